This design comes from an exercise in tuning for small area on the open sky130 flow, not from production work. Function was checked by simulation only, so behaviour that the tests miss may differ from the original. The runs stand in the order in which they began. Some may have run side by side, so a run need not build on the results above it, and the first need not be the original design. Some runs may be left out. An edit can pass the tests and still lose a function that they never use. The clock port is modelled as an ideal driver; clocking choices that lean on that would not hold on a real chip. No activity file was given, so power comes from the tool's default toggle rates.

==> flow/config.mk <==
export PLATFORM = sky130hd
export DESIGN_NAME = owir
export DESIGN_NICKNAME = owir
export VERILOG_FILES = /design/flow/design.v
export SDC_FILE = /design/flow/constraint.sdc
export NUM_CORES = 4
export LEC_CHECK = 0
export CAP_MARGIN = 20
export CORE_MARGIN = 2
export CORE_UTILIZATION = 40
export SLEW_MARGIN = 20
==> flow/constraint.sdc <==
create_clock -name core_clock -period 10.0 [get_ports {clk}]
set_input_delay 2.0000 -clock core_clock [delete_from_list [all_inputs] [get_ports {clk}]]
set_output_delay 2.0000 -clock core_clock [all_outputs]
set_load 0.01 [all_outputs]
==> flow/design.v <==
module owir_sync #(
    parameter WIDTH  = 1,
    parameter STAGES = 2,
    parameter [WIDTH-1:0] RESET_VAL = {WIDTH{1'b1}}
) (
    input  wire             clk,
    input  wire             rst,
    input  wire [WIDTH-1:0] d,
    output wire [WIDTH-1:0] q
);
    reg [WIDTH-1:0] stage [0:STAGES-1];
    integer i;
    always @(posedge clk) begin
        if (rst) begin
            for (i = 0; i < STAGES; i = i + 1)
                stage[i] <= RESET_VAL;
        end else begin
            stage[0] <= d;
            for (i = 1; i < STAGES; i = i + 1)
                stage[i] <= stage[i-1];
        end
    end
    assign q = stage[STAGES-1];
endmodule
module owir_onewire #(
    parameter CLK_PER_US = 1,
    parameter T_RSTL_US  = 480,
    parameter T_MSP_US   = 40,
    parameter T_PRES_US  = 300,
    parameter T_W1L_US   = 5,
    parameter T_W1R_US   = 56,
    parameter T_W0L_US   = 60,
    parameter T_W0R_US   = 1,
    parameter T_RL_US    = 1,
    parameter T_RS_US    = 10,
    parameter T_RREST_US = 50,
    parameter CW         = 9           
) (
    input  wire        clk,
    input  wire        rst,
    input  wire        cmd_wr,        
    input  wire [15:0] cmd_v,
    input  wire        line,          
    output reg  [1:0]  role,
    output reg         idle_high,
    output reg         busy,
    output reg  [2:0]  op,
    output reg  [2:0]  bitno,
    output reg  [1:0]  result,
    output reg  [7:0]  rdata,
    output wire        done_flag,     
    output wire        err_flag       
);
    localparam [CW-1:0] D_RSTL  = T_RSTL_US  * CLK_PER_US;
    localparam [CW-1:0] D_MSP   = T_MSP_US   * CLK_PER_US;
    localparam [CW-1:0] D_PRES  = T_PRES_US  * CLK_PER_US;
    localparam [CW-1:0] D_W1L   = T_W1L_US   * CLK_PER_US;
    localparam [CW-1:0] D_W1R   = T_W1R_US   * CLK_PER_US;
    localparam [CW-1:0] D_W0L   = T_W0L_US   * CLK_PER_US;
    localparam [CW-1:0] D_W0R   = T_W0R_US   * CLK_PER_US;
    localparam [CW-1:0] D_RL    = T_RL_US    * CLK_PER_US;
    localparam [CW-1:0] D_RS    = T_RS_US    * CLK_PER_US;
    localparam [CW-1:0] D_RREST = T_RREST_US * CLK_PER_US;
    localparam [1:0] ROLE_REL = 2'd0, ROLE_LOW = 2'd1, ROLE_HIGH = 2'd2;
    localparam [3:0] PH_NONE = 4'd0, PH_RST_LOW = 4'd1, PH_RST_REC = 4'd2,
                     PH_RST_PRES = 4'd3, PH_WR_LOW = 4'd4, PH_WR_REL = 4'd5,
                     PH_RD_LOW = 4'd6, PH_RD_SAMP = 4'd7, PH_RD_REST = 4'd8;
    localparam [2:0] OP_NOP = 3'd0, OP_RESET = 3'd1, OP_WRBIT = 3'd2, OP_RDBIT = 3'd3,
                     OP_WRBYTE = 3'd4, OP_RDBYTE = 3'd5, OP_DRVHI = 3'd6, OP_REL = 3'd7;
    reg [3:0]    phase;
    reg [CW-1:0] cnt;
    reg [7:0]    wdata;
    reg [7:0]    shift;
    reg          s1;
    wire       rsv_ok  = (cmd_v[7:3] == 5'd0);
    wire       accept  = cmd_wr && !busy && rsv_ok;
    wire [2:0] new_op  = cmd_v[2:0];
    wire       timed   = (new_op >= OP_RESET) && (new_op <= OP_RDBYTE);
    wire [7:0] new_wdata = (new_op == OP_WRBYTE) ? cmd_v[15:8] :
                           (new_op == OP_WRBIT)  ? {7'd0, cmd_v[8]} : wdata;
    wire       last    = busy && (cnt <= 1);
    wire       more_bits = (bitno < 3'd7);
    wire       cur_b   = wdata[bitno];
    wire       next_b  = wdata[bitno + 3'd1];
    wire finish = last && ((phase == PH_RST_PRES) ||
                           (phase == PH_WR_REL  && !(op == OP_WRBYTE && more_bits)) ||
                           (phase == PH_RD_REST && !(op == OP_RDBYTE && more_bits)));
    assign done_flag = finish;
    assign err_flag  = cmd_wr && (busy || !rsv_ok);
    always @(posedge clk) begin
        if (rst) begin
            role      <= ROLE_REL;
            idle_high <= 1'b0;
            busy      <= 1'b0;
            op        <= OP_NOP;
            phase     <= PH_NONE;
            cnt       <= {CW{1'b0}};
            bitno     <= 3'd0;
            wdata     <= 8'd0;
            shift     <= 8'd0;
            s1        <= 1'b0;
            result    <= 2'd0;
            rdata     <= 8'd0;
        end else begin
            if (busy) begin
                if (cnt > 1) begin
                    cnt <= cnt - 1'b1;
                end else begin
                    case (phase)
                        PH_RST_LOW: begin
                            phase <= PH_RST_REC; cnt <= D_MSP; role <= ROLE_REL;
                        end
                        PH_RST_REC: begin
                            s1 <= line;
                            phase <= PH_RST_PRES; cnt <= D_PRES; role <= ROLE_REL;
                        end
                        PH_RST_PRES: begin
                            if (!line)      result <= 2'd3;    
                            else if (!s1)   result <= 2'd1;    
                            else            result <= 2'd2;    
                        end
                        PH_WR_LOW: begin
                            phase <= PH_WR_REL; role <= ROLE_REL;
                            cnt <= cur_b ? D_W1R : D_W0R;
                        end
                        PH_WR_REL: begin
                            if (op == OP_WRBYTE && more_bits) begin
                                bitno <= bitno + 3'd1;
                                phase <= PH_WR_LOW; role <= ROLE_LOW;
                                cnt <= next_b ? D_W1L : D_W0L;
                            end
                        end
                        PH_RD_LOW: begin
                            phase <= PH_RD_SAMP; cnt <= D_RS; role <= ROLE_REL;
                        end
                        PH_RD_SAMP: begin
                            shift[bitno] <= line;
                            phase <= PH_RD_REST; cnt <= D_RREST; role <= ROLE_REL;
                        end
                        PH_RD_REST: begin
                            if (op == OP_RDBYTE && more_bits) begin
                                bitno <= bitno + 3'd1;
                                phase <= PH_RD_LOW; cnt <= D_RL; role <= ROLE_LOW;
                            end
                        end
                        default: ;
                    endcase
                    if (finish) begin
                        busy  <= 1'b0;
                        phase <= PH_NONE;
                        cnt   <= {CW{1'b0}};
                        role  <= idle_high ? ROLE_HIGH : ROLE_REL;
                        if (op == OP_RDBIT || op == OP_RDBYTE)
                            rdata <= shift;
                    end
                end
            end
            if (accept) begin
                case (new_op)
                    OP_DRVHI: begin
                        idle_high <= 1'b1; role <= ROLE_HIGH; op <= OP_DRVHI;
                    end
                    OP_REL: begin
                        idle_high <= 1'b0; role <= ROLE_REL; op <= OP_REL;
                    end
                    default: begin
                        if (timed) begin
                            busy  <= 1'b1;
                            op    <= new_op;
                            bitno <= 3'd0;
                            shift <= 8'd0;
                            wdata <= new_wdata;
                            role  <= ROLE_LOW;
                            if (new_op == OP_RESET) begin
                                result <= 2'd0;
                                phase  <= PH_RST_LOW;
                                cnt    <= D_RSTL;
                            end else if (new_op == OP_WRBIT || new_op == OP_WRBYTE) begin
                                phase  <= PH_WR_LOW;
                                cnt    <= new_wdata[0] ? D_W1L : D_W0L;
                            end else begin
                                phase  <= PH_RD_LOW;
                                cnt    <= D_RL;
                            end
                        end
                    end
                endcase
            end
        end
    end
endmodule
module owir_tick #(
    parameter SLOT_CYCLES     = 1000,
    parameter DEBOUNCE_WINDOW = 20,
    parameter HOLD_WINDOW     = 48,
    parameter DIV_W           = 10
) (
    input  wire        clk,
    input  wire        rst,
    input  wire        tick_en,
    input  wire        btn_en,
    input  wire [3:0]  btn,         
    output wire        beat,
    output reg  [15:0] beat_cnt,
    output reg  [3:0]  local_val,
    output reg  [15:0] hold,
    output wire [3:0]  db_nz,
    output wire        btn_flag     
);
    reg [DIV_W-1:0] div;
    reg [15:0]      db [0:3];
    reg [3:0]       btn_prev;
    assign beat = tick_en && (div == SLOT_CYCLES - 1);
    reg  [15:0] dbd [0:3];
    reg  [3:0]  honour;
    integer k;
    always @(*) begin
        for (k = 0; k < 4; k = k + 1) begin
            dbd[k]    = (beat && db[k] != 16'd0) ? db[k] - 16'd1 : db[k];
            honour[k] = btn_en && btn_prev[k] && !btn[k] && (dbd[k] == 16'd0);
        end
    end
    assign btn_flag = |honour;
    assign db_nz = {db[3] != 16'd0, db[2] != 16'd0, db[1] != 16'd0, db[0] != 16'd0};
    wire [15:0] hold_d  = (beat && hold != 16'd0) ? hold - 16'd1 : hold;
    wire [3:0]  local_d = (beat && hold_d == 16'd0) ? 4'd0 : local_val;
    wire [3:0] pressed_id = honour[0] ? 4'd1 :
                            honour[1] ? 4'd2 :
                            honour[2] ? 4'd3 : 4'd4;
    always @(posedge clk) begin
        if (rst) begin
            div       <= {DIV_W{1'b0}};
            beat_cnt  <= 16'd0;
            btn_prev  <= 4'hF;
            local_val <= 4'd0;
            hold      <= 16'd0;
            for (k = 0; k < 4; k = k + 1)
                db[k] <= 16'd0;
        end else begin
            if (!tick_en)
                div <= {DIV_W{1'b0}};
            else if (beat)
                div <= {DIV_W{1'b0}};
            else
                div <= div + 1'b1;
            if (beat)
                beat_cnt <= beat_cnt + 16'd1;
            btn_prev <= btn;
            for (k = 0; k < 4; k = k + 1)
                db[k] <= honour[k] ? DEBOUNCE_WINDOW[15:0] : dbd[k];
            if (btn_flag) begin
                local_val <= pressed_id;
                hold      <= HOLD_WINDOW[15:0];
            end else begin
                local_val <= local_d;
                hold      <= hold_d;
            end
        end
    end
endmodule
module owir_irtx #(
    parameter FRAME_PERIOD        = 12,
    parameter CARRIER_HALF_CYCLES = 13,
    parameter CAR_W               = 4
) (
    input  wire       clk,
    input  wire       rst,
    input  wire       tick_en,
    input  wire       tx_en,
    input  wire       beat,
    input  wire [3:0] local_val,
    output reg  [7:0] slot,
    output reg  [3:0] snap,
    output reg        frame_active,
    output reg        transmit,
    output wire       ir_tx_o
);
    reg [CAR_W-1:0] car_cnt;
    reg             car_phase;
    wire [7:0] q       = (slot == FRAME_PERIOD - 1) ? 8'd0 : slot + 8'd1;
    wire       start   = (q == 8'd0);
    wire [3:0] snap_n  = start ? local_val : snap;
    wire       fa_n    = start ? (tx_en && local_val != 4'd0) : frame_active;
    reg slot_on;
    always @(*) begin
        case (q)
            8'd0, 8'd5: slot_on = 1'b1;
            8'd1:       slot_on = !snap_n[3];
            8'd2:       slot_on = !snap_n[2];
            8'd3:       slot_on = !snap_n[1];
            8'd4:       slot_on = !snap_n[0];
            default:    slot_on = 1'b0;
        endcase
    end
    always @(posedge clk) begin
        if (rst) begin
            slot         <= FRAME_PERIOD - 1;
            snap         <= 4'd0;
            frame_active <= 1'b0;
            transmit     <= 1'b0;
            car_cnt      <= {CAR_W{1'b0}};
            car_phase    <= 1'b1;
        end else begin
            if (!tick_en) begin
                slot         <= FRAME_PERIOD - 1;
                transmit     <= 1'b0;
                frame_active <= 1'b0;
            end else if (beat) begin
                slot         <= q;
                snap         <= snap_n;
                frame_active <= fa_n;
                transmit     <= fa_n && slot_on;
            end
            if (!transmit) begin
                car_cnt   <= {CAR_W{1'b0}};
                car_phase <= 1'b1;
            end else if (car_cnt == CARRIER_HALF_CYCLES - 1) begin
                car_cnt   <= {CAR_W{1'b0}};
                car_phase <= !car_phase;
            end else begin
                car_cnt   <= car_cnt + 1'b1;
            end
        end
    end
    assign ir_tx_o = transmit && car_phase;
endmodule
module owir_irrx #(
    parameter RX_SLOT_CYCLES = 1000,
    parameter RX_HALF_CYCLES = 500,
    parameter SILENCE        = 24,
    parameter AGE_MAX        = 25,
    parameter RCW            = 10
) (
    input  wire       clk,
    input  wire       rst,
    input  wire       rx_en,
    input  wire       beat,
    input  wire       line,          
    output reg  [2:0] rx_state,
    output reg  [3:0] rx_acc,
    output reg  [3:0] peer_val,
    output reg        peer_valid,
    output reg  [7:0] age,
    output wire       rx_flag,       
    output wire       err_flag       
);
    localparam [2:0] S_IDLE = 3'd0, S_START = 3'd1, S_B0 = 3'd2, S_B1 = 3'd3,
                     S_B2 = 3'd4, S_B3 = 3'd5, S_MARK = 3'd6, S_STOP = 3'd7;
    reg           rx_prev;
    reg [RCW-1:0] rx_cnt;
    wire fall   = rx_prev && !line;
    wire firing = rx_en && (rx_state != S_IDLE) && (rx_cnt <= 1);
    assign rx_flag  = firing && (rx_state == S_STOP) && line;
    assign err_flag = firing && (((rx_state == S_START) && line) ||
                                 ((rx_state == S_STOP)  && !line));
    wire [7:0] age_d = (age >= AGE_MAX) ? AGE_MAX[7:0] : age + 8'd1;
    always @(posedge clk) begin
        if (rst) begin
            rx_prev    <= 1'b1;
            rx_state   <= S_IDLE;
            rx_cnt     <= {RCW{1'b0}};
            rx_acc     <= 4'd0;
            peer_val   <= 4'd0;
            peer_valid <= 1'b0;
            age        <= AGE_MAX[7:0];
        end else begin
            rx_prev <= line;
            if (beat) begin
                age <= age_d;
                if (age_d > SILENCE) begin
                    peer_val   <= 4'd0;
                    peer_valid <= 1'b0;
                end
            end
            if (!rx_en) begin
                rx_state <= S_IDLE;
                rx_cnt   <= {RCW{1'b0}};
            end else if (rx_state == S_IDLE) begin
                if (fall) begin
                    rx_state <= S_START;
                    rx_cnt   <= RX_HALF_CYCLES;
                    rx_acc   <= 4'd0;
                end
            end else if (rx_cnt > 1) begin
                rx_cnt <= rx_cnt - 1'b1;
            end else begin
                case (rx_state)
                    S_START: begin
                        if (!line) begin
                            rx_state <= S_B0;
                            rx_cnt   <= RX_SLOT_CYCLES;
                        end else begin
                            rx_state <= S_IDLE;
                            rx_cnt   <= {RCW{1'b0}};
                        end
                    end
                    S_B0, S_B1, S_B2, S_B3: begin
                        rx_acc   <= {rx_acc[2:0], line};
                        rx_cnt   <= RX_SLOT_CYCLES;
                        rx_state <= rx_state + 3'd1;
                    end
                    S_MARK: begin
                        rx_state <= S_STOP;
                        rx_cnt   <= RX_SLOT_CYCLES;
                    end
                    default: begin  
                        rx_state <= S_IDLE;
                        rx_cnt   <= {RCW{1'b0}};
                        if (line) begin
                            peer_val   <= rx_acc;
                            peer_valid <= 1'b1;
                            age        <= 8'd0;
                        end
                    end
                endcase
            end
        end
    end
endmodule
module owir (
    input  wire        clk,
    input  wire        rst,
    input  wire        bus_sel,
    input  wire        bus_we,
    input  wire [4:0]  bus_off,
    input  wire [15:0] bus_wdata,
    input  wire        bus_size,
    output reg  [15:0] bus_rdata,
    output wire        ow_oe,
    output wire        ow_o,
    input  wire        ow_i,
    output wire        ir_tx_o,
    input  wire        ir_rx_i,
    input  wire [3:0]  btn_i,
    output wire        irq_tick,
    output wire        irq_ow,
    output wire        irq_rx,
    output wire        irq_btn
);
    localparam FRAME_PERIOD = 12;
    localparam SILENCE      = 2 * FRAME_PERIOD;
    localparam AGE_MAX      = SILENCE + 1;
    wire ow_s, ir_s;
    wire [3:0] btn_s;
    owir_sync #(.WIDTH(6), .STAGES(2), .RESET_VAL(6'h3F)) u_sync (
        .clk(clk), .rst(rst),
        .d({btn_i, ir_rx_i, ow_i}),
        .q({btn_s, ir_s, ow_s})
    );
    wire [3:0] reg_idx = bus_off[4:1];
    wire       wr      = bus_sel && bus_we;
    wire       wr_ctrl = wr && (reg_idx == 4'd0);
    wire       wr_ifg  = wr && (reg_idx == 4'd1);
    wire       wr_cmd  = wr && (reg_idx == 4'd2);
    reg [15:0] ctrl;
    reg [5:0]  ifg;
    wire tick_en = ctrl[0];
    wire tx_en   = ctrl[1];
    wire rx_en   = ctrl[2];
    wire btn_en  = ctrl[3];
    wire        beat;
    wire [15:0] beat_cnt;
    wire [3:0]  local_val;
    wire [15:0] hold;
    wire [3:0]  db_nz;
    wire        btn_flag;
    owir_tick #(.SLOT_CYCLES(1000), .DEBOUNCE_WINDOW(20), .HOLD_WINDOW(48)) u_tick (
        .clk(clk), .rst(rst), .tick_en(tick_en), .btn_en(btn_en), .btn(btn_s),
        .beat(beat), .beat_cnt(beat_cnt), .local_val(local_val), .hold(hold),
        .db_nz(db_nz), .btn_flag(btn_flag)
    );
    wire [7:0] slot;
    wire [3:0] snap;
    wire       frame_active, transmit;
    owir_irtx #(.FRAME_PERIOD(FRAME_PERIOD), .CARRIER_HALF_CYCLES(13)) u_tx (
        .clk(clk), .rst(rst), .tick_en(tick_en), .tx_en(tx_en), .beat(beat),
        .local_val(local_val), .slot(slot), .snap(snap),
        .frame_active(frame_active), .transmit(transmit), .ir_tx_o(ir_tx_o)
    );
    wire [2:0] rx_state;
    wire [3:0] rx_acc, peer_val;
    wire       peer_valid;
    wire [7:0] age;
    wire       rx_flag, rx_err_flag;
    owir_irrx #(.RX_SLOT_CYCLES(1000), .RX_HALF_CYCLES(500),
                .SILENCE(SILENCE), .AGE_MAX(AGE_MAX)) u_rx (
        .clk(clk), .rst(rst), .rx_en(rx_en), .beat(beat), .line(ir_s),
        .rx_state(rx_state), .rx_acc(rx_acc), .peer_val(peer_val),
        .peer_valid(peer_valid), .age(age), .rx_flag(rx_flag), .err_flag(rx_err_flag)
    );
    wire [1:0] ow_role, ow_result;
    wire       ow_idle_high, ow_busy;
    wire [2:0] ow_op, ow_bit;
    wire [7:0] ow_rdata;
    wire       ow_done_flag, ow_err_flag;
    owir_onewire u_ow (
        .clk(clk), .rst(rst), .cmd_wr(wr_cmd), .cmd_v(bus_wdata), .line(ow_s),
        .role(ow_role), .idle_high(ow_idle_high), .busy(ow_busy), .op(ow_op),
        .bitno(ow_bit), .result(ow_result), .rdata(ow_rdata),
        .done_flag(ow_done_flag), .err_flag(ow_err_flag)
    );
    wire [5:0] ifg_set = {ow_err_flag, rx_err_flag, btn_flag, rx_flag, ow_done_flag, beat};
    wire [5:0] ifg_clr = wr_ifg ? bus_wdata[5:0] : 6'd0;
    always @(posedge clk) begin
        if (rst) begin
            ctrl <= 16'h0000;
            ifg  <= 6'd0;
        end else begin
            if (wr_ctrl)
                ctrl <= bus_wdata & 16'h0F0F;
            ifg <= (ifg & ~ifg_clr) | ifg_set;
        end
    end
    assign ow_oe = (ow_role != 2'd0);
    assign ow_o  = (ow_role == 2'd2);
    assign irq_tick = ifg[0] && ctrl[8];
    assign irq_ow   = ifg[1] && ctrl[9];
    assign irq_rx   = ifg[2] && ctrl[10];
    assign irq_btn  = ifg[3] && ctrl[11];
    always @(*) begin
        case (reg_idx)
            4'h0: bus_rdata = ctrl;
            4'h1: bus_rdata = {10'd0, ifg};
            4'h2: bus_rdata = 16'h0000;
            4'h3: bus_rdata = {2'b00, ow_bit, ow_op, 1'b0, ow_s, ow_result,
                               ow_idle_high, ow_role, ow_busy};
            4'h4: bus_rdata = {8'h00, ow_rdata};
            4'h5: bus_rdata = {5'd0, ir_tx_o, frame_active, transmit, snap, local_val};
            4'h6: bus_rdata = {7'd0, ir_s, rx_acc, 1'b0, rx_state};
            4'h7: bus_rdata = {age, 3'b000, peer_valid, peer_val};
            4'h8: bus_rdata = beat_cnt;
            4'h9: bus_rdata = {8'h00, slot};
            4'hA: bus_rdata = {4'h0, btn_s, 4'h0, db_nz};
            4'hB: bus_rdata = hold;
            default: bus_rdata = 16'h0000;
        endcase
    end
endmodule
==> flow/run.sh <==
#!/bin/bash
# synth_recipe.tcl (not shown) runs the flow's synth.tcl, then flattens the netlist and writes it again
# the make line also repeats each setting of config.mk as NAME=value (left out here)
make -C /OpenROAD-flow-scripts/flow DESIGN_CONFIG=/design/flow/config.mk WORK_HOME=/design/flow/orfs CLKGATE_MAP_FILE= SYNTH_SCRIPT=/design/flow/synth_recipe.tcl finish
==> results of run 1 <==
stage by stage:
stage	cells	util
2_1_floorplan	1696	-
3_3_place_gp	2115	0.428
3_5_place_dp	2115	0.428
4_1_cts	2167	0.458
5_1_grt	2167	0.458
6_report	2167	0.458
critical path, cell delays in order:
cell             delay, ns
clkdlybuf4s50_1       0.45
inv_1                 0.10
ha_1                  0.85
inv_1                 0.14
nor2_1                0.45
o21ai_0               0.23
a31oi_1               0.32
clkdlybuf4s50_1       0.60
worst paths after layout:
| kind | slack (ns) | end | cells after the start | from |
|---|---|---|---|---|
| max | 2.85 | bus_rdata[2] | 8 | bus_off[3] |
| min | 0.41 | u_sync.stage[1][4] | 1 | u_sync.stage[0][4] |
| max reg2reg | 6.26 | u_tick.db[3][0] | 8 | u_tick.db[3][6] |
| min reg2reg | 0.41 | u_sync.stage[1][4] | 1 | u_sync.stage[0][4] |
Yosys cell counts (25+ instances only):
library cell / n
xnor2_1: 47
nand2_1: 164
clkbuf_1: 70
nor3_1: 59
dfxtp_1: 239
a21oi_1: 111
a22oi_1: 25
xor2_1: 45
nand3_1: 54
ha_1: 34
inv_1: 47
nand4_1: 28
o21ai_0: 67
or2_2: 26
nor4_1: 32
nor2_1: 239
mux2i_1: 34
area by class of cell:
cell class,instances,share of cell area
flip-flops and latches,239,0.311
well taps,448,0.0364
repair buffers,62,0.0382
multi-input cells,1317,0.538
inverters,49,0.0120
clock buffers,43,0.0573
clock inverters,9,0.00691
layer usage:
metal	vias to the layer above	routed length, µm
met5	-	0
met4	0	1110
met3	75	2400
met2	347	17400
met1	5900	17300
li1	6106	-
registers in the layout, summed over array words and instances, names as in the netlist, 6 cells and up:
name             flops
u_tick.beat_cnt     16
u_tick.div          10
u_sync.stage        12
u_tick.db           64
ifg                  6
u_tx.slot            8
ctrl                 7
u_tick.hold         16
u_ow.cnt             9
u_rx.rx_cnt         10
u_ow.shift           8
u_ow.rdata           8
u_ow.wdata           8
u_rx.age             8
cells by family (layout without fill, tap and decap cells):
family | after synthesis | count (layout) | synth area share
compound gates | 343 | 343 | 0.165
flops | 239 | 239 | 0.350
fa+ha+maj | 34 | 34 | 0.0311
xor+xnor | 92 | 92 | 0.0590
simple gates | 788 | 788 | 0.299
buf+inv | 140 | 163 | 0.0442
mux | 60 | 60 | 0.0513
power groups by stage:
stage	registers, mW	clock network (mW)	logic, mW
2_1_floorplan	0.978	0	0.0507
3_3_place_gp	0.982	0	0.0801
3_5_place_dp	0.982	0	0.0804
4_1_cts	0.961	1.11	0.0808
5_1_grt	0.961	1.15	0.0878
6_report	0.961	1.08	0.0813
placed cells by master, fill, tap and decap left out, types with 7 or more instances in the layout:
cell type / count
nor2_1: 239
dfxtp_1: 239
nand2_1: 164
a21oi_1: 111
o21ai_0: 67
nor3_1: 59
nand3_1: 54
clkdlybuf4s50_1: 50
inv_1: 47
xnor2_1: 47
xor2_1: 45
mux2i_1: 34
ha_1: 34
nor4_1: 32
clkbuf_16: 31
nand4_1: 28
or2_2: 26
a22oi_1: 25
or3_1: 23
mux2_2: 20
nor2b_1: 20
and2_1: 19
and3_1: 17
a31oi_1: 17
nand2b_1: 16
or4_1: 13
nand3b_1: 12
nor3_2: 12
o22ai_1: 11
buf_4: 11
a211oi_1: 10
a222oi_1: 8
o211ai_1: 8
a22o_1: 8
nor3b_1: 7
==> run_results.csv, run 1 <==
group,metric,value,unit
setup_path,cp_max_fo,29,
yosys,syn_nets,1762,
yosys,netlist.area_leader.share,0.350,
run_status,status,"complete, no violations",
clocking,ctsResizeCount,0,
drt,drt_iter0_drc,1198,
sta,rsz0062_at_grt,"false",
placement,portBuffers,52,
sta,final.min_clock_period,7.15,ns
yosys,synth_area_leaders,"dfxtp_1 (35%), nor2_1 (6.6%), nand2_1 (4.5%)",
placement,dpl_cell_area,0.0144,mm²
floorplan,chipHeight,189,µm
global_routing,grt_use_met2,0.338,
sta,worst_pin_slew,1.04,ns
floorplan,io_pins,55,
layout,fin_area,0.0154,mm²
yosys,seq_area_frac_synth,0.350,
clocking,clock_latency,0.57,ns
placement,dp_slack,2.99,ns
power_and_ir_drop,power,2.13,mW
yosys,yosysWarnings,9,
floorplan,coreArea,0.0336,mm²
power_and_ir_drop,intPower,1.64,mW
power_and_ir_drop,p_clk_frac,0.510,
global_routing,grt_start_max_net_pins,69,
sta,tns,0,ns
layout,syn2layout_area_growth,12.6,%
clocking,clkTransAtPathRegs,0.06,ns
drt,ant_nets,0,
global_routing,grt_pass1_wl,61200,µm
yosys,syn_inst,1696,
sta,hold_viol_final,0,
power_and_ir_drop,p_seq_frac,0.452,
setup_path,end_kind,"primary output",
power_and_ir_drop,pwr-share-comb,0.038,
setup_path,cp.arrival,5.15,ns
yosys,syn_avg_cell_area,8.05,µm²
setup_path,path_class,"in2out",
global_routing,grt_usage,0.210,
floorplan,fp.dieW,189,µm
drt,wl_per_cell,17.6,µm
clocking,cts_buffers,30,
layout,drive_gt1_frac,0.0931,
layout,fill_cells,3326,
global_routing,grt-busiest-layer,"met2",
sta,finalMaxSlewViolations,0,
floorplan,die_area,0.0356,mm²
min_path,hold_path.class,"reg2reg",
layout,ff_latch_area,0.00478,mm²
layout,nNetsFinal,1765,
placement,globalplace.congestion,0.901,
power_and_ir_drop,vdd_drop_max,0.123,mV
sta,timing.hold.ws,0.410,ns
power_and_ir_drop,power_density,138,mW/mm²
sta,relSlewSlack,0.308,
global_routing,grt_pass1_vias,11500,
yosys,ys.flop_type,"dfxtp_1",
sta,layout_worst_path_cycle_share,0.715,
setup_path,start_kind,"input pin",
power_and_ir_drop,power_leakage,5.59,nW
yosys,synth_cell_types,102,
drt,totalWireLength,38200,µm
global_routing,gr-total-overflow,0,
clocking,cts_tree,"built",
yosys,syn_area,0.0137,mm²
layout,n_antenna_cell,0,
sta,final.setup.worst_slack,2.85,ns
yosys,ys_seq_elements,239,
clocking,root_buffer,"clkbuf_16",
sta,timing.fmax,0.140,GHz
yosys,ys_async_sr_fraction,0,
floorplan,rows,67,
global_routing,grtUsageMet1,0.287,
drt,vias,12400,
power_and_ir_drop,switchingPower,483,µW
clocking,hold_buffers,0,
floorplan,start_util,0.406,
flow_run,drv_cap,0,
clocking,htree_num_levels,1,
sta,setup_viol,0,
global_routing,globalRouteMet3Util,0.0373,
placement,dp_hpwl,27400,µm
yosys,yosysTopAreaCell,"dfxtp_1",
clocking,post_cts_buffers,0,
drt,vias_per_cell,5.74,
setup_path,cp.required,8.00,ns
clocking,cts.sinks,239,
clocking,clockBufferDepth,3,
yosys,synth_edf_count,0,
drt,drc_errors,0,
drt,drt_pass1_iterations,6,
global_routing,grt_antenna_before_repair,0,
sta,fin_skew,0.0107,ns
layout,multiInputGateArea,0.00828,mm²
power_and_ir_drop,p_sw_frac,0.227,
==> inputs of run 2 (changes only) <==
==> flow/design.v (replaced) <==
module owir_sync #(
    parameter WIDTH  = 1,
    parameter STAGES = 2,
    parameter [WIDTH-1:0] RESET_VAL = {WIDTH{1'b1}}
) (
    input  wire             clk,
    input  wire             rst,
    input  wire [WIDTH-1:0] d,
    output wire [WIDTH-1:0] q
);
    reg [WIDTH-1:0] stage [0:STAGES-1];
    integer i;
    always @(posedge clk) begin
        if (rst) begin
            for (i = 0; i < STAGES; i = i + 1)
                stage[i] <= RESET_VAL;
        end else begin
            stage[0] <= d;
            for (i = 1; i < STAGES; i = i + 1)
                stage[i] <= stage[i-1];
        end
    end
    assign q = stage[STAGES-1];
endmodule
module owir_onewire (
    input  wire        clk,
    input  wire        rst,
    input  wire        cmd_wr,        
    input  wire [15:0] cmd_v,
    input  wire        line,          
    output wire [1:0]  role,
    output reg         idle_high,
    output wire        busy,
    output reg  [2:0]  op,
    output reg  [2:0]  bitno,
    output reg  [1:0]  result,
    output reg  [7:0]  rdata,
    output wire        done_flag,     
    output wire        err_flag       
);
    localparam [8:0] CNT_END  = 9'b100010000;
    localparam [8:0] CNT_MASK = 9'b011101111;
    localparam [8:0] C480 = 9'b000001110;
    localparam [8:0] C40  = 9'b110111100;
    localparam [8:0] C300 = 9'b111101010;
    localparam [8:0] C5   = 9'b011110001;
    localparam [8:0] C56  = 9'b001010001;
    localparam [8:0] C60  = 9'b110000101;
    localparam [8:0] C1   = 9'b100010000;
    localparam [8:0] C10  = 9'b110010111;
    localparam [8:0] C50  = 9'b001010111;
    reg [1:0] ph;         
    reg [8:0] cnt;
    reg [7:0] sh;
    assign busy = !(ph[1] && ph[0]);
    assign role = busy ? {1'b0, ph == 2'd0} : {idle_high, 1'b0};
    wire is_rst  = !op[2] && !op[1] && op[0];
    wire is_wr   = !op[0];
    wire is_byte = op[2];
    wire rsv_ok  = (cmd_v[7:3] == 5'd0);
    wire accept  = cmd_wr && !busy && rsv_ok;
    wire [2:0] new_op = cmd_v[2:0];
    wire timed   = (new_op != 3'd0) && !(new_op[2] && new_op[1]);
    wire last = busy && ((cnt & CNT_MASK) == (CNT_END & CNT_MASK));
    wire more = is_byte && !(&bitno);
    wire end1 = last && ph == 2'd1;
    wire end2 = last && ph == 2'd2;
    wire next_bit = more && ((end1 && is_wr) || (end2 && !is_wr && !is_rst));
    wire finish   = (end1 && is_wr && !more) || (end2 && (is_rst || !more));
    assign done_flag = finish;
    assign err_flag  = cmd_wr && (busy || !rsv_ok);
    reg [8:0] cnt_ld;
    always @(*) begin
        if (!busy) begin
            if (new_op == 3'd1)      cnt_ld = C480;
            else if (!new_op[0])     cnt_ld = cmd_v[8] ? C5 : C60;
            else                     cnt_ld = C1;
        end else if (ph == 2'd0) begin
            if (is_rst)              cnt_ld = C40;
            else if (is_wr)          cnt_ld = sh[0] ? C56 : C1;
            else                     cnt_ld = C10;
        end else if (ph == 2'd1) begin
            if (is_rst)              cnt_ld = C300;
            else if (is_wr)          cnt_ld = sh[1] ? C5 : C60;
            else                     cnt_ld = C50;
        end else begin
            cnt_ld = C1;
        end
    end
    always @(posedge clk) begin
        if (!busy || last)
            cnt <= cnt_ld;
        else
            cnt <= {cnt[7:0], ~(cnt[8] ^ cnt[4])};
    end
    always @(posedge clk) begin
        if (!busy)
            sh <= cmd_v[15:8];
        else if (end1)
            sh <= {line, sh[7:1]};
    end
    always @(posedge clk) begin
        if (rst) begin
            ph        <= 2'd3;
            idle_high <= 1'b0;
            op        <= 3'd0;
            bitno     <= 3'd0;
            result    <= 2'd0;
            rdata     <= 8'd0;
        end else begin
            if (last)
                ph <= (finish || next_bit) ? {finish, finish} : ph + 2'd1;
            if (next_bit)
                bitno <= bitno + 3'd1;
            if (end2 && is_rst)
                result <= !line ? 2'd3 : !sh[7] ? 2'd1 : 2'd2;
            if (finish && !is_wr && !is_rst)
                rdata <= is_byte ? sh : {7'd0, sh[7]};
            if (accept && new_op != 3'd0) begin
                op <= new_op;
                if (new_op[2] && new_op[1]) begin
                    idle_high <= !new_op[0];
                end else begin
                    ph    <= 2'd0;
                    bitno <= 3'd0;
                    if (new_op == 3'd1)
                        result <= 2'd0;
                end
            end
        end
    end
endmodule
module owir_tick (
    input  wire        clk,
    input  wire        rst,
    input  wire        tick_en,
    input  wire        btn_en,
    input  wire [3:0]  btn,         
    output wire        beat,
    output reg  [15:0] beat_cnt,
    output reg  [2:0]  local_val,   
    output reg  [5:0]  hold,        
    output wire [3:0]  db_nz,
    output wire        btn_flag     
);
    localparam [9:0] DIV_S0   = 10'b0110111011;
    localparam [9:0] DIV_END  = 10'b1011011011;
    localparam [9:0] DIV_MASK = 10'b1011111011;
    localparam [4:0] DB_LOAD  = 5'b00010;
    localparam [4:0] DB_ZMASK = 5'b10111;
    localparam [4:0] DB_LAST  = 5'b10000;
    localparam [4:0] DB_LMASK = 5'b11101;
    reg [9:0] div;
    reg [4:0] db [0:3];
    reg [3:0] btn_prev;
    assign beat = tick_en && ((div & DIV_MASK) == (DIV_END & DIV_MASK));
    wire [9:0] div_nx = {div[8:0], ~(div[9] ^ div[6])};
    reg  [4:0] db_n [0:3];
    reg  [3:0] honour, nz;
    integer k;
    always @(*) begin
        for (k = 0; k < 4; k = k + 1) begin
            nz[k]     = (db[k] & DB_ZMASK) != 5'd0;
            honour[k] = btn_en && btn_prev[k] && !btn[k] &&
                        (!nz[k] || (beat && (db[k] & DB_LMASK) == (DB_LAST & DB_LMASK)));
            db_n[k]   = honour[k] ? DB_LOAD :
                        (beat && nz[k]) ? {db[k][3:0], ~(db[k][4] ^ db[k][2])} : db[k];
        end
    end
    assign btn_flag = |honour;
    assign db_nz = nz;
    wire       hold_nz = hold != 6'd0;
    wire [5:0] hold_d  = (beat && hold_nz) ? hold - 6'd1 : hold;
    wire       collapse = beat && (hold[5:1] == 5'd0);
    wire [2:0] pressed_id = honour[0] ? 3'd1 :
                            honour[1] ? 3'd2 :
                            honour[2] ? 3'd3 : 3'd4;
    always @(posedge clk) begin
        if (!tick_en || beat)
            div <= DIV_S0;
        else
            div <= div_nx;
    end
    always @(posedge clk) begin
        if (rst) begin
            beat_cnt  <= 16'd0;
            btn_prev  <= 4'hF;
            local_val <= 3'd0;
            hold      <= 6'd0;
            for (k = 0; k < 4; k = k + 1)
                db[k] <= 5'd0;
        end else begin
            if (beat)
                beat_cnt <= beat_cnt + 16'd1;
            btn_prev <= btn;
            for (k = 0; k < 4; k = k + 1)
                db[k] <= db_n[k];
            if (btn_flag) begin
                local_val <= pressed_id;
                hold      <= 6'd48;
            end else begin
                if (collapse)
                    local_val <= 3'd0;
                hold <= hold_d;
            end
        end
    end
endmodule
module owir_irtx (
    input  wire       clk,
    input  wire       rst,
    input  wire       tick_en,
    input  wire       tx_en,
    input  wire       beat,
    input  wire [2:0] local_val,    
    output reg  [3:0] slot,
    output reg  [2:0] snap,
    output reg        frame_active,
    output wire       transmit,
    output wire       ir_tx_o
);
    localparam [3:0] CAR_END  = 4'b1010;
    localparam [3:0] CAR_MASK = 4'b1101;
    reg [3:0] car_cnt;
    reg       car_phase;
    wire start = slot[3] && slot[1] && slot[0];    
    reg slot_on;
    always @(*) begin
        case (slot)
            4'd0, 4'd1, 4'd5: slot_on = 1'b1;
            4'd2:             slot_on = !snap[2];
            4'd3:             slot_on = !snap[1];
            4'd4:             slot_on = !snap[0];
            default:          slot_on = 1'b0;
        endcase
    end
    assign transmit = frame_active && slot_on;
    always @(posedge clk) begin
        if (rst) begin
            slot         <= 4'd11;
            snap         <= 3'd0;
            frame_active <= 1'b0;
        end else if (!tick_en) begin
            slot         <= 4'd11;
            frame_active <= 1'b0;
        end else if (beat) begin
            if (start) begin
                slot         <= 4'd0;
                snap         <= local_val;
                frame_active <= tx_en && (local_val != 3'd0);
            end else begin
                slot         <= slot + 4'd1;
            end
        end
    end
    always @(posedge clk) begin
        if (!transmit) begin
            car_cnt   <= 4'd0;
            car_phase <= 1'b1;
        end else if ((car_cnt & CAR_MASK) == (CAR_END & CAR_MASK)) begin
            car_cnt   <= 4'd0;
            car_phase <= !car_phase;
        end else begin
            car_cnt   <= {car_cnt[2:0], ~(car_cnt[3] ^ car_cnt[2])};
        end
    end
    assign ir_tx_o = transmit && car_phase;
endmodule
module owir_irrx (
    input  wire       clk,
    input  wire       rst,
    input  wire       rx_en,
    input  wire       beat,
    input  wire       line,          
    output reg  [2:0] rx_state,
    output reg  [3:0] rx_acc,
    output reg  [3:0] peer_val,
    output wire       peer_valid,
    output reg  [4:0] age,           
    output wire       rx_flag,       
    output wire       err_flag       
);
    localparam [2:0] S_IDLE = 3'd0, S_START = 3'd1, S_B0 = 3'd2, S_B1 = 3'd3,
                     S_B2 = 3'd4, S_B3 = 3'd5, S_MARK = 3'd6, S_STOP = 3'd7;
    localparam [9:0] RX_HALF  = 10'b1011110101;
    localparam [9:0] RX_SLOT  = 10'b0110111011;
    localparam [9:0] RX_END   = 10'b1011011011;
    localparam [9:0] RX_MASK  = 10'b1011111011;
    reg       rx_prev;
    reg [9:0] rx_cnt;
    wire idle   = (rx_state == S_IDLE);
    wire fall   = rx_prev && !line;
    wire firing = rx_en && !idle && ((rx_cnt & RX_MASK) == (RX_END & RX_MASK));
    assign rx_flag  = firing && (rx_state == S_STOP) && line;
    assign err_flag = firing && (((rx_state == S_START) && line) ||
                                 ((rx_state == S_STOP)  && !line));
    wire age_sat = age[4] && age[3] && age[0];       
    assign peer_valid = !age_sat;
    always @(posedge clk) begin
        if (idle)
            rx_cnt <= RX_HALF;
        else if (firing)
            rx_cnt <= RX_SLOT;
        else
            rx_cnt <= {rx_cnt[8:0], ~(rx_cnt[9] ^ rx_cnt[6])};
    end
    always @(posedge clk) begin
        if (rst) begin
            rx_prev    <= 1'b1;
            rx_state   <= S_IDLE;
            rx_acc     <= 4'd0;
            peer_val   <= 4'd0;
            age        <= 5'd25;
        end else begin
            rx_prev <= line;
            if (beat) begin
                if (!age_sat)
                    age <= age + 5'd1;
                if (age[4] && age[3])                      
                    peer_val <= 4'd0;
            end
            if (!rx_en) begin
                rx_state <= S_IDLE;
            end else if (idle) begin
                if (fall) begin
                    rx_state <= S_START;
                    rx_acc   <= 4'd0;
                end
            end else if (firing) begin
                case (rx_state)
                    S_START: rx_state <= line ? S_IDLE : S_B0;
                    S_B0, S_B1, S_B2, S_B3: begin
                        rx_acc   <= {rx_acc[2:0], line};
                        rx_state <= rx_state + 3'd1;
                    end
                    S_MARK:  rx_state <= S_STOP;
                    default: begin  
                        rx_state <= S_IDLE;
                        if (line) begin
                            peer_val <= rx_acc;
                            age      <= 5'd0;
                        end
                    end
                endcase
            end
        end
    end
endmodule
module owir (
    input  wire        clk,
    input  wire        rst,
    input  wire        bus_sel,
    input  wire        bus_we,
    input  wire [4:0]  bus_off,
    input  wire [15:0] bus_wdata,
    input  wire        bus_size,
    output reg  [15:0] bus_rdata,
    output wire        ow_oe,
    output wire        ow_o,
    input  wire        ow_i,
    output wire        ir_tx_o,
    input  wire        ir_rx_i,
    input  wire [3:0]  btn_i,
    output wire        irq_tick,
    output wire        irq_ow,
    output wire        irq_rx,
    output wire        irq_btn
);
    wire ow_s, ir_s;
    wire [3:0] btn_s;
    owir_sync #(.WIDTH(6), .STAGES(2), .RESET_VAL(6'h3F)) u_sync (
        .clk(clk), .rst(rst),
        .d({btn_i, ir_rx_i, ow_i}),
        .q({btn_s, ir_s, ow_s})
    );
    wire [3:0] reg_idx = bus_off[4:1];
    wire       wr      = bus_sel && bus_we;
    wire       wr_ctrl = wr && (reg_idx == 4'd0);
    wire       wr_ifg  = wr && (reg_idx == 4'd1);
    wire       wr_cmd  = wr && (reg_idx == 4'd2);
    reg [3:0] ctrl_en, ctrl_ie;
    reg [5:0] ifg;
    wire tick_en = ctrl_en[0];
    wire tx_en   = ctrl_en[1];
    wire rx_en   = ctrl_en[2];
    wire btn_en  = ctrl_en[3];
    wire        beat;
    wire [15:0] beat_cnt;
    wire [2:0]  local_val;
    wire [5:0]  hold;
    wire [3:0]  db_nz;
    wire        btn_flag;
    owir_tick u_tick (
        .clk(clk), .rst(rst), .tick_en(tick_en), .btn_en(btn_en), .btn(btn_s),
        .beat(beat), .beat_cnt(beat_cnt), .local_val(local_val), .hold(hold),
        .db_nz(db_nz), .btn_flag(btn_flag)
    );
    wire [3:0] slot;
    wire [2:0] snap;
    wire       frame_active, transmit;
    owir_irtx u_tx (
        .clk(clk), .rst(rst), .tick_en(tick_en), .tx_en(tx_en), .beat(beat),
        .local_val(local_val), .slot(slot), .snap(snap),
        .frame_active(frame_active), .transmit(transmit), .ir_tx_o(ir_tx_o)
    );
    wire [2:0] rx_state;
    wire [3:0] rx_acc, peer_val;
    wire       peer_valid;
    wire [4:0] age;
    wire       rx_flag, rx_err_flag;
    owir_irrx u_rx (
        .clk(clk), .rst(rst), .rx_en(rx_en), .beat(beat), .line(ir_s),
        .rx_state(rx_state), .rx_acc(rx_acc), .peer_val(peer_val),
        .peer_valid(peer_valid), .age(age), .rx_flag(rx_flag), .err_flag(rx_err_flag)
    );
    wire [1:0] ow_role, ow_result;
    wire       ow_idle_high, ow_busy;
    wire [2:0] ow_op, ow_bit;
    wire [7:0] ow_rdata;
    wire       ow_done_flag, ow_err_flag;
    owir_onewire u_ow (
        .clk(clk), .rst(rst), .cmd_wr(wr_cmd), .cmd_v(bus_wdata), .line(ow_s),
        .role(ow_role), .idle_high(ow_idle_high), .busy(ow_busy), .op(ow_op),
        .bitno(ow_bit), .result(ow_result), .rdata(ow_rdata),
        .done_flag(ow_done_flag), .err_flag(ow_err_flag)
    );
    wire [5:0] ifg_set = {ow_err_flag, rx_err_flag, btn_flag, rx_flag, ow_done_flag, beat};
    wire [5:0] ifg_clr = wr_ifg ? bus_wdata[5:0] : 6'd0;
    always @(posedge clk) begin
        if (rst) begin
            ctrl_en <= 4'd0;
            ctrl_ie <= 4'd0;
            ifg     <= 6'd0;
        end else begin
            if (wr_ctrl) begin
                ctrl_en <= bus_wdata[3:0];
                ctrl_ie <= bus_wdata[11:8];
            end
            ifg <= (ifg & ~ifg_clr) | ifg_set;
        end
    end
    assign ow_oe = ow_role[0] || ow_role[1];
    assign ow_o  = ow_role[1];
    assign irq_tick = ifg[0] && ctrl_ie[0];
    assign irq_ow   = ifg[1] && ctrl_ie[1];
    assign irq_rx   = ifg[2] && ctrl_ie[2];
    assign irq_btn  = ifg[3] && ctrl_ie[3];
    always @(*) begin
        case (reg_idx)
            4'h0: bus_rdata = {4'd0, ctrl_ie, 4'd0, ctrl_en};
            4'h1: bus_rdata = {10'd0, ifg};
            4'h3: bus_rdata = {2'b00, ow_bit, ow_op, 1'b0, ow_s, ow_result,
                               ow_idle_high, ow_role, ow_busy};
            4'h4: bus_rdata = {8'h00, ow_rdata};
            4'h5: bus_rdata = {5'd0, ir_tx_o, frame_active, transmit, 1'b0, snap, 1'b0, local_val};
            4'h6: bus_rdata = {7'd0, ir_s, rx_acc, 1'b0, rx_state};
            4'h7: bus_rdata = {3'd0, age, 3'b000, peer_valid, peer_val};
            4'h8: bus_rdata = beat_cnt;
            4'h9: bus_rdata = {12'h000, slot};
            4'hA: bus_rdata = {4'h0, btn_s, 4'h0, db_nz};
            4'hB: bus_rdata = {10'd0, hold};
            default: bus_rdata = 16'h0000;
        endcase
    end
endmodule
==> run_results.csv, run 2 <==
group,metric,value,unit
layout,drive_gt1_frac,0.0960,
sta,hold_viol_final,0,
setup_path,critical_path_depth,9,
global_routing,grt_antenna_before_repair,0,
floorplan,die_area,0.0212,mm²
floorplan,io_pins,55,
setup_path,regToRegEndpoint,"u_rx.peer_val[3]",
sta,timing.fmax,0.145,GHz
floorplan,fp.dieW,146,µm
clocking,post_cts_buffers,0,
layout,fill_cells,1931,
sta,fin_skew,0.00772,ns
power_and_ir_drop,power_leakage,3.31,nW
drt,drt_pass1_iterations,6,
yosys,yosysWarnings,9,
placement,dp_hpwl,15200,µm
floorplan,start_util,0.409,
yosys,synth_cell_types,78,
flow_run,drv_cap,0,
placement,portBuffers,52,
global_routing,grt_usage,0.204,
global_routing,grt_pass1_wl,34500,µm
layout,final_common_cell,"dfxtp_1",
setup_path,cp.arrival,4.90,ns
setup_path,cp_top_family,"buffers and inverters",
global_routing,gr-total-overflow,0,
layout,utilization,0.476,
placement,globalplace.congestion,0.919,
yosys,ys.flop_type,"dfxtp_1",
drt,ant_nets,0,
floorplan,rows,51,
setup_path,cp_slowest_cell,"ha_1",
layout,top_register,"u_tick.db",
setup_path,path_class,"in2out",
floorplan,chipHeight,146,µm
clocking,cts_buffers,17,
layout,reg_top3,"u_tick.db x20, u_tick.beat_cnt x16, u_sync.stage x12",
yosys,syn_inst,937,
global_routing,grt_start_max_net_pins,68,
yosys,syn_area,0.00801,mm²
setup_path,worstPathCellList,"clkdlybuf4s50_1 > inv_1 > ha_1 > nor2b_1 > a22oi_1 > nor2_1 > a31oi_1 > a31oi_1 > clkdlybuf4s50_1",
sta,layout_worst_path_cycle_share,0.690,
layout,nNetsFinal,1026,
placement,dpl_cell_area,0.00872,mm²
yosys,syn_avg_cell_area,8.55,µm²
yosys,synth.most_common_cell,"dfxtp_1",
setup_path,cp_max_fo,19,
run_status,status,"complete, no violations",
sta,relSlewSlack,0.261,
layout,syn2layout_area_growth,16.4,%
yosys,seq_area_frac_synth,0.412,
drt,drt_iter0_drc,551,
clocking,cts_tree,"built",
layout,largest_reg_flops,20,
clocking,root_buffer,"clkbuf_16",
setup_path,r2r_start,"u_rx.rx_state[0]",
yosys,netlist.area_leader.share,0.382,
clocking,htree_num_levels,4,
drt,wl_per_cell,17.0,µm
clocking,clock_latency,0.44,ns
layout,mostFrequentLayoutCells,"dfxtp_1 (153), nand2_1 (101), nor2_1 (83), a21oi_1 (68), clkdlybuf4s50_1 (51)",
sta,final.min_clock_period,6.90,ns
yosys,syn_nets,997,
setup_path,critPathLaunch,"bus_off[4]",
yosys,yosysTopAreaCell,"dfxtp_1",
setup_path,start_kind,"input pin",
sta,final.setup.worst_slack,3.10,ns
placement,dp_slack,3.20,ns
clocking,hold_buffers,0,
sta,rsz0062_at_grt,"false",
yosys,netlist_top_cells_count,"dfxtp_1 (153), nand2_1 (101), nor2_1 (83)",
drt,vias,6849,
layout,multiInputGateArea,0.00438,mm²
sta,tns,0,ns
drt,totalWireLength,21200,µm
setup_path,worst-r2r-cell-count,7,
yosys,ys_async_sr_fraction,0,
power_and_ir_drop,power_density,149,mW/mm²
yosys,ys_seq_elements,161,
floorplan,coreArea,0.0196,mm²
clocking,cts.sinks,161,
clocking,ctsResizeCount,0,
layout,n_antenna_cell,0,
layout,ff_latch_area,0.00330,mm²
yosys,synth_area_leaders,"dfxtp_1 (38%), nand2_1 (4.7%), ha_1 (4.4%)",
power_and_ir_drop,power,1.39,mW
setup_path,cp_num_buf_inv,3,
sta,setup_viol,0,
global_routing,grt_pass1_vias,6309,
yosys,synth_edf_count,8,
min_path,hold_path.class,"reg2reg",
clocking,clkTransAtPathRegs,0.06,ns
setup_path,cp.required,8.00,ns
setup_path,max_stage_delay,0.62,ns
sta,finalMaxSlewViolations,0,
power_and_ir_drop,vdd_drop_max,0.0965,mV
setup_path,cp-endpoint,"bus_rdata[4]",
clocking,clockBufferDepth,2,
layout,fin_area,0.00933,mm²
drt,drc_errors,0,
setup_path,rrSetupSlack,7.06,ns
drt,vias_per_cell,5.51,
setup_path,end_kind,"primary output",
sta,worst_pin_slew,1.09,ns
==> run 2: how the worst min path moves through the flow <==
stage | cells past startpoint | start | endpoint
finish | 1 | u_sync.stage[0][2] | u_sync.stage[1][2]
global route | 1 | u_sync.stage[0][2] | u_sync.stage[1][2]
CTS | 1 | u_sync.stage[0][2] | u_sync.stage[1][2]
detailed placement | 1 | u_sync.stage[0][2] | u_sync.stage[1][2]
global placement | 1 | u_sync.stage[0][4] | u_sync.stage[1][4]
floorplan | 1 | u_sync.stage[0][0] | u_sync.stage[1][0]
==> run 2: layer usage <==
metal	GRT usage	wire, µm	vias to the layer above
met5	0	0	-
met4	0.0637	418	0
met3	0.0458	1180	38
met2	0.310	9290	181
met1	0.287	10300	3246
li1	-	-	3384
==> run 2: logic make-up (layout without fill, tap and decap cells) <==
kind of cell	count (synthesis)	in the layout	share of synthesized area
adder cells (fa/ha/maj)	28	28	0.0437
buffers and inverters	88	130	0.0429
multiplexers	45	45	0.0587
flip-flops	161	161	0.412
XOR/XNOR	24	24	0.0262
AO/OA/AOI/OAI	205	205	0.164
AND/OR/NAND/NOR	386	386	0.252
==> run 2: power by group <==
group	internal, mW	switching, mW	leakage [nW]	total (mW)
logic	0.0291	0.0383	1.70	0.0674
clock network	0.378	0.286	0.287	0.664
registers	0.653	0.00571	1.32	0.659
total	1.06	0.330	3.31	1.39
==> run 2: metrics by stage <==
stage	hold slack [ns]	cells
finish	0.409	1244
global route	0.431	1244
CTS	0.409	1244
detailed placement	0.394	1212
global placement	0.397	1212
floorplan	0.389	937
==> run 2: cell type report <==
type	instances	share of cell area
multi-input combinational	688	0.470
sequential	161	0.354
timing repair buffer	60	0.0617
clock buffer	18	0.0471
tap	265	0.0356
clock inverter	14	0.0166
inverter	38	0.0153
==> inputs of run 3 (changes only) <==
--- a/flow/design.v
+++ b/flow/design.v
@@ -138,7 +138,7 @@
     input  wire [3:0]  btn,         
     output wire        beat,
     output reg  [15:0] beat_cnt,
-    output reg  [2:0]  local_val,   
+    output wire [2:0]  local_val,   
     output reg  [5:0]  hold,        
     output wire [3:0]  db_nz,
     output wire        btn_flag     
@@ -151,6 +151,7 @@
     localparam [4:0] DB_LAST  = 5'b10000;
     localparam [4:0] DB_LMASK = 5'b11101;
     reg [9:0] div;
+    reg [1:0] lv;          
     reg [4:0] db [0:3];
     reg [3:0] btn_prev;
     assign beat = tick_en && ((div & DIV_MASK) == (DIV_END & DIV_MASK));
@@ -172,9 +173,12 @@
     wire       hold_nz = hold != 6'd0;
     wire [5:0] hold_d  = (beat && hold_nz) ? hold - 6'd1 : hold;
     wire       collapse = beat && (hold[5:1] == 5'd0);
-    wire [2:0] pressed_id = honour[0] ? 3'd1 :
-                            honour[1] ? 3'd2 :
-                            honour[2] ? 3'd3 : 3'd4;
+    wire [1:0] pressed_id = honour[0] ? 2'd1 :
+                            honour[1] ? 2'd2 :
+                            honour[2] ? 2'd3 : 2'd0;
+    assign local_val = {hold_nz && lv == 2'd0, lv};
+    always @(posedge clk)
+        btn_prev <= btn;
     always @(posedge clk) begin
         if (!tick_en || beat)
             div <= DIV_S0;
@@ -184,23 +188,21 @@
     always @(posedge clk) begin
         if (rst) begin
             beat_cnt  <= 16'd0;
-            btn_prev  <= 4'hF;
-            local_val <= 3'd0;
+            lv        <= 2'd0;
             hold      <= 6'd0;
             for (k = 0; k < 4; k = k + 1)
                 db[k] <= 5'd0;
         end else begin
             if (beat)
                 beat_cnt <= beat_cnt + 16'd1;
-            btn_prev <= btn;
             for (k = 0; k < 4; k = k + 1)
                 db[k] <= db_n[k];
             if (btn_flag) begin
-                local_val <= pressed_id;
+                lv        <= pressed_id;
                 hold      <= 6'd48;
             end else begin
                 if (collapse)
-                    local_val <= 3'd0;
+                    lv <= 2'd0;
                 hold <= hold_d;
             end
         end
@@ -282,10 +284,10 @@
 );
     localparam [2:0] S_IDLE = 3'd0, S_START = 3'd1, S_B0 = 3'd2, S_B1 = 3'd3,
                      S_B2 = 3'd4, S_B3 = 3'd5, S_MARK = 3'd6, S_STOP = 3'd7;
-    localparam [9:0] RX_HALF  = 10'b1011110101;
-    localparam [9:0] RX_SLOT  = 10'b0110111011;
-    localparam [9:0] RX_END   = 10'b1011011011;
-    localparam [9:0] RX_MASK  = 10'b1011111011;
+    localparam [9:0] RX_HALF  = 10'b1000001110;
+    localparam [9:0] RX_SLOT  = 10'b1000101110;
+    localparam [9:0] RX_END   = 10'b0111010101;
+    localparam [9:0] RX_MASK  = 10'b1111111111;
     reg       rx_prev;
     reg [9:0] rx_cnt;
     wire idle   = (rx_state == S_IDLE);
@@ -304,15 +306,15 @@
         else
             rx_cnt <= {rx_cnt[8:0], ~(rx_cnt[9] ^ rx_cnt[6])};
     end
+    always @(posedge clk)
+        rx_prev <= line;
     always @(posedge clk) begin
         if (rst) begin
-            rx_prev    <= 1'b1;
             rx_state   <= S_IDLE;
             rx_acc     <= 4'd0;
             peer_val   <= 4'd0;
             age        <= 5'd25;
         end else begin
-            rx_prev <= line;
             if (beat) begin
                 if (!age_sat)
                     age <= age + 5'd1;
==> flow/flow/run.sh (new file) <==
#!/bin/bash
# Own layout flow: the standard flow (standard.sh) with
#  - synthesis: the standard script with an area-oriented abc mapping script,
#  - port buffers: buf_1 instead of the default pick,
#  - CTS: clkbuf_8 leaf buffers, clkbuf_16 root, no dummy loads.
set -euo pipefail
W=$(pwd)
export FLOW_WORK=$W
export MY_ABC_SCRIPT=$W/flow/area.abc
export BUFFER_PORTS_ARGS="-buffer_cell sky130_fd_sc_hd__buf_1"
export CTS_ARGS="-sink_clustering_enable -repair_clock_nets -dont_use_dummy_load -buf_list sky130_fd_sc_hd__clkbuf_8 -root_buf sky130_fd_sc_hd__clkbuf_16"
sed "s#SYNTH_SCRIPT=[^ ]*#SYNTH_SCRIPT=$W/flow/my_synth.tcl#" standard.sh > my_standard.sh
grep -q "SYNTH_SCRIPT=$W/flow/my_synth.tcl" my_standard.sh
bash my_standard.sh synth > synth.log 2>&1
bash my_standard.sh > layout.log 2>&1
test -f out/final.def
==> flow/flow/area.abc (new file) <==
strash
dc2
&get -n
&st
&dch -f
&nf -R 1000
&put
strash
dc2
&get -n
&st
&dch -f
&nf -R 1000
&put
topo
==> flow/flow/my_synth.tcl (new file) <==
# The standard synthesis (synth_recipe.tcl, sourced unchanged), with only the abc
# technology-mapping script replaced by an area-oriented one (flow/area.abc).
proc abc {args} {
  set i [lsearch -exact $args -script]
  if {$i >= 0} { lset args [expr {$i + 1}] $::env(MY_ABC_SCRIPT) }
  yosys abc {*}$args
}
source $::env(FLOW_WORK)/synth_recipe.tcl
==> flow/standard.sh (new file) <==
#!/bin/bash
# synth_recipe.tcl (not shown) runs the flow's synth.tcl, then flattens the netlist and writes it again
# the make line also repeats each setting of config.mk as NAME=value (left out here)
make -C /OpenROAD-flow-scripts/flow DESIGN_CONFIG=/design/flow/config.mk WORK_HOME=/design/flow/orfs CLKGATE_MAP_FILE= SYNTH_SCRIPT=/design/flow/synth_recipe.tcl "${@:-finish}"
removed: flow/run.sh
==> run_results.csv, run 3 <==
group,metric,value,unit
run_status,status,"complete, no violations",
drt,wl_met1,9460,µm
setup_path,crit_top_cell,"buf_1",
power_and_ir_drop,p_clk_frac,0.342,
drt,totalWireLength,19600,µm
layout,nNetsFinal,952,
floorplan,fp.dieW,137,µm
layout,final_common_cell,"dfxtp_1",
setup_path,cp.arrival,4.21,ns
sta,hold_viol_final,0,
yosys,ys_async_sr_fraction,0,
yosys,synth_edf_count,8,
drt,vias_per_cell,5.57,
layout,reg_top3,"u_tick.db x20, u_tick.beat_cnt x16, u_sync.stage x12",
drt,ant_nets,0,
yosys,yosysWarnings,9,
layout,syn2layout_area_growth,11.2,%
yosys,ys.flop_type,"dfxtp_1",
power_and_ir_drop,power_leakage,2.84,nW
floorplan,io_pins,55,
power_and_ir_drop,power_density,136,mW/mm²
setup_path,cp_top_family,"simple AND/OR/NAND/NOR gates",
drt,drc_errors,0,
floorplan,rows,48,
floorplan,die_area,0.0187,mm²
yosys,syn_avg_cell_area,8.63,µm²
global_routing,grt_start_max_net_pins,69,
yosys,netlist.area_leader.share,0.432,
global_routing,grt_antenna_before_repair,0,
power_and_ir_drop,p_seq_frac,0.618,
placement,portBuffers,52,
sta,finalMaxSlewViolations,0,
clocking,cts_tree,"built",
setup_path,end_kind,"primary output",
placement,dpl_cell_area,0.00758,mm²
setup_path,start_kind,"input pin",
sta,tns,0,ns
placement,dp_slack,3.80,ns
layout,largest_reg_flops,20,
yosys,syn_nets,874,
power_and_ir_drop,p_sw_frac,0.224,
setup_path,worstPathCellList,"buf_1 > nand2b_1 > nor2_1 > o21ai_0 > nand3_1 > a221oi_1 > a21oi_1 > buf_1",
setup_path,cp_num_buf_inv,2,
sta,timing.fmax,0.161,GHz
floorplan,coreArea,0.0172,mm²
yosys,seq_area_frac_synth,0.467,
sta,timing.hold.ws,0.411,ns
clocking,clock_latency,0.38,ns
sta,fin_skew,0.0235,ns
flow_run,drv_cap,0,
min_path,min_from,"u_sync.stage[0][3]",
sta,setup_viol,0,
layout,top_register,"u_tick.db",
clocking,ctsResizeCount,0,
placement,dp_hpwl,14200,µm
floorplan,chipHeight,137,µm
drt,top_layer_used,"met4",
setup_path,path_class,"in2out",
setup_path,cp.required,8.00,ns
sta,final.setup.worst_slack,3.79,ns
sta,layout_worst_path_cycle_share,0.621,
floorplan,start_util,0.408,
yosys,syn_inst,815,
setup_path,critPathLaunch,"bus_off[2]",
yosys,syn_area,0.00704,mm²
yosys,netlist_top_cells_count,"dfxtp_1 (152), nor2_1 (108), nand2_1 (100)",
sta,rsz0062_at_grt,"false",
yosys,synth_cell_types,51,
drt,drt_pass1_iterations,5,
clocking,hold_buffers,0,
clocking,cts.sinks,160,
clocking,post_cts_buffers,0,
power_and_ir_drop,pwr-share-comb,0.040,
layout,n_antenna_cell,0,
layout,fin_area,0.00782,mm²
drt,wl_per_cell,17.5,µm
drt,vias,6215,
clocking,clkTransAtPathRegs,0.06,ns
min_path,hold_path.class,"reg2reg",
clocking,cts_buffers,17,
global_routing,gr-total-overflow,0,
setup_path,max_stage_delay,0.59,ns
yosys,synth_area_leaders,"dfxtp_1 (43%), nor2_1 (5.8%), nand2_1 (5.3%)",
setup_path,r2r_start,"ctrl_en[0]",
layout,fill_cells,1731,
global_routing,grt_pass1_wl,31000,µm
layout,drive_gt1_frac,0.0303,
drt,met3_length,1280,µm
setup_path,cp_max_fo,13,
layout,mostFrequentLayoutCells,"dfxtp_1 (152), nor2_1 (108), nand2_1 (100), a21oi_1 (68), buf_1 (51)",
sta,worst_pin_slew,1.01,ns
placement,globalplace.congestion,0.944,
power_and_ir_drop,intPower,823,µW
yosys,synth.most_common_cell,"dfxtp_1",
drt,dr_wl_met2,8490,µm
drt,drt_iter0_drc,545,
clocking,clockBufferDepth,2,
global_routing,grt_usage,0.219,
sta,relSlewSlack,0.324,
power_and_ir_drop,vdd_drop_max,0.0901,mV
clocking,root_buffer,"clkbuf_16",
setup_path,cp_slowest_cell,"nor2_1",
yosys,ys_seq_elements,160,
yosys,yosysTopAreaCell,"dfxtp_1",
global_routing,grt_pass1_vias,5665,
power_and_ir_drop,switchingPower,237,µW
sta,final.min_clock_period,6.21,ns
clocking,htree_num_levels,4,
run 3: changes by cell type in the layout (fill, tap and decap cells not counted), sizes merged, moves of 16 or more:
cell,previous run,this run
mux2i,29,8
a22oi,6,24
clkinv,6,35
buf,9,58
nor2,84,108
clkdlybuf4s50,51,0
o21ai,45,29
inv,41,0
run 3: cell families (layout without fill, tap and decap cells):
kind of cell               after synthesis  count (layout)  share of synthesized area
muxes                                   14              14                     0.0210
and+or+nand+nor                        370             370                      0.251
DFF                                    160             160                      0.467
buffers and inverters                   35             111                     0.0187
xor gates and xnor gates                11              11                     0.0137
adders and majority gates               27              27                     0.0480
AOI/OAI and AO/OA                      198             198                      0.181
run 3: through the flow:
| stage | total power, mW | utilization | cells |
|---|---|---|---|
| after global routing | 1.10 | 0.454 | 1116 |
| after global placement | 0.712 | 0.440 | 1099 |
| after detailed placement | 0.712 | 0.440 | 1099 |
| after floorplan | 0.687 | - | 815 |
| final | 1.06 | 0.454 | 1116 |
| after CTS | 1.07 | 0.454 | 1116 |
run 3: path summary, 6_finish.rpt:
| path | end | slack (ns) | depth (start not counted) |
|---|---|---|---|
| worst max-delay path | bus_rdata[3] | 3.79 | 8 |
| worst min-delay path | u_sync.stage[1][3] | 0.41 | 1 |
| worst max register to register | u_tick.beat_cnt[15] | 6.58 | 15 |
| worst min register to register | u_sync.stage[1][3] | 0.41 | 1 |
run 3: cell type report:
type	instances	area, µm²	area share
Clock buffer	17	245	0.0313
Inverter	35	131	0.0168
Multi-Input combinational cell	620	3630	0.464
Sequential cell	160	3280	0.420
Tap cell	225	282	0.0360
Timing Repair Buffer	59	249	0.0318
run 3: per-layer routing:
layer  global-route usage  vias to the layer above
li1                     -                     3094
met4               0.0671                        0
met3               0.0500                       28
met1                0.315                     2914
met2                0.324                      179
met5                    0                        -
run 3: power by group through the flow:
stage	sequential, mW	combinational (mW)	clock [mW]
4_1_cts	0.655	0.0422	0.374
6_report	0.656	0.0421	0.363
3_3_place_gp	0.670	0.0420	0
3_5_place_dp	0.670	0.0421	0
2_1_floorplan	0.667	0.0196	0
5_1_grt	0.656	0.0466	0.399
run 3: worst reg2reg max path, cell delays in order (launching register included):
cell	delay (ns)
dfxtp_1	0.54
clkinv_1	0.34
nor4_2	0.34
buf_4	0.36
and2_0	0.25
nand4_1	0.12
clkinv_1	0.07
and2_0	0.16
and3_1	0.23
nand4_1	0.12
clkinv_1	0.08
and3_1	0.20
nor2b_1	0.19
and2_0	0.17
o21ai_0	0.07
a21oi_1	0.12
==> inputs of run 4 (changes only) <==
--- a/flow/flow/run.sh
+++ b/flow/flow/run.sh
@@ -1,6 +1,6 @@
 #!/bin/bash
 # Own layout flow: the standard flow (standard.sh) with
-#  - synthesis: the standard script with an area-oriented abc mapping script,
+#  - synthesis: the standard script without adder cells and with an area-oriented abc script,
 #  - port buffers: buf_1 instead of the default pick,
 #  - CTS: clkbuf_8 leaf buffers, clkbuf_16 root, no dummy loads.
 set -euo pipefail
==> flow/flow/area.abc (replaced) <==
strash
&get -n
&st
&syn4
&dch -f
&nf -R 1000 -p -F 20 -A 10 -C 32 -E 10
&put
strash
dc2
&get -n
&st
&dch -f
&nf -R 1000 -p -F 20 -A 10 -C 32 -E 10
&put
topo
==> flow/flow/my_synth.tcl (replaced) <==
# The standard synthesis (synth_recipe.tcl, sourced unchanged), with only the
# combinational mapping changed: no adder extraction into ha/fa cells (ADDER_MAP_FILE
# cleared) and an area-oriented abc script (flow/area.abc). Registers are untouched.
proc abc {args} {
  set i [lsearch -exact $args -script]
  if {$i >= 0} { lset args [expr {$i + 1}] $::env(MY_ABC_SCRIPT) }
  yosys abc {*}$args
}
set ::env(ADDER_MAP_FILE) ""
source $::env(FLOW_WORK)/synth_recipe.tcl
==> run_results.csv, run 4 <==
group,metric,value,unit
sta,hold_viol_final,0,
setup_path,cp.required,8.00,ns
yosys,ys_seq_elements,160,
yosys,synth_cell_types,51,
clocking,cts_buffers,17,
drt,ant_nets,0,
sta,final.min_clock_period,6.02,ns
sta,layout_worst_path_cycle_share,0.602,
sta,rsz0062_at_grt,"false",
yosys,netlist.area_leader.share,0.485,
power_and_ir_drop,power,1.05,mW
drt,vias,5538,
clocking,root_buffer,"clkbuf_16",
min_path,hold_path.class,"reg2reg",
yosys,yosysTopAreaCell,"dfxtp_1",
layout,n_antenna_cell,0,
placement,globalplace.congestion,0.915,
clocking,ctsResizeCount,0,
setup_path,cp_num_buf_inv,2,
setup_path,crit_top_cell,"buf_1",
global_routing,grt_antenna_before_repair,0,
setup_path,cp.arrival,4.02,ns
clocking,hold_buffers,0,
yosys,syn_inst,654,
global_routing,grt-busiest-layer,"met2",
power_and_ir_drop,vdd_drop_max,0.0928,mV
power_and_ir_drop,intPower,823,µW
layout,largest_reg_flops,20,
yosys,syn_nets,686,
layout,mostFrequentLayoutCells,"dfxtp_1 (152), nor2_1 (59), nand2_1 (58), buf_1 (51), a22o_1 (48)",
layout,utilization,0.462,
clocking,htree_num_levels,4,
global_routing,gr-total-overflow,0,
layout,syn2layout_area_growth,12.2,%
sta,worst_pin_slew,1.12,ns
yosys,ys_async_sr_fraction,0,
floorplan,die_area,0.0167,mm²
yosys,netlist_top_cells_count,"dfxtp_1 (152), nor2_1 (59), nand2_1 (58)",
sta,tns,0,ns
drt,drt_iter0_drc,575,
power_and_ir_drop,pwr-share-comb,0.037,
power_and_ir_drop,power_density,149,mW/mm²
floorplan,chipHeight,129,µm
layout,reg_top3,"u_tick.db x20, u_tick.beat_cnt x16, u_sync.stage x12",
global_routing,grt_start_max_net_pins,54,
clocking,clockBufferDepth,2,
setup_path,cp_max_fo,16,
yosys,syn_avg_cell_area,9.60,µm²
global_routing,grt_pass1_vias,5213,
setup_path,worstPathCellList,"buf_1 > nand2b_1 > nor3_2 > a222oi_1 > nand3_1 > buf_1",
sta,setup_viol,0,
yosys,synth.most_common_cell,"dfxtp_1",
sta,relSlewSlack,0.252,
yosys,ys.flop_type,"dfxtp_1",
setup_path,cp_slowest_cell,"nor3_2",
global_routing,grt_usage,0.214,
drt,totalWireLength,17300,µm
global_routing,grtUsageMet1,0.292,
yosys,seq_area_frac_synth,0.523,
yosys,synth_area_leaders,"dfxtp_1 (48%), a22o_1 (6.7%), edfxtp_1 (3.8%)",
setup_path,start_kind,"input pin",
floorplan,start_util,0.411,
yosys,synth_edf_count,8,
placement,portBuffers,52,
layout,final_common_cell,"dfxtp_1",
global_routing,grt_pass1_wl,27500,µm
global_routing,grt_use_met2,0.323,
power_and_ir_drop,p_seq_frac,0.626,
flow_run,drv_cap,0,
floorplan,fp.dieW,129,µm
power_and_ir_drop,p_sw_frac,0.214,
drt,wl_per_cell,18.4,µm
drt,drt_pass1_iterations,9,
yosys,syn_area,0.00628,mm²
layout,top_register,"u_tick.db",
clocking,cts.sinks,160,
sta,timing.fmax,0.166,GHz
power_and_ir_drop,switchingPower,224,µW
drt,vias_per_cell,5.89,
run_status,status,"complete, no violations",
power_and_ir_drop,p_clk_frac,0.337,
drt,drc_errors,0,
setup_path,cp_top_family,"simple AND/OR/NAND/NOR gates",
sta,finalMaxSlewViolations,0,
floorplan,io_pins,55,
global_routing,globalRouteMet3Util,0.0566,
setup_path,end_kind,"primary output",
yosys,yosysWarnings,9,
floorplan,rows,45,
placement,dp_hpwl,12800,µm
layout,drive_gt1_frac,0.0356,
setup_path,max_stage_delay,0.88,ns
power_and_ir_drop,power_leakage,2.49,nW
clocking,post_cts_buffers,0,
floorplan,coreArea,0.0153,mm²
clocking,clkTransAtPathRegs,0.06,ns
layout,nNetsFinal,764,
clocking,cts_tree,"built",
setup_path,path_class,"in2out",
sta,fin_skew,0.0303,ns
clocking,clock_latency,0.38,ns
==> run 4: power groups by stage <==
| stage | logic (mW) | registers (mW) | clock network (mW) |
|---|---|---|---|
| floorplan | 0.0190 | 0.667 | 0 |
| global placement | 0.0377 | 0.669 | 0 |
| detailed placement | 0.0384 | 0.669 | 0 |
| CTS | 0.0385 | 0.655 | 0.365 |
| global route | 0.0431 | 0.655 | 0.392 |
| finish | 0.0388 | 0.655 | 0.353 |
==> run 4: layout make-up <==
class | count | area [µm²]
multi-input cells | 482 | 2960
well taps | 211 | 264
repair buffers | 59 | 249
clock buffers | 17 | 245
flip-flops and latches | 160 | 3280
fillers | 1472 | 8220
inverters | 12 | 45.0
==> run 4: cell families (layout without fill, tap and decap cells) <==
logic type	count (synthesis)	after routing	synth area share
XOR/XNOR	13	13	0.0181
buffers and inverters	12	88	0.00717
flip-flops	160	160	0.523
AND/OR/NAND/NOR	273	273	0.221
AO/OA/AOI/OAI	186	186	0.214
multiplexers	10	10	0.0175
==> run 4: per-layer routing <==
metal,vias up,part of all wire
li1,2643,-
met1,2650,0.45
met2,214,0.45
met3,31,0.075
met4,0,0.026
met5,-,0
==> run 4: final timing paths <==
path,from,endpoint,slack [ns],cells after the start
worst max-delay path,bus_off[4],bus_rdata[3],3.98,6
worst min-delay path,u_sync.stage[1][3],u_tick.btn_prev[1],0.40,0
worst max register to register,u_tick.div[7],u_tick.beat_cnt[15],6.08,16
worst min register to register,u_sync.stage[1][3],u_tick.btn_prev[1],0.40,0
==> run 4: through the flow <==
step	setup slack [ns]	instance area, µm²	hold WS [ns]	cells
2_1_floorplan	4.56	6280	0.350	654
3_5_place_dp	4.06	6800	0.397	924
3_3_place_gp	4.04	6800	0.393	924
4_1_cts	4.05	7040	0.407	941
6_report	3.98	7040	0.403	941
5_1_grt	3.87	7040	0.415	941
==> run 4: worst reg2reg max path, stage by stage, from the launching register on <==
cell	delay (ns)
dfxtp_1	0.33
nand3_1	0.08
nor4bb_1	0.34
nand3_1	0.20
nor2b_1	0.14
buf_4	0.27
and3_1	0.24
and2_0	0.25
and3_1	0.23
and2_0	0.25
and3_1	0.23
and2_0	0.25
and3_1	0.23
and2_0	0.23
and3_1	0.28
and3_1	0.18
nor3_1	0.04
==> inputs of run 5 (changes only) <==
==> flow/flow/run.sh (replaced) <==
#!/bin/bash
# Own layout flow: the standard flow (standard.sh) with
#  - synthesis: the standard script without adder cells and with the smallest of several area-oriented abc mappings,
#  - port buffers: buf_1 instead of the default pick,
#  - CTS: clkbuf_8 leaf buffers, clkbuf_16 root, no dummy loads.
set -euo pipefail
W=$(pwd)
export FLOW_WORK=$W
export MY_ABC_DIR=$W/flow
export BUFFER_PORTS_ARGS="-buffer_cell sky130_fd_sc_hd__buf_1"
export CTS_ARGS="-sink_clustering_enable -repair_clock_nets -dont_use_dummy_load -buf_list sky130_fd_sc_hd__clkbuf_8 -root_buf sky130_fd_sc_hd__clkbuf_16"
sed "s#SYNTH_SCRIPT=[^ ]*#SYNTH_SCRIPT=$W/flow/my_synth.tcl#" standard.sh > my_standard.sh
grep -q "SYNTH_SCRIPT=$W/flow/my_synth.tcl" my_standard.sh
bash my_standard.sh synth > synth.log 2>&1
bash my_standard.sh > layout.log 2>&1
test -f out/final.def
==> flow/flow/my_synth.tcl (replaced) <==
# The standard synthesis (synth_recipe.tcl, sourced unchanged), with only the
# combinational mapping changed: no adder extraction into ha/fa cells (ADDER_MAP_FILE
# cleared), and abc run with each area-oriented script in flow/*.abc, keeping the
# mapping with the smallest cell area. Registers are untouched.
proc abc {args} {
  set i [lsearch -exact $args -script]
  if {$i < 0} { return [yosys abc {*}$args] }
  set libargs {}
  foreach lib $::env(LIB_FILES) { lappend libargs -liberty $lib }
  yosys design -save pre_abc
  set best ""; set best_area 1e18
  foreach s [lsort [glob $::env(MY_ABC_DIR)/*.abc]] {
    yosys design -load pre_abc
    lset args [expr {$i + 1}] $s
    yosys abc {*}$args
    set f $::env(OBJECTS_DIR)/abc_try.txt
    yosys tee -q -o $f stat {*}$libargs
    set fh [open $f r]; set txt [read $fh]; close $fh
    if {[regexp {Chip area for module '[^']*': ([0-9.]+)} $txt -> a]} {
      puts "ABC_TRY [file tail $s] area $a"
      if {$a < $best_area} { set best_area $a; set best $s }
    }
  }
  puts "ABC_BEST [file tail $best] area $best_area"
  yosys design -load pre_abc
  lset args [expr {$i + 1}] $best
  yosys abc {*}$args
}
set ::env(ADDER_MAP_FILE) ""
source $::env(FLOW_WORK)/synth_recipe.tcl
==> flow/flow/s14.abc (new file) <==
strash
dc2
&get -n
&st
&dch -f
&nf -R 1000
&put
strash
dc2
&get -n
&st
&dch -f
&nf -R 1000
&put
topo
==> flow/flow/s22.abc (new file) <==
strash
&get -n
&st
&syn4
&dch -f
&nf -R 1000
&put
strash
dc2
&get -n
&st
&dch -f
&nf -R 1000
&put
topo
==> flow/flow/s26.abc (new file) <==
strash
&get -n
&st
&syn4
&dch -f
&nf -R 1000 -p -F 10 -A 6 -C 32
&put
strash
dc2
&get -n
&st
&dch -f
&nf -R 1000 -p -F 10 -A 6 -C 32
&put
topo
==> flow/flow/s29.abc (new file) <==
strash
&get -n
&st
&syn4
&dch -f
&nf -R 1000 -p -F 10 -A 6 -C 32
&put
strash
dc2
&get -n
&st
&dch -f
&nf -R 1000 -p -F 10 -A 6 -C 32
&put
strash
dc2
&get -n
&st
&dch -f
&nf -R 1000 -p -F 10 -A 6 -C 32
&put
topo
==> flow/flow/s32.abc (new file) <==
strash
&get -n
&st
&syn4
&dch -f
&nf -R 1000 -p -F 20 -A 10 -C 32 -E 10
&put
strash
dc2
&get -n
&st
&dch -f
&nf -R 1000 -p -F 20 -A 10 -C 32 -E 10
&put
topo
==> flow/flow/t01.abc (new file) <==
strash
&get -n
&st
&syn4
&dch -f
&nf -R 1000 -p -F 30 -A 20 -C 32 -E 30
&put
strash
dc2
&get -n
&st
&dch -f
&nf -R 1000 -p -F 30 -A 20 -C 32 -E 30
&put
topo
==> flow/flow/t02.abc (new file) <==
strash
&get -n
&st
&syn2
&dch -f
&nf -R 1000 -p -F 20 -A 10 -C 32 -E 10
&put
strash
dc2
&get -n
&st
&dch -f
&nf -R 1000 -p -F 20 -A 10 -C 32 -E 10
&put
topo
==> flow/flow/t03.abc (new file) <==
strash
&get -n
&st
&dc2
&syn4
&dch -f
&nf -R 1000 -p -F 20 -A 10 -C 32 -E 10
&put
strash
&get -n
&st
&syn4
&dch -f
&nf -R 1000 -p -F 20 -A 10 -C 32 -E 10
&put
topo
==> flow/flow/t04.abc (new file) <==
strash
&get -n
&st
&syn4
&dch -f
&nf -R 1000 -p -F 20 -A 10 -C 32 -E 10
&put
strash
dc2
&get -n
&st
&dch -f
&nf -R 1000 -p -F 20 -A 10 -C 32 -E 10
&put
strash
dc2
&get -n
&st
&dch -f
&nf -R 1000 -p -F 20 -A 10 -C 32 -E 10
&put
topo
==> flow/flow/t05.abc (new file) <==
strash
dc2
resub -K 8
rewrite
refactor
&get -n
&st
&syn4
&dch -f
&nf -R 1000 -p -F 10 -A 6 -C 32
&put
strash
dc2
&get -n
&st
&dch -f
&nf -R 1000 -p -F 10 -A 6 -C 32
&put
topo
==> flow/flow/t06.abc (new file) <==
strash
&get -n
&st
&synch2
&dch -f
&nf -R 1000 -p -F 20 -A 10 -C 32 -E 10
&put
strash
&get -n
&st
&syn4
&dch -f
&nf -R 1000 -p -F 20 -A 10 -C 32 -E 10
&put
topo
==> flow/flow/t07.abc (new file) <==
strash
&get -n
&st
&syn4
&dch -f
&nf -R 1000
&put
strash
dc2
&get -n
&st
&dch -f
&nf -R 1000 -p -F 20 -A 10 -C 32 -E 10
&put
topo
==> flow/flow/t08.abc (new file) <==
strash
&get -n
&st
&syn4
&syn4
&dch -f
&nf -R 1000 -p -F 10 -A 6 -C 32
&put
strash
dc2
&get -n
&st
&dch -f
&nf -R 1000 -p -F 10 -A 6 -C 32
&put
topo
--- a/flow/config.mk
+++ b/flow/config.mk
@@ -7,5 +7,5 @@
 export LEC_CHECK = 0
 export CAP_MARGIN = 20
 export CORE_MARGIN = 2
-export CORE_UTILIZATION = 40
+export CORE_UTILIZATION = 65
 export SLEW_MARGIN = 20
removed: flow/flow/area.abc
==> run_results.csv, run 5 <==
group,metric,value,unit
floorplan,die_area,0.0105,mm²
yosys,synth_edf_count,8,
drt,totalWireLength,16600,µm
setup_path,max_stage_delay,0.84,ns
sta,tns,0,ns
global_routing,grt_antenna_before_repair,0,
drt,drt_pass1_iterations,8,
floorplan,fp.dieW,102,µm
sta,timing.hold.ws,0.396,ns
yosys,synthSimpleGateAreaFrac,0.221,
clocking,clockBufferDepth,2,
clocking,clkTransAtPathRegs,0.07,ns
layout,mostFrequentLayoutCells,"dfxtp_1 (152), nor2_1 (59), nand2_1 (58), buf_1 (51), a22o_1 (48)",
sta,finalMaxSlewViolations,0,
layout,drive_gt1_frac,0.0343,
yosys,synth-compound-area-share,0.214,
layout,reg_top3,"u_tick.db x20, u_tick.beat_cnt x16, u_sync.stage x12",
setup_path,cp_num_buf_inv,2,
sta,setup_viol,0,
run_status,status,"complete, no violations",
power_and_ir_drop,power_leakage,2.48,nW
global_routing,grt_pass1_wl,26300,µm
sta,layout_worst_path_cycle_share,0.591,
yosys,syn_inst,654,
global_routing,grt_pass1_vias,5228,
yosys,syn_nets,686,
yosys,synth_cell_types,51,
yosys,seq_area_frac_synth,0.523,
clocking,clock_latency,0.38,ns
sta,final.min_clock_period,5.91,ns
clocking,cts.sinks,160,
global_routing,gr-total-overflow,0,
setup_path,cp_slowest_cell,"nor3_2",
setup_path,start_kind,"input pin",
layout,n_antenna_cell,0,
yosys,synth.most_common_cell,"dfxtp_1",
clocking,cts_tree,"built",
layout,largest_reg_flops,20,
clocking,post_cts_buffers,0,
yosys,synth_comb_area_leader,"simple AND/OR/NAND/NOR gates",
setup_path,crit_top_cell,"buf_1",
global_routing,grt_start_max_net_pins,55,
drt,drc_errors,0,
placement,dp_slack,4.15,ns
yosys,yosysWarnings,9,
drt,ant_nets,0,
sta,fin_skew,0.0279,ns
yosys,synthAdderAreaFrac,0,
drt,vias_per_cell,6.53,
power_and_ir_drop,power_density,152,mW/mm²
layout,top_register,"u_tick.db",
yosys,syn_area,0.00628,mm²
sta,relSlewSlack,0.284,
global_routing,grt_usage,0.332,
drt,wl_per_cell,19.4,µm
yosys,ys.flop_type,"dfxtp_1",
layout,final_common_cell,"dfxtp_1",
placement,dp_hpwl,11800,µm
floorplan,coreArea,0.00933,mm²
sta,timing.fmax,0.169,GHz
power_and_ir_drop,power,1.05,mW
clocking,ctsResizeCount,0,
setup_path,cp.arrival,3.91,ns
setup_path,path_class,"in2out",
sta,hold_viol_final,0,
floorplan,rows,35,
floorplan,start_util,0.673,
setup_path,cp_top_family,"simple AND/OR/NAND/NOR gates",
drt,vias,5599,
yosys,yosysTopAreaCell,"dfxtp_1",
setup_path,cp.required,8.00,ns
layout,fin_area,0.00693,mm²
placement,portBuffers,52,
clocking,cts_buffers,17,
layout,nNetsFinal,762,
setup_path,worstPathCellList,"buf_1 > nand2b_1 > nor3_2 > a222oi_1 > nand3_1 > buf_1",
placement,globalplace.congestion,0.989,
yosys,synth_xor_area_frac,0.0181,
clocking,htree_num_levels,4,
yosys,synth.mux.area_fraction,0.0175,
clocking,hold_buffers,0,
setup_path,end_kind,"primary output",
flow_run,drv_cap,0,
min_path,hold_path.class,"reg2reg",
yosys,netlist_top_cells_count,"dfxtp_1 (152), nor2_1 (59), nand2_1 (58)",
layout,syn2layout_area_growth,10.4,%
yosys,ys_seq_elements,160,
floorplan,io_pins,55,
placement,dpl_cell_area,0.00668,mm²
power_and_ir_drop,vdd_drop_max,0.118,mV
floorplan,chipHeight,102,µm
yosys,synth_area_leaders,"dfxtp_1 (48%), a22o_1 (6.7%), edfxtp_1 (3.8%)",
sta,worst_pin_slew,1.07,ns
yosys,syn_avg_cell_area,9.60,µm²
sta,final.setup.worst_slack,4.09,ns
yosys,netlist.area_leader.share,0.485,
clocking,root_buffer,"clkbuf_16",
setup_path,cp_max_fo,16,
sta,rsz0062_at_grt,"false",
drt,drt_iter0_drc,560,
yosys,ys_async_sr_fraction,0,
-- run 5: per-stage QoR --
stage	util	std cells
finish	0.743	857
global route	0.743	857
CTS	0.742	857
detailed placement	0.716	840
global placement	0.716	840
floorplan	-	654
-- run 5: cell families after synthesis --
logic type      after synthesis
simple gates                273
compound gates              186
flops                       160
xor+xnor                     13
buf+inv                      12
mux                          10
-- run 5: report_power, final --
group | internal (mW) | switching [mW] | leakage [nW]
clock network | 0.161 | 0.200 | 0.127
registers | 0.649 | 0.00519 | 1.32
logic | 0.0122 | 0.0259 | 1.03
total | 0.822 | 0.232 | 2.48
-- run 5: metal layers --
| layer | vias up | track usage | routed length, µm |
|---|---|---|---|
| li1 | 2643 | - | - |
| met1 | 2602 | 0.427 | 6850 |
| met2 | 305 | 0.546 | 7730 |
| met3 | 49 | 0.0787 | 1650 |
| met4 | 0 | 0.126 | 408 |
| met5 | - | 0 | 0 |
-- run 5: final timing paths --
path	from	end	slack, ns	cells past startpoint
hold / removal	u_sync.stage[1][5]	u_tick.btn_prev[3]	0.40	0
hold reg to reg	u_sync.stage[1][5]	u_tick.btn_prev[3]	0.40	0
setup reg to reg	u_tick.div[3]	u_tick.beat_cnt[15]	5.94	16
setup / recovery	bus_off[3]	bus_rdata[1]	4.09	6
-- run 5: cell type report --
class / instances / area, µm²
clock buffers: 17 / 245
multi-input cells: 482 / 2960
repair buffers: 57 / 234
inverters: 12 / 45.0
flip-flops and latches: 160 / 3280
well taps: 129 / 161
fillers: 720 / 2400
==> inputs of run 6 (changes only) <==
--- a/flow/config.mk
+++ b/flow/config.mk
@@ -7,5 +7,5 @@
 export LEC_CHECK = 0
 export CAP_MARGIN = 20
 export CORE_MARGIN = 2
-export CORE_UTILIZATION = 65
+export CORE_UTILIZATION = 40
 export SLEW_MARGIN = 20
==> run_results.csv, run 6 <==
group,metric,value,unit
power_and_ir_drop,switchingPower,224,µW
power_and_ir_drop,power_density,149,mW/mm²
layout,syn2layout_area_growth,12.2,%
power_and_ir_drop,pwr-share-comb,0.037,
placement,dp_hpwl,12800,µm
setup_path,max_stage_delay,0.88,ns
floorplan,chipHeight,129,µm
sta,final.setup.worst_slack,3.98,ns
yosys,seq_area_frac_synth,0.523,
setup_path,cp_max_fo,16,
clocking,ctsResizeCount,0,
clocking,cts.sinks,160,
sta,relSlewSlack,0.252,
drt,totalWireLength,17300,µm
yosys,netlist.area_leader.share,0.485,
drt,vias_per_cell,5.89,
yosys,syn_inst,654,
yosys,yosysTopAreaCell,"dfxtp_1",
setup_path,cp_slowest_cell,"nor3_2",
global_routing,grt_pass1_wl,27500,µm
clocking,root_buffer,"clkbuf_16",
drt,wl_per_cell,18.4,µm
drt,drc_errors,0,
yosys,syn_nets,686,
yosys,syn_avg_cell_area,9.60,µm²
global_routing,gr-total-overflow,0,
run_status,status,"complete, no violations",
floorplan,die_area,0.0167,mm²
layout,fill_cells,1472,
clocking,post_cts_buffers,0,
placement,place_inst,924,
sta,finalMaxSlewViolations,0,
global_routing,grt_start_max_net_pins,54,
global_routing,grt_pass1_vias,5213,
floorplan,start_util,0.411,
sta,tns,0,ns
setup_path,path_class,"in2out",
sta,rsz0062_at_grt,"false",
setup_path,cp_top_family,"simple AND/OR/NAND/NOR gates",
layout,finalNonFillerCells,941,
floorplan,rows,45,
placement,globalplace.congestion,0.915,
sta,layout_worst_path_cycle_share,0.602,
sta,timing.fmax,0.166,GHz
clocking,cts_buffers,17,
clocking,htree_num_levels,4,
drt,vias,5538,
setup_path,start_kind,"input pin",
yosys,synth_edf_count,8,
drt,ant_nets,0,
floorplan,fp.dieW,129,µm
layout,largest_reg_flops,20,
power_and_ir_drop,p_seq_frac,0.626,
yosys,ys_async_sr_fraction,0,
yosys,ys.flop_type,"dfxtp_1",
sta,hold_viol_final,0,
clocking,clockBufferDepth,2,
sta,final.min_clock_period,6.02,ns
setup_path,end_kind,"primary output",
placement,dpl_cell_area,0.00680,mm²
layout,ff_latch_area,0.00328,mm²
power_and_ir_drop,p_clk_frac,0.337,
yosys,synth_area_leaders,"dfxtp_1 (48%), a22o_1 (6.7%), edfxtp_1 (3.8%)",
global_routing,grt_usage,0.214,
yosys,netlist_top_cells_count,"dfxtp_1 (152), nor2_1 (59), nand2_1 (58)",
yosys,synth_cell_types,51,
floorplan,coreArea,0.0153,mm²
power_and_ir_drop,p_sw_frac,0.214,
layout,n_antenna_cell,0,
sta,setup_viol,0,
placement,portBuffers,52,
yosys,yosysWarnings,9,
layout,reg_top3,"u_tick.db x20, u_tick.beat_cnt x16, u_sync.stage x12",
sta,worst_pin_slew,1.12,ns
min_path,hold_path.class,"reg2reg",
setup_path,cp.required,8.00,ns
floorplan,io_pins,55,
flow_run,drv_cap,0,
layout,drive_gt1_frac,0.0356,
clocking,cts_tree,"built",
layout,fin_area,0.00704,mm²
yosys,syn_area,0.00628,mm²
power_and_ir_drop,vdd_drop_max,0.0928,mV
drt,drt_iter0_drc,575,
sta,fin_skew,0.0303,ns
layout,multiInputGateArea,0.00296,mm²
clocking,clock_latency,0.38,ns
power_and_ir_drop,intPower,823,µW
placement,dp_slack,4.06,ns
yosys,ys_seq_elements,160,
setup_path,worstPathCellList,"buf_1 > nand2b_1 > nor3_2 > a222oi_1 > nand3_1 > buf_1",
power_and_ir_drop,power_leakage,2.49,nW
layout,final_common_cell,"dfxtp_1",
clocking,clkTransAtPathRegs,0.06,ns
layout,mostFrequentLayoutCells,"dfxtp_1 (152), nor2_1 (59), nand2_1 (58), buf_1 (51), a22o_1 (48)",
setup_path,cp_num_buf_inv,2,
clocking,hold_buffers,0,
yosys,synth.most_common_cell,"dfxtp_1",
drt,drt_pass1_iterations,9,
global_routing,grt_antenna_before_repair,0,
setup_path,crit_top_cell,"buf_1",
layout,top_register,"u_tick.db",
setup_path,cp.arrival,4.02,ns
layout,nNetsFinal,764,
==> run 6: cell counts after synthesis <==
Identical to the previous run, type by type.
==> run 6: path summary, 6_finish.rpt <==
check | slack, ns | depth (start not counted) | endpoint | startpoint
max | 3.98 | 6 | bus_rdata[3] | bus_off[4]
min | 0.40 | 0 | u_tick.btn_prev[1] | u_sync.stage[1][3]
max reg2reg | 6.08 | 16 | u_tick.beat_cnt[15] | u_tick.div[7]
min reg2reg | 0.40 | 0 | u_tick.btn_prev[1] | u_sync.stage[1][3]
==> run 6: cell families after synthesis <==
| group | share of synthesized area |
|---|---|
| compound gates | 0.214 |
| xor+xnor | 0.0181 |
| buf+inv | 0.00717 |
| flops | 0.523 |
| mux | 0.0175 |
| simple gates | 0.221 |
==> run 6: layout make-up <==
class / count / share of cell area
Clock buffer: 17 / 0.0348
Timing Repair Buffer: 59 / 0.0354
Multi-Input combinational cell: 482 / 0.420
Inverter: 12 / 0.00640
Tap cell: 211 / 0.0375
Sequential cell: 160 / 0.466
==> run 6: power groups by stage <==
stage	Clock, mW	Sequential, mW	Combinational, mW
global route	0.392	0.655	0.0431
finish	0.353	0.655	0.0388
global placement	0	0.669	0.0377
floorplan	0	0.667	0.0190
detailed placement	0	0.669	0.0384
CTS	0.365	0.655	0.0385
==> run 6: worst register-to-register path, cell delays in order, from the launching register on <==
cell,delay (ns)
dfxtp_1,0.33
nand3_1,0.08
nor4bb_1,0.34
nand3_1,0.20
nor2b_1,0.14
buf_4,0.27
and3_1,0.24
and2_0,0.25
and3_1,0.23
and2_0,0.25
and3_1,0.23
and2_0,0.25
and3_1,0.23
and2_0,0.23
and3_1,0.28
and3_1,0.18
nor3_1,0.04
==> run 6: through the flow <==
stage | hold slack (ns) | power, mW | utilization
floorplan | 0.350 | 0.686 | -
global placement | 0.393 | 0.707 | 0.445
detailed placement | 0.397 | 0.708 | 0.445
CTS | 0.407 | 1.06 | 0.462
global route | 0.415 | 1.09 | 0.462
finish | 0.403 | 1.05 | 0.462
==> run 6: layer usage <==
layer,routed length [µm],GRT usage,part of all wire,vias up
met4,452,0.0863,0.026,0
met5,0,0,0,-
li1,-,-,-,2643
met3,1300,0.0566,0.075,31
met2,7760,0.323,0.45,214
met1,7780,0.292,0.45,2650
==> inputs of run 7 (changes only) <==
--- a/flow/config.mk
+++ b/flow/config.mk
@@ -5,7 +5,8 @@
 export SDC_FILE = /design/flow/constraint.sdc
 export NUM_CORES = 4
 export LEC_CHECK = 0
-export CAP_MARGIN = 20
+export CAP_MARGIN = 5
 export CORE_MARGIN = 2
 export CORE_UTILIZATION = 40
-export SLEW_MARGIN = 20
+export GPL_TIMING_DRIVEN = 0
+export SLEW_MARGIN = 5
==> run_results.csv, run 7 <==
group,metric,value,unit
clocking,post_cts_buffers,0,
yosys,synthAdderAreaFrac,0,
layout,utilization,0.462,
sta,hold_viol_final,0,
setup_path,cp.required,8.00,ns
setup_path,r2r_start,"u_tick.div[7]",
layout,top_register,"u_tick.db",
floorplan,rows,45,
drt,vias_per_cell,5.91,
layout,reg_top3,"u_tick.db x20, u_tick.beat_cnt x16, u_sync.stage x12",
yosys,ys_seq_elements,160,
global_routing,grt_pass1_wl,27800,µm
drt,drt_iter0_drc,611,
sta,timing.fmax,0.166,GHz
layout,final_common_cell,"dfxtp_1",
yosys,syn_nets,686,
global_routing,grt_pass1_vias,5141,
yosys,synthSimpleGateAreaFrac,0.221,
sta,fin_skew,0.0192,ns
setup_path,max_stage_delay,0.76,ns
setup_path,cp.arrival,4.04,ns
setup_path,cp_slowest_cell,"nor3_1",
drt,drt_pass1_iterations,7,
setup_path,cp_max_fo,8,
clocking,cts_buffers,17,
setup_path,crit_top_cell,"buf_1",
clocking,cts.sinks,160,
global_routing,grt_usage,0.218,
yosys,ys_async_sr_fraction,0,
yosys,syn_inst,654,
layout,syn2layout_area_growth,12.4,%
setup_path,critPathLaunch,"bus_off[1]",
setup_path,path_class,"in2out",
layout,nNetsFinal,761,
setup_path,cp-endpoint,"bus_rdata[2]",
layout,fin_area,0.00706,mm²
layout,largest_reg_flops,20,
clocking,hold_buffers,0,
setup_path,worstPathCellList,"buf_1 > nand2b_1 > nor3_1 > a222oi_1 > nand4_1 > a21o_1 > buf_1",
sta,final.min_clock_period,6.04,ns
clocking,ctsResizeCount,0,
yosys,ys.flop_type,"dfxtp_1",
clocking,clkTransAtPathRegs,0.06,ns
placement,globalplace.congestion,0.916,
clocking,clock_latency,0.38,ns
global_routing,gr-total-overflow,0,
clocking,htree_num_levels,4,
yosys,synth_xor_area_frac,0.0181,
sta,setup_viol,0,
drt,wl_per_cell,18.7,µm
layout,mostFrequentLayoutCells,"dfxtp_1 (152), nor2_1 (59), nand2_1 (58), buf_1 (51), a22o_1 (48)",
yosys,synth.mux.area_fraction,0.0175,
setup_path,end_kind,"primary output",
global_routing,grt_antenna_before_repair,0,
layout,drive_gt1_frac,0.0371,
drt,totalWireLength,17600,µm
yosys,yosysTopAreaCell,"dfxtp_1",
yosys,synth-compound-area-share,0.214,
floorplan,start_util,0.411,
setup_path,worst-r2r-cell-count,16,
yosys,yosysWarnings,9,
placement,dpl_cell_area,0.00681,mm²
setup_path,start_kind,"input pin",
placement,portBuffers,52,
clocking,root_buffer,"clkbuf_16",
drt,vias,5546,
global_routing,grt_start_max_net_pins,34,
clocking,cts_tree,"built",
yosys,netlist.area_leader.share,0.485,
placement,dp_hpwl,12900,µm
layout,n_antenna_cell,0,
sta,tns,0,ns
sta,relSlewSlack,0.322,
yosys,synth_cell_types,51,
yosys,synth_area_leaders,"dfxtp_1 (48%), a22o_1 (6.7%), edfxtp_1 (3.8%)",
sta,layout_worst_path_cycle_share,0.604,
sta,worst_pin_slew,1.01,ns
yosys,synth.most_common_cell,"dfxtp_1",
min_path,hold_path.class,"reg2reg",
drt,ant_nets,0,
flow_run,drv_cap,0,
setup_path,rrSetupSlack,5.80,ns
yosys,netlist_top_cells_count,"dfxtp_1 (152), nor2_1 (59), nand2_1 (58)",
sta,finalMaxSlewViolations,0,
yosys,synth_comb_area_leader,"simple AND/OR/NAND/NOR gates",
clocking,clockBufferDepth,2,
yosys,seq_area_frac_synth,0.523,
power_and_ir_drop,power_leakage,2.48,nW
drt,drc_errors,0,
floorplan,die_area,0.0167,mm²
yosys,synth_edf_count,8,
power_and_ir_drop,power,1.05,mW
floorplan,fp.dieW,129,µm
layout,fill_cells,1503,
sta,timing.hold.ws,0.403,ns
run_status,status,"complete, no violations",
floorplan,io_pins,55,
yosys,syn_avg_cell_area,9.60,µm²
power_and_ir_drop,power_density,149,mW/mm²
sta,rsz0062_at_grt,"false",
yosys,syn_area,0.00628,mm²
floorplan,coreArea,0.0153,mm²
setup_path,regToRegEndpoint,"u_tick.beat_cnt[15]",
floorplan,chipHeight,129,µm
power_and_ir_drop,vdd_drop_max,0.0912,mV
## run 7: cell types whose count changed in the layout (fill, tap and decap cells not counted), moves of 2 or more
cell,delta
buf_4,-7
buf_6,+2
nor4_1,-2
nor4_2,+2
## run 7: cell families after synthesis
group                  count (synthesis)
AND/OR/NAND/NOR                      273
AO/OA/AOI/OAI                        186
flip-flops                           160
XOR/XNOR                              13
buffers and inverters                 12
multiplexers                          10
## run 7: worst min-delay path by stage
stage	to	start	cells past startpoint
CTS	u_tick.btn_prev[1]	u_sync.stage[1][3]	0
finish	u_tick.btn_prev[1]	u_sync.stage[1][3]	0
global placement	u_sync.stage[1][1]	u_sync.stage[0][1]	1
global route	u_tick.btn_prev[1]	u_sync.stage[1][3]	0
floorplan	u_tick.btn_prev[2]	u_sync.stage[1][4]	0
detailed placement	u_tick.btn_prev[1]	u_sync.stage[1][3]	0
## run 7: report_power, final
| part | switching [mW] | internal [mW] |
|---|---|---|
| sequential | 0.00536 | 0.650 |
| clock | 0.198 | 0.160 |
| combinational | 0.0273 | 0.0128 |
## run 7: final cells by class
| cell class | instances | area (µm²) | area share |
|---|---|---|---|
| flip-flops and latches | 160 | 3280 | 0.465 |
| multi-input cells | 482 | 2980 | 0.422 |
| well taps | 211 | 264 | 0.0374 |
| clock buffers | 17 | 245 | 0.0348 |
| repair buffers | 56 | 244 | 0.0346 |
| inverters | 12 | 45.0 | 0.00638 |
## run 7: through the flow
step	setup slack, ns	std cells
after floorplan	4.56	654
after global placement	3.28	917
after detailed placement	4.11	920
after CTS	4.09	937
after global routing	3.90	938
final	3.96	938
## run 7: critical path: cells and delay by family
family	cells	cell delay, ns
AOI/OAI and AO/OA	2	0.42
buffers and inverters	2	0.47
and+or+nand+nor	3	1.15
## run 7: layer usage
metal / routed length [µm] / track usage
met1: 7790 / 0.293
met2: 7960 / 0.329
met3: 1340 / 0.0578
met4: 481 / 0.0965
met5: 0 / 0
==> inputs of run 8 (changes only) <==
==> flow/flow/run.sh (replaced) <==
#!/bin/bash
# Own layout flow: the standard flow (standard.sh) with
#  - synthesis: the standard script without adder cells and with the smallest of several area-oriented abc mappings,
#  - port buffers: buf_1 instead of the default pick,
#  - clock tree: built by flow/mantree.tcl before ORFS's CTS step (a clkbuf_16 root on the
#    clock port driving clkbuf_8 leaves, each for about 14 flip-flops grouped by location);
#    TritonCTS is then pointed at the port net only, which it leaves alone.
set -euo pipefail
W=$(pwd)
export FLOW_WORK=$W
export MY_ABC_DIR=$W/flow
export BUFFER_PORTS_ARGS="-buffer_cell sky130_fd_sc_hd__buf_1"
export PRE_CTS_TCL=$W/flow/mantree.tcl
export MT_CLK=clk MT_LEAF=sky130_fd_sc_hd__clkbuf_8 MT_ROOT=sky130_fd_sc_hd__clkbuf_16 MT_SIZE=14
export CTS_ARGS="-clk_nets clk"
sed "s#SYNTH_SCRIPT=[^ ]*#SYNTH_SCRIPT=$W/flow/my_synth.tcl#" standard.sh > my_standard.sh
grep -q "SYNTH_SCRIPT=$W/flow/my_synth.tcl" my_standard.sh
bash my_standard.sh synth > synth.log 2>&1
bash my_standard.sh > layout.log 2>&1
test -f out/final.def
==> flow/flow/mantree.tcl (new file) <==
# Manual clock tree: FFs grouped by k-means on location, one leaf buffer per group,
# all leaves driven by one root buffer on the clock port.
set block [ord::get_db_block]
set db [ord::get_db]
set leaf_master [$db findMaster $::env(MT_LEAF)]
set root_master [$db findMaster $::env(MT_ROOT)]
set clk_net [$block findNet $::env(MT_CLK)]
set sinks {}
foreach it [$clk_net getITerms] {
  if {[$it isInputSignal] || [$it getIoType] eq "INPUT"} { lappend sinks $it }
}
set n [llength $sinks]
set k [expr {int(ceil(double($n) / $::env(MT_SIZE)))}]
puts "MANTREE sinks $n groups $k"
# positions
set xs {}; set ys {}
foreach it $sinks {
  set b [[$it getInst] getBBox]
  lappend xs [expr {([$b xMin] + [$b xMax]) / 2.0}]
  lappend ys [expr {([$b yMin] + [$b yMax]) / 2.0}]
}
# init centers: spread along sorted order of x+y
set order [lsort -real -indices [lmap x $xs y $ys {expr {$x + $y}}]]
set cx {}; set cy {}
for {set j 0} {$j < $k} {incr j} {
  set i [lindex $order [expr {int(($j + 0.5) * $n / $k)}]]
  lappend cx [lindex $xs $i]; lappend cy [lindex $ys $i]
}
# balanced k-means: assign by distance with capacity limit
set cap [expr {int(ceil(double($n) / $k))}]
for {set iter 0} {$iter < 30} {incr iter} {
  set pairs {}
  for {set i 0} {$i < $n} {incr i} {
    for {set j 0} {$j < $k} {incr j} {
      set d [expr {abs([lindex $xs $i] - [lindex $cx $j]) + abs([lindex $ys $i] - [lindex $cy $j])}]
      lappend pairs [list $d $i $j]
    }
  }
  set pairs [lsort -real -index 0 $pairs]
  set asg [lrepeat $n -1]; set cnt [lrepeat $k 0]
  set left $n
  foreach p $pairs {
    lassign $p d i j
    if {[lindex $asg $i] >= 0} continue
    if {[lindex $cnt $j] >= $cap} continue
    lset asg $i $j; lset cnt $j [expr {[lindex $cnt $j] + 1}]
    incr left -1
    if {$left == 0} break
  }
  set sx [lrepeat $k 0.0]; set sy [lrepeat $k 0.0]
  for {set i 0} {$i < $n} {incr i} {
    set j [lindex $asg $i]
    lset sx $j [expr {[lindex $sx $j] + [lindex $xs $i]}]
    lset sy $j [expr {[lindex $sy $j] + [lindex $ys $i]}]
  }
  for {set j 0} {$j < $k} {incr j} {
    set c [lindex $cnt $j]
    if {$c > 0} { lset cx $j [expr {[lindex $sx $j] / $c}]; lset cy $j [expr {[lindex $sy $j] / $c}] }
  }
}
# build
set root [odb::dbInst_create $block $root_master "mt_root"]
set rnet [odb::dbNet_create $block "mt_root_net"]
$rnet setSigType CLOCK
[$root findITerm A] connect $clk_net
[$root findITerm X] connect $rnet
set mx 0.0; set my 0.0
for {set j 0} {$j < $k} {incr j} {
  set b [odb::dbInst_create $block $leaf_master "mt_leaf_$j"]
  set net [odb::dbNet_create $block "mt_leaf_net_$j"]
  $net setSigType CLOCK
  [$b findITerm A] connect $rnet
  [$b findITerm X] connect $net
  $b setLocation [expr {int([lindex $cx $j])}] [expr {int([lindex $cy $j])}]
  $b setPlacementStatus PLACED
  set mx [expr {$mx + [lindex $cx $j]}]; set my [expr {$my + [lindex $cy $j]}]
  for {set i 0} {$i < $n} {incr i} {
    if {[lindex $asg $i] == $j} {
      set it [lindex $sinks $i]
      $it disconnect
      $it connect $net
    }
  }
  puts "MANTREE leaf $j sinks [lindex $cnt $j]"
}
$root setLocation [expr {int($mx / $k)}] [expr {int($my / $k)}]
$root setPlacementStatus PLACED
==> flow/config.mk (replaced) <==
export PLATFORM = sky130hd
export DESIGN_NAME = owir
export DESIGN_NICKNAME = owir
export VERILOG_FILES = /design/flow/design.v
export SDC_FILE = /design/flow/constraint.sdc
export NUM_CORES = 4
export LEC_CHECK = 0
export CAP_MARGIN = 20
export CORE_MARGIN = 2
export CORE_UTILIZATION = 40
export SLEW_MARGIN = 20
==> run_results.csv, run 8 <==
group,metric,value,unit
drt,drt_pass1_iterations,7,
sta,final.setup.worst_slack,4.05,ns
yosys,ys_async_sr_fraction,0,
sta,fin_skew,0.00933,ns
yosys,netlist.area_leader.share,0.485,
global_routing,grt_usage,0.205,
sta,hold_viol_final,0,
floorplan,chipHeight,129,µm
min_path,hold_path.class,"reg2reg",
floorplan,io_pins,55,
setup_path,cp_max_fo,16,
layout,syn2layout_area_growth,11.3,%
drt,vias,5466,
yosys,netlist_top_cells_count,"dfxtp_1 (152), nor2_1 (59), nand2_1 (58)",
drt,wl_per_cell,18.5,µm
yosys,ys.flop_type,"dfxtp_1",
sta,timing.fmax,0.168,GHz
layout,mostFrequentLayoutCells,"dfxtp_1 (152), nor2_1 (59), nand2_1 (58), buf_1 (51), a22o_1 (48)",
setup_path,worstPathCellList,"buf_1 > nand2b_1 > nor3_2 > a222oi_1 > nand3_1 > buf_1",
sta,final.min_clock_period,5.95,ns
sta,rsz0062_at_grt,"false",
sta,layout_worst_path_cycle_share,0.595,
layout,n_antenna_cell,0,
drt,ant_nets,0,
yosys,synth_cell_types,51,
layout,nNetsFinal,760,
clocking,hold_buffers,0,
floorplan,rows,45,
global_routing,gr-total-overflow,0,
layout,drive_gt1_frac,0.0303,
flow_run,drv_cap,0,
yosys,yosysWarnings,9,
power_and_ir_drop,vdd_drop_max,0.0982,mV
floorplan,start_util,0.411,
drt,vias_per_cell,5.83,
sta,finalMaxSlewViolations,0,
setup_path,cp.required,8.00,ns
sta,relSlewSlack,0.274,
layout,reg_top3,"u_tick.db x20, u_tick.beat_cnt x16, u_sync.stage x12",
yosys,syn_area,0.00628,mm²
sta,tns,0,ns
yosys,seq_area_frac_synth,0.523,
yosys,syn_nets,686,
global_routing,grt_pass1_vias,5177,
setup_path,end_kind,"primary output",
placement,globalplace.congestion,0.915,
yosys,syn_inst,654,
clocking,clkTransAtPathRegs,0.08,ns
setup_path,start_kind,"input pin",
layout,final_common_cell,"dfxtp_1",
floorplan,fp.dieW,129,µm
drt,totalWireLength,17400,µm
setup_path,crit_top_cell,"buf_1",
placement,dp_hpwl,12800,µm
global_routing,grt_antenna_before_repair,0,
layout,largest_reg_flops,20,
yosys,synth_area_leaders,"dfxtp_1 (48%), a22o_1 (6.7%), edfxtp_1 (3.8%)",
floorplan,coreArea,0.0153,mm²
setup_path,max_stage_delay,0.86,ns
setup_path,cp_slowest_cell,"nor3_2",
sta,timing.hold.ws,0.399,ns
run_status,status,"complete, no violations",
setup_path,path_class,"in2out",
placement,portBuffers,52,
clocking,clock_latency,0.37,ns
global_routing,grt_start_max_net_pins,54,
layout,ff_latch_area,0.00328,mm²
yosys,synth.most_common_cell,"dfxtp_1",
yosys,synth_edf_count,8,
power_and_ir_drop,power_density,145,mW/mm²
drt,drt_iter0_drc,449,
floorplan,die_area,0.0167,mm²
sta,setup_viol,0,
layout,fill_cells,1474,
sta,worst_pin_slew,1.08,ns
clocking,post_cts_buffers,0,
yosys,yosysTopAreaCell,"dfxtp_1",
yosys,ys_seq_elements,160,
layout,top_register,"u_tick.db",
clocking,ctsResizeCount,0,
drt,drc_errors,0,
yosys,syn_avg_cell_area,9.60,µm²
power_and_ir_drop,power_leakage,2.46,nW
global_routing,grt_pass1_wl,27600,µm
setup_path,cp.arrival,3.95,ns
layout,multiInputGateArea,0.00296,mm²
placement,dp_slack,4.06,ns
## run 8: cell counts after synthesis
Identical to the previous run, type by type.
## run 8: routing by layer
layer | global-route usage | wire [µm]
met5 | 0 | 0
met3 | 0.0256 | 1360
met2 | 0.322 | 7740
met1 | 0.298 | 7760
met4 | 0.0588 | 527
## run 8: worst max-delay path: cells and delay by family
family,cells,cell delay [ns]
and+or+nand+nor,3,1.28
buffers and inverters,2,0.40
AOI/OAI and AO/OA,1,0.27
## run 8: final timing paths
check / start / end / slack [ns] / cells after the start
setup reg to reg: u_tick.div[7] / u_tick.beat_cnt[15] / 6.09 / 16
setup / recovery: bus_off[4] / bus_rdata[3] / 4.05 / 6
hold reg to reg: u_sync.stage[1][5] / u_tick.btn_prev[3] / 0.40 / 0
hold / removal: u_sync.stage[1][5] / u_tick.btn_prev[3] / 0.40 / 0
## run 8: power by group
part / switching, mW / internal [mW] / leakage, nW
Clock: 0.196 / 0.126 / 0.0986
Sequential: 0.00533 / 0.649 / 1.32
Combinational: 0.0264 / 0.0124 / 1.04
Total: 0.228 / 0.788 / 2.46
## run 8: cells by family (layout without fill, tap and decap cells)
family	count (synthesis)	after routing	share of synthesized area
mux	10	10	0.0175
simple gates	273	273	0.221
compound gates	186	186	0.214
flops	160	160	0.523
buf+inv	12	84	0.00717
xor+xnor	13	13	0.0181
## run 8: metrics by stage
| step | total power [mW] | area (µm²) | instances | utilization |
|---|---|---|---|---|
| finish | 1.02 | 6990 | 937 | 0.458 |
| global route | 1.06 | 6990 | 937 | 0.458 |
| CTS | 0.948 | 6990 | 937 | 0.458 |
| detailed placement | 0.708 | 6800 | 924 | 0.445 |
| global placement | 0.707 | 6800 | 924 | 0.445 |
| floorplan | 0.686 | 6280 | 654 | - |
## run 8: area by class of cell
type | count | share of cell area
Timing Repair Buffer | 59 | 0.0356
Sequential cell | 160 | 0.470
Buffer | 13 | 0.0272
Inverter | 12 | 0.00645
Multi-Input combinational cell | 482 | 0.423
Tap cell | 211 | 0.0378
==> inputs of run 9 (changes only) <==
==> flow/flow/run.sh (replaced) <==
#!/bin/bash
# Own layout flow: the standard flow (standard.sh) with
#  - synthesis: the standard script without adder cells and with the smallest of several area-oriented abc mappings,
#  - port buffers: buf_1 instead of the default pick,
#  - clock tree: built by flow/mantree.tcl before ORFS's CTS step (a clkbuf_16 root on the
#    clock port driving clkbuf_8 leaves, each for about 18 flip-flops grouped by location);
#    TritonCTS is then pointed at the port net only, which it leaves alone.
set -euo pipefail
W=$(pwd)
export FLOW_WORK=$W
export MY_ABC_DIR=$W/flow
export BUFFER_PORTS_ARGS="-buffer_cell sky130_fd_sc_hd__buf_1"
export PRE_CTS_TCL=$W/flow/mantree.tcl
export MT_CLK=clk MT_LEAF=sky130_fd_sc_hd__clkbuf_8 MT_ROOT=sky130_fd_sc_hd__clkbuf_16 MT_SIZE=18
export CTS_ARGS="-clk_nets clk"
sed "s#SYNTH_SCRIPT=[^ ]*#SYNTH_SCRIPT=$W/flow/my_synth.tcl#" standard.sh > my_standard.sh
grep -q "SYNTH_SCRIPT=$W/flow/my_synth.tcl" my_standard.sh
bash my_standard.sh synth > synth.log 2>&1
bash my_standard.sh > layout.log 2>&1
test -f out/final.def
--- a/flow/config.mk
+++ b/flow/config.mk
@@ -7,5 +7,5 @@
 export LEC_CHECK = 0
 export CAP_MARGIN = 20
 export CORE_MARGIN = 2
-export CORE_UTILIZATION = 40
+export CORE_UTILIZATION = 65
 export SLEW_MARGIN = 20
==> run_results.csv, run 9 <==
group,metric,value,unit
setup_path,cp_num_buf_inv,2,
setup_path,cp-endpoint,"bus_rdata[5]",
yosys,ys_seq_elements,160,
global_routing,grt_pass1_wl,25700,µm
setup_path,cp_slowest_cell,"nor3_2",
sta,final.min_clock_period,5.90,ns
clocking,post_cts_buffers,0,
yosys,synth_edf_count,8,
placement,globalplace.congestion,0.989,
layout,mostFrequentLayoutCells,"dfxtp_1 (152), nor2_1 (59), nand2_1 (58), buf_1 (51), a22o_1 (48)",
setup_path,worstPathCellList,"buf_1 > nand2b_1 > nor3_2 > a222oi_1 > nand3_1 > buf_1",
run_status,status,"complete, no violations",
yosys,seq_area_frac_synth,0.523,
layout,n_antenna_cell,0,
global_routing,grt_start_max_net_pins,55,
power_and_ir_drop,p_sw_frac,0.223,
placement,dp_slack,4.15,ns
sta,tns,0,ns
setup_path,rrSetupSlack,6.01,ns
setup_path,cp_max_fo,16,
placement,dpl_cell_area,0.00668,mm²
placement,dp_hpwl,11800,µm
flow_run,drv_cap,0,
yosys,syn_nets,686,
power_and_ir_drop,pwr-share-comb,0.039,
power_and_ir_drop,power_density,144,mW/mm²
yosys,synth_area_leaders,"dfxtp_1 (48%), a22o_1 (6.7%), edfxtp_1 (3.8%)",
yosys,synth_cell_types,51,
setup_path,worst-r2r-cell-count,16,
drt,vias,5494,
power_and_ir_drop,vdd_drop_max,0.100,mV
floorplan,chipHeight,102,µm
sta,setup_viol,0,
sta,timing.fmax,0.170,GHz
global_routing,grt_antenna_before_repair,0,
sta,fin_skew,0.0118,ns
clocking,ctsResizeCount,0,
floorplan,rows,35,
drt,vias_per_cell,6.46,
setup_path,path_class,"in2out",
clocking,clkTransAtPathRegs,0.10,ns
layout,top_register,"u_tick.db",
drt,wl_per_cell,19.0,µm
layout,ff_latch_area,0.00328,mm²
setup_path,cp.required,8.00,ns
floorplan,fp.dieW,102,µm
drt,drc_errors,0,
sta,layout_worst_path_cycle_share,0.590,
layout,utilization,0.733,
sta,final.setup.worst_slack,4.10,ns
power_and_ir_drop,intPower,762,µW
sta,rsz0062_at_grt,"false",
power_and_ir_drop,power_leakage,2.42,nW
layout,largest_reg_flops,20,
setup_path,cp_top_family,"simple AND/OR/NAND/NOR gates",
sta,worst_pin_slew,1.06,ns
drt,totalWireLength,16200,µm
global_routing,gr-total-overflow,0,
yosys,syn_inst,654,
power_and_ir_drop,p_clk_frac,0.294,
yosys,ys_async_sr_fraction,0,
yosys,ys.flop_type,"dfxtp_1",
setup_path,max_stage_delay,0.83,ns
setup_path,crit_top_cell,"buf_1",
floorplan,io_pins,55,
clocking,clock_latency,0.37,ns
floorplan,start_util,0.673,
layout,nNetsFinal,755,
power_and_ir_drop,switchingPower,219,µW
layout,final_common_cell,"dfxtp_1",
floorplan,die_area,0.0105,mm²
layout,fin_area,0.00683,mm²
yosys,netlist_top_cells_count,"dfxtp_1 (152), nor2_1 (59), nand2_1 (58)",
yosys,syn_avg_cell_area,9.60,µm²
yosys,netlist.area_leader.share,0.485,
yosys,yosysWarnings,9,
sta,finalMaxSlewViolations,0,
floorplan,coreArea,0.00933,mm²
yosys,syn_area,0.00628,mm²
setup_path,cp.arrival,3.90,ns
placement,portBuffers,52,
yosys,yosysTopAreaCell,"dfxtp_1",
global_routing,grt_pass1_vias,5050,
sta,relSlewSlack,0.289,
layout,fill_cells,732,
setup_path,end_kind,"primary output",
setup_path,critPathLaunch,"bus_off[3]",
sta,hold_viol_final,0,
global_routing,grt_usage,0.310,
drt,drt_pass1_iterations,8,
layout,syn2layout_area_growth,8.85,%
drt,drt_iter0_drc,571,
layout,drive_gt1_frac,0.0250,
layout,multiInputGateArea,0.00296,mm²
setup_path,start_kind,"input pin",
layout,reg_top3,"u_tick.db x20, u_tick.beat_cnt x16, u_sync.stage x12",
yosys,synth.most_common_cell,"dfxtp_1",
clocking,hold_buffers,0,
min_path,hold_path.class,"reg2reg",
setup_path,regToRegEndpoint,"u_tick.beat_cnt[15]",
drt,ant_nets,0,
setup_path,r2r_start,"u_tick.div[3]",
power_and_ir_drop,p_seq_frac,0.667,
setup_path,critical_path_depth,6,
[run 9: cell counts after synthesis]
No cell type changed its count.
[run 9: layout make-up]
cell class / instances / share of cell area
multi-input combinational: 482 / 0.433
inverter: 12 / 0.00659
timing repair buffer: 57 / 0.0342
buffer: 10 / 0.0218
tap: 129 / 0.0236
sequential: 160 / 0.480
[run 9: cells by family (layout without fill, tap and decap cells)]
kind of cell           count (synthesis)  after routing  share of synthesized area
AO/OA/AOI/OAI                        186            186                      0.214
XOR/XNOR                              13             13                     0.0181
buffers and inverters                 12             79                    0.00717
flip-flops                           160            160                      0.523
multiplexers                          10             10                     0.0175
AND/OR/NAND/NOR                      273            273                      0.221
[run 9: layer usage]
layer	vias up	GRT usage	share of wire
met5	-	0	0
met4	0	0.0677	0.028
met3	39	0.0465	0.11
li1	2621	-	-
met2	277	0.513	0.45
met1	2557	0.433	0.41
[run 9: power by group through the flow]
| stage | Combinational, mW | Sequential (mW) | Clock [mW] |
|---|---|---|---|
| 2_1_floorplan | 0.0190 | 0.667 | 0 |
| 3_3_place_gp | 0.0359 | 0.669 | 0 |
| 3_5_place_dp | 0.0372 | 0.669 | 0 |
| 4_1_cts | 0.0374 | 0.669 | 0.209 |
| 5_1_grt | 0.0418 | 0.656 | 0.313 |
| 6_report | 0.0381 | 0.655 | 0.289 |
[run 9: metrics by stage]
step                total power, mW  hold slack (ns)  cells
floorplan                     0.686            0.350    654
global placement              0.705            0.389    840
detailed placement            0.706            0.381    840
CTS                           0.916            0.389    850
global route                   1.01            0.413    850
finish                        0.981            0.401    850
[run 9: worst min path at each step]
| stage | startpoint | to | slack [ns] | cells after the start |
|---|---|---|---|---|
| 3_5_place_dp | u_sync.stage[1][3] | u_tick.btn_prev[1] | 0.38 | 0 |
| 5_1_grt | u_sync.stage[1][5] | u_tick.btn_prev[3] | 0.41 | 0 |
| 3_3_place_gp | u_sync.stage[1][5] | u_tick.btn_prev[3] | 0.39 | 0 |
| 2_1_floorplan | u_sync.stage[1][4] | u_tick.btn_prev[2] | 0.35 | 0 |
| 6_report | u_sync.stage[1][3] | u_tick.btn_prev[1] | 0.40 | 0 |
| 4_1_cts | u_sync.stage[1][3] | u_tick.btn_prev[1] | 0.39 | 0 |
[run 9: worst reg2reg max path: stages (launching register included)]
cell	delay [ns]
dfxtp_1	0.37
nand3_1	0.08
nor4bb_1	0.33
nand3_1	0.20
nor2b_1	0.16
buf_4	0.27
and3_1	0.25
and2_0	0.25
and3_1	0.23
and2_0	0.24
and3_1	0.24
and2_0	0.24
and3_1	0.23
and2_0	0.24
and3_1	0.29
and3_1	0.19
nor3_1	0.05
==> inputs of run 10 (changes only) <==
--- a/flow/design.v
+++ b/flow/design.v
@@ -38,17 +38,18 @@
     output wire        done_flag,     
     output wire        err_flag       
 );
-    localparam [8:0] CNT_END  = 9'b100010000;
+    localparam [8:0] CNT_END  = 9'b011101111;
     localparam [8:0] CNT_MASK = 9'b011101111;
-    localparam [8:0] C480 = 9'b000001110;
-    localparam [8:0] C40  = 9'b110111100;
-    localparam [8:0] C300 = 9'b111101010;
-    localparam [8:0] C5   = 9'b011110001;
-    localparam [8:0] C56  = 9'b001010001;
-    localparam [8:0] C60  = 9'b110000101;
-    localparam [8:0] C1   = 9'b100010000;
-    localparam [8:0] C10  = 9'b110010111;
-    localparam [8:0] C50  = 9'b001010111;
+    localparam [8:0] C480 = 9'b001101010;    
+    localparam [8:0] C40  = 9'b010110111;    
+    localparam [8:0] C300 = 9'b100010111;    
+    localparam [8:0] C61  = 9'b001100000;    
+    localparam [8:0] E4   = 9'b000001100;    
+    localparam [8:0] E4M  = 9'b000001000;
+    localparam [8:0] E59  = 9'b101110111;    
+    localparam [8:0] E59M = 9'b100110100;
+    localparam [8:0] E10  = 9'b100100111;    
+    localparam [8:0] E10M = 9'b000000101;
     reg [1:0] ph;         
     reg [8:0] cnt;
     reg [7:0] sh;
@@ -56,40 +57,33 @@
     assign role = busy ? {1'b0, ph == 2'd0} : {idle_high, 1'b0};
     wire is_rst  = !op[2] && !op[1] && op[0];
     wire is_wr   = !op[0];
+    wire is_rd   = !is_wr && !is_rst;
     wire is_byte = op[2];
     wire rsv_ok  = (cmd_v[7:3] == 5'd0);
     wire accept  = cmd_wr && !busy && rsv_ok;
     wire [2:0] new_op = cmd_v[2:0];
-    wire timed   = (new_op != 3'd0) && !(new_op[2] && new_op[1]);
-    wire last = busy && ((cnt & CNT_MASK) == (CNT_END & CNT_MASK));
-    wire more = is_byte && !(&bitno);
-    wire end1 = last && ph == 2'd1;
-    wire end2 = last && ph == 2'd2;
-    wire next_bit = more && ((end1 && is_wr) || (end2 && !is_wr && !is_rst));
+    wire at_end = (cnt & CNT_MASK) == (CNT_END & CNT_MASK);
+    wire at_e4  = (cnt & E4M)  == (E4  & E4M);
+    wire at_e59 = (cnt & E59M) == (E59 & E59M);
+    wire at_e10 = (cnt & E10M) == (E10 & E10M);
+    wire more   = is_byte && !(&bitno);
+    wire end0 = busy && ph == 2'd0 &&
+                (is_rst ? at_end : is_wr ? (sh[0] ? at_e4 : at_e59) : 1'b1);
+    wire end1 = busy && ph == 2'd1 && (is_rd ? at_e10 : at_end);
+    wire end2 = busy && ph == 2'd2 && at_end;
+    wire next_bit = more && ((end1 && is_wr) || (end2 && is_rd));
     wire finish   = (end1 && is_wr && !more) || (end2 && (is_rst || !more));
     assign done_flag = finish;
     assign err_flag  = cmd_wr && (busy || !rsv_ok);
-    reg [8:0] cnt_ld;
-    always @(*) begin
-        if (!busy) begin
-            if (new_op == 3'd1)      cnt_ld = C480;
-            else if (!new_op[0])     cnt_ld = cmd_v[8] ? C5 : C60;
-            else                     cnt_ld = C1;
-        end else if (ph == 2'd0) begin
-            if (is_rst)              cnt_ld = C40;
-            else if (is_wr)          cnt_ld = sh[0] ? C56 : C1;
-            else                     cnt_ld = C10;
-        end else if (ph == 2'd1) begin
-            if (is_rst)              cnt_ld = C300;
-            else if (is_wr)          cnt_ld = sh[1] ? C5 : C60;
-            else                     cnt_ld = C50;
-        end else begin
-            cnt_ld = C1;
-        end
-    end
     always @(posedge clk) begin
-        if (!busy || last)
-            cnt <= cnt_ld;
+        if (!busy)
+            cnt <= (new_op == 3'd1) ? C480 : C61;
+        else if (is_rst && end0)
+            cnt <= C40;
+        else if (is_rst && end1)
+            cnt <= C300;
+        else if (next_bit)
+            cnt <= C61;
         else
             cnt <= {cnt[7:0], ~(cnt[8] ^ cnt[4])};
     end
@@ -108,13 +102,13 @@
             result    <= 2'd0;
             rdata     <= 8'd0;
         end else begin
-            if (last)
+            if (end0 || end1 || end2)
                 ph <= (finish || next_bit) ? {finish, finish} : ph + 2'd1;
             if (next_bit)
                 bitno <= bitno + 3'd1;
             if (end2 && is_rst)
                 result <= !line ? 2'd3 : !sh[7] ? 2'd1 : 2'd2;
-            if (finish && !is_wr && !is_rst)
+            if (finish && is_rd)
                 rdata <= is_byte ? sh : {7'd0, sh[7]};
             if (accept && new_op != 3'd0) begin
                 op <= new_op;
==> run_results.csv, run 10 <==
group,metric,value,unit
run_status,status,"complete, no violations",
yosys,synth.most_common_cell,"dfxtp_1",
sta,timing.fmax,0.164,GHz
clocking,clock_latency,0.37,ns
layout,reg_top3,"u_tick.db x20, u_tick.beat_cnt x16, u_sync.stage x12",
sta,final.min_clock_period,6.09,ns
drt,totalWireLength,15600,µm
setup_path,r2r_start,"u_tick.div[5]",
floorplan,die_area,0.0104,mm²
power_and_ir_drop,power_density,143,mW/mm²
power_and_ir_drop,vdd_drop_max,0.114,mV
clocking,clkTransAtPathRegs,0.10,ns
drt,drc_errors,0,
yosys,yosysWarnings,9,
drt,drt_pass1_iterations,8,
min_path,min_from,"u_sync.stage[1][5]",
layout,syn2layout_area_growth,8.94,%
sta,relSlewSlack,0.217,
sta,setup_viol,0,
power_and_ir_drop,intPower,758,µW
yosys,syn_nets,683,
setup_path,critPathLaunch,"bus_off[4]",
yosys,synth_edf_count,8,
sta,rsz0062_at_grt,"false",
sta,worst_pin_slew,1.16,ns
floorplan,io_pins,55,
setup_path,cp.arrival,4.09,ns
power_and_ir_drop,p_seq_frac,0.671,
yosys,synth_cell_types,44,
yosys,syn_avg_cell_area,9.57,µm²
placement,globalplace.congestion,0.916,
drt,vias_per_cell,6.37,
global_routing,grt_start_max_net_pins,47,
global_routing,grt_antenna_before_repair,0,
yosys,netlist_top_cells_count,"dfxtp_1 (152), nor2_1 (61), nand2_1 (58)",
clocking,hold_buffers,0,
yosys,yosysTopAreaCell,"dfxtp_1",
layout,utilization,0.731,
placement,portBuffers,52,
power_and_ir_drop,p_clk_frac,0.295,
layout,n_antenna_cell,0,
power_and_ir_drop,p_sw_frac,0.219,
layout,top_register,"u_tick.db",
power_and_ir_drop,pwr-share-comb,0.035,
setup_path,path_class,"in2out",
floorplan,start_util,0.671,
floorplan,rows,35,
yosys,synth_area_leaders,"dfxtp_1 (49%), a22o_1 (6.3%), edfxtp_1 (3.9%)",
min_path,hold_path.class,"reg2reg",
setup_path,cp_max_fo,16,
layout,largest_reg_flops,20,
setup_path,end_kind,"primary output",
drt,drt_iter0_drc,674,
sta,final.setup.worst_slack,3.91,ns
placement,dp_slack,3.98,ns
yosys,ys_seq_elements,160,
global_routing,grt_pass1_wl,24900,µm
setup_path,cp.required,8.00,ns
floorplan,coreArea,0.00928,mm²
drt,wl_per_cell,18.4,µm
drt,ant_nets,0,
global_routing,grt_pass1_vias,5029,
flow_run,drv_cap,0,
sta,finalMaxSlewViolations,0,
yosys,syn_inst,651,
clocking,ctsResizeCount,0,
drt,vias,5401,
floorplan,chipHeight,102,µm
power_and_ir_drop,power_leakage,2.41,nW
yosys,netlist.area_leader.share,0.488,
yosys,seq_area_frac_synth,0.527,
clocking,post_cts_buffers,0,
floorplan,fp.dieW,102,µm
yosys,ys_async_sr_fraction,0,
sta,layout_worst_path_cycle_share,0.609,
layout,mostFrequentLayoutCells,"dfxtp_1 (152), nor2_1 (61), nand2_1 (58), buf_1 (51), a22o_1 (45)",
sta,tns,0,ns
sta,fin_skew,0.0145,ns
layout,fill_cells,766,
power_and_ir_drop,switchingPower,213,µW
placement,dp_hpwl,11400,µm
layout,drive_gt1_frac,0.0250,
global_routing,gr-total-overflow,0,
global_routing,grt_usage,0.301,
setup_path,start_kind,"input pin",
layout,final_common_cell,"dfxtp_1",
yosys,ys.flop_type,"dfxtp_1",
sta,hold_viol_final,0,
layout,nNetsFinal,753,
yosys,syn_area,0.00623,mm²
[run 10: cell count changes in the layout (fill, tap and decap cells not counted), moves of 3 or more]
cell | before | now
a21oi_1 | 44 | 40
nand2b_1 | 11 | 15
a31oi_1 | 5 | 9
a22o_1 | 48 | 45
o21ai_0 | 26 | 32
nor3_1 | 31 | 28
a211oi_1 | 6 | 3
[run 10: worst max-delay path, stage by stage]
cell      delay, ns
buf_1          0.28
nand2b_1       0.22
nor3_2         0.82
a222oi_1       0.27
nand4_1        0.19
a221o_1        0.15
buf_1          0.16
[run 10: cell type report]
| cell class | count | area, µm² | area share |
|---|---|---|---|
| sequential | 160 | 3280 | 0.484 |
| multi-input combinational | 478 | 2900 | 0.428 |
| timing repair buffer | 58 | 241 | 0.0356 |
| tap | 129 | 161 | 0.0238 |
| buffer | 10 | 149 | 0.0219 |
| inverter | 13 | 48.8 | 0.00719 |
[run 10: worst paths after layout]
kind / end / slack (ns) / depth (start not counted)
hold / removal: u_tick.btn_prev[3] / 0.38 / 0
setup reg to reg: u_tick.beat_cnt[15] / 6.22 / 15
hold reg to reg: u_tick.btn_prev[3] / 0.38 / 0
setup / recovery: bus_rdata[2] / 3.91 / 7
[run 10: cells by family after synthesis]
kind of cell | after synthesis | synth area share
buf+inv | 13 | 0.00783
xor+xnor | 14 | 0.0197
compound gates | 181 | 0.207
mux | 10 | 0.0175
simple gates | 273 | 0.221
flops | 160 | 0.527
[run 10: power by group through the flow]
stage               Sequential, mW  Clock [mW]  Combinational [mW]
floorplan                    0.664           0              0.0159
global placement             0.666           0              0.0319
detailed placement           0.666           0              0.0329
CTS                          0.666       0.209              0.0331
global route                 0.652       0.311              0.0371
finish                       0.651       0.286              0.0337
[run 10: routing by layer]
layer,global-route usage,part of all wire,up-vias
li1,-,-,2594
met1,0.405,0.43,2528
met3,0.0499,0.082,36
met4,0.0872,0.027,0
met2,0.503,0.46,243
met5,0,0,-
[run 10: through the flow]
step	area, µm²	instances	power (mW)	hold slack [ns]
final	6790	848	0.971	0.384
after detailed placement	6640	838	0.699	0.369
after CTS	6790	848	0.908	0.370
after global routing	6790	848	1.00	0.405
after floorplan	6230	651	0.680	0.350
after global placement	6640	838	0.698	0.368
==> inputs of run 11 (changes only) <==
--- a/flow/config.mk
+++ b/flow/config.mk
@@ -5,7 +5,7 @@
 export SDC_FILE = /design/flow/constraint.sdc
 export NUM_CORES = 4
 export LEC_CHECK = 0
-export CAP_MARGIN = 20
+export CAP_MARGIN = 0
 export CORE_MARGIN = 2
 export CORE_UTILIZATION = 65
-export SLEW_MARGIN = 20
+export SLEW_MARGIN = 0
==> run_results.csv, run 11 <==
group,metric,value,unit
run_status,status,"complete, no violations",
setup_path,end_kind,"primary output",
placement,dp_hpwl,11400,µm
floorplan,coreArea,0.00928,mm²
yosys,syn_avg_cell_area,9.57,µm²
setup_path,max_stage_delay,0.82,ns
power_and_ir_drop,vdd_drop_max,0.114,mV
sta,layout_worst_path_cycle_share,0.609,
yosys,ys_async_sr_fraction,0,
sta,relSlewSlack,0.217,
setup_path,start_kind,"input pin",
placement,dpl_cell_area,0.00664,mm²
drt,drc_errors,0,
sta,fin_skew,0.0145,ns
power_and_ir_drop,power_leakage,2.41,nW
drt,vias_per_cell,6.37,
layout,n_antenna_cell,0,
drt,totalWireLength,15600,µm
yosys,syn_inst,651,
yosys,syn_area,0.00623,mm²
layout,fin_area,0.00679,mm²
yosys,netlist_top_cells_count,"dfxtp_1 (152), nor2_1 (61), nand2_1 (58)",
sta,timing.fmax,0.164,GHz
global_routing,grt_start_max_net_pins,47,
setup_path,cp_top_family,"simple AND/OR/NAND/NOR gates",
setup_path,path_class,"in2out",
setup_path,cp_num_buf_inv,2,
clocking,post_cts_buffers,0,
sta,worst_pin_slew,1.16,ns
placement,globalplace.congestion,0.916,
global_routing,gr-total-overflow,0,
setup_path,cp.required,8.00,ns
yosys,yosysWarnings,9,
yosys,synth_area_leaders,"dfxtp_1 (49%), a22o_1 (6.3%), edfxtp_1 (3.9%)",
yosys,ys_seq_elements,160,
yosys,yosysTopAreaCell,"dfxtp_1",
floorplan,io_pins,55,
min_path,hold_path.class,"reg2reg",
floorplan,rows,35,
layout,mostFrequentLayoutCells,"dfxtp_1 (152), nor2_1 (61), nand2_1 (58), buf_1 (51), a22o_1 (45)",
layout,top_register,"u_tick.db",
setup_path,crit_top_cell,"buf_1",
floorplan,fp.dieW,102,µm
clocking,hold_buffers,0,
yosys,synth_edf_count,8,
yosys,synth.most_common_cell,"dfxtp_1",
drt,drt_iter0_drc,674,
layout,syn2layout_area_growth,8.94,%
clocking,clkTransAtPathRegs,0.10,ns
sta,tns,0,ns
yosys,netlist.area_leader.share,0.488,
sta,setup_viol,0,
floorplan,chipHeight,102,µm
floorplan,start_util,0.671,
clocking,ctsResizeCount,0,
global_routing,grt_usage,0.301,
yosys,seq_area_frac_synth,0.527,
layout,largest_reg_flops,20,
placement,portBuffers,52,
flow_run,drv_cap,0,
sta,hold_viol_final,0,
setup_path,cp_slowest_cell,"nor3_2",
sta,final.min_clock_period,6.09,ns
setup_path,cp_max_fo,16,
floorplan,die_area,0.0104,mm²
layout,utilization,0.731,
yosys,synth_cell_types,44,
power_and_ir_drop,power_density,143,mW/mm²
sta,finalMaxSlewViolations,0,
setup_path,worstPathCellList,"buf_1 > nand2b_1 > nor3_2 > a222oi_1 > nand4_1 > a221o_1 > buf_1",
global_routing,grt_antenna_before_repair,0,
layout,nNetsFinal,753,
drt,drt_pass1_iterations,8,
drt,wl_per_cell,18.4,µm
global_routing,grt_pass1_vias,5029,
layout,reg_top3,"u_tick.db x20, u_tick.beat_cnt x16, u_sync.stage x12",
yosys,ys.flop_type,"dfxtp_1",
sta,timing.hold.ws,0.384,ns
layout,final_common_cell,"dfxtp_1",
sta,rsz0062_at_grt,"false",
drt,vias,5401,
drt,ant_nets,0,
setup_path,cp.arrival,4.09,ns
clocking,clock_latency,0.37,ns
global_routing,grt_pass1_wl,24900,µm
yosys,syn_nets,683,
layout,drive_gt1_frac,0.0250,
## run 11: path summary, 6_finish.rpt
check | start | endpoint | slack [ns] | cells past startpoint
worst max-delay path | bus_off[4] | bus_rdata[2] | 3.91 | 7
worst min-delay path | u_sync.stage[1][5] | u_tick.btn_prev[3] | 0.38 | 0
worst max register to register | u_tick.div[5] | u_tick.beat_cnt[15] | 6.22 | 15
worst min register to register | u_sync.stage[1][5] | u_tick.btn_prev[3] | 0.38 | 0
## run 11: cells by family after synthesis
family | after synthesis | share of synthesized area
flops | 160 | 0.527
buf+inv | 13 | 0.00783
mux | 10 | 0.0175
xor+xnor | 14 | 0.0197
simple gates | 273 | 0.221
compound gates | 181 | 0.207
## run 11: area by class of cell
cell class / instances / area (µm²)
plain buffers: 10 / 149
flip-flops and latches: 160 / 3280
repair buffers: 58 / 241
well taps: 129 / 161
fillers: 766 / 2500
inverters: 13 / 48.8
multi-input cells: 478 / 2900
## run 11: metal layers
layer / global-route usage / vias to the layer above / wire length, µm
li1: - / 2594 / -
met1: 0.405 / 2528 / 6710
met2: 0.503 / 243 / 7230
met4: 0.0872 / 0 / 429
met5: 0 / - / 0
met3: 0.0499 / 36 / 1280
## run 11: worst reg2reg max path, stage by stage (launching register included)
cell and delay, ns:
dfxtp_1 0.32, nand4b_1 0.18, nor2_1 0.20, and2_0 0.15, buf_4 0.31, and3_1 0.25, and2_0 0.27, and3_1 0.23
and2_0 0.25, and3_1 0.22, and2_0 0.30, and3_1 0.24, and2_0 0.24, and3_1 0.27, a21oi_1 0.09, nor3_1 0.18
## run 11: stage by stage
step           total power [mW]  std cells  setup slack [ns]
6_report                  0.971        848              3.91
5_1_grt                    1.00        848              3.82
4_1_cts                   0.908        848              3.97
3_5_place_dp              0.699        838              3.98
3_3_place_gp              0.698        838              4.01
2_1_floorplan             0.680        651              4.46
## run 11: power breakdown
group	leakage (nW)	switching (mW)	internal [mW]
combinational	1.02	0.0235	0.0103
clock	0.0770	0.186	0.101
sequential	1.31	0.00374	0.648
total	2.41	0.213	0.758
==> inputs of run 12 (changes only) <==
==> flow/flow/run.sh (replaced) <==
#!/bin/bash
# Own layout flow: the standard flow (standard.sh) with
#  - synthesis: the standard script without adder cells and with the smallest of several area-oriented abc mappings,
#  - port buffers: buf_1 instead of the default pick,
#  - clock tree: built by flow/mantree.tcl before ORFS's CTS step (a clkbuf_8 root on the
#    clock port driving clkbuf_8 leaves, each for about 18 flip-flops grouped by location);
#    TritonCTS is then pointed at the port net only, which it leaves alone.
set -euo pipefail
W=$(pwd)
export FLOW_WORK=$W
export MY_ABC_DIR=$W/flow
export BUFFER_PORTS_ARGS="-buffer_cell sky130_fd_sc_hd__buf_1"
export PRE_CTS_TCL=$W/flow/mantree.tcl
export MT_CLK=clk MT_LEAF=sky130_fd_sc_hd__clkbuf_8 MT_ROOT=sky130_fd_sc_hd__clkbuf_8 MT_SIZE=18
export CTS_ARGS="-clk_nets clk"
sed "s#SYNTH_SCRIPT=[^ ]*#SYNTH_SCRIPT=$W/flow/my_synth.tcl#" standard.sh > my_standard.sh
grep -q "SYNTH_SCRIPT=$W/flow/my_synth.tcl" my_standard.sh
bash my_standard.sh synth > synth.log 2>&1
bash my_standard.sh > layout.log 2>&1
test -f out/final.def
--- a/flow/config.mk
+++ b/flow/config.mk
@@ -5,7 +5,7 @@
 export SDC_FILE = /design/flow/constraint.sdc
 export NUM_CORES = 4
 export LEC_CHECK = 0
-export CAP_MARGIN = 0
+export CAP_MARGIN = 20
 export CORE_MARGIN = 2
 export CORE_UTILIZATION = 65
-export SLEW_MARGIN = 0
+export SLEW_MARGIN = 20
==> run_results.csv, run 12 <==
group,metric,value,unit
yosys,ys_async_sr_fraction,0,
placement,dp_slack,3.98,ns
setup_path,start_kind,"input pin",
power_and_ir_drop,p_clk_frac,0.290,
min_path,min_from,"u_sync.stage[1][4]",
setup_path,r2r_start,"u_tick.div[5]",
yosys,syn_inst,651,
placement,globalplace.congestion,0.916,
drt,wl_per_cell,18.5,µm
floorplan,coreArea,0.00928,mm²
sta,fin_skew,0.0148,ns
floorplan,fp.dieW,102,µm
power_and_ir_drop,switchingPower,216,µW
flow_run,drv_cap,0,
power_and_ir_drop,intPower,749,µW
clocking,clkTransAtPathRegs,0.11,ns
setup_path,worst-r2r-cell-count,15,
layout,fill_cells,770,
floorplan,chipHeight,102,µm
sta,tns,0,ns
min_path,worst_hold_path.endpoint,"u_tick.btn_prev[2]",
global_routing,grt_antenna_before_repair,0,
drt,ant_nets,0,
global_routing,grt_usage,0.300,
clocking,clock_latency,0.42,ns
sta,finalMaxSlewViolations,0,
sta,setup_viol,0,
layout,reg_top3,"u_tick.db x20, u_tick.beat_cnt x16, u_sync.stage x12",
yosys,seq_area_frac_synth,0.527,
setup_path,end_kind,"primary output",
yosys,synth_edf_count,8,
yosys,synth_cell_types,44,
layout,largest_reg_flops,20,
sta,worst_pin_slew,1.08,ns
drt,drt_pass1_iterations,10,
layout,final_common_cell,"dfxtp_1",
yosys,netlist_top_cells_count,"dfxtp_1 (152), nor2_1 (61), nand2_1 (58)",
floorplan,io_pins,55,
yosys,syn_avg_cell_area,9.57,µm²
global_routing,grt_pass1_vias,5041,
power_and_ir_drop,power_leakage,2.41,nW
global_routing,gr-total-overflow,0,
layout,syn2layout_area_growth,8.76,%
yosys,syn_nets,683,
power_and_ir_drop,power_density,142,mW/mm²
drt,drt_iter0_drc,579,
floorplan,rows,35,
clocking,post_cts_buffers,0,
layout,ff_latch_area,0.00328,mm²
yosys,ys.flop_type,"dfxtp_1",
floorplan,start_util,0.671,
layout,nNetsFinal,753,
placement,dp_hpwl,11400,µm
min_path,whs_path_depth,0,
drt,vias,5444,
drt,drc_errors,0,
power_and_ir_drop,vdd_drop_max,0.113,mV
sta,rsz0062_at_grt,"false",
clocking,ctsResizeCount,0,
layout,multiInputGateArea,0.00290,mm²
min_path,hold_path.class,"reg2reg",
global_routing,grt_start_max_net_pins,47,
power_and_ir_drop,p_seq_frac,0.675,
clocking,hold_buffers,0,
yosys,yosysWarnings,9,
floorplan,die_area,0.0104,mm²
sta,final.min_clock_period,6.08,ns
run_status,status,"complete, no violations",
setup_path,cp_max_fo,16,
layout,mostFrequentLayoutCells,"dfxtp_1 (152), nor2_1 (61), nand2_1 (58), buf_1 (51), a22o_1 (45)",
setup_path,rrSetupSlack,6.23,ns
yosys,yosysTopAreaCell,"dfxtp_1",
layout,n_antenna_cell,0,
yosys,ys_seq_elements,160,
drt,totalWireLength,15700,µm
placement,portBuffers,52,
drt,vias_per_cell,6.42,
sta,hold_viol_final,0,
sta,layout_worst_path_cycle_share,0.608,
setup_path,cp.arrival,4.08,ns
setup_path,path_class,"in2out",
yosys,synth_area_leaders,"dfxtp_1 (49%), a22o_1 (6.3%), edfxtp_1 (3.9%)",
sta,timing.fmax,0.165,GHz
sta,relSlewSlack,0.277,
global_routing,grt_pass1_wl,24900,µm
sta,final.setup.worst_slack,3.92,ns
yosys,syn_area,0.00623,mm²
yosys,synth.most_common_cell,"dfxtp_1",
yosys,netlist.area_leader.share,0.488,
layout,top_register,"u_tick.db",
layout,drive_gt1_frac,0.0250,
power_and_ir_drop,pwr-share-comb,0.035,
setup_path,cp.required,8.00,ns
power_and_ir_drop,p_sw_frac,0.224,
setup_path,regToRegEndpoint,"u_tick.beat_cnt[15]",
-- run 12: cell counts after synthesis --
Identical to the previous run, type by type.
-- run 12: metrics by stage --
| stage | hold WS (ns) | power, mW | utilization | cell area, µm² | instances |
|---|---|---|---|---|---|
| after CTS | 0.370 | 0.900 | 0.730 | 6780 | 848 |
| after global routing | 0.405 | 0.991 | 0.730 | 6780 | 848 |
| after detailed placement | 0.369 | 0.699 | 0.715 | 6640 | 838 |
| after floorplan | 0.350 | 0.680 | - | 6230 | 651 |
| after global placement | 0.368 | 0.698 | 0.715 | 6640 | 838 |
| final | 0.385 | 0.964 | 0.730 | 6780 | 848 |
-- run 12: layout make-up --
cell class / instances / share of cell area
buffer: 10 / 0.0203
inverter: 13 / 0.00720
multi-input combinational: 478 / 0.429
sequential: 160 / 0.484
tap: 129 / 0.0238
timing repair buffer: 58 / 0.0356
-- run 12: worst max-delay path, stage by stage --
cell,delay [ns]
buf_1,0.29
nand2b_1,0.21
nor3_2,0.80
a222oi_1,0.27
nand4_1,0.18
a221o_1,0.15
buf_1,0.16
-- run 12: metal layers --
layer | wire (µm) | track usage | vias to the layer above
met5 | 0 | 0 | -
met4 | 486 | 0.0759 | 0
met3 | 1350 | 0.0472 | 45
met2 | 7170 | 0.509 | 245
met1 | 6680 | 0.403 | 2559
li1 | - | - | 2595
-- run 12: kinds of logic after synthesis --
| group | count (synthesis) | share of synthesized area |
|---|---|---|
| flip-flops | 160 | 0.527 |
| AO/OA/AOI/OAI | 181 | 0.207 |
| AND/OR/NAND/NOR | 273 | 0.221 |
| multiplexers | 10 | 0.0175 |
| buffers and inverters | 13 | 0.00783 |
| XOR/XNOR | 14 | 0.0197 |
-- run 12: power by group through the flow --
stage	clock network (mW)	logic, mW	registers (mW)
after floorplan	0	0.0159	0.664
after global placement	0	0.0319	0.666
after detailed placement	0	0.0329	0.666
after CTS	0.201	0.0331	0.666
after global routing	0.302	0.0371	0.652
final	0.279	0.0338	0.651
-- run 12: worst max path at each step --
stage | endpoint | slack, ns | start | depth (start not counted)
final | bus_rdata[2] | 3.92 | bus_off[4] | 7
after global routing | bus_rdata[2] | 3.82 | bus_off[4] | 7
after CTS | bus_rdata[2] | 3.97 | bus_off[4] | 7
after global placement | bus_rdata[2] | 4.01 | bus_off[4] | 7
after detailed placement | bus_rdata[2] | 3.98 | bus_off[4] | 7
after floorplan | bus_rdata[2] | 4.46 | bus_off[3] | 5

afterwards: timing with drivers on the ports:
The flow's constraints put no driver on any port. The routed layouts listed below were extracted and timed again, unchanged, in two steps. Step 1, drivers: a clkbuf_16 drives clk and a buf_2 each remaining input, both assumed. Step 2 times the ports against the registers' clock, not the clock port: input delays grow and output delays shrink by t, the midpoint of the rising clock arrivals with the driver on. a / b / c = ideal / step 1 / step 2; a / b = the first two.
run | t (ns) | setup WS [ns] | hold slack, ns
run 1 | 0.613 | 2.849 / 2.823 / 2.823 | 0.410 / 0.410 / 0.410
run 2 | 0.481 | 3.104 / 3.082 / 3.082 | 0.409 / 0.409 / 0.409
run 3 | 0.412 | 3.790 / 3.761 / 3.761 | 0.411 / 0.411 / 0.411
run 4 | 0.401 | 3.983 / 3.961 / 3.961 | 0.403 / 0.403 / 0.403
run 5 | 0.404 | 4.088 / 4.040 / 4.040 | 0.396 / 0.396 / 0.396
run 6 | 0.401 | 3.983 / 3.961 / 3.961 | 0.403 / 0.403 / 0.403
run 7 | 0.412 | 3.960 / 3.938 / 3.938 | 0.403 / 0.403 / 0.403
run 8 | 0.406 | 4.052 / 4.030 / 4.030 | 0.399 / 0.399 / 0.399
run 9 | 0.402 | 4.105 / 4.058 / 4.058 | 0.401 / 0.401 / 0.401
run 10 | 0.398 | 3.906 / 3.880 / 3.880 | 0.384 / 0.384 / 0.384
run 11 | 0.398 | 3.906 / 3.880 / 3.880 | 0.384 / 0.384 / 0.384
run 12 | 0.451 | 3.925 / 3.898 / 3.898 | 0.385 / 0.385 / 0.385
After both steps every run listed still meets setup and hold. The setup slack of run 5, which loses most, moves by -0.048 ns with the drivers and by -0.048 ns with both steps.
